Context: an optimization exercise on an open-source flow, tuned for small area, a short achievable clock period and few clock cycles per item. The choices shown serve that exercise and are no tape-out recipe.
Where RTL was checked, it was by simulation tests only, not by an equivalence proof against the original.
Runs are listed by start time; runs that overlapped did not see each other's results, and the first one shown may already differ from the original design.
The series may have gaps, and a smaller design here may also do less where the tests do not look.
No functional check of the RTL was part of runs 2, 3, 18 and 19.

--- flow/run.sh ---
#!/bin/bash
# synth_recipe.tcl (not shown) runs the flow's synth.tcl, then flattens the netlist and writes it again
# the make line also repeats each setting of config.mk as NAME=value (left out here)
make -C /OpenROAD-flow-scripts/flow DESIGN_CONFIG=/design/flow/config.mk WORK_HOME=/design/flow/orfs CLKGATE_MAP_FILE= SYNTH_SCRIPT=/design/flow/synth_recipe.tcl finish
--- flow/config.mk ---
export PLATFORM = sky130hd
export DESIGN_NAME = hsl_conv
export DESIGN_NICKNAME = hsl_conv
export VERILOG_FILES = /design/flow/design.v
export SDC_FILE = /design/flow/constraint.sdc
export NUM_CORES = 4
export LEC_CHECK = 0
export CAP_MARGIN = 20
export CORE_MARGIN = 2
export CORE_UTILIZATION = 40
export SLEW_MARGIN = 20
--- flow/constraint.sdc ---
create_clock -name core_clock -period 35.0 [get_ports {clk}]
set_input_delay 7.0000 -clock core_clock [delete_from_list [all_inputs] [get_ports {clk}]]
set_output_delay 7.0000 -clock core_clock [all_outputs]
set_load 0.01 [all_outputs]
--- flow/design.v ---
module hsl_conv (
    input  wire       clk,
    input  wire       rst,
    input  wire       in_valid,
    output wire       in_ready,
    input  wire [7:0] in_r,
    input  wire [7:0] in_g,
    input  wire [7:0] in_b,
    output reg        out_valid,
    output reg  [8:0] out_hue,
    output reg  [9:0] out_sat,
    output reg  [9:0] out_light
);
    assign in_ready = 1'b1;
    wire [7:0] mx = (in_r >= in_g) ? ((in_r >= in_b) ? in_r : in_b)
                                   : ((in_g >= in_b) ? in_g : in_b);
    wire [7:0] mn = (in_r <= in_g) ? ((in_r <= in_b) ? in_r : in_b)
                                   : ((in_g <= in_b) ? in_g : in_b);
    wire [7:0] d  = mx - mn;
    wire [8:0] s  = {1'b0, mx} + {1'b0, mn};
    wire [18:0] l_num = 19'd1000 * s + 19'd255;
    wire [8:0]  sden  = (s <= 9'd255) ? s : (9'd510 - s);
    wire [18:0] s_num = 19'd2000 * d + sden;
    wire [9:0]  s_den = {sden, 1'b0};
    reg  [10:0] k;
    always @(*) begin
        if (mx == in_r) begin
            if (in_g >= in_b) k = {3'b0, in_g - in_b};
            else              k = 11'd6 * d - (in_b - in_g);
        end else if (mx == in_g) begin
            k = 11'd2 * d + in_b - in_r;
        end else begin
            k = 11'd4 * d + in_r - in_g;
        end
    end
    wire [17:0] h_num = 18'd120 * k + d;
    wire [8:0]  h_den = {d, 1'b0};
    reg        v1;
    reg        gray1;
    reg [18:0] l_num1;
    reg [18:0] s_num1;
    reg [9:0]  s_den1;
    reg [17:0] h_num1;
    reg [8:0]  h_den1;
    always @(posedge clk) begin
        if (rst) begin
            v1 <= 1'b0;
        end else begin
            v1 <= in_valid;
        end
        gray1  <= (d == 8'd0);
        l_num1 <= l_num;
        s_num1 <= s_num;
        s_den1 <= s_den;
        h_num1 <= h_num;
        h_den1 <= h_den;
    end
    wire [18:0] light_q = l_num1 / 19'd510;
    wire [18:0] sat_q   = gray1 ? 19'd0 : s_num1 / s_den1;
    wire [17:0] hue_q   = gray1 ? 18'd0 : h_num1 / h_den1;
    wire [8:0]  hue_w   = (hue_q[8:0] == 9'd360) ? 9'd0 : hue_q[8:0];
    always @(posedge clk) begin
        if (rst) begin
            out_valid <= 1'b0;
        end else begin
            out_valid <= v1;
        end
        out_hue   <= hue_w;
        out_sat   <= sat_q[9:0];
        out_light <= light_q[9:0];
    end
endmodule
==> results.json, run 1 <==
{
  "status": "timing/DRC/antenna clean",
  "htreeDepth": 3,
  "fillers": 6317,
  "endpoint_kind": "register",
  "yosys-top-cells-area": "ha_1 (21%), dfxtp_1 (7.3%), fa_1 (7.1%), xnor2_1 (5.5%), a21oi_1 (5.0%)",
  "syn_area_um2": 25600,
  "path_buf_inv": 8,
  "worst_pin_slew_ns": 1.02,
  "antenna_cells": 0,
  "grt_pass1_wl_mm": 115,
  "die_h_um": 257,
  "top_usage_layer": "met2",
  "cap_violations": 0,
  "ios": 58,
  "cts_tree": "built",
  "met3_usage": 0.0189,
  "coreArea_um2": 63200,
  "grt-ovfl-total": 0,
  "num_vias": 24538,
  "hold_viol_final": 0,
  "grt_util_met1": 0.287,
  "ys_ff_latch": 94,
  "critPathTopFamily": "compound AO/OA/AOI/OAI gates",
  "required_ns": 35.28,
  "drt_iter0_markers": 1492,
  "rows": 92,
  "post-route-util": 0.456,
  "syn2layout_area_growth_pct": 12.5,
  "antenna_found_initial": 0,
  "cpMaxStageDelayCell": "or3b_2",
  "final_common_cell": "ha_1",
  "ant_nets": 0,
  "syn_avg_cell_area_um2": 7.73,
  "grt_start_max_net_pins": 19,
  "cts_made_buffers": 9,
  "whs_ns": 0.441,
  "clockBufferDepth": 2,
  "met2_usage": 0.347,
  "firstDrtPassIters": 6,
  "synth_top_area_share": 0.211,
  "hold_path_class": "reg2reg",
  "fin_nets": 3980,
  "grt_pass1_vias": 23080,
  "async_flop_share": 0,
  "clock_sink_count": 94,
  "die_w_um": 257,
  "layout_common_cells": "ha_1 (429), inv_1 (272), nor2_1 (259)",
  "netlist.top_cell.by_area": "ha_1",
  "slew_headroom": 0.309,
  "place_congestion": 0.909,
  "drive_above_1_share": 0.124,
  "startpoint_type": "register",
  "seqCellArea_um2": 1880,
  "die_area_um2": 66100,
  "drc_errors": 0,
  "initial_core_util": 0.406,
  "synth_edf_count": 0,
  "wl_mm": 70.4,
  "fmax_mhz": 30.2,
  "seq_area_frac_synth": 0.0734,
  "holdBufCountCts": 0,
  "routedWlPerCell_um": 16.4,
  "ys_types": 116,
  "fin_crit_ns": 33.14,
  "slowest_delay_ns": 0.47,
  "grt_use_total": 0.208,
  "insertion_delay_ns": 0.40,
  "synthCells": 3316,
  "synth_warnings": 1,
  "critPathMaxFanout": 14,
  "routed_via_density": 5.73,
  "multi_input_area_um2": 22900,
  "path_class": "reg2reg",
  "portBuffers": 56,
  "cts_root_buf": "clkbuf_16",
  "finalSetupViolCount": 0,
  "cpMostUsedCell": "o21a_1",
  "hpwlAfterDp_mm": 57.1,
  "cp_data_arrival_time_ns": 33.42,
  "clk_pin_slew_worst_paths_ns": 0.08,
  "min_period_over_period": 0.947,
  "synth_ff_type": "dfxtp_1",
  "timing.clock.skew_ns": 0.0166,
  "final_max_slew_viol_count": 0,
  "synth_fp_nets": 3866
}
[per-stage QoR]
step	setup WS [ns]	TNS [ns]	instance area, um2	std cells
after floorplan	0.128	0	25600	3316
after global placement	-0.266	-1.17	27500	4219
after detailed placement	-0.526	-1.20	27500	4219
after CTS	0.0735	0	27900	4235
after global routing	-0.264	-0.264	28800	4281
final	1.86	0	28800	4281
[registers in the layout, summed over array words and instances (netlist names)]
signal	flops
h_den1	5
out_light	10
s_num1	19
s_den1	5
gray1	1
v1	1
out_valid	1
h_num1	17
out_sat	10
out_hue	9
l_num1	16
[routing by layer]
metal	vias up	wire length, um
li1	12458	-
met1	11471	34600
met2	527	31900
met3	82	2650
met4	0	1260
met5	-	0
[synthesized netlist by cell type (29+ instances only)]
cell type / count
xor2_1: 69
mux2i_1: 32
o21a_1: 132
a211oi_1: 30
a21o_1: 69
a21oi_1: 255
nand4_1: 48
clkbuf_1: 64
inv_1: 274
or3_1: 29
o21ai_0: 127
ha_1: 432
o211ai_1: 29
nor3_1: 151
fa_1: 91
o31ai_1: 53
o21bai_1: 59
xnor2_1: 162
nor2_1: 271
nand3_1: 69
nand2_1: 190
mux2_2: 67
a31oi_1: 31
dfxtp_1: 94
[timing repair]
item | 4_1_cts | 5_1_grt
setup buffers | 0 | 44
gates cloned | 0 | 2
endpoints found under the setup margin | 6 | 8
pin swaps | 0 | 30
gates resized for setup | 9 | 138
[path summary, 6_finish.rpt]
path / cells past startpoint / slack, ns / startpoint / to
min: 1 / 0.44 / v1 / out_valid
max reg2reg: 173 / 1.86 / s_num1[0] / out_sat[0]
min reg2reg: 1 / 0.44 / v1 / out_valid
max: 173 / 1.86 / s_num1[0] / out_sat[0]
[cells by family (layout without fill, tap and decap cells)]
group,Yosys count,after routing,share of synthesized area
AOI/OAI and AO/OA,1018,1019,0.274
xor gates and xnor gates,233,233,0.0808
adders and majority gates,524,524,0.282
buffers and inverters,366,483,0.0566
DFF,94,94,0.0734
muxes,100,100,0.0424
other,1,1,0.000146
and+or+nand+nor,980,981,0.191
[final cells by class]
type,count,area share
inverter,275,0.0359
tap,846,0.0367
timing repair buffer,192,0.0551
sequential,94,0.0653
clock inverter,7,0.00495
clock buffer,9,0.00781
multi-input combinational,2858,0.794
Testbench counts, summed over its fixed seeds: cycles 8,016, items 8,000.
Power of run 1 is left out: the tool's default activity adds up to more than one toggle a clock period on the data nets, which glitch-free logic cannot reach.
==> run 2: changes to the inputs <==
==> flow/design.v (replaced) <==
module hsl_conv (
    input  wire       clk,
    input  wire       rst,
    input  wire       in_valid,
    output wire       in_ready,
    input  wire [7:0] in_r,
    input  wire [7:0] in_g,
    input  wire [7:0] in_b,
    output reg        out_valid,
    output reg  [8:0] out_hue,
    output reg  [9:0] out_sat,
    output reg  [9:0] out_light
);
    localparam [10:0] CUT = 11'b00010001000;    
    assign in_ready = 1'b1;
    reg       v0;
    reg [7:0] r0, g0, b0;
    always @(posedge clk) begin
        if (rst) v0 <= 1'b0;
        else     v0 <= in_valid;
        r0 <= in_r;
        g0 <= in_g;
        b0 <= in_b;
    end
    wire rg = (r0 >= g0);
    wire rb = (r0 >= b0);
    wire gb = (g0 >= b0);
    wire maxr = rg & rb;
    wire maxg = ~maxr & gb;
    wire pos  = maxr ? gb : (maxg ? ~rb : rg);
    wire [7:0] M = maxr ? r0 : (maxg ? g0 : b0);
    wire [7:0] Y = maxr ? g0 : (maxg ? b0 : r0);
    wire [7:0] Z = maxr ? b0 : (maxg ? r0 : g0);
    wire [7:0] mid = pos ? Y : Z;
    wire [7:0] mn  = pos ? Z : Y;
    wire [7:0] d   = M - mn;
    wire [7:0] e   = mid - mn;
    wire [8:0] s   = {1'b0, M} + {1'b0, mn};
    wire [8:0] s510 = 9'd510 - s;
    wire [7:0] D   = s[8] ? s510[7:0] : s[7:0];
    wire [7:0] De  = {D[7:1], D[0] | (D == 8'd0)};
    wire [7:0] de  = {d[7:1], d[0] | (d == 8'd0)};
    wire [17:0] Ns = 18'd1000 * d + D[7:1];
    wire [7:0]  dn = d - {7'd0, ~pos};
    wire [13:0] Nh = 14'd60 * e + dn[7:1];
    wire [9:0]  lt = 2 * s - ((18'd321 * s + 18'd4136) >> 13);
    wire        v   [0:11];
    wire [9:0]  lgt [0:11];
    wire [7:0]  sR  [0:11];    
    wire [9:0]  sNQ [0:11];    
    wire [7:0]  sD  [0:11];
    wire [7:0]  hR  [0:11];
    wire [5:0]  hNQ [0:11];
    wire [7:0]  hD  [0:11];
    wire [2:0]  hsec[0:11];    
    wire        v_a    [0:10];
    wire [9:0]  lgt_a  [0:10];
    wire [7:0]  sR_a   [0:10];
    wire [9:0]  sNQ_a  [0:10];
    wire [7:0]  sD_a   [0:10];
    wire [7:0]  hR_a   [0:10];
    wire [5:0]  hNQ_a  [0:10];
    wire [7:0]  hD_a   [0:10];
    wire [2:0]  hsec_a [0:10];
    assign v_a[0]    = v0;
    assign lgt_a[0]  = lt;
    assign sR_a[0]   = Ns[17:10];
    assign sNQ_a[0]  = Ns[9:0];
    assign sD_a[0]   = De;
    assign hR_a[0]   = Nh[13:6];
    assign hNQ_a[0]  = Nh[5:0];
    assign hD_a[0]   = de;
    assign hsec_a[0] = {maxr, maxg, pos};
    genvar k;
    generate
        for (k = 0; k <= 10; k = k + 1) begin : slot
            if (k > 0) begin : step
                wire [8:0] sT  = {sR[k-1], sNQ[k-1][9]};
                wire [8:0] sDf = sT - {1'b0, sD[k-1]};
                wire       sge = ~sDf[8];
                assign sR_a[k]  = sge ? sDf[7:0] : sT[7:0];
                assign sNQ_a[k] = {sNQ[k-1][8:0], sge};
                assign sD_a[k]  = sD[k-1];
                if (k <= 6) begin : hstep
                    wire [8:0] hT  = {hR[k-1], hNQ[k-1][5]};
                    wire [8:0] hDf = hT - {1'b0, hD[k-1]};
                    wire       hge = ~hDf[8];
                    assign hR_a[k]  = hge ? hDf[7:0] : hT[7:0];
                    assign hNQ_a[k] = {hNQ[k-1][4:0], hge};
                end else begin : hpass
                    assign hR_a[k]  = hR[k-1];
                    assign hNQ_a[k] = hNQ[k-1];
                end
                assign hD_a[k]   = hD[k-1];
                assign hsec_a[k] = hsec[k-1];
                assign v_a[k]    = v[k-1];
                assign lgt_a[k]  = lgt[k-1];
            end
            if (CUT[k]) begin : reg_
                reg        v_q;
                reg [9:0]  lgt_q;
                reg [7:0]  sR_q, sD_q, hR_q, hD_q;
                reg [9:0]  sNQ_q;
                reg [5:0]  hNQ_q;
                reg [2:0]  hsec_q;
                always @(posedge clk) begin
                    if (rst) v_q <= 1'b0;
                    else     v_q <= v_a[k];
                    lgt_q  <= lgt_a[k];
                    sR_q   <= sR_a[k];
                    sNQ_q  <= sNQ_a[k];
                    sD_q   <= sD_a[k];
                    hR_q   <= hR_a[k];
                    hNQ_q  <= hNQ_a[k];
                    hD_q   <= hD_a[k];
                    hsec_q <= hsec_a[k];
                end
                assign v[k] = v_q;       assign lgt[k] = lgt_q;
                assign sR[k] = sR_q;     assign sNQ[k] = sNQ_q;  assign sD[k] = sD_q;
                assign hR[k] = hR_q;     assign hNQ[k] = hNQ_q;  assign hD[k] = hD_q;
                assign hsec[k] = hsec_q;
            end else begin : wire_
                assign v[k] = v_a[k];     assign lgt[k] = lgt_a[k];
                assign sR[k] = sR_a[k];   assign sNQ[k] = sNQ_a[k];  assign sD[k] = sD_a[k];
                assign hR[k] = hR_a[k];   assign hNQ[k] = hNQ_a[k];  assign hD[k] = hD_a[k];
                assign hsec[k] = hsec_a[k];
            end
        end
    endgenerate
    wire [2:0] sec = hsec[10];
    wire [5:0] q   = hNQ[10];
    wire [8:0] base = sec[2] ? (sec[0] ? 9'd0 : 9'd360) : (sec[1] ? 9'd120 : 9'd240);
    wire [8:0] hsum = sec[0] ? base + {3'd0, q} : base - {3'd0, q};
    wire [8:0] hue  = (hsum == 9'd360) ? 9'd0 : hsum;
    always @(posedge clk) begin
        if (rst) out_valid <= 1'b0;
        else     out_valid <= v[10];
        out_hue   <= hue;
        out_sat   <= sNQ[10];
        out_light <= lgt[10];
    end
endmodule
==> results.json, run 2 <==
{
  "status": "timing/DRC/antenna clean",
  "ant_nets": 0,
  "rows": 72,
  "grt_use_total": 0.164,
  "startpoint_type": "register",
  "hpwlAfterDp_mm": 25.9,
  "path_buf_inv": 10,
  "num_vias": 11963,
  "path_class": "reg2reg",
  "required_ns": 35.29,
  "hold_viol_final": 0,
  "netlist.top_cell.by_area": "ha_1",
  "fin_crit_ns": 16.02,
  "cap_violations": 0,
  "grt_start_max_net_pins": 23,
  "layout_common_cells": "ha_1 (281), inv_1 (221), dfxtp_1 (157)",
  "grt_pass1_wl_mm": 55.6,
  "fin_nets": 2196,
  "ys_types": 81,
  "drive_above_1_share": 0.0553,
  "stdcell_count": 2362,
  "drt_iter0_markers": 469,
  "clk_pin_slew_worst_paths_ns": 0.06,
  "die_w_um": 202,
  "tns_ns": 0,
  "rsz0062_at_grt": "false",
  "die_h_um": 202,
  "whs_ns": 0.324,
  "synth_top_area_share": 0.224,
  "insertion_delay_ns": 0.45,
  "fillers": 3704,
  "coreArea_um2": 38600,
  "holdPathStages": 0,
  "slew_headroom": 0.325,
  "ios": 58,
  "syn_avg_cell_area_um2": 8.88,
  "synth_most_common_cell": "ha_1",
  "drc_errors": 0,
  "antenna_found_initial": 0,
  "routedWlPerCell_um": 13.4,
  "timing.clock.skew_ns": 0.0134,
  "synth_fp_nets": 2131,
  "portBuffers": 56,
  "endpoint_kind": "register",
  "synth_edf_count": 0,
  "min_period_over_period": 0.458,
  "cpMostUsedCell": "a21oi_1",
  "largest-register": "slot.reg_.lgt_q",
  "post-route-util": 0.452,
  "wl_mm": 31.7,
  "yosys-top-cells-area": "ha_1 (22%), dfxtp_1 (20%), fa_1 (7.3%), xnor2_1 (6.8%), inv_1 (5.3%)",
  "die_area_um2": 40800,
  "ys_ff_latch": 157,
  "cts_made_buffers": 17,
  "cp.depth": 67,
  "reg2reg_depth": 67,
  "critPathTopFamily": "compound AO/OA/AOI/OAI gates",
  "final_max_slew_viol_count": 0,
  "cts_root_buf": "clkbuf_16",
  "dp_cells": 2330,
  "grt-ovfl-total": 0,
  "holdBufCountCts": 0,
  "routed_via_density": 5.06,
  "syn2layout_area_growth_pct": 11.4,
  "seq_area_frac_synth": 0.200,
  "synth_warnings": 1,
  "post_cts_resize_count": 0,
  "finalSetupViolCount": 0,
  "cpMaxStageDelayCell": "nor2_1",
  "post_cts_buffers": 0,
  "synthCells": 1766,
  "critPathMaxFanout": 15,
  "cts_tree": "built",
  "fmax_mhz": 62.4,
  "synth_ff_type": "dfxtp_1",
  "async_flop_share": 0,
  "clockBufferDepth": 2,
  "initial_core_util": 0.406,
  "hold_path_class": "reg2reg",
  "place_congestion": 0.872,
  "grt_pass1_vias": 12043,
  "firstDrtPassIters": 7,
  "clock_sink_count": 157,
  "syn_area_um2": 15700,
  "reg_top3": "slot.reg_.lgt_q (20), slot.reg_.sNQ_q (19), slot.reg_.sR_q (16)",
  "final_common_cell": "ha_1",
  "slowest_delay_ns": 0.72,
  "antenna_cells": 0,
  "largest_reg_flops": 20,
  "htreeDepth": 4,
  "worst_pin_slew_ns": 1.01,
  "cp_data_arrival_time_ns": 16.31,
  "yosys-top-cells-count": "ha_1 (281), inv_1 (221), dfxtp_1 (157)"
}
==> run 2: kinds of logic after synthesis <==
| kind of cell | count (synthesis) | share of synthesized area |
|---|---|---|
| AO/OA/AOI/OAI | 418 | 0.175 |
| adder cells (fa/ha/maj) | 339 | 0.298 |
| XOR/XNOR | 187 | 0.108 |
| other | 1 | 0.000239 |
| buffers and inverters | 248 | 0.0603 |
| AND/OR/NAND/NOR | 351 | 0.112 |
| flip-flops | 157 | 0.200 |
| multiplexers | 65 | 0.0461 |
==> run 2: metal layers <==
layer / track usage / vias up / wire (um)
met1: 0.207 / 5541 / 14900
met2: 0.286 / 162 / 15200
met3: 0.0258 / 30 / 1010
li1: - / 6230 / -
met5: 0 / - / 0
met4: 0.0481 / 0 / 527
==> run 2: worst register-to-register path, delay by kind of cell, from the launching register on <==
family	cells	cell delay, ns
compound gates	27	5.34
xor+xnor	8	1.92
buf+inv	10	1.78
mux	1	0.40
fa+ha+maj	10	3.72
flops	1	0.40
simple gates	11	2.29
==> run 2: metrics by stage <==
stage / area (um2) / worst slack, ns
after floorplan: 15700 / 19.79
after global placement: 16900 / 19.50
after detailed placement: 16900 / 19.12
after CTS: 17500 / 19.04
after global routing: 17500 / 17.67
final: 17500 / 18.98
==> run 2: layout make-up <==
type                    instances  area (um2)  share of cell area
clock inverters                15         155             0.00888
clock buffers                  17         425              0.0243
repair buffers                 70         666              0.0381
multi-input cells            1361       11600               0.664
well taps                     518         648              0.0371
inverters                     224         841              0.0481
flip-flops and latches        157        3140               0.180
==> run 2: worst paths after layout <==
| kind | start | to | slack [ns] |
|---|---|---|---|
| hold / removal | slot[3].reg_.lgt_q[5] | slot[7].reg_.lgt_q[5] | 0.32 |
| hold reg to reg | slot[3].reg_.lgt_q[5] | slot[7].reg_.lgt_q[5] | 0.32 |
| setup reg to reg | g0[0] | slot[3].reg_.sR_q[2] | 18.98 |
| setup / recovery | g0[0] | slot[3].reg_.sR_q[2] | 18.98 |
Power of run 2 is left out for the same reason.
==> run 3: changes to the inputs <==
==> flow/design.v (replaced) <==
module hsl_conv (
    input  wire       clk,
    input  wire       rst,
    input  wire       in_valid,
    output wire       in_ready,
    input  wire [7:0] in_r,
    input  wire [7:0] in_g,
    input  wire [7:0] in_b,
    output reg        out_valid,
    output reg  [8:0] out_hue,
    output reg  [9:0] out_sat,
    output reg  [9:0] out_light
);
    localparam [11:0] CUT = 12'b000100100010;    
    assign in_ready = 1'b1;
    reg       v0;
    reg [7:0] r0, g0, b0;
    always @(posedge clk) begin
        if (rst) v0 <= 1'b0;
        else     v0 <= in_valid;
        r0 <= in_r;
        g0 <= in_g;
        b0 <= in_b;
    end
    wire        v_a   [0:11], v   [0:11];
    wire [8:0]  s_a   [0:11], s   [0:11];    
    wire [7:0]  d_a   [0:1],  d   [0:1];
    wire [7:0]  e_a   [0:1],  e   [0:1];
    wire [2:0]  sec_a [0:6],  sec [0:6];     
    wire [7:0]  sR_a  [1:11], sR  [1:11];    
    wire [9:0]  sNQ_a [1:11], sNQ [1:11];    
    wire [7:0]  sD_a  [1:11], sD  [1:11];    
    wire [7:0]  hR_a  [1:6],  hR  [1:6];
    wire [5:0]  hNQ_a [1:6],  hNQ [1:6];
    wire [7:0]  hD_a  [1:6],  hD  [1:6];
    wire [8:0]  hue_a [7:11], hue [7:11];
    wire rg = (r0 >= g0);
    wire rb = (r0 >= b0);
    wire gb = (g0 >= b0);
    wire maxr = rg & rb;
    wire maxg = ~maxr & gb;
    wire pos  = maxr ? gb : (maxg ? ~rb : rg);
    wire [7:0] M = maxr ? r0 : (maxg ? g0 : b0);
    wire [7:0] Y = maxr ? g0 : (maxg ? b0 : r0);
    wire [7:0] Z = maxr ? b0 : (maxg ? r0 : g0);
    wire [7:0] mid = pos ? Y : Z;
    wire [7:0] mn  = pos ? Z : Y;
    assign v_a[0]   = v0;
    assign d_a[0]   = M - mn;
    assign e_a[0]   = mid - mn;
    assign s_a[0]   = {1'b0, M} + {1'b0, mn};
    assign sec_a[0] = {maxr, maxg, pos};
    wire [8:0]  s1   = s[0];
    wire [7:0]  d1   = d[0];
    wire [7:0]  e1   = e[0];
    wire        pos1 = sec[0][0];
    wire [7:0]  D    = s1[8] ? ~s1[7:0] - 8'd1 : s1[7:0];    
    wire [17:0] Ns   = {d1, 10'd0} - {d1, 4'd0} - {d1, 3'd0} + D[7:1];
    wire [7:0]  dn   = d1 - {7'd0, ~pos1};
    wire [13:0] Nh   = {e1, 6'd0} - {e1, 2'd0} + dn[7:1];
    assign v_a[1]   = v[0];
    assign s_a[1]   = s1;
    assign d_a[1]   = d1;
    assign e_a[1]   = e1;
    assign sec_a[1] = sec[0];
    assign sR_a[1]  = Ns[17:10];
    assign sNQ_a[1] = Ns[9:0];
    assign sD_a[1]  = {D[7:1], D[0] | (D == 8'd0)};
    assign hR_a[1]  = Nh[13:6];
    assign hNQ_a[1] = Nh[5:0];
    assign hD_a[1]  = {d1[7:1], d1[0] | (d1 == 8'd0)};
    genvar k;
    generate
        for (k = 2; k <= 11; k = k + 1) begin : step
            wire [8:0] sT  = {sR[k-1], sNQ[k-1][9]};
            wire [8:0] sDf = sT - {1'b0, sD[k-1]};
            wire       sge = ~sDf[8];
            assign sR_a[k]  = sge ? sDf[7:0] : sT[7:0];
            assign sNQ_a[k] = {sNQ[k-1][8:0], sge};
            assign sD_a[k]  = sD[k-1];
            assign v_a[k]   = v[k-1];
            assign s_a[k]   = s[k-1];
            if (k <= 7) begin : h
                wire [8:0] hT  = {hR[k-1], hNQ[k-1][5]};
                wire [8:0] hDf = hT - {1'b0, hD[k-1]};
                wire       hge = ~hDf[8];
                wire [7:0] hRn = hge ? hDf[7:0] : hT[7:0];
                wire [5:0] hNn = {hNQ[k-1][4:0], hge};
                wire [2:0] sc  = sec[k-1];
                if (k < 7) begin : mid_
                    assign hR_a[k]  = hRn;
                    assign hNQ_a[k] = hNn;
                    assign hD_a[k]  = hD[k-1];
                    assign sec_a[k] = sc;
                end else begin : last
                    wire [8:0] base = sc[2] ? (sc[0] ? 9'd0 : 9'd360)
                                            : (sc[1] ? 9'd120 : 9'd240);
                    wire [8:0] hsum = sc[0] ? base + {3'd0, hNn} : base - {3'd0, hNn};
                    assign hue_a[k] = (hsum == 9'd360) ? 9'd0 : hsum;
                end
            end else begin : hp
                assign hue_a[k] = hue[k-1];
            end
        end
        for (k = 0; k <= 11; k = k + 1) begin : pipe
            if (CUT[k]) begin : r
                reg v_q;
                always @(posedge clk) begin
                    if (rst) v_q <= 1'b0;
                    else     v_q <= v_a[k];
                end
                assign v[k] = v_q;
            end else begin : w
                assign v[k] = v_a[k];
            end
            if (CUT[k]) begin : rs
                reg [8:0] q;
                always @(posedge clk) q <= s_a[k];
                assign s[k] = q;
            end else begin : ws
                assign s[k] = s_a[k];
            end
            if (k <= 1) begin : de
                if (CUT[k]) begin : r
                    reg [7:0] dq, eq;
                    always @(posedge clk) begin dq <= d_a[k]; eq <= e_a[k]; end
                    assign d[k] = dq; assign e[k] = eq;
                end else begin : w
                    assign d[k] = d_a[k]; assign e[k] = e_a[k];
                end
            end
            if (k <= 6) begin : sc
                if (CUT[k]) begin : r
                    reg [2:0] q;
                    always @(posedge clk) q <= sec_a[k];
                    assign sec[k] = q;
                end else begin : w
                    assign sec[k] = sec_a[k];
                end
            end
            if (k >= 1) begin : sd
                if (CUT[k]) begin : r
                    reg [7:0] rq, dq;
                    reg [9:0] nq;
                    always @(posedge clk) begin rq <= sR_a[k]; nq <= sNQ_a[k]; dq <= sD_a[k]; end
                    assign sR[k] = rq; assign sNQ[k] = nq; assign sD[k] = dq;
                end else begin : w
                    assign sR[k] = sR_a[k]; assign sNQ[k] = sNQ_a[k]; assign sD[k] = sD_a[k];
                end
            end
            if (k >= 1 && k <= 6) begin : hd
                if (CUT[k]) begin : r
                    reg [7:0] rq, dq;
                    reg [5:0] nq;
                    always @(posedge clk) begin rq <= hR_a[k]; nq <= hNQ_a[k]; dq <= hD_a[k]; end
                    assign hR[k] = rq; assign hNQ[k] = nq; assign hD[k] = dq;
                end else begin : w
                    assign hR[k] = hR_a[k]; assign hNQ[k] = hNQ_a[k]; assign hD[k] = hD_a[k];
                end
            end
            if (k >= 7) begin : hu
                if (CUT[k] && k < 11) begin : r
                    reg [8:0] q;
                    always @(posedge clk) q <= hue_a[k];
                    assign hue[k] = q;
                end else begin : w
                    assign hue[k] = hue_a[k];
                end
            end
        end
    endgenerate
    wire [8:0]  sl = s_a[11];
    wire [17:0] lt = {sl, 8'd0} + {sl, 6'd0} + sl + 18'd4136;
    wire [9:0]  light = {sl, 1'b0} - lt[17:13];
    always @(posedge clk) begin
        if (rst) out_valid <= 1'b0;
        else     out_valid <= v_a[11];
        out_hue   <= hue_a[11];
        out_sat   <= sNQ_a[11];
        out_light <= light;
    end
endmodule
--- a/flow/config.mk
+++ b/flow/config.mk
@@ -7,2 +7,3 @@
 export LEC_CHECK = 0
+export ABC_AREA = 1
 export CAP_MARGIN = 20
==> results.json, run 3 <==
{
  "worst_pin_slew_ns": 0.897,
  "fin_crit_ns": 8.39,
  "ant_nets": 0,
  "final_max_slew_viol_count": 0,
  "clock_sink_count": 219,
  "antenna_found_initial": 0,
  "routedWlPerCell_um": 12.7,
  "synth_ff_type": "dfxtp_1",
  "slowest_delay_ns": 0.54,
  "clk_pin_slew_worst_paths_ns": 0.06,
  "critPathMaxFanout": 1,
  "die_h_um": 205,
  "final_common_cell": "nand2_1",
  "min_period_over_period": 0.240,
  "wl_mm": 34.1,
  "synth_top_area_share": 0.273,
  "cp_data_arrival_time_ns": 1.39,
  "htreeDepth": 1,
  "drt_iter0_markers": 599,
  "async_flop_share": 0,
  "grt_pass1_wl_mm": 58.6,
  "initial_core_util": 0.405,
  "grt_pass1_vias": 12832,
  "syn_avg_cell_area_um2": 7.71,
  "startpoint_type": "register",
  "place_congestion": 0.848,
  "largest-register": "pipe.sd.r.nq",
  "grt_use_total": 0.168,
  "largest_reg_flops": 29,
  "rows": 73,
  "ys_ff_latch": 219,
  "cp_cell_sequence": "clkdlybuf4s50_1",
  "reg_top3": "pipe.sd.r.nq (29), pipe.rs.q (27), pipe.sd.r.rq (24)",
  "tns_ns": 0,
  "syn_area_um2": 16100,
  "portBuffers": 56,
  "cap_violations": 0,
  "cts_tree": "built",
  "endpoint_kind": "output port",
  "drive_above_1_share": 0.0622,
  "slew_headroom": 0.396,
  "grt_start_max_net_pins": 48,
  "rsz0062_at_grt": "false",
  "insertion_delay_ns": 0.55,
  "hpwlAfterDp_mm": 28.1,
  "path_buf_inv": 1,
  "cts_root_buf": "clkbuf_16",
  "fmax_mhz": 119,
  "num_vias": 13083,
  "finalSetupViolCount": 0,
  "cpMaxStageDelayCell": "clkdlybuf4s50_1",
  "post_cts_resize_count": 0,
  "firstDrtPassIters": 7,
  "drc_errors": 0,
  "yosys-top-cells-area": "dfxtp_1 (27%), ha_1 (19%), nand2_1 (9.5%), inv_1 (7.8%), xor2_1 (5.7%)",
  "synthCells": 2087,
  "syn2layout_area_growth_pct": 12.4,
  "routed_via_density": 4.86,
  "synth_warnings": 1,
  "critPathTopFamily": "buffers and inverters",
  "antenna_cells": 0,
  "hold_viol_final": 0,
  "fin_nets": 2444,
  "seq_area_frac_synth": 0.273,
  "synth_fp_nets": 2382,
  "post_cts_buffers": 0,
  "die_area_um2": 41800,
  "status": "timing/DRC/antenna clean",
  "path_class": "reg2out",
  "layout_common_cells": "nand2_1 (408), inv_1 (333), ha_1 (243)",
  "die_w_um": 205,
  "ios": 58,
  "holdBufCountCts": 0,
  "clockBufferDepth": 3,
  "required_ns": 28.00,
  "synth_most_common_cell": "nand2_1",
  "synth_edf_count": 0,
  "netlist.top_cell.by_area": "dfxtp_1",
  "cts_made_buffers": 26,
  "coreArea_um2": 39700,
  "hold_path_class": "reg2reg",
  "yosys-top-cells-count": "nand2_1 (408), inv_1 (333), ha_1 (243)",
  "timing.clock.skew_ns": 0.0101,
  "grt-ovfl-total": 0,
  "ys_types": 57
}
[run 3: cell families (layout without fill, tap and decap cells)]
kind of cell	count (synthesis)	after routing	synth area share
xor+xnor	145	145	0.0790
fa+ha+maj	268	268	0.220
buf+inv	360	442	0.0875
mux	1	1	0.000700
other cells	1	1	0.000233
simple gates	716	716	0.205
flops	219	219	0.273
compound gates	377	377	0.135
[run 3: worst paths after layout]
path,startpoint,to,slack [ns],cells after the start
hold / removal,pipe[1].rs.q[4],pipe[5].rs.q[4],0.32,0
setup reg to reg,g0[0],pipe[1].hd.r.rq[5],27.34,29
setup / recovery,out_sat[8],out_sat[8],26.61,1
hold reg to reg,pipe[1].rs.q[4],pipe[5].rs.q[4],0.32,0
[run 3: through the flow]
stage          utilization  area, um2  setup WS [ns]  hold WS [ns]  cells
6_report             0.455      18100          26.61         0.323   2694
3_5_place_dp         0.432      17200          27.17         0.312   2646
2_1_floorplan            -      16100          27.67         0.310   2087
3_3_place_gp         0.432      17200          27.18         0.311   2646
4_1_cts              0.455      18100          26.56         0.325   2694
5_1_grt              0.455      18100          26.53         0.331   2694
[run 3: area by class of cell]
class | count | area (um2)
Timing Repair Buffer | 58 | 576
Clock inverter | 17 | 201
Fill cell | 3916 | 21700
Clock buffer | 31 | 709
Sequential cell | 219 | 4380
Tap cell | 525 | 657
Inverter | 336 | 1260
Multi-Input combinational cell | 1508 | 10300
[run 3: layer usage]
layer | routed length, um | GRT usage
met1 | 15900 | 0.205
met3 | 1020 | 0.0212
met4 | 920 | 0.0549
met5 | 0 | 0
met2 | 16300 | 0.303
Power of run 3 is left out for the same reason.
==> run 4: changes to the inputs <==
--- a/flow/design.v
+++ b/flow/design.v
@@ -13,3 +13,3 @@
 );
-    localparam [11:0] CUT = 12'b000100100010;    
+    localparam [11:0] CUT = 12'b000010001001;    
     assign in_ready = 1'b1;
==> results.json, run 4 <==
{
  "ys_types": 55,
  "holdBufCountCts": 0,
  "clock_sink_count": 185,
  "cts_root_buf": "clkbuf_16",
  "post_cts_buffers": 0,
  "synth_edf_count": 0,
  "largest-register": "pipe.rs.q",
  "ys_ff_latch": 185,
  "grt_use_total": 0.173,
  "syn_avg_cell_area_um2": 7.44,
  "routed_via_density": 4.92,
  "finalSetupViolCount": 0,
  "antenna_cells": 0,
  "r2r_slack_ns": 26.51,
  "drc_errors": 0,
  "synth_ff_type": "dfxtp_1",
  "r2r_start": "pipe[3].hd.r.nq[5]",
  "fmax_mhz": 118,
  "hold_path_class": "reg2reg",
  "place_congestion": 0.878,
  "cpMostUsedCell": "nand3_1",
  "antenna_found_initial": 0,
  "startpoint_type": "register",
  "grt_start_max_net_pins": 51,
  "htreeDepth": 4,
  "die_area_um2": 39100,
  "reg_top3": "pipe.rs.q (27), pipe.sd.r.nq (20), pipe.sd.r.rq (16)",
  "min_period_over_period": 0.243,
  "die_w_um": 198,
  "seqCellArea_um2": 3700,
  "drive_above_1_share": 0.0524,
  "fin_crit_ns": 8.49,
  "final_max_slew_viol_count": 0,
  "critPathTopFamily": "simple AND/OR/NAND/NOR gates",
  "yosys-top-cells-count": "nand2_1 (377), inv_1 (323), ha_1 (240)",
  "synthCells": 2017,
  "slew_headroom": 0.492,
  "cts_made_buffers": 17,
  "cp.depth": 52,
  "crit_path_end": "pipe[7].hu.r.q[5]",
  "status": "timing/DRC/antenna clean",
  "reg2reg_depth": 52,
  "syn_area_um2": 15000,
  "largest_reg_flops": 27,
  "synth_most_common_cell": "nand2_1",
  "grt_pass1_wl_mm": 55.4,
  "drt_iter0_markers": 505,
  "clk_pin_slew_worst_paths_ns": 0.07,
  "rows": 70,
  "async_flop_share": 0,
  "seq_area_frac_synth": 0.247,
  "startpoint": "pipe[3].hd.r.nq[5]",
  "wl_mm": 32.2,
  "cp_data_arrival_time_ns": 8.84,
  "cts_tree": "built",
  "hpwlAfterDp_mm": 26.7,
  "required_ns": 35.34,
  "syn2layout_area_growth_pct": 11.1,
  "tns_ns": 0,
  "initial_core_util": 0.408,
  "ios": 58,
  "firstDrtPassIters": 5,
  "timing.clock.skew_ns": 0.0198,
  "die_h_um": 198,
  "fillers": 3696,
  "r2r_end": "pipe[7].hu.r.q[5]",
  "portBuffers": 56,
  "synth_warnings": 1,
  "insertion_delay_ns": 0.46,
  "slowest_delay_ns": 0.49,
  "final_common_cell": "nand2_1",
  "clockBufferDepth": 2,
  "grt_pass1_vias": 12085,
  "cpMaxStageDelayCell": "fa_1",
  "coreArea_um2": 36800,
  "post_cts_resize_count": 0,
  "path_class": "reg2reg",
  "endpoint_kind": "register",
  "rsz0062_at_grt": "false",
  "critPathMaxFanout": 15,
  "path_buf_inv": 6,
  "multi_input_area_um2": 9950,
  "fin_nets": 2359,
  "hold_viol_final": 0,
  "netlist.top_cell.by_area": "dfxtp_1",
  "grt-ovfl-total": 0,
  "yosys-top-cells-area": "dfxtp_1 (25%), ha_1 (20%), nand2_1 (9.4%), inv_1 (8.1%), xor2_1 (5.7%)",
  "routedWlPerCell_um": 12.6,
  "cap_violations": 0,
  "num_vias": 12535,
  "synth_top_area_share": 0.247,
  "layout_common_cells": "nand2_1 (376), inv_1 (323), ha_1 (240)",
  "synth_fp_nets": 2309,
  "ant_nets": 0,
  "worst_pin_slew_ns": 0.752
}
## run 4: worst min-delay path by stage
stage,depth (start not counted),end,from
after detailed placement,0,pipe[7].rs.q[7],pipe[3].rs.q[7]
after global placement,0,pipe[7].rs.q[1],pipe[3].rs.q[1]
after global routing,0,pipe[3].sc.r.q[2],pipe[0].sc.r.q[2]
after CTS,0,pipe[7].sd.r.nq[9],pipe[3].sd.r.nq[5]
final,0,out_hue[8],pipe[7].hu.r.q[8]
after floorplan,0,out_hue[0],pipe[7].hu.r.q[0]
## run 4: area by class of cell
| class | count | area share |
|---|---|---|
| tap | 468 | 0.0351 |
| multi-input combinational | 1476 | 0.597 |
| timing repair buffer | 57 | 0.0341 |
| clock buffer | 17 | 0.0255 |
| clock inverter | 15 | 0.0115 |
| inverter | 330 | 0.0743 |
| sequential | 185 | 0.222 |
## run 4: layer usage
layer  track usage  wire, um  vias to the layer above  share of wire
met5             0         0                        -              0
met4        0.0535       604                        0          0.019
met2         0.298     14800                      181           0.46
met3        0.0229      1020                       35          0.032
met1         0.224     15700                     5612           0.49
li1              -         -                     6707              -
## run 4: cells by family after synthesis
| kind of cell | after synthesis | share of synthesized area |
|---|---|---|
| xor+xnor | 138 | 0.0811 |
| mux | 2 | 0.00150 |
| compound gates | 390 | 0.147 |
| flops | 185 | 0.247 |
| buf+inv | 356 | 0.0907 |
| fa+ha+maj | 265 | 0.234 |
| other cells | 1 | 0.000250 |
| simple gates | 680 | 0.199 |
## run 4: worst register-to-register path: cells and delay by family (launching register included)
family	cells	cell delay (ns)
AO/OA/AOI/OAI	9	1.67
adder cells (fa/ha/maj)	7	2.56
flip-flops	1	0.33
XOR/XNOR	2	0.33
AND/OR/NAND/NOR	28	2.70
buffers and inverters	6	0.81
## run 4: metrics by stage
step                      worst slack [ns]  instances  instance area [um2]   util  hold WS [ns]
after global placement               26.88       2516                16000  0.436         0.311
after floorplan                      27.15       2017                15000      -         0.310
after CTS                            26.54       2548                16700  0.453         0.330
after global routing                 25.53       2548                16700  0.453         0.334
after detailed placement             26.58       2516                16000  0.436         0.312
final                                26.51       2548                16700  0.453         0.330
Testbench counts for the RTL of run 4, summed over its fixed seeds: cycles 8,040, items 8,000.
Power of run 4 is left out for the same reason.
==> run 5: changes to the inputs <==
==> flow/flow/run.sh (new file) <==
#!/bin/bash
# The standard layout (standard.sh: ORFS synthesis through finish),
# with the port buffers that ORFS inserts at global placement made plain
# buf_2 cells instead of the default delay-cell buffers.
set -euo pipefail
bash standard.sh BUFFER_PORTS_ARGS="-buffer_cell sky130_fd_sc_hd__buf_2" finish > make_finish.log 2>&1
==> flow/standard.sh (new file) <==
#!/bin/bash
# synth_recipe.tcl (not shown) runs the flow's synth.tcl, then flattens the netlist and writes it again
# the make line also repeats each setting of config.mk as NAME=value (left out here)
make -C /OpenROAD-flow-scripts/flow DESIGN_CONFIG=/design/flow/config.mk WORK_HOME=/design/flow/orfs CLKGATE_MAP_FILE= SYNTH_SCRIPT=/design/flow/synth_recipe.tcl "${@:-finish}"
removed: flow/run.sh
==> results.json, run 5 <==
{
  "die_area_um2": 39100,
  "ios": 58,
  "syn_area_um2": 15000,
  "final_common_cell": "nand2_1",
  "syn2layout_area_growth_pct": 9.48,
  "wl_mm": 32.5,
  "min_period_over_period": 0.240,
  "whs_ns": 0.325,
  "ant_nets": 0,
  "drive_above_1_share": 0.0793,
  "clockBufferDepth": 2,
  "clock_sink_count": 185,
  "fmax_mhz": 119,
  "cts_made_buffers": 17,
  "timing.clock.skew_ns": 0.0119,
  "die_w_um": 198,
  "synth_edf_count": 0,
  "firstDrtPassIters": 5,
  "holdPathStages": 0,
  "rows": 70,
  "seq_area_frac_synth": 0.247,
  "synth_fp_nets": 2309,
  "ys_types": 55,
  "hold_viol_final": 0,
  "synth_warnings": 1,
  "drc_errors": 0,
  "layout_common_cells": "nand2_1 (376), inv_1 (323), ha_1 (240)",
  "tns_ns": 0,
  "portBuffers": 56,
  "fillers": 3783,
  "synthCells": 2017,
  "antenna_found_initial": 0,
  "synth_ff_type": "dfxtp_1",
  "finalSetupViolCount": 0,
  "startpoint_type": "register",
  "initial_core_util": 0.408,
  "cp_data_arrival_time_ns": 8.76,
  "post_cts_resize_count": 0,
  "ys_ff_latch": 185,
  "cap_violations": 0,
  "routedWlPerCell_um": 12.7,
  "worst_pin_slew_ns": 0.898,
  "slowest_delay_ns": 0.49,
  "place_congestion": 0.859,
  "post_cts_buffers": 0,
  "largest-register": "pipe.rs.q",
  "coreArea_um2": 36800,
  "drt_iter0_markers": 537,
  "hpwlAfterDp_mm": 26.6,
  "critPathMaxFanout": 15,
  "grt_pass1_vias": 12128,
  "syn_avg_cell_area_um2": 7.44,
  "grt_use_total": 0.175,
  "slew_headroom": 0.394,
  "cts_tree": "built",
  "die_h_um": 198,
  "path_class": "reg2reg",
  "htreeDepth": 4,
  "holdBufCountCts": 0,
  "fin_nets": 2359,
  "synth_top_area_share": 0.247,
  "cpMaxStageDelayCell": "fa_1",
  "yosys-top-cells-count": "nand2_1 (377), inv_1 (323), ha_1 (240)",
  "required_ns": 35.35,
  "fin_crit_ns": 8.40,
  "yosys-top-cells-area": "dfxtp_1 (25%), ha_1 (20%), nand2_1 (9.4%), inv_1 (8.1%), xor2_1 (5.7%)",
  "routed_via_density": 4.90,
  "rsz0062_at_grt": "false",
  "hold_path_class": "reg2reg",
  "final_max_slew_viol_count": 0,
  "synth_most_common_cell": "nand2_1",
  "status": "timing/DRC/antenna clean",
  "antenna_cells": 0,
  "endpoint_kind": "register",
  "netlist.top_cell.by_area": "dfxtp_1",
  "clk_pin_slew_worst_paths_ns": 0.08,
  "reg2reg_depth": 53,
  "reg_top3": "pipe.rs.q (27), pipe.sd.r.nq (20), pipe.sd.r.rq (16)",
  "cts_root_buf": "clkbuf_16",
  "grt_start_max_net_pins": 51,
  "async_flop_share": 0,
  "grt-ovfl-total": 0,
  "largest_reg_flops": 27,
  "insertion_delay_ns": 0.46,
  "num_vias": 12486,
  "grt_pass1_wl_mm": 55.8
}
==> run 5: kinds of logic after synthesis <==
logic type      share of synthesized area
simple gates                        0.199
compound gates                      0.147
buf+inv                            0.0907
fa+ha+maj                           0.234
flops                               0.247
xor+xnor                           0.0811
mux                               0.00150
other cells                      0.000250
==> run 5: worst max-delay path, delay by kind of cell (launching register included) <==
| family | cells | cell delay (ns) |
|---|---|---|
| xor+xnor | 2 | 0.32 |
| simple gates | 29 | 2.76 |
| fa+ha+maj | 7 | 2.51 |
| compound gates | 9 | 1.55 |
| buf+inv | 6 | 0.78 |
| flops | 1 | 0.33 |
==> run 5: final cells by class <==
class | count | area [um2] | share of cell area
Tap cell | 468 | 586 | 0.0357
Inverter | 330 | 1240 | 0.0754
Clock inverter | 15 | 229 | 0.0139
Timing Repair Buffer | 57 | 288 | 0.0175
Sequential cell | 185 | 3700 | 0.226
Clock buffer | 17 | 425 | 0.0259
Multi-Input combinational cell | 1476 | 9950 | 0.606
==> run 5: final timing paths <==
path                                    startpoint            endpoint  slack, ns
worst max-delay path            pipe[3].hd.r.nq[5]   pipe[7].hu.r.q[8]      26.60
worst min register to register  pipe[3].sd.r.nq[2]  pipe[7].sd.r.nq[6]       0.33
worst min-delay path            pipe[3].sd.r.nq[2]  pipe[7].sd.r.nq[6]       0.33
worst max register to register  pipe[3].hd.r.nq[5]   pipe[7].hu.r.q[8]      26.60
==> run 5: layer usage <==
metal	up-vias	part of all wire	GRT usage
met5	-	0	0
met4	0	0.021	0.0615
met3	34	0.024	0.0232
met2	145	0.45	0.294
met1	5588	0.50	0.230
li1	6719	-	-
==> run 5: per-stage QoR <==
stage,area (um2),setup slack (ns),util,std cells
5_1_grt,16400,25.67,0.446,2548
4_1_cts,16400,26.61,0.446,2548
3_5_place_dp,15800,26.66,0.428,2516
3_3_place_gp,15800,26.89,0.428,2516
6_report,16400,26.60,0.446,2548
2_1_floorplan,15000,27.15,-,2017
Power of run 5 is left out for the same reason.
==> run 6: changes to the inputs <==
--- a/flow/design.v
+++ b/flow/design.v
@@ -25,3 +25,4 @@
     wire        v_a   [0:11], v   [0:11];
-    wire [8:0]  s_a   [0:11], s   [0:11];    
+    wire [8:0]  s_a   [0:0],  s   [0:0];     
+    wire [1:0]  lf_a  [1:11], lf  [1:11];    
     wire [7:0]  d_a   [0:1],  d   [0:1];
@@ -35,3 +36,3 @@
     wire [7:0]  hD_a  [1:6],  hD  [1:6];
-    wire [8:0]  hue_a [7:11], hue [7:11];
+    wire [8:0]  hue_a [7:11], hue [7:11];    
     wire rg = (r0 >= g0);
@@ -61,3 +62,3 @@
     assign v_a[1]   = v[0];
-    assign s_a[1]   = s1;
+    assign lf_a[1]  = {s1[8], D == 8'd0};
     assign d_a[1]   = d1;
@@ -81,3 +82,3 @@
             assign v_a[k]   = v[k-1];
-            assign s_a[k]   = s[k-1];
+            assign lf_a[k]  = lf[k-1];
             if (k <= 7) begin : h
@@ -95,6 +96,3 @@
                 end else begin : last
-                    wire [8:0] base = sc[2] ? (sc[0] ? 9'd0 : 9'd360)
-                                            : (sc[1] ? 9'd120 : 9'd240);
-                    wire [8:0] hsum = sc[0] ? base + {3'd0, hNn} : base - {3'd0, hNn};
-                    assign hue_a[k] = (hsum == 9'd360) ? 9'd0 : hsum;
+                    assign hue_a[k] = {sc, hNn};    
                 end
@@ -115,8 +113,18 @@
             end
-            if (CUT[k]) begin : rs
-                reg [8:0] q;
-                always @(posedge clk) q <= s_a[k];
-                assign s[k] = q;
-            end else begin : ws
-                assign s[k] = s_a[k];
+            if (k == 0) begin : s0
+                if (CUT[k]) begin : r
+                    reg [8:0] q;
+                    always @(posedge clk) q <= s_a[k];
+                    assign s[k] = q;
+                end else begin : w
+                    assign s[k] = s_a[k];
+                end
+            end else begin : lg
+                if (CUT[k]) begin : r
+                    reg [1:0] q;
+                    always @(posedge clk) q <= lf_a[k];
+                    assign lf[k] = q;
+                end else begin : w
+                    assign lf[k] = lf_a[k];
+                end
             end
@@ -145,3 +153,10 @@
                     always @(posedge clk) begin rq <= sR_a[k]; nq <= sNQ_a[k]; dq <= sD_a[k]; end
-                    assign sR[k] = rq; assign sNQ[k] = nq; assign sD[k] = dq;
+                    assign sR[k] = rq; assign sD[k] = dq;
+                    if (k <= 8) begin : rb
+                        wire [9:0] msk = 10'b0000000111 << (k - 1);
+                        wire [9:0] ins = {7'd0, dq[3:1]} << (k - 1);
+                        assign sNQ[k] = (nq & ~msk) | ins;
+                    end else begin : kb
+                        assign sNQ[k] = nq;
+                    end
                 end else begin : w
@@ -171,5 +186,12 @@
     endgenerate
-    wire [8:0]  sl = s_a[11];
-    wire [17:0] lt = {sl, 8'd0} + {sl, 6'd0} + sl + 18'd4136;
-    wire [9:0]  light = {sl, 1'b0} - lt[17:13];
+    wire [1:0]  lfe = lf_a[11];
+    wire [7:0]  Dl  = {sD_a[11][7:1], sD_a[11][0] & ~lfe[0]};    
+    wire [16:0] lt  = {Dl, 8'd0} + {Dl, 6'd0} + Dl + 17'd4136;
+    wire [9:0]  L   = {1'b0, Dl, 1'b0} - lt[16:13];
+    wire [9:0]  light = lfe[1] ? 10'd1000 - L : L;
+    wire [2:0] sc   = hue_a[11][8:6];
+    wire [5:0] hq   = hue_a[11][5:0];
+    wire [8:0] base = sc[2] ? (sc[0] ? 9'd0 : 9'd360) : (sc[1] ? 9'd120 : 9'd240);
+    wire [8:0] hsum = sc[0] ? base + {3'd0, hq} : base - {3'd0, hq};
+    wire [8:0] hue_o = (hsum == 9'd360) ? 9'd0 : hsum;
     always @(posedge clk) begin
@@ -177,3 +199,3 @@
         else     out_valid <= v_a[11];
-        out_hue   <= hue_a[11];
+        out_hue   <= hue_o;
         out_sat   <= sNQ_a[11];
==> results.json, run 6 <==
{
  "min_period_over_period": 0.226,
  "die_area_um2": 39000,
  "ys_types": 48,
  "holdBufCountCts": 0,
  "portBuffers": 56,
  "clk_pin_slew_worst_paths_ns": 0.07,
  "grt_start_max_net_pins": 51,
  "grt-ovfl-total": 0,
  "clockBufferDepth": 2,
  "die_w_um": 198,
  "place_congestion": 0.892,
  "htreeDepth": 4,
  "post_cts_buffers": 0,
  "required_ns": 28.00,
  "die_h_um": 198,
  "slew_headroom": 0.415,
  "cpMaxStageDelayCell": "dfxtp_1",
  "critPathMaxFanout": 1,
  "synth_fp_nets": 2354,
  "fillers": 3788,
  "timing.clock.skew_ns": 0.0118,
  "final_common_cell": "nand2_1",
  "seq_area_frac_synth": 0.226,
  "final_max_slew_viol_count": 0,
  "met2_usage": 0.332,
  "insertion_delay_ns": 0.45,
  "yosys-top-cells-count": "nand2_1 (444), inv_1 (309), ha_1 (242)",
  "hpwlAfterDp_mm": 27.7,
  "antenna_found_initial": 0,
  "min_from": "pipe[3].sc.r.q[1]",
  "firstDrtPassIters": 5,
  "endpoint_kind": "output port",
  "drt_iter0_markers": 590,
  "synth_warnings": 1,
  "synth_edf_count": 0,
  "ys_ff_latch": 169,
  "grt_util_met1": 0.223,
  "cts_tree": "built",
  "yosys-top-cells-area": "dfxtp_1 (23%), ha_1 (20%), nand2_1 (11%), inv_1 (7.7%), xor2_1 (6.6%)",
  "rsz0062_at_grt": "false",
  "r2r_slack_ns": 27.32,
  "netlist.top_cell.by_area": "dfxtp_1",
  "r2r_end": "out_sat[0]",
  "status": "timing/DRC/antenna clean",
  "hold_viol_final": 0,
  "cp_cell_sequence": "buf_2",
  "worst_pin_slew_ns": 0.876,
  "synth_most_common_cell": "nand2_1",
  "cp_data_arrival_time_ns": 0.89,
  "path_buf_inv": 1,
  "num_vias": 12838,
  "cts_made_buffers": 17,
  "ant_nets": 0,
  "routed_via_density": 4.95,
  "post_cts_resize_count": 0,
  "synth_top_area_share": 0.226,
  "holdPathStages": 0,
  "synthCells": 2061,
  "finalSetupViolCount": 0,
  "cts_root_buf": "clkbuf_16",
  "cap_violations": 0,
  "largest_reg_flops": 18,
  "routedWlPerCell_um": 13.1,
  "slowest_delay_ns": 0.32,
  "largest-register": "pipe.sd.r.nq",
  "syn_avg_cell_area_um2": 7.27,
  "initial_core_util": 0.407,
  "drc_errors": 0,
  "async_flop_share": 0,
  "coreArea_um2": 36800,
  "syn_area_um2": 15000,
  "top_usage_layer": "met2",
  "grt_pass1_vias": 12314,
  "synth_ff_type": "dfxtp_1",
  "met3_usage": 0.0273,
  "r2r_start": "pipe[7].sd.r.nq[6]",
  "min_to": "pipe[7].hu.r.q[7]",
  "reg_top3": "pipe.sd.r.nq (18), pipe.sd.r.rq (16), pipe.sd.r.dq (12)",
  "antenna_cells": 0,
  "critPathTopFamily": "flip-flops",
  "clock_sink_count": 169,
  "wl_mm": 33.9,
  "tns_ns": 0,
  "hold_path_class": "reg2reg",
  "grt_pass1_wl_mm": 57.6,
  "path_class": "reg2out",
  "syn2layout_area_growth_pct": 8.83,
  "reg2reg_depth": 39,
  "layout_common_cells": "nand2_1 (444), inv_1 (309), ha_1 (242)",
  "rows": 70,
  "drive_above_1_share": 0.0706,
  "fmax_mhz": 127,
  "fin_crit_ns": 7.89,
  "ios": 58,
  "grt_use_total": 0.181,
  "fin_nets": 2405,
  "startpoint_type": "register"
}
==> run 6: changes by cell type after synthesis, moves of 7 or more <==
cell     previous run  this run
a21oi_1           158       149
o21ai_1            28         8
nor2_1            116        88
inv_2               7         0
xor2_1             97       113
dfxtp_1           185       169
nand2_2            28        19
nand2_1           377       444
nand3_1            97       122
o21ai_0           112       144
inv_1             323       309
or2_2               2        10
==> run 6: final cells by class <==
type	instances	area, um2	share of cell area
inverters	311	1170	0.0717
well taps	468	586	0.0359
clock inverters	14	160	0.00982
repair buffers	57	288	0.0176
multi-input cells	1556	10300	0.631
clock buffers	17	425	0.0261
flip-flops and latches	169	3380	0.207
==> run 6: per-layer routing <==
| layer | share of wire | wire length (um) | vias up |
|---|---|---|---|
| li1 | - | - | 6873 |
| met1 | 0.47 | 15800 | 5756 |
| met2 | 0.49 | 16700 | 181 |
| met3 | 0.027 | 920 | 28 |
| met4 | 0.013 | 427 | 0 |
| met5 | 0 | 0 | - |
==> run 6: kinds of logic (layout without fill, tap and decap cells) <==
kind of cell / count (synthesis) / after routing / synth area share
and+or+nand+nor: 746 / 746 / 0.217
AOI/OAI and AO/OA: 393 / 393 / 0.148
buffers and inverters: 336 / 399 / 0.0871
adders and majority gates: 266 / 266 / 0.234
DFF: 169 / 169 / 0.226
xor gates and xnor gates: 148 / 148 / 0.0865
muxes: 2 / 2 / 0.00150
other: 1 / 1 / 0.000250
==> run 6: metrics by stage <==
stage | utilization | std cells | instance area [um2] | setup slack (ns) | hold WS, ns
after floorplan | - | 2061 | 15000 | 27.67 | 0.310
after global placement | 0.427 | 2561 | 15700 | 27.42 | 0.312
after detailed placement | 0.427 | 2561 | 15700 | 27.31 | 0.312
after CTS | 0.443 | 2592 | 16300 | 27.07 | 0.327
after global routing | 0.443 | 2592 | 16300 | 26.34 | 0.328
final | 0.443 | 2592 | 16300 | 27.11 | 0.323
==> run 6: worst max path at each step <==
stage | from | end | cells past startpoint
5_1_grt | pipe[3].hd.r.dq[1] | pipe[7].hu.r.q[0] | 37
3_3_place_gp | pipe[7].sd.r.nq[6] | out_sat[0] | 39
3_5_place_dp | pipe[7].sd.r.nq[6] | out_sat[0] | 39
4_1_cts | out_hue[5] | out_hue[5] | 1
6_report | out_hue[5] | out_hue[5] | 1
2_1_floorplan | out_hue[0] | out_hue[0] | 0
Testbench counts for the RTL of run 6, summed over its fixed seeds: cycles 8,040, items 8,000.
Power of run 6 is left out for the same reason.
==> run 7: changes to the inputs <==
--- a/flow/design.v
+++ b/flow/design.v
@@ -37,2 +37,14 @@
     wire [8:0]  hue_a [7:11], hue [7:11];    
+    function [8:0] add8(input [7:0] a, input [7:0] b, input ci);
+        integer i;
+        reg c;
+        begin
+            c = ci;
+            for (i = 0; i < 8; i = i + 1) begin
+                add8[i] = a[i] ^ b[i] ^ c;
+                c = (a[i] & b[i]) | ((a[i] | b[i]) & c);
+            end
+            add8[8] = c;
+        end
+    endfunction
     wire rg = (r0 >= g0);
@@ -48,6 +60,9 @@
     wire [7:0] mn  = pos ? Z : Y;
+    wire [8:0] xd = add8(M, ~mn, 1'b1);
+    wire [8:0] xe = add8(mid, ~mn, 1'b1);
+    wire [8:0] xs = add8(M, mn, 1'b0);
     assign v_a[0]   = v0;
-    assign d_a[0]   = M - mn;
-    assign e_a[0]   = mid - mn;
-    assign s_a[0]   = {1'b0, M} + {1'b0, mn};
+    assign d_a[0]   = xd[7:0];
+    assign e_a[0]   = xe[7:0];
+    assign s_a[0]   = xs;
     assign sec_a[0] = {maxr, maxg, pos};
@@ -76,5 +91,12 @@
             wire [8:0] sT  = {sR[k-1], sNQ[k-1][9]};
-            wire [8:0] sDf = sT - {1'b0, sD[k-1]};
-            wire       sge = ~sDf[8];
-            assign sR_a[k]  = sge ? sDf[7:0] : sT[7:0];
+            wire [7:0] sDv = sD[k-1];
+            reg  [8:0] sb;                        
+            integer j;
+            always @(*) begin
+                sb[0] = 1'b0;
+                for (j = 0; j < 8; j = j + 1)
+                    sb[j+1] = (~sT[j] & sDv[j]) | ((~sT[j] | sDv[j]) & sb[j]);
+            end
+            wire       sge = sT[8] | ~sb[8];      
+            assign sR_a[k]  = sT[7:0] ^ ({8{sge}} & (sDv ^ sb[7:0]));
             assign sNQ_a[k] = {sNQ[k-1][8:0], sge};
@@ -85,5 +107,12 @@
                 wire [8:0] hT  = {hR[k-1], hNQ[k-1][5]};
-                wire [8:0] hDf = hT - {1'b0, hD[k-1]};
-                wire       hge = ~hDf[8];
-                wire [7:0] hRn = hge ? hDf[7:0] : hT[7:0];
+                wire [7:0] hDv = hD[k-1];
+                reg  [8:0] hb;                    
+                integer j;
+                always @(*) begin
+                    hb[0] = 1'b0;
+                    for (j = 0; j < 8; j = j + 1)
+                        hb[j+1] = (~hT[j] & hDv[j]) | ((~hT[j] | hDv[j]) & hb[j]);
+                end
+                wire       hge = hT[8] | ~hb[8];  
+                wire [7:0] hRn = hT[7:0] ^ ({8{hge}} & (hDv ^ hb[7:0]));
                 wire [5:0] hNn = {hNQ[k-1][4:0], hge};
==> results.json, run 7 <==
{
  "grt_pass1_vias": 9992,
  "post_cts_buffers": 0,
  "tns_ns": 0,
  "hpwlAfterDp_mm": 21.1,
  "hold_viol_final": 0,
  "drc_errors": 0,
  "synth_fp_nets": 2003,
  "largest_reg_flops": 18,
  "cts_tree": "built",
  "synth_most_common_cell": "nand2_1",
  "grt_use_total": 0.165,
  "cpMaxStageDelayCell": "dfxtp_1",
  "initial_core_util": 0.409,
  "fillers": 3246,
  "startpoint_type": "register",
  "endpoint_kind": "output port",
  "drt_iter0_markers": 424,
  "largest-register": "pipe.sd.r.nq",
  "rsz0062_at_grt": "false",
  "die_area_um2": 33900,
  "min_period_over_period": 0.225,
  "ys_ff_latch": 169,
  "clk_pin_slew_worst_paths_ns": 0.07,
  "place_congestion": 0.848,
  "yosys-top-cells-area": "dfxtp_1 (26%), nand2_1 (15%), ha_1 (9.1%), inv_1 (8.7%), xor2_1 (8.6%)",
  "post_cts_resize_count": 0,
  "yosys-top-cells-count": "nand2_1 (515), inv_1 (301), dfxtp_1 (169)",
  "clock_sink_count": 169,
  "synthCells": 1856,
  "ant_nets": 0,
  "fin_crit_ns": 7.87,
  "synth_ff_type": "dfxtp_1",
  "netlist.top_cell.by_area": "dfxtp_1",
  "routed_via_density": 4.71,
  "insertion_delay_ns": 0.44,
  "holdBufCountCts": 0,
  "final_max_slew_viol_count": 0,
  "finalSetupViolCount": 0,
  "ios": 58,
  "firstDrtPassIters": 5,
  "htreeDepth": 4,
  "cts_root_buf": "clkbuf_16",
  "final_common_cell": "nand2_1",
  "syn2layout_area_growth_pct": 8.89,
  "critPathMaxFanout": 1,
  "path_buf_inv": 1,
  "syn_area_um2": 13000,
  "die_w_um": 184,
  "ys_types": 54,
  "seq_area_frac_synth": 0.261,
  "synth_top_area_share": 0.261,
  "fin_nets": 2044,
  "hold_path_class": "reg2reg",
  "cts_made_buffers": 17,
  "drive_above_1_share": 0.0990,
  "reg_top3": "pipe.sd.r.nq (18), pipe.sd.r.rq (16), pipe.sd.r.dq (12)",
  "synth_edf_count": 0,
  "synth_warnings": 1,
  "path_class": "reg2out",
  "required_ns": 28.00,
  "cp_data_arrival_time_ns": 0.87,
  "fmax_mhz": 127,
  "portBuffers": 56,
  "syn_avg_cell_area_um2": 6.99,
  "clockBufferDepth": 2,
  "wl_mm": 26.3,
  "grt_start_max_net_pins": 44,
  "die_h_um": 184,
  "critPathTopFamily": "flip-flops",
  "status": "timing/DRC/antenna clean",
  "grt_pass1_wl_mm": 45.9,
  "slew_headroom": 0.444,
  "worst_pin_slew_ns": 0.825,
  "cap_violations": 0,
  "layout_common_cells": "nand2_1 (515), inv_1 (301), dfxtp_1 (169)",
  "num_vias": 10891,
  "grt-ovfl-total": 0,
  "antenna_cells": 0,
  "antenna_found_initial": 0,
  "routedWlPerCell_um": 11.4,
  "timing.clock.skew_ns": 0.0151,
  "slowest_delay_ns": 0.32,
  "coreArea_um2": 31700,
  "async_flop_share": 0,
  "cp_cell_sequence": "buf_2",
  "rows": 65
}
run 7: cell count changes in the layout (fill, tap and decap cells not counted), sizes merged, moves of 12 or more:
cell and change:
ha -148, a21oi -96, nand2 +77, nand3 +58, o21ai -58, nor2 -21
xor2 +18, nor3 -12, o21bai -12
run 7: final timing paths:
| check | start | slack, ns | endpoint | cells past startpoint |
|---|---|---|---|---|
| max | out_light[3] | 27.13 | out_light[3] | 1 |
| min | pipe[3].sc.r.q[1] | 0.32 | pipe[7].hu.r.q[7] | 0 |
| min reg2reg | pipe[3].sc.r.q[1] | 0.32 | pipe[7].hu.r.q[7] | 0 |
| max reg2reg | pipe[0].s0.r.q[0] | 27.95 | pipe[3].sd.r.rq[6] | 48 |
run 7: worst reg2reg max path, delay by kind of cell, from the launching register on:
family	cells	cell delay, ns
AO/OA/AOI/OAI	13	2.05
adder cells (fa/ha/maj)	3	1.04
XOR/XNOR	2	0.67
flip-flops	1	0.63
AND/OR/NAND/NOR	27	2.27
buffers and inverters	3	0.27
run 7: cell families (layout without fill, tap and decap cells):
logic type	count (synthesis)	count (layout)	synth area share
XOR/XNOR	158	158	0.109
AO/OA/AOI/OAI	208	208	0.0958
flip-flops	169	169	0.261
AND/OR/NAND/NOR	854	854	0.296
adder cells (fa/ha/maj)	120	120	0.131
other	1	1	0.000289
buffers and inverters	346	400	0.108
run 7: layout make-up:
class	count	area (um2)	area share
multi-input cells	1341	8190	0.580
clock inverters	10	119	0.00841
flip-flops and latches	169	3380	0.240
inverters	308	1160	0.0818
repair buffers	60	310	0.0220
clock buffers	22	464	0.0329
well taps	402	503	0.0356
run 7: routing by layer:
layer  wire [um]  track usage
met5           0            0
met2       12900        0.299
met3         643       0.0273
met1       12300        0.200
met4         430       0.0464
run 7: metrics by stage:
stage / cell area [um2] / worst slack, ns / utilization / instances / hold WS (ns)
floorplan: 13000 / 27.67 / - / 1856 / 0.310
global placement: 13500 / 27.60 / 0.427 / 2280 / 0.311
detailed placement: 13500 / 27.58 / 0.427 / 2280 / 0.312
CTS: 14100 / 27.09 / 0.445 / 2312 / 0.324
global route: 14100 / 27.06 / 0.445 / 2312 / 0.331
finish: 14100 / 27.13 / 0.445 / 2312 / 0.322
Testbench counts for the RTL of run 7, summed over its fixed seeds: cycles 8,040, items 8,000.
Power of run 7 is left out for the same reason.
==> run 8: changes to the inputs <==
--- a/flow/config.mk
+++ b/flow/config.mk
@@ -11,2 +11,3 @@
 export CORE_UTILIZATION = 40
+export CTS_BUF_LIST = sky130_fd_sc_hd__clkbuf_8
 export SLEW_MARGIN = 20
==> results.json, run 8 <==
{
  "status": "timing/DRC/antenna clean",
  "firstDrtPassIters": 5,
  "grt-ovfl-total": 0,
  "seq_area_frac_synth": 0.261,
  "synth-xor-area-share": 0.109,
  "synth_most_common_cell": "nand2_1",
  "grt_start_max_net_pins": 44,
  "fmax_mhz": 126,
  "worst_pin_slew_ns": 0.789,
  "met3_usage": 0.0279,
  "portBuffers": 56,
  "drc_errors": 0,
  "path_buf_inv": 1,
  "coreArea_um2": 31700,
  "syn_avg_cell_area_um2": 6.99,
  "antenna_found_initial": 0,
  "die_w_um": 184,
  "ys_types": 54,
  "endpoint_kind": "output port",
  "startpoint_type": "register",
  "die_h_um": 184,
  "synth_warnings": 1,
  "startpoint": "out_hue[2]",
  "async_flop_share": 0,
  "min_from": "pipe[3].sc.r.q[1]",
  "final_common_cell": "nand2_1",
  "ys_ff_latch": 169,
  "syn2layout_area_growth_pct": 7.42,
  "r2r_end": "pipe[3].sd.r.rq[6]",
  "synth_comb_area_leader": "simple AND/OR/NAND/NOR gates",
  "ant_nets": 0,
  "wl_mm": 26.1,
  "largest-register": "pipe.sd.r.nq",
  "reg_top3": "pipe.sd.r.nq (18), pipe.sd.r.rq (16), pipe.sd.r.dq (12)",
  "min_period_over_period": 0.226,
  "synth_top_area_share": 0.261,
  "path_class": "reg2out",
  "yosys.area_share.simple": 0.296,
  "drt_iter0_markers": 368,
  "cpMaxStageDelayCell": "dfxtp_1",
  "final_max_slew_viol_count": 0,
  "cts_made_buffers": 17,
  "routed_via_density": 4.70,
  "grt_util_met1": 0.199,
  "holdPathStages": 0,
  "layout_common_cells": "nand2_1 (515), inv_1 (304), dfxtp_1 (169)",
  "place_congestion": 0.848,
  "timing.clock.skew_ns": 0.0199,
  "synth_ff_type": "dfxtp_1",
  "slew_headroom": 0.468,
  "synth_fp_nets": 2003,
  "post_cts_buffers": 0,
  "rows": 65,
  "r2r_start": "pipe[0].s0.r.q[0]",
  "hold_path_class": "reg2reg",
  "cp_data_arrival_time_ns": 0.92,
  "tns_ns": 0,
  "post_cts_resize_count": 0,
  "finalSetupViolCount": 0,
  "grt_use_total": 0.164,
  "rsz0062_at_grt": "false",
  "synth_mux_area_frac": 0,
  "largest_reg_flops": 18,
  "drive_above_1_share": 0.0990,
  "ios": 58,
  "slowest_delay_ns": 0.32,
  "clk_pin_slew_worst_paths_ns": 0.10,
  "netlist.top_cell.by_area": "dfxtp_1",
  "insertion_delay_ns": 0.49,
  "cp_cell_sequence": "buf_2",
  "seqCellArea_um2": 3380,
  "antenna_cells": 0,
  "dpl-instance-area_um2": 13500,
  "critPathMaxFanout": 1,
  "cap_violations": 0,
  "syn_area_um2": 13000,
  "post-route-util": 0.439,
  "grt_pass1_vias": 9956,
  "synth_compound_area_frac": 0.0958,
  "initial_core_util": 0.409,
  "hpwlAfterDp_mm": 21.1,
  "htreeDepth": 4,
  "grt_pass1_wl_mm": 45.7,
  "synthAdderAreaFrac": 0.131,
  "clockBufferDepth": 2,
  "holdBufCountCts": 0,
  "yosys-top-cells-count": "nand2_1 (515), inv_1 (301), dfxtp_1 (169)",
  "crit_path_end": "out_hue[2]",
  "num_vias": 10877,
  "reg2reg_depth": 48,
  "synth_edf_count": 0,
  "fin_nets": 2044,
  "top_usage_layer": "met2",
  "clock_sink_count": 169,
  "postLayoutCellArea_um2": 13900,
  "cts_root_buf": "clkbuf_8",
  "cp.depth": 1,
  "cts_tree": "built",
  "required_ns": 28.00,
  "multi_input_area_um2": 8190,
  "met2_usage": 0.296,
  "synthCells": 1856,
  "r2r_slack_ns": 27.94,
  "die_area_um2": 33900,
  "routedWlPerCell_um": 11.3,
  "hold_viol_final": 0,
  "critPathTopFamily": "flip-flops",
  "whs_ns": 0.326,
  "fillers": 3275,
  "fin_crit_ns": 7.92,
  "yosys-top-cells-area": "dfxtp_1 (26%), nand2_1 (15%), ha_1 (9.1%), inv_1 (8.7%), xor2_1 (8.6%)"
}
==> run 8: cell counts after synthesis <==
No cell type changed its count.
==> run 8: routing by layer <==
metal  up-vias  wire length (um)
li1       5912                 -
met1      4819             12300
met2       113             12800
met3        33               628
met4         0               464
met5         -                 0
==> run 8: logic make-up (layout without fill, tap and decap cells) <==
family,after synthesis,after routing
simple gates,854,854
buf+inv,346,400
compound gates,208,208
flops,169,169
xor+xnor,158,158
fa+ha+maj,120,120
other cells,1,1
==> run 8: worst min-delay path by stage <==
stage | endpoint | slack (ns)
floorplan | out_sat[4] | 0.31
detailed placement | pipe[7].sd.r.nq[9] | 0.31
CTS | pipe[7].hu.r.q[7] | 0.32
finish | pipe[7].hu.r.q[7] | 0.33
global route | pipe[7].hu.r.q[7] | 0.34
global placement | out_sat[6] | 0.31
==> run 8: final cells by class <==
type / count / share of cell area
Clock buffer: 19 / 0.0188
Timing Repair Buffer: 60 / 0.0223
Inverter: 308 / 0.0830
Multi-Input combinational cell: 1341 / 0.588
Clock inverter: 13 / 0.00934
Tap cell: 402 / 0.0361
Sequential cell: 169 / 0.243
==> run 8: through the flow <==
stage / setup WS, ns / cells
floorplan: 27.67 / 1856
global placement: 27.60 / 2280
detailed placement: 27.58 / 2280
CTS: 27.02 / 2312
global route: 26.99 / 2312
finish: 27.08 / 2312
Power of run 8 is left out for the same reason.
==> run 9: changes to the inputs <==
--- a/flow/design.v
+++ b/flow/design.v
@@ -13,3 +13,3 @@
 );
-    localparam [11:0] CUT = 12'b000010001001;    
+    localparam [11:0] CUT = 12'b000010000101;    
     assign in_ready = 1'b1;
@@ -53,9 +53,12 @@
     wire maxr = rg & rb;
-    wire maxg = ~maxr & gb;
+    wire maxg = ~rg & gb;
+    wire maxb = ~rb & ~gb;
+    wire minr = ~rg & ~rb;
+    wire ming = rg & ~gb;
+    wire minb = rb & gb;
     wire pos  = maxr ? gb : (maxg ? ~rb : rg);
-    wire [7:0] M = maxr ? r0 : (maxg ? g0 : b0);
-    wire [7:0] Y = maxr ? g0 : (maxg ? b0 : r0);
-    wire [7:0] Z = maxr ? b0 : (maxg ? r0 : g0);
-    wire [7:0] mid = pos ? Y : Z;
-    wire [7:0] mn  = pos ? Z : Y;
+    wire [7:0] M   = ({8{maxr}} & r0) | ({8{maxg}} & g0) | ({8{maxb}} & b0);
+    wire [7:0] mn  = ({8{minr}} & r0) | ({8{ming}} & g0) | ({8{minb}} & b0);
+    wire [7:0] mid = ({8{~maxr & ~minr}} & r0) | ({8{~maxg & ~ming}} & g0)
+                   | ({8{~maxb & ~minb}} & b0);
     wire [8:0] xd = add8(M, ~mn, 1'b1);
==> results.json, run 9 <==
{
  "syn_avg_cell_area_um2": 7.09,
  "coreArea_um2": 31400,
  "drt_iter0_markers": 404,
  "reg_top3": "pipe.sd.r.nq (18), pipe.sd.r.rq (16), pipe.sd.r.dq (12)",
  "synthCells": 1794,
  "finalSetupViolCount": 0,
  "htreeDepth": 4,
  "cts_made_buffers": 17,
  "endpoint_kind": "output port",
  "status": "timing/DRC/antenna clean",
  "clockBufferDepth": 2,
  "routed_via_density": 4.70,
  "path_buf_inv": 1,
  "required_ns": 28.00,
  "tns_ns": 0,
  "hpwlAfterDp_mm": 20.9,
  "critPathMaxFanout": 1,
  "synth_ff_type": "dfxtp_1",
  "worst_pin_slew_ns": 0.579,
  "holdPathStages": 0,
  "die_w_um": 182,
  "synth_fp_nets": 1947,
  "firstDrtPassIters": 5,
  "place_congestion": 0.825,
  "async_flop_share": 0,
  "synth_most_common_cell": "nand2_1",
  "reg2reg_depth": 38,
  "timing.clock.skew_ns": 0.0190,
  "insertion_delay_ns": 0.49,
  "die_area_um2": 33200,
  "portBuffers": 56,
  "clock_sink_count": 169,
  "ys_ff_latch": 169,
  "rsz0062_at_grt": "false",
  "post_cts_buffers": 0,
  "netlist.top_cell.by_area": "dfxtp_1",
  "yosys-top-cells-area": "dfxtp_1 (27%), nand2_1 (15%), ha_1 (9.8%), xor2_1 (9.0%), nand3_1 (7.5%)",
  "largest-register": "pipe.sd.r.nq",
  "routedWlPerCell_um": 11.4,
  "ant_nets": 0,
  "drive_above_1_share": 0.107,
  "syn_area_um2": 12700,
  "cts_root_buf": "clkbuf_8",
  "min_period_over_period": 0.226,
  "num_vias": 10552,
  "antenna_found_initial": 0,
  "critPathTopFamily": "flip-flops",
  "syn2layout_area_growth_pct": 7.53,
  "post_cts_resize_count": 0,
  "hold_path_class": "reg2reg",
  "ys_types": 48,
  "final_max_slew_viol_count": 0,
  "die_h_um": 182,
  "synth_edf_count": 0,
  "seq_area_frac_synth": 0.266,
  "hold_viol_final": 0,
  "grt-ovfl-total": 0,
  "grt_start_max_net_pins": 19,
  "cpMaxStageDelayCell": "dfxtp_1",
  "cap_violations": 0,
  "cp.depth": 1,
  "slew_headroom": 0.614,
  "grt_pass1_wl_mm": 45.1,
  "layout_common_cells": "nand2_1 (513), inv_1 (253), nand3_1 (191)",
  "largest_reg_flops": 18,
  "fmax_mhz": 126,
  "final_common_cell": "nand2_1",
  "fin_crit_ns": 7.93,
  "wl_mm": 25.7,
  "path_class": "reg2out",
  "cp_data_arrival_time_ns": 0.93,
  "fin_nets": 1985,
  "rows": 65,
  "slowest_delay_ns": 0.32,
  "drc_errors": 0,
  "cp_cell_sequence": "buf_2",
  "synth_top_area_share": 0.266,
  "yosys-top-cells-count": "nand2_1 (513), inv_1 (253), nand3_1 (191)",
  "antenna_cells": 0,
  "holdBufCountCts": 0,
  "synth_warnings": 1,
  "startpoint_type": "register",
  "grt_use_total": 0.163,
  "cts_tree": "built",
  "fillers": 3242,
  "initial_core_util": 0.405,
  "clk_pin_slew_worst_paths_ns": 0.11,
  "grt_pass1_vias": 10002,
  "ios": 58
}
[run 9: cell count changes after synthesis, moves of 7 or more]
cell,change
o21ai_0,-43
nand3_1,+23
a22o_1,+7
o211ai_1,-12
inv_1,-48
or2_2,+9
nand3b_1,-7
[run 9: final timing paths]
kind                                         start                  to  slack (ns)
worst min register to register  pipe[2].sd.r.nq[4]  pipe[7].sd.r.nq[9]        0.33
worst max register to register   pipe[0].s0.r.q[0]  pipe[2].sd.r.rq[7]       28.37
worst max-delay path                    out_sat[3]          out_sat[3]       27.07
worst min-delay path            pipe[2].sd.r.nq[4]  pipe[7].sd.r.nq[9]        0.33
[run 9: cell families (layout without fill, tap and decap cells)]
family                     Yosys count  count (layout)  share of synthesized area
and+or+nand+nor                    879             879                      0.311
buffers and inverters              306             357                     0.0993
DFF                                169             169                      0.266
xor gates and xnor gates           163             163                      0.112
AOI/OAI and AO/OA                  150             150                     0.0719
adders and majority gates          126             126                      0.139
other                                1               1                   0.000295
[run 9: layer usage]
layer | global-route usage | part of all wire | vias up
met5 | 0 | 0 | -
met4 | 0.0426 | 0.013 | 0
met3 | 0.0261 | 0.029 | 22
met2 | 0.297 | 0.49 | 126
met1 | 0.199 | 0.47 | 4693
li1 | - | - | 5711
[run 9: final cells by class]
class	instances	area (um2)	area share
inverters	268	1010	0.0742
multi-input cells	1319	8070	0.590
flip-flops and latches	169	3380	0.247
clock buffers	17	234	0.0171
repair buffers	57	288	0.0210
clock inverters	15	180	0.0132
well taps	402	503	0.0368
[run 9: metrics by stage]
stage	util	instances	hold slack [ns]	worst slack, ns	cell area (um2)
2_1_floorplan	-	1794	0.310	27.67	12700
3_3_place_gp	0.422	2215	0.311	27.58	13300
3_5_place_dp	0.422	2215	0.312	27.59	13300
4_1_cts	0.436	2247	0.326	27.03	13700
5_1_grt	0.436	2247	0.333	27.00	13700
6_report	0.436	2247	0.331	27.07	13700
Testbench counts for the RTL of run 9, summed over its fixed seeds: cycles 8,040, items 8,000.
Power of run 9 is left out for the same reason.
==> run 10: changes to the inputs <==
==> flow/flow/run.sh (replaced) <==
#!/bin/bash
# The standard layout (standard.sh: ORFS synthesis through finish)
# with two changes in how it is made:
#  - ABC maps the logic with flow/abc_area.script (area-oriented mapping
#    without ABC's own buffering and gate sizing) instead of ORFS's
#    abc_area.script; ORFS's scripts are copied and only that file replaced;
#  - the port buffers ORFS inserts at global placement are buf_2 cells
#    instead of the default delay-cell buffers.
set -euo pipefail
here=$(pwd)
rm -rf "$here/orfs_scripts"
cp -r "$FLOW_HOME/scripts" "$here/orfs_scripts"
cp "$here/flow/abc_area.script" "$here/orfs_scripts/abc_area.script"
bash standard.sh SCRIPTS_DIR="$here/orfs_scripts" \
    BUFFER_PORTS_ARGS="-buffer_cell sky130_fd_sc_hd__buf_2" finish > make_finish.log 2>&1
==> flow/flow/abc_area.script (new file) <==
strash
dch
map -B 0.9
topo
stime -c
==> results.json, run 10 <==
{
  "clockBufferDepth": 2,
  "tns_ns": 0,
  "syn_area_um2": 12200,
  "syn_avg_cell_area_um2": 6.93,
  "r2r_end": "pipe[7].sd.r.rq[0]",
  "min_to": "pipe[7].hu.r.q[7]",
  "critPathTopFamily": "flip-flops",
  "synth_edf_count": 0,
  "synth_ff_type": "dfxtp_1",
  "initial_core_util": 0.408,
  "cts_made_buffers": 17,
  "num_vias": 10547,
  "required_ns": 28.00,
  "worst_pin_slew_ns": 0.578,
  "seqCellArea_um2": 3380,
  "synth_most_common_cell": "nand2_1",
  "holdPathStages": 0,
  "hold_viol_final": 0,
  "synth_top_area_share": 0.278,
  "antenna_cells": 0,
  "dpl-instance-area_um2": 12900,
  "syn2layout_area_growth_pct": 9.96,
  "insertion_delay_ns": 0.47,
  "critPathMaxFanout": 1,
  "clock_sink_count": 169,
  "netlist.top_cell.by_area": "dfxtp_1",
  "yosys-top-cells-count": "nand2_1 (549), clkinv_1 (268), nand3_1 (217)",
  "min_from": "pipe[2].sc.r.q[1]",
  "grt_pass1_vias": 9658,
  "hpwlAfterDp_mm": 19.9,
  "routedWlPerCell_um": 10.7,
  "hold_path_class": "reg2reg",
  "slew_headroom": 0.610,
  "wl_mm": 23.9,
  "cts_tree": "built",
  "seq_area_frac_synth": 0.278,
  "reg2reg_depth": 54,
  "drc_errors": 0,
  "cp_cell_sequence": "buf_2",
  "yosys-top-cells-area": "dfxtp_1 (28%), nand2_1 (17%), ha_1 (10%), xor2_1 (9.4%), nand3_1 (8.9%)",
  "holdBufCountCts": 0,
  "coreArea_um2": 29800,
  "ant_nets": 0,
  "place_congestion": 0.835,
  "cpMaxStageDelayCell": "dfxtp_1",
  "fin_nets": 1984,
  "endpoint_kind": "output port",
  "ys_ff_latch": 169,
  "htreeDepth": 4,
  "path_buf_inv": 1,
  "synthCells": 1757,
  "rsz0062_at_grt": "false",
  "rows": 63,
  "grt-ovfl-total": 0,
  "layout_common_cells": "nand2_1 (549), clkinv_1 (268), nand3_1 (217)",
  "antenna_found_initial": 0,
  "finalSetupViolCount": 0,
  "post-route-util": 0.449,
  "grt_pass1_wl_mm": 42.6,
  "portBuffers": 56,
  "post_cts_buffers": 0,
  "cap_violations": 0,
  "drive_above_1_share": 0.0683,
  "routed_via_density": 4.72,
  "ys_types": 28,
  "die_h_um": 178,
  "timing.clock.skew_ns": 0.0167,
  "largest-register": "pipe.sd.r.nq",
  "synth_warnings": 1,
  "die_w_um": 178,
  "cts_root_buf": "clkbuf_8",
  "reg_top3": "pipe.sd.r.nq (18), pipe.sd.r.rq (16), pipe.sd.r.dq (12)",
  "fmax_mhz": 126,
  "r2r_slack_ns": 27.52,
  "startpoint": "out_light[2]",
  "async_flop_share": 0,
  "r2r_start": "pipe[2].sd.r.nq[3]",
  "postLayoutCellArea_um2": 13400,
  "clk_pin_slew_worst_paths_ns": 0.09,
  "multi_input_area_um2": 7770,
  "grt_start_max_net_pins": 19,
  "synth_fp_nets": 1910,
  "min_period_over_period": 0.226,
  "grt_use_total": 0.162,
  "firstDrtPassIters": 4,
  "largest_reg_flops": 18,
  "startpoint_type": "register",
  "post_cts_resize_count": 0,
  "final_common_cell": "nand2_1",
  "path_class": "reg2out",
  "cp_data_arrival_time_ns": 0.92,
  "die_area_um2": 31800,
  "fin_crit_ns": 7.92,
  "fillers": 3085,
  "final_max_slew_viol_count": 0,
  "slowest_delay_ns": 0.32,
  "drt_iter0_markers": 394,
  "status": "timing/DRC/antenna clean",
  "ios": 58
}
-- run 10: worst max-delay path by stage --
stage | end | slack (ns) | cells past startpoint
floorplan | out_hue[0] | 27.67 | 0
global placement | out_light[2] | 27.58 | 1
detailed placement | pipe[7].sd.r.rq[3] | 27.41 | 54
CTS | out_light[2] | 27.02 | 1
global route | pipe[7].sd.r.rq[0] | 26.05 | 54
finish | out_light[2] | 27.08 | 1
-- run 10: routing by layer --
| layer | GRT usage | wire length [um] | vias to the layer above |
|---|---|---|---|
| li1 | - | - | 5738 |
| met4 | 0.0522 | 395 | 0 |
| met2 | 0.286 | 11500 | 99 |
| met3 | 0.0279 | 528 | 25 |
| met1 | 0.200 | 11500 | 4685 |
| met5 | 0 | 0 | - |
-- run 10: final cells by class --
type	instances	share of cell area
Inverter	268	0.0752
Timing Repair Buffer	56	0.0209
Multi-Input combinational cell	1319	0.581
Clock inverter	13	0.0142
Clock buffer	19	0.0195
Sequential cell	169	0.253
Tap cell	390	0.0365
-- run 10: worst register-to-register path: cells and delay by family (launching register included) --
family,cells,cell delay [ns]
buf+inv,4,0.71
simple gates,47,5.40
flops,1,0.53
xor+xnor,3,0.76
-- run 10: cells by family after synthesis --
logic type,synth area share
adder cells (fa/ha/maj),0.146
AND/OR/NAND/NOR,0.304
AO/OA/AOI/OAI,0.0718
flip-flops,0.278
other,0.000308
XOR/XNOR,0.117
buffers and inverters,0.0833
-- run 10: per-stage QoR --
step / std cells / setup slack [ns] / hold WS [ns]
after global placement: 2202 / 27.58 / 0.311
after floorplan: 1757 / 27.67 / 0.310
after global routing: 2234 / 26.05 / 0.342
final: 2234 / 27.08 / 0.332
after detailed placement: 2202 / 27.41 / 0.313
after CTS: 2234 / 27.02 / 0.335
Power of run 10 is left out for the same reason.
==> run 11: changes to the inputs <==
--- a/flow/design.v
+++ b/flow/design.v
@@ -49,5 +49,15 @@
     endfunction
-    wire rg = (r0 >= g0);
-    wire rb = (r0 >= b0);
-    wire gb = (g0 >= b0);
+    function ge8(input [7:0] a, input [7:0] b);
+        integer i;
+        reg bw;
+        begin
+            bw = 1'b0;
+            for (i = 0; i < 8; i = i + 1)
+                bw = (~a[i] & b[i]) | ((~a[i] | b[i]) & bw);
+            ge8 = ~bw;
+        end
+    endfunction
+    wire rg = ge8(r0, g0);
+    wire rb = ge8(r0, b0);
+    wire gb = ge8(g0, b0);
     wire maxr = rg & rb;
@@ -220,5 +230,255 @@
     wire [7:0]  Dl  = {sD_a[11][7:1], sD_a[11][0] & ~lfe[0]};    
-    wire [16:0] lt  = {Dl, 8'd0} + {Dl, 6'd0} + Dl + 17'd4136;
-    wire [9:0]  L   = {1'b0, Dl, 1'b0} - lt[16:13];
-    wire [9:0]  light = lfe[1] ? 10'd1000 - L : L;
+    reg  [3:0]  lt;                                                
+    always @(*) begin
+        case (Dl)
+            8'd13: lt = 4'd1;
+            8'd14: lt = 4'd1;
+            8'd15: lt = 4'd1;
+            8'd16: lt = 4'd1;
+            8'd17: lt = 4'd1;
+            8'd18: lt = 4'd1;
+            8'd19: lt = 4'd1;
+            8'd20: lt = 4'd1;
+            8'd21: lt = 4'd1;
+            8'd22: lt = 4'd1;
+            8'd23: lt = 4'd1;
+            8'd24: lt = 4'd1;
+            8'd25: lt = 4'd1;
+            8'd26: lt = 4'd1;
+            8'd27: lt = 4'd1;
+            8'd28: lt = 4'd1;
+            8'd29: lt = 4'd1;
+            8'd30: lt = 4'd1;
+            8'd31: lt = 4'd1;
+            8'd32: lt = 4'd1;
+            8'd33: lt = 4'd1;
+            8'd34: lt = 4'd1;
+            8'd35: lt = 4'd1;
+            8'd36: lt = 4'd1;
+            8'd37: lt = 4'd1;
+            8'd38: lt = 4'd1;
+            8'd39: lt = 4'd2;
+            8'd40: lt = 4'd2;
+            8'd41: lt = 4'd2;
+            8'd42: lt = 4'd2;
+            8'd43: lt = 4'd2;
+            8'd44: lt = 4'd2;
+            8'd45: lt = 4'd2;
+            8'd46: lt = 4'd2;
+            8'd47: lt = 4'd2;
+            8'd48: lt = 4'd2;
+            8'd49: lt = 4'd2;
+            8'd50: lt = 4'd2;
+            8'd51: lt = 4'd2;
+            8'd52: lt = 4'd2;
+            8'd53: lt = 4'd2;
+            8'd54: lt = 4'd2;
+            8'd55: lt = 4'd2;
+            8'd56: lt = 4'd2;
+            8'd57: lt = 4'd2;
+            8'd58: lt = 4'd2;
+            8'd59: lt = 4'd2;
+            8'd60: lt = 4'd2;
+            8'd61: lt = 4'd2;
+            8'd62: lt = 4'd2;
+            8'd63: lt = 4'd2;
+            8'd64: lt = 4'd3;
+            8'd65: lt = 4'd3;
+            8'd66: lt = 4'd3;
+            8'd67: lt = 4'd3;
+            8'd68: lt = 4'd3;
+            8'd69: lt = 4'd3;
+            8'd70: lt = 4'd3;
+            8'd71: lt = 4'd3;
+            8'd72: lt = 4'd3;
+            8'd73: lt = 4'd3;
+            8'd74: lt = 4'd3;
+            8'd75: lt = 4'd3;
+            8'd76: lt = 4'd3;
+            8'd77: lt = 4'd3;
+            8'd78: lt = 4'd3;
+            8'd79: lt = 4'd3;
+            8'd80: lt = 4'd3;
+            8'd81: lt = 4'd3;
+            8'd82: lt = 4'd3;
+            8'd83: lt = 4'd3;
+            8'd84: lt = 4'd3;
+            8'd85: lt = 4'd3;
+            8'd86: lt = 4'd3;
+            8'd87: lt = 4'd3;
+            8'd88: lt = 4'd3;
+            8'd89: lt = 4'd3;
+            8'd90: lt = 4'd4;
+            8'd91: lt = 4'd4;
+            8'd92: lt = 4'd4;
+            8'd93: lt = 4'd4;
+            8'd94: lt = 4'd4;
+            8'd95: lt = 4'd4;
+            8'd96: lt = 4'd4;
+            8'd97: lt = 4'd4;
+            8'd98: lt = 4'd4;
+            8'd99: lt = 4'd4;
+            8'd100: lt = 4'd4;
+            8'd101: lt = 4'd4;
+            8'd102: lt = 4'd4;
+            8'd103: lt = 4'd4;
+            8'd104: lt = 4'd4;
+            8'd105: lt = 4'd4;
+            8'd106: lt = 4'd4;
+            8'd107: lt = 4'd4;
+            8'd108: lt = 4'd4;
+            8'd109: lt = 4'd4;
+            8'd110: lt = 4'd4;
+            8'd111: lt = 4'd4;
+            8'd112: lt = 4'd4;
+            8'd113: lt = 4'd4;
+            8'd114: lt = 4'd4;
+            8'd115: lt = 4'd5;
+            8'd116: lt = 4'd5;
+            8'd117: lt = 4'd5;
+            8'd118: lt = 4'd5;
+            8'd119: lt = 4'd5;
+            8'd120: lt = 4'd5;
+            8'd121: lt = 4'd5;
+            8'd122: lt = 4'd5;
+            8'd123: lt = 4'd5;
+            8'd124: lt = 4'd5;
+            8'd125: lt = 4'd5;
+            8'd126: lt = 4'd5;
+            8'd127: lt = 4'd5;
+            8'd128: lt = 4'd5;
+            8'd129: lt = 4'd5;
+            8'd130: lt = 4'd5;
+            8'd131: lt = 4'd5;
+            8'd132: lt = 4'd5;
+            8'd133: lt = 4'd5;
+            8'd134: lt = 4'd5;
+            8'd135: lt = 4'd5;
+            8'd136: lt = 4'd5;
+            8'd137: lt = 4'd5;
+            8'd138: lt = 4'd5;
+            8'd139: lt = 4'd5;
+            8'd140: lt = 4'd5;
+            8'd141: lt = 4'd6;
+            8'd142: lt = 4'd6;
+            8'd143: lt = 4'd6;
+            8'd144: lt = 4'd6;
+            8'd145: lt = 4'd6;
+            8'd146: lt = 4'd6;
+            8'd147: lt = 4'd6;
+            8'd148: lt = 4'd6;
+            8'd149: lt = 4'd6;
+            8'd150: lt = 4'd6;
+            8'd151: lt = 4'd6;
+            8'd152: lt = 4'd6;
+            8'd153: lt = 4'd6;
+            8'd154: lt = 4'd6;
+            8'd155: lt = 4'd6;
+            8'd156: lt = 4'd6;
+            8'd157: lt = 4'd6;
+            8'd158: lt = 4'd6;
+            8'd159: lt = 4'd6;
+            8'd160: lt = 4'd6;
+            8'd161: lt = 4'd6;
+            8'd162: lt = 4'd6;
+            8'd163: lt = 4'd6;
+            8'd164: lt = 4'd6;
+            8'd165: lt = 4'd6;
+            8'd166: lt = 4'd7;
+            8'd167: lt = 4'd7;
+            8'd168: lt = 4'd7;
+            8'd169: lt = 4'd7;
+            8'd170: lt = 4'd7;
+            8'd171: lt = 4'd7;
+            8'd172: lt = 4'd7;
+            8'd173: lt = 4'd7;
+            8'd174: lt = 4'd7;
+            8'd175: lt = 4'd7;
+            8'd176: lt = 4'd7;
+            8'd177: lt = 4'd7;
+            8'd178: lt = 4'd7;
+            8'd179: lt = 4'd7;
+            8'd180: lt = 4'd7;
+            8'd181: lt = 4'd7;
+            8'd182: lt = 4'd7;
+            8'd183: lt = 4'd7;
+            8'd184: lt = 4'd7;
+            8'd185: lt = 4'd7;
+            8'd186: lt = 4'd7;
+            8'd187: lt = 4'd7;
+            8'd188: lt = 4'd7;
+            8'd189: lt = 4'd7;
+            8'd190: lt = 4'd7;
+            8'd191: lt = 4'd7;
+            8'd192: lt = 4'd8;
+            8'd193: lt = 4'd8;
+            8'd194: lt = 4'd8;
+            8'd195: lt = 4'd8;
+            8'd196: lt = 4'd8;
+            8'd197: lt = 4'd8;
+            8'd198: lt = 4'd8;
+            8'd199: lt = 4'd8;
+            8'd200: lt = 4'd8;
+            8'd201: lt = 4'd8;
+            8'd202: lt = 4'd8;
+            8'd203: lt = 4'd8;
+            8'd204: lt = 4'd8;
+            8'd205: lt = 4'd8;
+            8'd206: lt = 4'd8;
+            8'd207: lt = 4'd8;
+            8'd208: lt = 4'd8;
+            8'd209: lt = 4'd8;
+            8'd210: lt = 4'd8;
+            8'd211: lt = 4'd8;
+            8'd212: lt = 4'd8;
+            8'd213: lt = 4'd8;
+            8'd214: lt = 4'd8;
+            8'd215: lt = 4'd8;
+            8'd216: lt = 4'd8;
+            8'd217: lt = 4'd9;
+            8'd218: lt = 4'd9;
+            8'd219: lt = 4'd9;
+            8'd220: lt = 4'd9;
+            8'd221: lt = 4'd9;
+            8'd222: lt = 4'd9;
+            8'd223: lt = 4'd9;
+            8'd224: lt = 4'd9;
+            8'd225: lt = 4'd9;
+            8'd226: lt = 4'd9;
+            8'd227: lt = 4'd9;
+            8'd228: lt = 4'd9;
+            8'd229: lt = 4'd9;
+            8'd230: lt = 4'd9;
+            8'd231: lt = 4'd9;
+            8'd232: lt = 4'd9;
+            8'd233: lt = 4'd9;
+            8'd234: lt = 4'd9;
+            8'd235: lt = 4'd9;
+            8'd236: lt = 4'd9;
+            8'd237: lt = 4'd9;
+            8'd238: lt = 4'd9;
+            8'd239: lt = 4'd9;
+            8'd240: lt = 4'd9;
+            8'd241: lt = 4'd9;
+            8'd242: lt = 4'd9;
+            8'd243: lt = 4'd10;
+            8'd244: lt = 4'd10;
+            8'd245: lt = 4'd10;
+            8'd246: lt = 4'd10;
+            8'd247: lt = 4'd10;
+            8'd248: lt = 4'd10;
+            8'd249: lt = 4'd10;
+            8'd250: lt = 4'd10;
+            8'd251: lt = 4'd10;
+            8'd252: lt = 4'd10;
+            8'd253: lt = 4'd10;
+            8'd254: lt = 4'd10;
+            8'd255: lt = 4'd10;
+            default: lt = 4'd0;
+        endcase
+    end
+    wire        sb  = lfe[1];
+    wire [9:0]  la  = sb ? ~{1'b0, Dl, 1'b0} : {1'b0, Dl, 1'b0};
+    wire [9:0]  lb  = sb ? (10'd1001 + {6'd0, lt}) : {6'h3f, ~lt};
+    wire [9:0]  light = la + lb + {9'd0, ~sb};
     wire [2:0] sc   = hue_a[11][8:6];
@@ -226,3 +486,13 @@
     wire [8:0] base = sc[2] ? (sc[0] ? 9'd0 : 9'd360) : (sc[1] ? 9'd120 : 9'd240);
-    wire [8:0] hsum = sc[0] ? base + {3'd0, hq} : base - {3'd0, hq};
+    wire [8:0] hqx  = {3'd0, hq} ^ {9{~sc[0]}};
+    reg  [8:0] hsum;
+    reg        hc;
+    integer    hi;
+    always @(*) begin
+        hc = ~sc[0];
+        for (hi = 0; hi < 9; hi = hi + 1) begin
+            hsum[hi] = base[hi] ^ hqx[hi] ^ hc;
+            hc = (base[hi] & hqx[hi]) | ((base[hi] | hqx[hi]) & hc);
+        end
+    end
     wire [8:0] hue_o = (hsum == 9'd360) ? 9'd0 : hsum;
==> results.json, run 11 <==
{
  "die_h_um": 175,
  "grt_pass1_wl_mm": 41.8,
  "async_flop_share": 0,
  "fillers": 2986,
  "cpMaxStageDelayCell": "dfxtp_1",
  "dr_wl_met3_um": 576,
  "status": "timing/DRC/antenna clean",
  "yosys-top-cells-area": "dfxtp_1 (29%), nand2_1 (17%), nand3_1 (10%), xor2_1 (9.3%), clkinv_1 (8.3%)",
  "clk_pin_slew_worst_paths_ns": 0.09,
  "tns_ns": 0,
  "routedWlPerCell_um": 10.8,
  "coreArea_um2": 28700,
  "final_max_slew_viol_count": 0,
  "fmax_mhz": 126,
  "fin_nets": 1888,
  "syn_avg_cell_area_um2": 6.88,
  "endpoint_kind": "output port",
  "holdBufCountCts": 0,
  "drc_errors": 0,
  "synth_warnings": 1,
  "antenna_found_initial": 1,
  "die_w_um": 175,
  "firstDrtPassIters": 5,
  "yosys-top-cells-count": "nand2_1 (536), clkinv_1 (259), nand3_1 (242)",
  "hold_viol_final": 0,
  "initial_core_util": 0.407,
  "finalSetupViolCount": 0,
  "cts_root_buf": "clkbuf_8",
  "synth_edf_count": 0,
  "seq_area_frac_synth": 0.289,
  "worst_pin_slew_ns": 0.607,
  "clock_sink_count": 169,
  "rsz0062_at_grt": "false",
  "syn_area_um2": 11700,
  "path_class": "reg2out",
  "final_common_cell": "nand2_1",
  "routed_via_density": 4.75,
  "holdPathStages": 0,
  "portBuffers": 56,
  "drive_above_1_share": 0.0684,
  "wl_mm": 23.5,
  "path_buf_inv": 1,
  "ys_types": 34,
  "grt_pass1_vias": 9502,
  "critPathMaxFanout": 1,
  "required_ns": 28.00,
  "grt_start_max_net_pins": 19,
  "post_cts_resize_count": 0,
  "min_period_over_period": 0.226,
  "antenna_cells": 0,
  "critPathTopFamily": "flip-flops",
  "num_vias": 10298,
  "ios": 58,
  "r2r_slack_ns": 27.36,
  "fin_crit_ns": 7.91,
  "cp_data_arrival_time_ns": 0.91,
  "drt_iter0_markers": 412,
  "wl_met1_mm": 11.1,
  "cts_tree": "built",
  "synth_ff_type": "dfxtp_1",
  "synth_most_common_cell": "nand2_1",
  "reg_top3": "pipe.sd.r.nq (18), pipe.sd.r.rq (16), pipe.sd.r.dq (12)",
  "hpwlAfterDp_mm": 19.1,
  "reg2reg_depth": 56,
  "largest-register": "pipe.sd.r.nq",
  "cp.depth": 1,
  "largest_reg_flops": 18,
  "cap_violations": 0,
  "grt-ovfl-total": 0,
  "clockBufferDepth": 2,
  "post_cts_buffers": 0,
  "grt_use_total": 0.162,
  "startpoint_type": "register",
  "cts_made_buffers": 17,
  "ys_ff_latch": 169,
  "wl_met2_mm": 11.4,
  "syn2layout_area_growth_pct": 9.55,
  "netlist.top_cell.by_area": "dfxtp_1",
  "timing.clock.skew_ns": 0.0183,
  "routed.top_layer": "met4",
  "rows": 62,
  "insertion_delay_ns": 0.47,
  "die_area_um2": 30600,
  "layout_common_cells": "nand2_1 (536), clkinv_1 (259), nand3_1 (242)",
  "slowest_delay_ns": 0.32,
  "synth_top_area_share": 0.289,
  "slew_headroom": 0.594,
  "ant_nets": 0,
  "synth_fp_nets": 1816,
  "htreeDepth": 4,
  "cp_cell_sequence": "buf_2",
  "hold_path_class": "reg2reg",
  "synthCells": 1699,
  "place_congestion": 0.853
}
==> run 11: cell types whose count changed in the layout (fill, tap and decap cells not counted), sizes merged, moves of 7 or more <==
cell and change:
ha -39, nand3 +25, a21oi -16, nor2 -15
nand2 -13, o221ai +9, clkinv -7, nor3 -7
xor2 -7
==> run 11: area by class of cell <==
class / instances / area [um2] / share of cell area
multi-input cells: 1268 / 7320 / 0.571
clock inverters: 13 / 123 / 0.00958
inverters: 259 / 972 / 0.0759
repair buffers: 56 / 280 / 0.0219
clock buffers: 18 / 248 / 0.0193
well taps: 384 / 480 / 0.0375
flip-flops and latches: 169 / 3380 / 0.264
==> run 11: worst paths after layout <==
check                                        start            endpoint
worst max-delay path                    out_sat[7]          out_sat[7]
worst min-delay path             pipe[2].lg.r.q[0]   pipe[7].lg.r.q[0]
worst max register to register  pipe[2].sd.r.nq[3]  pipe[7].sd.r.rq[2]
worst min register to register   pipe[2].lg.r.q[0]   pipe[7].lg.r.q[0]
==> run 11: per-layer routing <==
metal,vias to the layer above,track usage
li1,5573,-
met1,4555,0.205
met2,139,0.283
met3,31,0.0233
met4,0,0.0549
met5,-,0
==> run 11: kinds of logic after synthesis <==
kind of cell	after synthesis	synth area share
AO/OA/AOI/OAI	148	0.0753
multiplexers	1	0.000856
other	1	0.000321
adder cells (fa/ha/maj)	91	0.116
AND/OR/NAND/NOR	867	0.314
buffers and inverters	262	0.0845
flip-flops	169	0.289
XOR/XNOR	160	0.120
==> run 11: stage by stage <==
stage	std cells	hold slack (ns)	cell area [um2]	util	worst slack [ns]
2_1_floorplan	1699	0.310	11700	-	27.67
3_5_place_dp	2136	0.315	12400	0.433	27.35
5_1_grt	2167	0.339	12800	0.446	25.99
3_3_place_gp	2136	0.312	12400	0.433	27.59
4_1_cts	2167	0.325	12800	0.446	27.05
6_report	2167	0.328	12800	0.446	27.09
Testbench counts for the RTL of run 11, summed over its fixed seeds: cycles 8,040, items 8,000.
Power of run 11 is left out for the same reason.
==> run 12: changes to the inputs <==
==> flow/flow/abc_area.script (replaced) <==
strash
dch
map -B 0.5
topo
stime -c
--- a/flow/config.mk
+++ b/flow/config.mk
@@ -12,2 +12,4 @@
 export CTS_BUF_LIST = sky130_fd_sc_hd__clkbuf_8
+export CTS_CLUSTER_DIAMETER = 100
+export CTS_CLUSTER_SIZE = 40
 export SLEW_MARGIN = 20
==> results.json, run 12 <==
{
  "synth_most_common_cell": "nand2_1",
  "hold_path_class": "reg2reg",
  "cts_tree": "built",
  "cts_root_buf": "clkbuf_8",
  "r2r_start": "pipe[2].sd.r.dq[2]",
  "synth_top_area_share": 0.292,
  "clock_sink_count": 169,
  "final_common_cell": "nand2_1",
  "path_buf_inv": 1,
  "grt_use_total": 0.170,
  "layout_common_cells": "nand2_1 (484), clkinv_1 (225), xor2_1 (190)",
  "post_cts_resize_count": 0,
  "largest-register": "pipe.sd.r.nq",
  "place_congestion": 0.832,
  "ios": 58,
  "slew_headroom": 0.524,
  "synth_edf_count": 0,
  "hold_viol_final": 0,
  "timing.clock.skew_ns": 0.0208,
  "r2r_end": "pipe[7].sd.r.rq[6]",
  "seq_area_frac_synth": 0.292,
  "wl_mm": 24.3,
  "yosys-top-cells-count": "nand2_1 (484), clkinv_1 (225), xor2_1 (190)",
  "rsz0062_at_grt": "false",
  "critPathMaxFanout": 1,
  "antenna_cells": 0,
  "num_vias": 9883,
  "insertion_delay_ns": 0.48,
  "syn2layout_area_growth_pct": 9.97,
  "grt_pass1_wl_mm": 42.8,
  "reg2reg_depth": 56,
  "clockBufferDepth": 2,
  "drc_errors": 0,
  "portBuffers": 56,
  "reg_top3": "pipe.sd.r.nq (18), pipe.sd.r.rq (16), pipe.sd.r.dq (12)",
  "ys_types": 36,
  "die_h_um": 174,
  "drive_above_1_share": 0.0713,
  "initial_core_util": 0.404,
  "final_max_slew_viol_count": 0,
  "finalSetupViolCount": 0,
  "drt_iter0_markers": 494,
  "hpwlAfterDp_mm": 19.5,
  "grt_pass1_vias": 9379,
  "fin_crit_ns": 7.92,
  "largest_reg_flops": 18,
  "syn_avg_cell_area_um2": 7.18,
  "min_from": "pipe[2].sc.r.q[0]",
  "synth_ff_type": "dfxtp_1",
  "tns_ns": 0,
  "antenna_found_initial": 0,
  "die_w_um": 174,
  "grt-ovfl-total": 0,
  "path_class": "reg2out",
  "async_flop_share": 0,
  "htreeDepth": 4,
  "cp_cell_sequence": "buf_2",
  "routedWlPerCell_um": 11.7,
  "ant_nets": 0,
  "min_period_over_period": 0.226,
  "worst_pin_slew_ns": 0.708,
  "ys_ff_latch": 169,
  "status": "timing/DRC/antenna clean",
  "holdBufCountCts": 0,
  "grt_start_max_net_pins": 21,
  "synth_fp_nets": 1729,
  "rows": 62,
  "netlist.top_cell.by_area": "dfxtp_1",
  "startpoint_type": "register",
  "cp_data_arrival_time_ns": 0.92,
  "die_area_um2": 30300,
  "slowest_delay_ns": 0.32,
  "endpoint_kind": "output port",
  "firstDrtPassIters": 6,
  "coreArea_um2": 28600,
  "synth_warnings": 1,
  "min_to": "pipe[7].hu.r.q[6]",
  "critPathTopFamily": "flip-flops",
  "required_ns": 28.00,
  "post_cts_buffers": 0,
  "cts_made_buffers": 17,
  "syn_area_um2": 11600,
  "yosys-top-cells-area": "dfxtp_1 (29%), nand2_1 (16%), xor2_1 (14%), clkinv_1 (7.3%), ha_1 (6.6%)",
  "cap_violations": 0,
  "clk_pin_slew_worst_paths_ns": 0.10,
  "r2r_slack_ns": 27.60,
  "fin_nets": 1801,
  "synthCells": 1612,
  "fmax_mhz": 126,
  "cpMaxStageDelayCell": "dfxtp_1",
  "routed_via_density": 4.75,
  "holdPathStages": 0
}
run 12: worst max path at each step:
stage                         end  depth (start not counted)               start
2_1_floorplan          out_hue[0]                          0          out_hue[0]
3_3_place_gp           out_sat[0]                          1          out_sat[0]
3_5_place_dp           out_sat[1]                          1          out_sat[1]
4_1_cts                out_hue[2]                          1          out_hue[2]
5_1_grt        pipe[7].sd.r.rq[6]                         54  pipe[2].sd.r.dq[2]
6_report               out_hue[3]                          1          out_hue[3]
run 12: logic make-up after synthesis:
logic type               share of synthesized area
other                                     0.000324
AND/OR/NAND/NOR                              0.262
buffers and inverters                       0.0743
flip-flops                                   0.292
adder cells (fa/ha/maj)                      0.123
XOR/XNOR                                     0.159
AO/OA/AOI/OAI                               0.0893
run 12: cell type report:
class | instances | area [um2]
inverters | 225 | 845
flip-flops and latches | 169 | 3380
fillers | 2943 | 15900
repair buffers | 56 | 280
well taps | 384 | 480
clock inverters | 14 | 160
multi-input cells | 1215 | 7330
clock buffers | 18 | 248
run 12: through the flow:
stage	instances	setup WS, ns	instance area, um2	util	hold WS [ns]
finish	2081	27.08	12700	0.445	0.326
global route	2081	26.38	12700	0.445	0.323
CTS	2081	27.03	12700	0.445	0.317
detailed placement	2049	27.58	12300	0.430	0.312
global placement	2049	27.59	12300	0.430	0.312
floorplan	1612	27.67	11600	-	0.310
run 12: layer usage:
layer  vias to the layer above  share of wire  GRT usage
met1                      4422           0.49      0.218
li1                       5294              -          -
met5                         -              0          0
met3                        27          0.029     0.0269
met4                         0          0.016     0.0518
met2                       140           0.47      0.292
Power of run 12 is left out for the same reason.
==> run 13: changes to the inputs <==
--- a/flow/config.mk
+++ b/flow/config.mk
@@ -11,5 +11,3 @@
 export CORE_UTILIZATION = 40
-export CTS_BUF_LIST = sky130_fd_sc_hd__clkbuf_8
-export CTS_CLUSTER_DIAMETER = 100
-export CTS_CLUSTER_SIZE = 40
+export CTS_BUF_LIST = sky130_fd_sc_hd__clkbuf_4 sky130_fd_sc_hd__clkbuf_8
 export SLEW_MARGIN = 20
==> results.json, run 13 <==
{
  "grt_use_total": 0.170,
  "hpwlAfterDp_mm": 19.5,
  "reg2reg_depth": 56,
  "syn_area_um2": 11600,
  "status": "timing/DRC/antenna clean",
  "cts_tree": "built",
  "startpoint_type": "register",
  "ys_ff_latch": 169,
  "ios": 58,
  "ys_types": 36,
  "tns_ns": 0,
  "fin_nets": 1801,
  "grt_pass1_wl_mm": 42.8,
  "wl_mm": 24.2,
  "min_period_over_period": 0.226,
  "required_ns": 28.00,
  "synth_edf_count": 0,
  "drt_iter0_markers": 469,
  "portBuffers": 56,
  "netlist.top_cell.by_area": "dfxtp_1",
  "die_h_um": 174,
  "fin_crit_ns": 7.91,
  "cap_violations": 0,
  "rsz0062_at_grt": "false",
  "hold_path_class": "reg2reg",
  "die_area_um2": 30300,
  "num_vias": 9858,
  "rows": 62,
  "endpoint_kind": "output port",
  "drc_errors": 0,
  "antenna_cells": 0,
  "cts_root_buf": "clkbuf_8",
  "synthCells": 1612,
  "seq_area_frac_synth": 0.292,
  "holdBufCountCts": 0,
  "firstDrtPassIters": 5,
  "crit_path_end": "out_hue[3]",
  "htreeDepth": 4,
  "syn2layout_area_growth_pct": 10.0,
  "grt_pass1_vias": 9388,
  "post_cts_resize_count": 0,
  "post_cts_buffers": 0,
  "largest-register": "pipe.sd.r.nq",
  "yosys-top-cells-count": "nand2_1 (484), clkinv_1 (225), xor2_1 (190)",
  "critPathTopFamily": "flip-flops",
  "routed_via_density": 4.74,
  "path_class": "reg2out",
  "timing.clock.skew_ns": 0.0205,
  "slowest_delay_ns": 0.32,
  "cp.depth": 1,
  "clk_pin_slew_worst_paths_ns": 0.10,
  "syn_avg_cell_area_um2": 7.18,
  "fmax_mhz": 126,
  "cp_cell_sequence": "buf_2",
  "cp_data_arrival_time_ns": 0.91,
  "layout_common_cells": "nand2_1 (484), clkinv_1 (225), xor2_1 (190)",
  "place_congestion": 0.832,
  "synth_warnings": 1,
  "largest_reg_flops": 18,
  "initial_core_util": 0.404,
  "cts_made_buffers": 17,
  "antenna_found_initial": 0,
  "drive_above_1_share": 0.0719,
  "coreArea_um2": 28600,
  "grt-ovfl-total": 0,
  "r2r_start": "pipe[2].sd.r.dq[2]",
  "synth_ff_type": "dfxtp_1",
  "yosys-top-cells-area": "dfxtp_1 (29%), nand2_1 (16%), xor2_1 (14%), clkinv_1 (7.3%), ha_1 (6.6%)",
  "synth_most_common_cell": "nand2_1",
  "r2r_slack_ns": 27.60,
  "async_flop_share": 0,
  "grt_start_max_net_pins": 21,
  "final_max_slew_viol_count": 0,
  "synth_top_area_share": 0.292,
  "r2r_end": "pipe[7].sd.r.rq[6]",
  "path_buf_inv": 1,
  "finalSetupViolCount": 0,
  "insertion_delay_ns": 0.48,
  "routedWlPerCell_um": 11.6,
  "clockBufferDepth": 2,
  "startpoint": "out_hue[3]",
  "slew_headroom": 0.524,
  "critPathMaxFanout": 1,
  "die_w_um": 174,
  "final_common_cell": "nand2_1",
  "reg_top3": "pipe.sd.r.nq (18), pipe.sd.r.rq (16), pipe.sd.r.dq (12)",
  "ant_nets": 0,
  "worst_pin_slew_ns": 0.708,
  "cpMaxStageDelayCell": "dfxtp_1",
  "synth_fp_nets": 1729,
  "hold_viol_final": 0,
  "clock_sink_count": 169
}
[run 13: cell type report]
| type | instances | area (um2) |
|---|---|---|
| Clock buffer | 19 | 255 |
| Clock inverter | 13 | 156 |
| Fill cell | 2944 | 15900 |
| Inverter | 225 | 845 |
| Multi-Input combinational cell | 1215 | 7330 |
| Sequential cell | 169 | 3380 |
| Tap cell | 384 | 480 |
| Timing Repair Buffer | 56 | 280 |
[run 13: how the worst min path moves through the flow]
stage | cells past startpoint | from | end | slack, ns
floorplan | 0 | pipe[7].sd.r.nq[0] | out_sat[4] | 0.31
global placement | 0 | pipe[2].sd.r.nq[4] | pipe[7].sd.r.nq[9] | 0.31
detailed placement | 0 | pipe[2].lg.r.q[1] | pipe[7].lg.r.q[1] | 0.31
CTS | 0 | pipe[2].sc.r.q[0] | pipe[7].hu.r.q[6] | 0.32
global route | 0 | pipe[2].sc.r.q[0] | pipe[7].hu.r.q[6] | 0.32
finish | 0 | pipe[2].sc.r.q[0] | pipe[7].hu.r.q[6] | 0.33
[run 13: logic make-up (layout without fill, tap and decap cells)]
kind of cell	after synthesis	after routing	share of synthesized area
xor gates and xnor gates	210	210	0.159
adders and majority gates	98	98	0.123
DFF	169	169	0.292
AOI/OAI and AO/OA	174	174	0.0893
buffers and inverters	228	313	0.0743
other	1	1	0.000324
and+or+nand+nor	732	732	0.262
[run 13: per-layer routing]
layer | track usage | wire length [um] | vias to the layer above
met5 | 0 | 0 | -
met4 | 0.0511 | 380 | 0
met3 | 0.0262 | 737 | 28
met2 | 0.292 | 11300 | 133
met1 | 0.219 | 11800 | 4406
li1 | - | - | 5291
[run 13: stage by stage]
stage                     area (um2)  hold slack (ns)  instances  setup WS, ns  utilization
after floorplan                11600            0.310       1612         27.67            -
after global placement         12300            0.312       2049         27.59        0.430
after detailed placement       12300            0.312       2049         27.58        0.430
after CTS                      12700            0.317       2081         27.04        0.445
after global routing           12700            0.323       2081         26.38        0.445
final                          12700            0.326       2081         27.09        0.445
Power of run 13 is left out for the same reason.
==> run 14: changes to the inputs <==
--- a/flow/config.mk
+++ b/flow/config.mk
@@ -11,3 +11,3 @@
 export CORE_UTILIZATION = 40
-export CTS_BUF_LIST = sky130_fd_sc_hd__clkbuf_4 sky130_fd_sc_hd__clkbuf_8
+export CTS_BUF_LIST = sky130_fd_sc_hd__clkbuf_8
 export SLEW_MARGIN = 20
==> results.json, run 14 <==
{
  "ant_nets": 0,
  "largest_reg_flops": 18,
  "seq_area_frac_synth": 0.292,
  "postLayoutCellArea_um2": 12700,
  "die_w_um": 174,
  "wl_mm": 24.3,
  "synthCells": 1612,
  "syn_avg_cell_area_um2": 7.18,
  "cts_tree": "built",
  "hold_viol_final": 0,
  "grt_pass1_vias": 9379,
  "num_vias": 9883,
  "crit_path_end": "out_hue[3]",
  "synth_ff_type": "dfxtp_1",
  "post_cts_resize_count": 0,
  "routed_via_density": 4.75,
  "final_max_slew_viol_count": 0,
  "cp.depth": 1,
  "yosys-top-cells-area": "dfxtp_1 (29%), nand2_1 (16%), xor2_1 (14%), clkinv_1 (7.3%), ha_1 (6.6%)",
  "path_class": "reg2out",
  "die_h_um": 174,
  "htreeDepth": 4,
  "synth_warnings": 1,
  "timing.clock.skew_ns": 0.0208,
  "r2r_slack_ns": 27.60,
  "grt_start_max_net_pins": 21,
  "layout_common_cells": "nand2_1 (484), clkinv_1 (225), xor2_1 (190)",
  "synth_most_common_cell": "nand2_1",
  "min_period_over_period": 0.226,
  "required_ns": 28.00,
  "place_congestion": 0.832,
  "seqCellArea_um2": 3380,
  "largest-register": "pipe.sd.r.nq",
  "rows": 62,
  "grt_pass1_wl_mm": 42.8,
  "critPathTopFamily": "flip-flops",
  "die_area_um2": 30300,
  "fin_crit_ns": 7.92,
  "syn_area_um2": 11600,
  "drc_errors": 0,
  "initial_core_util": 0.404,
  "slew_headroom": 0.524,
  "reg2reg_depth": 56,
  "cap_violations": 0,
  "critPathMaxFanout": 1,
  "reg_top3": "pipe.sd.r.nq (18), pipe.sd.r.rq (16), pipe.sd.r.dq (12)",
  "clockBufferDepth": 2,
  "cpMaxStageDelayCell": "dfxtp_1",
  "cts_made_buffers": 17,
  "synth_fp_nets": 1729,
  "ys_ff_latch": 169,
  "cp_data_arrival_time_ns": 0.92,
  "firstDrtPassIters": 6,
  "syn2layout_area_growth_pct": 9.97,
  "clk_pin_slew_worst_paths_ns": 0.10,
  "netlist.top_cell.by_area": "dfxtp_1",
  "startpoint_type": "register",
  "antenna_found_initial": 0,
  "ys_types": 36,
  "holdBufCountCts": 0,
  "insertion_delay_ns": 0.48,
  "portBuffers": 56,
  "endpoint_kind": "output port",
  "async_flop_share": 0,
  "status": "timing/DRC/antenna clean",
  "drive_above_1_share": 0.0713,
  "routedWlPerCell_um": 11.7,
  "synth_top_area_share": 0.292,
  "fillers": 2943,
  "clock_sink_count": 169,
  "yosys-top-cells-count": "nand2_1 (484), clkinv_1 (225), xor2_1 (190)",
  "finalSetupViolCount": 0,
  "synth_edf_count": 0,
  "multi_input_area_um2": 7330,
  "dpl-instance-area_um2": 12300,
  "holdPathStages": 0,
  "path_buf_inv": 1,
  "hpwlAfterDp_mm": 19.5,
  "startpoint": "out_hue[3]",
  "post_cts_buffers": 0,
  "final_common_cell": "nand2_1",
  "cts_root_buf": "clkbuf_8",
  "fin_nets": 1801,
  "coreArea_um2": 28600,
  "grt_use_total": 0.170,
  "grt-ovfl-total": 0,
  "slowest_delay_ns": 0.32,
  "ios": 58,
  "tns_ns": 0,
  "hold_path_class": "reg2reg",
  "fmax_mhz": 126,
  "rsz0062_at_grt": "false",
  "cp_cell_sequence": "buf_2",
  "drt_iter0_markers": 494,
  "antenna_cells": 0,
  "r2r_end": "pipe[7].sd.r.rq[6]",
  "worst_pin_slew_ns": 0.708,
  "r2r_start": "pipe[2].sd.r.dq[2]"
}
-- run 14: cell count changes in the layout (fill, tap and decap cells not counted), sizes merged --
cell    before  now
clkbuf      19   18
inv          6    7
-- run 14: worst min-delay path by stage --
stage	start	to	slack [ns]
2_1_floorplan	pipe[7].sd.r.nq[0]	out_sat[4]	0.31
4_1_cts	pipe[2].sc.r.q[0]	pipe[7].hu.r.q[6]	0.32
3_5_place_dp	pipe[2].lg.r.q[1]	pipe[7].lg.r.q[1]	0.31
5_1_grt	pipe[2].sc.r.q[0]	pipe[7].hu.r.q[6]	0.32
6_report	pipe[2].sc.r.q[0]	pipe[7].hu.r.q[6]	0.33
3_3_place_gp	pipe[2].sd.r.nq[4]	pipe[7].sd.r.nq[9]	0.31
-- run 14: worst register-to-register path: cells and delay by family, from the launching register on --
| kind | cells | cell delay (ns) |
|---|---|---|
| buffers and inverters | 3 | 0.59 |
| and+or+nand+nor | 51 | 5.58 |
| xor gates and xnor gates | 2 | 0.54 |
| DFF | 1 | 0.58 |
-- run 14: logic make-up after synthesis --
group / Yosys count / share of synthesized area
compound gates: 174 / 0.0893
xor+xnor: 210 / 0.159
fa+ha+maj: 98 / 0.123
buf+inv: 228 / 0.0743
flops: 169 / 0.292
other cells: 1 / 0.000324
simple gates: 732 / 0.262
-- run 14: per-layer routing --
layer	GRT usage	vias up	part of all wire	wire length (um)
met5	0	-	0	0
met4	0.0518	0	0.016	385
met3	0.0269	27	0.029	710
met2	0.292	140	0.47	11300
met1	0.218	4422	0.49	11800
li1	-	5294	-	-
-- run 14: layout make-up --
| type | instances | area share |
|---|---|---|
| clock buffer | 18 | 0.0195 |
| clock inverter | 14 | 0.0126 |
| inverter | 225 | 0.0664 |
| multi-input combinational | 1215 | 0.576 |
| sequential | 169 | 0.266 |
| tap | 384 | 0.0378 |
| timing repair buffer | 56 | 0.0220 |
-- run 14: through the flow --
step | std cells | hold WS (ns) | setup WS (ns) | utilization
finish | 2081 | 0.326 | 27.08 | 0.445
global route | 2081 | 0.323 | 26.38 | 0.445
CTS | 2081 | 0.317 | 27.03 | 0.445
detailed placement | 2049 | 0.312 | 27.58 | 0.430
global placement | 2049 | 0.312 | 27.59 | 0.430
floorplan | 1612 | 0.310 | 27.67 | -
Power of run 14 is left out for the same reason.
==> run 15: changes to the inputs <==
--- a/flow/design.v
+++ b/flow/design.v
@@ -99,3 +99,3 @@
     assign hNQ_a[1] = Nh[5:0];
-    assign hD_a[1]  = {d1[7:1], d1[0] | (d1 == 8'd0)};
+    assign hD_a[1]  = d1;     
     genvar k;
@@ -196,3 +196,10 @@
                     assign sR[k] = rq; assign sD[k] = dq;
-                    if (k <= 8) begin : rb
+                    if (k <= 6) begin : rd
+                        wire [7:0] dh  = hD[k];
+                        wire       n3  = dh[0] ^ dq[4];
+                        wire       n4  = dh[1] ^ dq[5] ^ (dh[0] & dq[4]);
+                        wire [9:0] msk = 10'b0000011111 << (k - 1);
+                        wire [9:0] ins = {5'd0, n4, n3, dq[3:1]} << (k - 1);
+                        assign sNQ[k] = (nq & ~msk) | ins;
+                    end else if (k <= 8) begin : rb
                         wire [9:0] msk = 10'b0000000111 << (k - 1);
@@ -212,3 +219,13 @@
                     always @(posedge clk) begin rq <= hR_a[k]; nq <= hNQ_a[k]; dq <= hD_a[k]; end
-                    assign hR[k] = rq; assign hNQ[k] = nq; assign hD[k] = dq;
+                    assign hR[k] = rq; assign hD[k] = dq;
+                    if (k <= 5) begin : rb
+                        wire       ng  = ~sec[k][0];
+                        wire       c0  = dq[1] ^ (ng & ~dq[0]);
+                        wire       c1  = dq[2] ^ (ng & ~dq[0] & ~dq[1]);
+                        wire [5:0] msk = 6'b000011 << (k - 1);
+                        wire [5:0] ins = {4'd0, c1, c0} << (k - 1);
+                        assign hNQ[k] = (nq & ~msk) | ins;
+                    end else begin : kb
+                        assign hNQ[k] = nq;
+                    end
                 end else begin : w
@@ -484,3 +501,3 @@
     wire [2:0] sc   = hue_a[11][8:6];
-    wire [5:0] hq   = hue_a[11][5:0];
+    wire [5:0] hq   = (hue_a[11][5:0] == 6'd63) ? 6'd0 : hue_a[11][5:0];    
     wire [8:0] base = sc[2] ? (sc[0] ? 9'd0 : 9'd360) : (sc[1] ? 9'd120 : 9'd240);
==> results.json, run 15 <==
{
  "r2r_end": "out_sat[0]",
  "synth_warnings": 1,
  "syn_area_um2": 11400,
  "synth_top_area_share": 0.289,
  "insertion_delay_ns": 0.47,
  "fillers": 2845,
  "synthCells": 1605,
  "fmax_mhz": 126,
  "routed_via_density": 4.68,
  "firstDrtPassIters": 5,
  "clock_sink_count": 165,
  "reg_top3": "pipe.sd.r.nq (16), pipe.sd.r.rq (16), pipe.sd.r.dq (12)",
  "synth_most_common_cell": "nand2_1",
  "die_area_um2": 29900,
  "yosys.area_share.simple": 0.262,
  "hold_viol_final": 0,
  "min_from": "pipe[2].hd.r.nq[0]",
  "final_max_slew_viol_count": 0,
  "critPathMaxFanout": 1,
  "ys_types": 38,
  "status": "timing/DRC/antenna clean",
  "syn_avg_cell_area_um2": 7.12,
  "timing.clock.skew_ns": 0.0155,
  "place_congestion": 0.818,
  "drc_errors": 0,
  "drt_iter0_markers": 322,
  "slowest_delay_ns": 0.32,
  "die_h_um": 173,
  "grt_pass1_vias": 8887,
  "synth-xor-area-share": 0.157,
  "required_ns": 28.00,
  "grt_use_total": 0.153,
  "drive_above_1_share": 0.0723,
  "fin_nets": 1789,
  "r2r_start": "pipe[7].sd.r.nq[6]",
  "synth_ff_type": "dfxtp_1",
  "rows": 61,
  "ys_ff_latch": 165,
  "cts_tree": "built",
  "ios": 58,
  "reg2reg_depth": 53,
  "endpoint_kind": "output port",
  "min_to": "pipe[7].hu.r.q[5]",
  "hold_path_class": "reg2reg",
  "rsz0062_at_grt": "false",
  "grt_pass1_wl_mm": 39.1,
  "slew_headroom": 0.356,
  "routedWlPerCell_um": 10.8,
  "layout_common_cells": "nand2_1 (479), clkinv_1 (230), xor2_1 (189)",
  "htreeDepth": 4,
  "coreArea_um2": 27900,
  "path_class": "reg2out",
  "yosys-top-cells-count": "nand2_1 (479), clkinv_1 (230), xor2_1 (189)",
  "cpMaxStageDelayCell": "dfxtp_1",
  "die_w_um": 173,
  "r2r_slack_ns": 27.47,
  "post_cts_resize_count": 0,
  "min_period_over_period": 0.226,
  "seq_area_frac_synth": 0.289,
  "synthAdderAreaFrac": 0.117,
  "cap_violations": 0,
  "synth_edf_count": 0,
  "synth_comb_area_leader": "simple AND/OR/NAND/NOR gates",
  "wl_mm": 22.2,
  "cts_made_buffers": 17,
  "holdBufCountCts": 0,
  "tns_ns": 0,
  "synth_mux_area_frac": 0,
  "hpwlAfterDp_mm": 17.9,
  "final_common_cell": "nand2_1",
  "path_buf_inv": 1,
  "yosys-top-cells-area": "dfxtp_1 (29%), nand2_1 (16%), xor2_1 (14%), clkinv_1 (7.6%), nand3_1 (6.4%)",
  "post_cts_buffers": 0,
  "critPathTopFamily": "flip-flops",
  "finalSetupViolCount": 0,
  "antenna_cells": 0,
  "worst_pin_slew_ns": 0.955,
  "holdPathStages": 0,
  "num_vias": 9668,
  "startpoint_type": "register",
  "grt_start_max_net_pins": 19,
  "ant_nets": 0,
  "grt-ovfl-total": 0,
  "synth_fp_nets": 1718,
  "syn2layout_area_growth_pct": 10.7,
  "fin_crit_ns": 7.91,
  "portBuffers": 56,
  "initial_core_util": 0.409,
  "cp_cell_sequence": "buf_2",
  "clockBufferDepth": 2,
  "netlist.top_cell.by_area": "dfxtp_1",
  "cp_data_arrival_time_ns": 0.91,
  "antenna_found_initial": 0,
  "cts_root_buf": "clkbuf_8",
  "async_flop_share": 0,
  "synth_compound_area_frac": 0.0972,
  "clk_pin_slew_worst_paths_ns": 0.10
}
==> run 15: logic make-up (layout without fill, tap and decap cells) <==
kind of cell | Yosys count | after routing
xor gates and xnor gates | 205 | 205
and+or+nand+nor | 720 | 720
adders and majority gates | 90 | 90
AOI/OAI and AO/OA | 190 | 190
buffers and inverters | 234 | 317
DFF | 165 | 165
other | 1 | 1
==> run 15: how the worst max path moves through the flow <==
stage / from / end / cells past startpoint
floorplan: out_hue[0] / out_hue[0] / 0
global placement: out_sat[8] / out_sat[8] / 1
detailed placement: pipe[7].sd.r.dq[0] / out_sat[0] / 55
CTS: out_hue[8] / out_hue[8] / 1
global route: pipe[7].sd.r.dq[0] / out_sat[0] / 53
finish: out_hue[8] / out_hue[8] / 1
==> run 15: layer usage <==
metal  track usage  wire, um
met3        0.0242       545
met4        0.0547       402
met1         0.190     10900
met5             0         0
met2         0.268     10400
==> run 15: cell type report <==
class / instances / area, um2 / area share
flip-flops and latches: 165 / 3300 / 0.261
repair buffers: 56 / 280 / 0.0222
clock inverters: 14 / 249 / 0.0197
clock buffers: 17 / 234 / 0.0185
inverters: 230 / 863 / 0.0683
multi-input cells: 1206 / 7240 / 0.573
well taps: 378 / 473 / 0.0374
==> run 15: through the flow <==
| stage | setup WS, ns | instances | instance area [um2] | hold WS [ns] | util |
|---|---|---|---|---|---|
| after floorplan | 27.67 | 1605 | 11400 | 0.310 | - |
| after global routing | 26.10 | 2066 | 12600 | 0.326 | 0.453 |
| after detailed placement | 27.48 | 2035 | 12200 | 0.313 | 0.435 |
| final | 27.09 | 2066 | 12600 | 0.325 | 0.453 |
| after CTS | 27.05 | 2066 | 12600 | 0.323 | 0.453 |
| after global placement | 27.60 | 2035 | 12200 | 0.310 | 0.435 |
Testbench counts for the RTL of run 15, summed over its fixed seeds: cycles 8,040, items 8,000.
Power of run 15 is left out for the same reason.
==> run 16: changes to the inputs <==
--- a/flow/flow/run.sh
+++ b/flow/flow/run.sh
@@ -2,3 +2,3 @@
 # The standard layout (standard.sh: ORFS synthesis through finish)
-# with two changes in how it is made:
+# with three changes in how it is made:
 #  - ABC maps the logic with flow/abc_area.script (area-oriented mapping
@@ -7,3 +7,5 @@
 #  - the port buffers ORFS inserts at global placement are buf_2 cells
-#    instead of the default delay-cell buffers.
+#    instead of the default delay-cell buffers;
+#  - clock tree synthesis runs with ORFS's own arguments plus
+#    -dont_use_dummy_load (no dummy load cells for balancing).
 set -euo pipefail
@@ -14,2 +16,4 @@
 bash standard.sh SCRIPTS_DIR="$here/orfs_scripts" \
-    BUFFER_PORTS_ARGS="-buffer_cell sky130_fd_sc_hd__buf_2" finish > make_finish.log 2>&1
+    BUFFER_PORTS_ARGS="-buffer_cell sky130_fd_sc_hd__buf_2" \
+    CTS_ARGS="-sink_clustering_enable -repair_clock_nets -buf_list sky130_fd_sc_hd__clkbuf_8 -dont_use_dummy_load" \
+    finish > make_finish.log 2>&1
==> results.json, run 16 <==
{
  "ant_nets": 0,
  "die_h_um": 173,
  "synth_ff_type": "dfxtp_1",
  "ios": 58,
  "endpoint_kind": "output port",
  "cp.depth": 1,
  "required_ns": 28.00,
  "ys_types": 38,
  "die_w_um": 173,
  "synth_edf_count": 0,
  "fmax_mhz": 127,
  "startpoint": "out_hue[8]",
  "die_area_um2": 29900,
  "portBuffers": 56,
  "ys_ff_latch": 165,
  "fin_nets": 1789,
  "holdBufCountCts": 0,
  "cts_root_buf": "clkbuf_8",
  "slowest_delay_ns": 0.32,
  "grt_pass1_wl_mm": 38.7,
  "drive_above_1_share": 0.0651,
  "status": "timing/DRC/antenna clean",
  "met3_usage": 0.0242,
  "cts_made_buffers": 17,
  "critPathMaxFanout": 1,
  "syn_avg_cell_area_um2": 7.12,
  "synthCells": 1605,
  "top_usage_layer": "met2",
  "cp_cell_sequence": "buf_2",
  "final_common_cell": "nand2_1",
  "drc_errors": 0,
  "yosys-top-cells-area": "dfxtp_1 (29%), nand2_1 (16%), xor2_1 (14%), clkinv_1 (7.6%), nand3_1 (6.4%)",
  "clock_sink_count": 165,
  "coreArea_um2": 27900,
  "routedWlPerCell_um": 10.7,
  "synth_most_common_cell": "nand2_1",
  "synth_warnings": 1,
  "reg2reg_depth": 53,
  "min_period_over_period": 0.226,
  "antenna_found_initial": 0,
  "drt_iter0_markers": 338,
  "wl_mm": 22.0,
  "met2_usage": 0.265,
  "r2r_slack_ns": 27.53,
  "synth_top_area_share": 0.289,
  "insertion_delay_ns": 0.46,
  "num_vias": 9605,
  "slew_headroom": 0.378,
  "grt_use_total": 0.152,
  "fillers": 2864,
  "worst_pin_slew_ns": 0.924,
  "yosys-top-cells-count": "nand2_1 (479), clkinv_1 (230), xor2_1 (189)",
  "antenna_cells": 0,
  "grt-ovfl-total": 0,
  "reg_top3": "pipe.sd.r.nq (16), pipe.sd.r.rq (16), pipe.sd.r.dq (12)",
  "initial_core_util": 0.409,
  "layout_common_cells": "nand2_1 (479), clkinv_1 (230), xor2_1 (189)",
  "place_congestion": 0.818,
  "post_cts_buffers": 0,
  "routed_via_density": 4.68,
  "seq_area_frac_synth": 0.289,
  "tns_ns": 0,
  "cpMaxStageDelayCell": "dfxtp_1",
  "path_buf_inv": 1,
  "startpoint_type": "register",
  "rsz0062_at_grt": "false",
  "seqCellArea_um2": 3300,
  "clk_pin_slew_worst_paths_ns": 0.10,
  "cts_tree": "built",
  "post_cts_resize_count": 0,
  "multi_input_area_um2": 7240,
  "finalSetupViolCount": 0,
  "cp_data_arrival_time_ns": 0.90,
  "async_flop_share": 0,
  "r2r_start": "pipe[7].sd.r.nq[6]",
  "crit_path_end": "out_hue[8]",
  "grt_util_met1": 0.187,
  "rows": 61,
  "firstDrtPassIters": 5,
  "syn_area_um2": 11400,
  "grt_start_max_net_pins": 19,
  "final_max_slew_viol_count": 0,
  "critPathTopFamily": "flip-flops",
  "clockBufferDepth": 2,
  "netlist.top_cell.by_area": "dfxtp_1",
  "grt_pass1_vias": 8841,
  "r2r_end": "out_sat[0]",
  "htreeDepth": 4,
  "synth_fp_nets": 1718,
  "hold_path_class": "reg2reg",
  "timing.clock.skew_ns": 0.0322,
  "hpwlAfterDp_mm": 17.9,
  "syn2layout_area_growth_pct": 8.48,
  "path_class": "reg2out",
  "fin_crit_ns": 7.90,
  "hold_viol_final": 0,
  "cap_violations": 0
}
[run 16: cell counts after synthesis]
Identical to the previous run, type by type.
[run 16: how the worst min path moves through the flow]
stage | slack, ns | from | depth (start not counted) | endpoint
after floorplan | 0.31 | pipe[7].sd.r.nq[0] | 0 | out_sat[4]
final | 0.30 | pipe[2].hd.r.nq[0] | 0 | pipe[7].hu.r.q[5]
after detailed placement | 0.31 | pipe[7].sd.r.nq[0] | 0 | out_sat[4]
after CTS | 0.30 | pipe[2].hd.r.nq[0] | 0 | pipe[7].hu.r.q[5]
after global placement | 0.31 | pipe[7].sd.r.nq[4] | 0 | out_sat[8]
after global routing | 0.30 | pipe[2].hd.r.nq[0] | 0 | pipe[7].hu.r.q[5]
[run 16: per-stage QoR]
stage	hold slack [ns]	std cells	instance area, um2	setup WS [ns]	util
global placement	0.310	2035	12200	27.60	0.435
CTS	0.297	2052	12400	27.05	0.444
detailed placement	0.313	2035	12200	27.48	0.435
finish	0.299	2052	12400	27.10	0.444
floorplan	0.310	1605	11400	27.67	-
global route	0.297	2052	12400	26.08	0.444
[run 16: cell type report]
class | count | area share
clock buffer | 17 | 0.0189
inverter | 230 | 0.0697
multi-input combinational | 1206 | 0.584
sequential | 165 | 0.267
tap | 378 | 0.0382
timing repair buffer | 56 | 0.0226
[run 16: cell families after synthesis]
group | after synthesis | synth area share
AOI/OAI and AO/OA | 190 | 0.0972
xor gates and xnor gates | 205 | 0.157
adders and majority gates | 90 | 0.117
buffers and inverters | 234 | 0.0772
DFF | 165 | 0.289
other | 1 | 0.000328
and+or+nand+nor | 720 | 0.262
[run 16: routing by layer]
layer	part of all wire	up-vias
met5	0	-
met2	0.47	104
met3	0.023	26
li1	-	5250
met4	0.019	0
met1	0.49	4225
Power of run 16 is left out for the same reason.
==> run 17: changes to the inputs <==
--- a/flow/flow/run.sh
+++ b/flow/flow/run.sh
@@ -9,3 +9,4 @@
 #  - clock tree synthesis runs with ORFS's own arguments plus
-#    -dont_use_dummy_load (no dummy load cells for balancing).
+#    -dont_use_dummy_load (no dummy load cells for balancing) and a
+#    clkbuf_16 root buffer.
 set -euo pipefail
@@ -17,3 +18,3 @@
     BUFFER_PORTS_ARGS="-buffer_cell sky130_fd_sc_hd__buf_2" \
-    CTS_ARGS="-sink_clustering_enable -repair_clock_nets -buf_list sky130_fd_sc_hd__clkbuf_8 -dont_use_dummy_load" \
+    CTS_ARGS="-sink_clustering_enable -repair_clock_nets -root_buf sky130_fd_sc_hd__clkbuf_16 -buf_list sky130_fd_sc_hd__clkbuf_8 -dont_use_dummy_load" \
     finish > make_finish.log 2>&1
==> results.json, run 17 <==
{
  "critPathTopFamily": "flip-flops",
  "clock_sink_count": 165,
  "reg2reg_depth": 53,
  "ys_types": 38,
  "syn_area_um2": 11400,
  "grt_pass1_vias": 8845,
  "rsz0062_at_grt": "false",
  "hold_viol_final": 0,
  "critPathMaxFanout": 1,
  "post_cts_resize_count": 0,
  "finalSetupViolCount": 0,
  "post_cts_buffers": 0,
  "fin_crit_ns": 7.82,
  "final_max_slew_viol_count": 0,
  "routedWlPerCell_um": 10.7,
  "synth_ff_type": "dfxtp_1",
  "cap_violations": 0,
  "ys_ff_latch": 165,
  "required_ns": 28.00,
  "clk_pin_slew_worst_paths_ns": 0.10,
  "num_vias": 9640,
  "synthCells": 1605,
  "htreeDepth": 4,
  "endpoint_kind": "output port",
  "cts_made_buffers": 17,
  "ant_nets": 0,
  "netlist.top_cell.by_area": "dfxtp_1",
  "grt_use_total": 0.152,
  "cts_root_buf": "clkbuf_16",
  "synth_top_area_share": 0.289,
  "hpwlAfterDp_mm": 17.9,
  "antenna_cells": 0,
  "die_h_um": 173,
  "tns_ns": 0,
  "fmax_mhz": 128,
  "portBuffers": 56,
  "ios": 58,
  "drc_errors": 0,
  "grt-ovfl-total": 0,
  "synth_warnings": 1,
  "timing.clock.skew_ns": 0.0318,
  "syn_avg_cell_area_um2": 7.12,
  "reg_top3": "pipe.sd.r.nq (16), pipe.sd.r.rq (16), pipe.sd.r.dq (12)",
  "layout_common_cells": "nand2_1 (479), clkinv_1 (230), xor2_1 (189)",
  "die_area_um2": 29900,
  "place_congestion": 0.818,
  "cp.depth": 1,
  "drt_iter0_markers": 314,
  "startpoint_type": "register",
  "final_common_cell": "nand2_1",
  "cp_cell_sequence": "buf_2",
  "yosys-top-cells-count": "nand2_1 (479), clkinv_1 (230), xor2_1 (189)",
  "grt_pass1_wl_mm": 38.7,
  "coreArea_um2": 27900,
  "synth_most_common_cell": "nand2_1",
  "seq_area_frac_synth": 0.289,
  "insertion_delay_ns": 0.38,
  "cts_tree": "built",
  "async_flop_share": 0,
  "fin_nets": 1789,
  "slew_headroom": 0.359,
  "die_w_um": 173,
  "syn2layout_area_growth_pct": 8.58,
  "cp_data_arrival_time_ns": 0.82,
  "synth_fp_nets": 1718,
  "yosys-top-cells-area": "dfxtp_1 (29%), nand2_1 (16%), xor2_1 (14%), clkinv_1 (7.6%), nand3_1 (6.4%)",
  "grt_start_max_net_pins": 19,
  "firstDrtPassIters": 5,
  "synth_edf_count": 0,
  "holdPathStages": 0,
  "initial_core_util": 0.409,
  "status": "timing/DRC/antenna clean",
  "rows": 61,
  "clockBufferDepth": 2,
  "holdBufCountCts": 0,
  "slowest_delay_ns": 0.32,
  "antenna_found_initial": 0,
  "wl_mm": 22.0,
  "drive_above_1_share": 0.0651,
  "path_buf_inv": 1,
  "path_class": "reg2out",
  "min_period_over_period": 0.224,
  "cpMaxStageDelayCell": "dfxtp_1",
  "worst_pin_slew_ns": 0.952,
  "routed_via_density": 4.70,
  "hold_path_class": "reg2reg"
}
run 17: cell counts after synthesis:
Identical to the previous run, type by type.
run 17: per-stage QoR:
step                worst slack (ns)  instance area, um2  hold slack, ns  instances  utilization
finish                         27.18               12400           0.298       2052        0.444
global route                   26.08               12400           0.297       2052        0.444
CTS                            27.14               12400           0.296       2052        0.444
detailed placement             27.48               12200           0.313       2035        0.435
global placement               27.60               12200           0.310       2035        0.435
floorplan                      27.67               11400           0.310       1605            -
run 17: final cells by class:
class / instances / area, um2
well taps: 378 / 473
inverters: 230 / 863
flip-flops and latches: 165 / 3300
repair buffers: 56 / 280
fillers: 2863 / 15500
clock buffers: 17 / 245
multi-input cells: 1206 / 7240
run 17: layer usage:
layer,part of all wire,vias to the layer above,global-route usage
met5,0,-,0
met4,0.019,0,0.0569
met3,0.024,27,0.0248
met2,0.47,115,0.265
met1,0.49,4248,0.187
li1,-,5250,-
run 17: worst paths after layout:
kind	start	endpoint	slack, ns
max	out_hue[8]	out_hue[8]	27.18
min	pipe[2].hd.r.nq[0]	pipe[7].hu.r.q[5]	0.30
max reg2reg	pipe[7].sd.r.nq[6]	out_sat[0]	27.50
min reg2reg	pipe[2].hd.r.nq[0]	pipe[7].hu.r.q[5]	0.30
run 17: logic make-up (layout without fill, tap and decap cells):
family | count (synthesis) | in the layout | share of synthesized area
AOI/OAI and AO/OA | 190 | 190 | 0.0972
and+or+nand+nor | 720 | 720 | 0.262
other | 1 | 1 | 0.000328
buffers and inverters | 234 | 303 | 0.0772
adders and majority gates | 90 | 90 | 0.117
xor gates and xnor gates | 205 | 205 | 0.157
DFF | 165 | 165 | 0.289
Power of run 17 is left out for the same reason.
==> run 18: changes to the inputs <==
--- a/flow/design.v
+++ b/flow/design.v
@@ -79,5 +79,5 @@
     assign e_a[0]   = xe[7:0];
-    assign s_a[0]   = xs;
+    assign s_a[0]   = {xs[8], xs[8] ? ~xs[7:0] - 8'd1 : xs[7:0]};
     assign sec_a[0] = {maxr, maxg, pos};
-    wire [8:0]  s1   = s[0];
+    wire [8:0]  s1   = s[0];     
     wire [7:0]  d1   = d[0];
@@ -85,3 +85,3 @@
     wire        pos1 = sec[0][0];
-    wire [7:0]  D    = s1[8] ? ~s1[7:0] - 8'd1 : s1[7:0];    
+    wire [7:0]  D    = s1[7:0];
     wire [17:0] Ns   = {d1, 10'd0} - {d1, 4'd0} - {d1, 3'd0} + D[7:1];
==> flow/flow/run.sh (replaced) <==
#!/bin/bash
# The standard layout (standard.sh: ORFS synthesis through finish)
# with these changes in how it is made:
#  - ABC maps the logic with flow/abc_area.script (area-oriented mapping
#    without ABC's own buffering and gate sizing) instead of ORFS's
#    abc_area.script;
#  - every port still gets a buffer at global placement, but inputs get
#    buf_1 cells and outputs buf_2 cells instead of the default delay-cell
#    buffers (global_place.tcl calls buffer_ports once for each side);
#  - clock tree synthesis runs with ORFS's own arguments plus a clkbuf_16
#    root buffer and -dont_use_dummy_load (no dummy load cells).
# ORFS's scripts are copied into this folder and only those two files
# changed; the copy is used as SCRIPTS_DIR.
set -euo pipefail
here=$(pwd)
rm -rf "$here/orfs_scripts"
cp -r "$FLOW_HOME/scripts" "$here/orfs_scripts"
cp "$here/flow/abc_area.script" "$here/orfs_scripts/abc_area.script"
sed -i 's|^\( *\)buffer_ports {\*}\[env_var_or_empty BUFFER_PORTS_ARGS\]$|\1buffer_ports -inputs -buffer_cell sky130_fd_sc_hd__buf_1\n\1buffer_ports -outputs -buffer_cell sky130_fd_sc_hd__buf_2|' \
    "$here/orfs_scripts/global_place.tcl"
grep -q 'buffer_ports -outputs -buffer_cell' "$here/orfs_scripts/global_place.tcl"
bash standard.sh SCRIPTS_DIR="$here/orfs_scripts" \
    CTS_ARGS="-sink_clustering_enable -repair_clock_nets -root_buf sky130_fd_sc_hd__clkbuf_16 -buf_list sky130_fd_sc_hd__clkbuf_8 -dont_use_dummy_load" \
    finish > make_finish.log 2>&1
==> results.json, run 18 <==
{
  "post_cts_resize_count": 0,
  "netlist.top_cell.by_area": "dfxtp_1",
  "ios": 58,
  "finalSetupViolCount": 0,
  "status": "timing/DRC/antenna clean",
  "crit_path_end": "out_hue[2]",
  "cp.depth": 1,
  "cap_violations": 0,
  "hold_path_class": "reg2reg",
  "die_w_um": 173,
  "syn_area_um2": 11400,
  "r2r_start": "pipe[7].sd.r.dq[0]",
  "rsz0062_at_grt": "false",
  "fmax_mhz": 128,
  "dp_cells": 2002,
  "synth_most_common_cell": "nand2_1",
  "slew_headroom": 0.433,
  "grt_start_max_net_pins": 19,
  "synth_edf_count": 0,
  "stdcell_count": 2019,
  "synth_fp_nets": 1687,
  "place_congestion": 0.833,
  "timing.clock.skew_ns": 0.0328,
  "coreArea_um2": 27900,
  "worst_pin_slew_ns": 0.842,
  "async_flop_share": 0,
  "ys_ff_latch": 165,
  "reg_top3": "pipe.sd.r.nq (16), pipe.sd.r.rq (16), pipe.sd.r.dq (12)",
  "ant_nets": 0,
  "portBuffers": 56,
  "critPathMaxFanout": 1,
  "layout_common_cells": "nand2_1 (466), clkinv_1 (209), xor2_1 (195)",
  "cts_tree": "built",
  "critPathTopFamily": "flip-flops",
  "insertion_delay_ns": 0.38,
  "holdBufCountCts": 0,
  "startpoint": "out_hue[2]",
  "synth_top_area_share": 0.290,
  "drc_errors": 0,
  "cp_cell_sequence": "buf_2",
  "fin_crit_ns": 7.82,
  "clockBufferDepth": 2,
  "num_vias": 9500,
  "grt_pass1_wl_mm": 40.1,
  "multi_input_area_um2": 7280,
  "hpwlAfterDp_mm": 18.7,
  "drive_above_1_share": 0.0488,
  "grt-ovfl-total": 0,
  "yosys-top-cells-area": "dfxtp_1 (29%), nand2_1 (15%), xor2_1 (15%), clkinv_1 (6.9%), ha_1 (6.5%)",
  "min_period_over_period": 0.223,
  "die_area_um2": 29800,
  "seq_area_frac_synth": 0.290,
  "syn_avg_cell_area_um2": 7.24,
  "firstDrtPassIters": 5,
  "startpoint_type": "register",
  "path_class": "reg2out",
  "synth_warnings": 1,
  "routed_via_density": 4.71,
  "synthCells": 1572,
  "die_h_um": 173,
  "fin_nets": 1758,
  "r2r_slack_ns": 27.30,
  "grt_use_total": 0.160,
  "yosys-top-cells-count": "nand2_1 (466), clkinv_1 (209), xor2_1 (195)",
  "hold_viol_final": 0,
  "clk_pin_slew_worst_paths_ns": 0.09,
  "syn2layout_area_growth_pct": 8.32,
  "fillers": 2891,
  "seqCellArea_um2": 3300,
  "tns_ns": 0,
  "htreeDepth": 4,
  "required_ns": 28.00,
  "final_max_slew_viol_count": 0,
  "cpMaxStageDelayCell": "dfxtp_1",
  "wl_mm": 23.2,
  "r2r_end": "out_sat[0]",
  "clock_sink_count": 165,
  "rows": 61,
  "antenna_found_initial": 0,
  "cts_root_buf": "clkbuf_16",
  "slowest_delay_ns": 0.32,
  "initial_core_util": 0.408,
  "antenna_cells": 0,
  "reg2reg_depth": 52,
  "path_buf_inv": 1,
  "routedWlPerCell_um": 11.5,
  "post_cts_buffers": 0,
  "cts_made_buffers": 17,
  "cp_data_arrival_time_ns": 0.82,
  "endpoint_kind": "output port",
  "final_common_cell": "nand2_1",
  "drt_iter0_markers": 320,
  "ys_types": 34,
  "grt_pass1_vias": 8664,
  "synth_ff_type": "dfxtp_1"
}
## run 18: changes by cell type after synthesis, moves of 4 or more
cell	delta
o22ai_1	-4
xor2_1	+6
a21oi_1	-5
o221ai_1	+9
nand3_1	-7
clkinv_1	-21
nand2_1	-13
## run 18: worst min-delay path by stage
stage,start,endpoint,slack [ns],depth (start not counted)
6_report,pipe[7].sd.r.nq[4],out_sat[8],0.32,0
5_1_grt,pipe[7].sd.r.nq[4],out_sat[8],0.32,0
4_1_cts,pipe[7].sd.r.nq[4],out_sat[8],0.32,0
3_5_place_dp,pipe[2].lg.r.q[0],pipe[7].lg.r.q[0],0.31,0
3_3_place_gp,pipe[7].sd.r.nq[2],out_sat[6],0.31,0
2_1_floorplan,pipe[7].sd.r.nq[0],out_sat[4],0.31,0
## run 18: stage by stage
step	utilization	instance area, um2	hold WS, ns	setup WS [ns]
2_1_floorplan	-	11400	0.310	27.67
3_3_place_gp	0.433	12100	0.313	27.25
3_5_place_dp	0.433	12100	0.312	27.31
4_1_cts	0.441	12300	0.318	27.15
5_1_grt	0.441	12300	0.324	25.90
6_report	0.441	12300	0.317	27.18
## run 18: cell families (layout without fill, tap and decap cells)
family,Yosys count,after routing,share of synthesized area
buf+inv,213,282,0.0706
simple gates,698,698,0.256
compound gates,186,186,0.0968
flops,165,165,0.290
xor+xnor,214,214,0.165
fa+ha+maj,95,95,0.122
other cells,1,1,0.000329
## run 18: area by class of cell
class	instances	share of cell area
multi-input cells	1194	0.590
flip-flops and latches	165	0.268
inverters	209	0.0636
well taps	378	0.0384
repair buffers	56	0.0201
clock buffers	17	0.0199
## run 18: per-layer routing
layer  part of all wire  global-route usage
met1               0.50               0.214
met2               0.46               0.267
met3              0.026              0.0240
met4              0.017              0.0498
met5                  0                   0
Power of run 18 is left out for the same reason.
==> run 19: changes to the inputs <==
--- a/flow/design.v
+++ b/flow/design.v
@@ -13,3 +13,3 @@
 );
-    localparam [11:0] CUT = 12'b000010000101;    
+    localparam [11:0] CUT = 12'b000010001001;    
     assign in_ready = 1'b1;
==> results.json, run 19 <==
{
  "layout_common_cells": "nand2_1 (512), clkinv_1 (221), xor2_1 (180)",
  "fin_nets": 1808,
  "drive_above_1_share": 0.0473,
  "hpwlAfterDp_mm": 19.7,
  "portBuffers": 56,
  "timing.clock.skew_ns": 0.0381,
  "fmax_mhz": 128,
  "tns_ns": 0,
  "routed_via_density": 4.76,
  "finalSetupViolCount": 0,
  "ys_ff_latch": 165,
  "insertion_delay_ns": 0.38,
  "die_area_um2": 30100,
  "synth_ff_type": "dfxtp_1",
  "seqCellArea_um2": 3300,
  "wl_mm": 23.9,
  "grt-ovfl-total": 0,
  "rows": 62,
  "startpoint_type": "register",
  "syn_area_um2": 11500,
  "seq_area_frac_synth": 0.288,
  "synth_most_common_cell": "nand2_1",
  "worst_pin_slew_ns": 0.901,
  "path_class": "reg2out",
  "hold_path_class": "reg2reg",
  "clockBufferDepth": 2,
  "synthCells": 1622,
  "cts_root_buf": "clkbuf_16",
  "drt_iter0_markers": 579,
  "multi_input_area_um2": 7340,
  "slowest_delay_ns": 0.30,
  "cts_made_buffers": 17,
  "syn2layout_area_growth_pct": 8.31,
  "cap_violations": 0,
  "htreeDepth": 4,
  "initial_core_util": 0.404,
  "die_w_um": 173,
  "post_cts_buffers": 0,
  "drc_errors": 0,
  "grt_pass1_vias": 9194,
  "slew_headroom": 0.397,
  "critPathTopFamily": "flip-flops",
  "clock_sink_count": 165,
  "whs_ns": 0.321,
  "firstDrtPassIters": 5,
  "synth_warnings": 1,
  "synth_top_area_share": 0.288,
  "num_vias": 9877,
  "critPathMaxFanout": 1,
  "synth_edf_count": 0,
  "required_ns": 28.00,
  "fillers": 2953,
  "antenna_cells": 0,
  "reg_top3": "pipe.sd.r.nq (16), pipe.sd.r.rq (16), pipe.sd.r.dq (12)",
  "async_flop_share": 0,
  "place_congestion": 0.878,
  "yosys-top-cells-count": "nand2_1 (512), clkinv_1 (221), xor2_1 (180)",
  "antenna_found_initial": 0,
  "status": "timing/DRC/antenna clean",
  "cp_data_arrival_time_ns": 0.81,
  "grt_start_max_net_pins": 17,
  "grt_pass1_wl_mm": 42.5,
  "routedWlPerCell_um": 11.5,
  "coreArea_um2": 28500,
  "endpoint_kind": "output port",
  "netlist.top_cell.by_area": "dfxtp_1",
  "grt_use_total": 0.167,
  "fin_crit_ns": 7.81,
  "die_h_um": 173,
  "post_cts_resize_count": 0,
  "holdBufCountCts": 0,
  "cts_tree": "built",
  "syn_avg_cell_area_um2": 7.08,
  "path_buf_inv": 1,
  "ios": 58,
  "clk_pin_slew_worst_paths_ns": 0.09,
  "min_period_over_period": 0.223,
  "ant_nets": 0,
  "cpMaxStageDelayCell": "dfxtp_1",
  "yosys-top-cells-area": "dfxtp_1 (29%), nand2_1 (17%), xor2_1 (14%), clkinv_1 (7.2%), ha_1 (6.4%)",
  "synth_fp_nets": 1737,
  "hold_viol_final": 0,
  "ys_types": 34,
  "rsz0062_at_grt": "false",
  "final_max_slew_viol_count": 0,
  "final_common_cell": "nand2_1",
  "cp_cell_sequence": "buf_2"
}
## run 19: cell count changes in the layout (fill, tap and decap cells not counted), moves of 3 or more
cell	before	now
maj3_1	7	1
nand4_1	8	11
nand2_1	466	512
o21ai_0	81	90
xor2_1	195	180
clkinv_1	209	221
a21oi_1	47	42
nor2_1	53	57
## run 19: worst paths after layout
check / start / end / slack, ns / cells past startpoint
setup / recovery: out_hue[0] / out_hue[0] / 27.19 / 1
hold / removal: pipe[3].hd.r.nq[0] / pipe[7].hu.r.q[4] / 0.32 / 0
setup reg to reg: pipe[0].s0.r.q[0] / pipe[3].sd.r.rq[4] / 27.52 / 40
hold reg to reg: pipe[3].hd.r.nq[0] / pipe[7].hu.r.q[4] / 0.32 / 0
## run 19: area by class of cell
class,instances,area share
clock buffer,17,0.0197
timing repair buffer,56,0.0199
sequential,165,0.265
multi-input combinational,1232,0.590
tap,384,0.0386
inverter,221,0.0667
## run 19: kinds of logic after synthesis
logic type,count (synthesis),synth area share
flip-flops,165,0.288
multiplexers,1,0.000871
other,1,0.000326
XOR/XNOR,199,0.152
AND/OR/NAND/NOR,751,0.271
adder cells (fa/ha/maj),89,0.116
buffers and inverters,225,0.0738
AO/OA/AOI/OAI,191,0.0991
## run 19: layer usage
layer / global-route usage / part of all wire / vias to the layer above
met4: 0.0558 / 0.023 / 0
li1: - / - / 5335
met3: 0.0246 / 0.033 / 37
met1: 0.228 / 0.50 / 4333
met2: 0.272 / 0.44 / 172
met5: 0 / 0 / -
## run 19: stage by stage
| step | util | std cells | setup WS [ns] | cell area (um2) |
|---|---|---|---|---|
| finish | 0.437 | 2075 | 27.19 | 12400 |
| CTS | 0.437 | 2075 | 27.17 | 12400 |
| detailed placement | 0.428 | 2058 | 27.53 | 12200 |
| global route | 0.437 | 2075 | 26.46 | 12400 |
| floorplan | - | 1622 | 27.67 | 11500 |
| global placement | 0.428 | 2058 | 27.60 | 12200 |
Power of run 19 is left out for the same reason.
==> run 20: changes to the inputs <==
--- a/flow/design.v
+++ b/flow/design.v
@@ -13,3 +13,3 @@
 );
-    localparam [11:0] CUT = 12'b000010001001;    
+    localparam [11:0] CUT = 12'b000010000101;    
     assign in_ready = 1'b1;
@@ -79,5 +79,5 @@
     assign e_a[0]   = xe[7:0];
-    assign s_a[0]   = {xs[8], xs[8] ? ~xs[7:0] - 8'd1 : xs[7:0]};
+    assign s_a[0]   = xs;
     assign sec_a[0] = {maxr, maxg, pos};
-    wire [8:0]  s1   = s[0];     
+    wire [8:0]  s1   = s[0];
     wire [7:0]  d1   = d[0];
@@ -85,3 +85,3 @@
     wire        pos1 = sec[0][0];
-    wire [7:0]  D    = s1[7:0];
+    wire [7:0]  D    = s1[8] ? ~s1[7:0] - 8'd1 : s1[7:0];    
     wire [17:0] Ns   = {d1, 10'd0} - {d1, 4'd0} - {d1, 3'd0} + D[7:1];
==> results.json, run 20 <==
{
  "status": "timing/DRC/antenna clean",
  "portBuffers": 56,
  "grt_pass1_wl_mm": 38.9,
  "routedWlPerCell_um": 10.8,
  "wl_mm": 22.3,
  "grt_use_total": 0.153,
  "post_cts_resize_count": 0,
  "critPathMaxFanout": 1,
  "antenna_found_initial": 0,
  "yosys-top-cells-area": "dfxtp_1 (29%), nand2_1 (16%), xor2_1 (14%), clkinv_1 (7.6%), nand3_1 (6.4%)",
  "cp_data_arrival_time_ns": 0.83,
  "startpoint_type": "register",
  "firstDrtPassIters": 5,
  "netlist.top_cell.by_area": "dfxtp_1",
  "synth_ff_type": "dfxtp_1",
  "grt-ovfl-total": 0,
  "synthCells": 1605,
  "die_area_um2": 29900,
  "worst_pin_slew_ns": 0.928,
  "synth_most_common_cell": "nand2_1",
  "path_buf_inv": 1,
  "place_congestion": 0.813,
  "cts_root_buf": "clkbuf_16",
  "fin_crit_ns": 7.83,
  "num_vias": 9724,
  "die_h_um": 173,
  "clockBufferDepth": 2,
  "htreeDepth": 4,
  "synth_edf_count": 0,
  "slew_headroom": 0.375,
  "antenna_cells": 0,
  "finalSetupViolCount": 0,
  "reg_top3": "pipe.sd.r.nq (16), pipe.sd.r.rq (16), pipe.sd.r.dq (12)",
  "timing.clock.skew_ns": 0.0415,
  "startpoint": "out_hue[1]",
  "yosys-top-cells-count": "nand2_1 (479), clkinv_1 (230), xor2_1 (189)",
  "grt_pass1_vias": 8861,
  "seq_area_frac_synth": 0.289,
  "cpMaxStageDelayCell": "dfxtp_1",
  "ys_types": 38,
  "syn2layout_area_growth_pct": 8.29,
  "routed_via_density": 4.74,
  "drt_iter0_markers": 399,
  "drc_errors": 0,
  "cp_cell_sequence": "buf_2",
  "hold_path_class": "reg2reg",
  "drive_above_1_share": 0.0496,
  "layout_common_cells": "nand2_1 (479), clkinv_1 (230), xor2_1 (189)",
  "synth_fp_nets": 1718,
  "initial_core_util": 0.409,
  "synth_warnings": 1,
  "min_period_over_period": 0.224,
  "insertion_delay_ns": 0.39,
  "ant_nets": 0,
  "grt_start_max_net_pins": 19,
  "path_class": "reg2out",
  "async_flop_share": 0,
  "critPathTopFamily": "flip-flops",
  "r2r_start": "pipe[7].sd.r.dq[0]",
  "required_ns": 28.00,
  "hpwlAfterDp_mm": 18.0,
  "cts_made_buffers": 17,
  "hold_viol_final": 0,
  "clk_pin_slew_worst_paths_ns": 0.10,
  "clock_sink_count": 165,
  "syn_avg_cell_area_um2": 7.12,
  "endpoint_kind": "output port",
  "post_cts_buffers": 0,
  "tns_ns": 0,
  "ys_ff_latch": 165,
  "synth_top_area_share": 0.289,
  "syn_area_um2": 11400,
  "coreArea_um2": 27900,
  "ios": 58,
  "slowest_delay_ns": 0.32,
  "die_w_um": 173,
  "fmax_mhz": 128,
  "holdBufCountCts": 0,
  "cap_violations": 0,
  "min_from": "pipe[7].sd.r.nq[0]",
  "fin_nets": 1789,
  "rows": 61,
  "cts_tree": "built",
  "rsz0062_at_grt": "false",
  "final_max_slew_viol_count": 0,
  "final_common_cell": "nand2_1"
}
run 20: changes by cell type in the layout (fill, tap and decap cells not counted), sizes merged, moves of 3 or more:
cell    delta
nand3      +7
maj3       +3
a21oi     +10
xor2       +9
o221ai    -11
nand2     -33
o211ai     -4
o21ai      -5
clkinv     +9
o22ai      +6
xnor2      -3
run 20: cell type report:
class	count	area [um2]
clock buffers	17	245
fillers	2878	15600
inverters	230	863
multi-input cells	1206	7240
flip-flops and latches	165	3300
well taps	378	473
repair buffers	56	248
run 20: per-stage QoR:
stage	std cells	worst slack [ns]	hold slack [ns]	instance area (um2)	util
finish	2052	27.17	0.312	12400	0.443
global route	2052	26.15	0.320	12400	0.443
CTS	2052	27.14	0.306	12400	0.443
detailed placement	2035	27.48	0.312	12100	0.434
global placement	2035	27.60	0.310	12100	0.434
floorplan	1605	27.67	0.310	11400	-
run 20: routing by layer:
layer	global-route usage	wire (um)
met5	0	0
met1	0.190	10800
met3	0.0242	647
met2	0.267	10400
met4	0.0554	482
run 20: cell families after synthesis:
group,after synthesis,share of synthesized area
xor gates and xnor gates,205,0.157
and+or+nand+nor,720,0.262
AOI/OAI and AO/OA,190,0.0972
buffers and inverters,234,0.0772
DFF,165,0.289
adders and majority gates,90,0.117
other,1,0.000328
run 20: worst paths after layout:
kind,depth (start not counted),slack [ns],to
worst max-delay path,1,27.17,out_hue[1]
worst min-delay path,0,0.31,out_sat[4]
worst max register to register,55,27.50,out_sat[0]
worst min register to register,0,0.31,out_sat[4]
Testbench counts for the RTL of run 20, summed over its fixed seeds: cycles 8,040, items 8,000.
Power of run 20 is left out for the same reason.
==> run 21: changes to the inputs <==
==> flow/flow/abc_area.script (replaced) <==
strash
dch
map -B 0.7
topo
stime -c
==> results.json, run 21 <==
{
  "status": "timing/DRC/antenna clean",
  "grt-ovfl-total": 0,
  "die_area_um2": 30200,
  "yosys-top-cells-count": "nand2_1 (513), nand3_1 (245), clkinv_1 (240)",
  "synth_most_common_cell": "nand2_1",
  "cts_made_buffers": 17,
  "final_max_slew_viol_count": 0,
  "timing.clock.skew_ns": 0.0275,
  "critPathMaxFanout": 1,
  "ys_types": 39,
  "drc_errors": 0,
  "insertion_delay_ns": 0.38,
  "synth_fp_nets": 1782,
  "hold_viol_final": 0,
  "antenna_cells": 0,
  "synth_edf_count": 0,
  "endpoint_kind": "output port",
  "reg2reg_depth": 54,
  "slowest_delay_ns": 0.32,
  "die_h_um": 174,
  "place_congestion": 0.839,
  "cts_tree": "built",
  "ios": 58,
  "netlist.top_cell.by_area": "dfxtp_1",
  "r2r_end": "pipe[7].sd.r.rq[0]",
  "min_period_over_period": 0.224,
  "syn2layout_area_growth_pct": 8.28,
  "hpwlAfterDp_mm": 18.8,
  "rows": 62,
  "synth_top_area_share": 0.287,
  "synth_ff_type": "dfxtp_1",
  "yosys-top-cells-area": "dfxtp_1 (29%), nand2_1 (17%), nand3_1 (11%), xor2_1 (10%), clkinv_1 (7.8%)",
  "path_buf_inv": 1,
  "coreArea_um2": 28500,
  "min_to": "out_sat[4]",
  "holdPathStages": 0,
  "r2r_start": "pipe[2].sd.r.nq[3]",
  "async_flop_share": 0,
  "syn_avg_cell_area_um2": 6.90,
  "hold_path_class": "reg2reg",
  "finalSetupViolCount": 0,
  "seq_area_frac_synth": 0.287,
  "min_from": "pipe[7].sd.r.nq[0]",
  "grt_pass1_wl_mm": 40.8,
  "portBuffers": 56,
  "htreeDepth": 4,
  "tns_ns": 0,
  "antenna_found_initial": 0,
  "cp_data_arrival_time_ns": 0.83,
  "cp_cell_sequence": "buf_2",
  "clockBufferDepth": 2,
  "num_vias": 10128,
  "holdBufCountCts": 0,
  "synth_warnings": 1,
  "path_class": "reg2out",
  "cts_root_buf": "clkbuf_16",
  "cap_violations": 0,
  "firstDrtPassIters": 5,
  "syn_area_um2": 11500,
  "ys_ff_latch": 165,
  "routed_via_density": 4.77,
  "ant_nets": 0,
  "clk_pin_slew_worst_paths_ns": 0.09,
  "grt_use_total": 0.160,
  "r2r_slack_ns": 27.34,
  "layout_common_cells": "nand2_1 (513), nand3_1 (245), clkinv_1 (240)",
  "startpoint_type": "register",
  "grt_pass1_vias": 9243,
  "grt_start_max_net_pins": 18,
  "required_ns": 28.00,
  "clock_sink_count": 165,
  "drt_iter0_markers": 381,
  "post_cts_resize_count": 0,
  "post_cts_buffers": 0,
  "wl_mm": 23.1,
  "initial_core_util": 0.404,
  "worst_pin_slew_ns": 0.662,
  "cpMaxStageDelayCell": "dfxtp_1",
  "synthCells": 1669,
  "rsz0062_at_grt": "false",
  "die_w_um": 174,
  "reg_top3": "pipe.sd.r.nq (16), pipe.sd.r.rq (16), pipe.sd.r.dq (12)",
  "fin_crit_ns": 7.83,
  "drive_above_1_share": 0.0529,
  "routedWlPerCell_um": 10.9,
  "slew_headroom": 0.558,
  "final_common_cell": "nand2_1",
  "critPathTopFamily": "flip-flops",
  "fmax_mhz": 128,
  "fin_nets": 1853
}
run 21: changes by cell type after synthesis, sizes merged, moves of 10 or more:
cell,previous run,this run
o21ai,85,53
clkinv,230,240
nand3,145,245
a21oi,52,40
xor2,189,132
nand2,479,513
or2,14,27
run 21: layout make-up:
class                   count  area (um2)
multi-input cells        1260        7300
well taps                 384         480
inverters                 240         901
flip-flops and latches    165        3300
repair buffers             56         248
clock buffers              17         245
fillers                  3013       16100
run 21: stage by stage:
| step | setup slack (ns) | hold WS, ns | utilization | std cells | cell area, um2 |
|---|---|---|---|---|---|
| global placement | 27.55 | 0.314 | 0.429 | 2105 | 12200 |
| CTS | 27.15 | 0.320 | 0.437 | 2122 | 12500 |
| finish | 27.17 | 0.324 | 0.437 | 2122 | 12500 |
| global route | 25.82 | 0.334 | 0.437 | 2122 | 12500 |
| detailed placement | 27.23 | 0.312 | 0.429 | 2105 | 12200 |
| floorplan | 27.67 | 0.310 | - | 1669 | 11500 |
run 21: cells by family (layout without fill, tap and decap cells):
family	count (synthesis)	in the layout	synth area share
AO/OA/AOI/OAI	144	144	0.0762
XOR/XNOR	157	157	0.119
adder cells (fa/ha/maj)	89	89	0.115
buffers and inverters	244	313	0.0798
flip-flops	165	165	0.287
multiplexers	2	2	0.00174
other	1	1	0.000325
AND/OR/NAND/NOR	867	867	0.321
run 21: worst max-delay path by stage:
stage	startpoint	to	slack [ns]	cells after the start
CTS	out_hue[1]	out_hue[1]	27.15	1
global placement	pipe[2].sd.r.nq[3]	pipe[7].sd.r.rq[0]	27.55	54
floorplan	out_hue[0]	out_hue[0]	27.67	0
global route	pipe[2].sd.r.nq[3]	pipe[7].sd.r.rq[0]	25.82	54
detailed placement	pipe[2].sd.r.nq[3]	pipe[7].sd.r.rq[0]	27.23	54
finish	out_hue[6]	out_hue[6]	27.17	1
run 21: metal layers:
layer / GRT usage / part of all wire
met3: 0.0270 / 0.031
met5: 0 / 0
met4: 0.0438 / 0.0099
met2: 0.291 / 0.50
met1: 0.193 / 0.46
Power of run 21 is left out for the same reason.
==> run 22: changes to the inputs <==
--- a/flow/flow/run.sh
+++ b/flow/flow/run.sh
@@ -22,3 +22,3 @@
 bash standard.sh SCRIPTS_DIR="$here/orfs_scripts" \
-    CTS_ARGS="-sink_clustering_enable -repair_clock_nets -root_buf sky130_fd_sc_hd__clkbuf_16 -buf_list sky130_fd_sc_hd__clkbuf_8 -dont_use_dummy_load" \
+    CTS_ARGS="-sink_clustering_enable -repair_clock_nets -root_buf sky130_fd_sc_hd__clkbuf_16 -buf_list sky130_fd_sc_hd__clkbuf_8 -dont_use_dummy_load -sink_clustering_size 30 -sink_clustering_max_diameter 200 -sink_buffer_max_cap_derate 1.0" \
     finish > make_finish.log 2>&1
==> flow/flow/abc_area.script (replaced) <==
strash
dch
map -B 0.5
topo
stime -c
==> results.json, run 22 <==
{
  "status": "timing/DRC/antenna clean",
  "finalSetupViolCount": 0,
  "syn_avg_cell_area_um2": 7.12,
  "fin_crit_ns": 7.83,
  "top_usage_layer": "met2",
  "grt_start_max_net_pins": 19,
  "synth_compound_area_frac": 0.0972,
  "synth_comb_area_leader": "simple AND/OR/NAND/NOR gates",
  "drc_errors": 0,
  "post_cts_resize_count": 0,
  "initial_core_util": 0.409,
  "grt-ovfl-total": 0,
  "slew_headroom": 0.375,
  "antenna_found_initial": 0,
  "cts_root_buf": "clkbuf_16",
  "clk_pin_slew_worst_paths_ns": 0.10,
  "synth_edf_count": 0,
  "grt_use_total": 0.153,
  "slowest_delay_ns": 0.32,
  "synthCells": 1605,
  "startpoint_type": "register",
  "yosys-top-cells-count": "nand2_1 (479), clkinv_1 (230), xor2_1 (189)",
  "clock_sink_count": 165,
  "ys_types": 38,
  "die_h_um": 173,
  "grt_pass1_wl_mm": 38.9,
  "insertion_delay_ns": 0.39,
  "fillers": 2878,
  "rows": 61,
  "min_period_over_period": 0.224,
  "worst_pin_slew_ns": 0.928,
  "ant_nets": 0,
  "critPathMaxFanout": 1,
  "netlist.top_cell.by_area": "dfxtp_1",
  "synth_most_common_cell": "nand2_1",
  "coreArea_um2": 27900,
  "synth_mux_area_frac": 0,
  "grt_pass1_vias": 8861,
  "yosys-top-cells-area": "dfxtp_1 (29%), nand2_1 (16%), xor2_1 (14%), clkinv_1 (7.6%), nand3_1 (6.4%)",
  "seq_area_frac_synth": 0.289,
  "hpwlAfterDp_mm": 18.0,
  "layout_common_cells": "nand2_1 (479), clkinv_1 (230), xor2_1 (189)",
  "portBuffers": 56,
  "rsz0062_at_grt": "false",
  "die_w_um": 173,
  "async_flop_share": 0,
  "drive_above_1_share": 0.0496,
  "synth_fp_nets": 1718,
  "hold_path_class": "reg2reg",
  "synthAdderAreaFrac": 0.117,
  "ys_ff_latch": 165,
  "cts_made_buffers": 17,
  "wl_mm": 22.3,
  "yosys.area_share.simple": 0.262,
  "ios": 58,
  "cp_cell_sequence": "buf_2",
  "post_cts_buffers": 0,
  "holdBufCountCts": 0,
  "cp_data_arrival_time_ns": 0.83,
  "final_max_slew_viol_count": 0,
  "grt_util_met1": 0.190,
  "met3_usage": 0.0242,
  "synth_top_area_share": 0.289,
  "routedWlPerCell_um": 10.8,
  "fmax_mhz": 128,
  "path_buf_inv": 1,
  "cap_violations": 0,
  "firstDrtPassIters": 5,
  "synth-xor-area-share": 0.157,
  "clockBufferDepth": 2,
  "endpoint_kind": "output port",
  "drt_iter0_markers": 399,
  "final_common_cell": "nand2_1",
  "fin_nets": 1789,
  "synth_warnings": 1,
  "reg_top3": "pipe.sd.r.nq (16), pipe.sd.r.rq (16), pipe.sd.r.dq (12)",
  "place_congestion": 0.813,
  "cpMaxStageDelayCell": "dfxtp_1",
  "cts_tree": "built",
  "critPathTopFamily": "flip-flops",
  "htreeDepth": 4,
  "path_class": "reg2out",
  "num_vias": 9724,
  "antenna_cells": 0,
  "die_area_um2": 29900,
  "met2_usage": 0.267,
  "syn_area_um2": 11400,
  "synth_ff_type": "dfxtp_1",
  "timing.clock.skew_ns": 0.0415,
  "tns_ns": 0,
  "required_ns": 28.00,
  "routed_via_density": 4.74,
  "hold_viol_final": 0,
  "syn2layout_area_growth_pct": 8.29
}
run 22: final cells by class:
class	count	area [um2]	area share
multi-input combinational	1206	7240	0.585
sequential	165	3300	0.267
inverter	230	863	0.0698
tap	378	473	0.0382
timing repair buffer	56	248	0.0200
clock buffer	17	245	0.0198
run 22: metrics by stage:
step / setup WS [ns] / instance area [um2] / hold slack [ns] / instances / util
6_report: 27.17 / 12400 / 0.312 / 2052 / 0.443
2_1_floorplan: 27.67 / 11400 / 0.310 / 1605 / -
4_1_cts: 27.14 / 12400 / 0.306 / 2052 / 0.443
3_5_place_dp: 27.48 / 12100 / 0.312 / 2035 / 0.434
3_3_place_gp: 27.60 / 12100 / 0.310 / 2035 / 0.434
5_1_grt: 26.15 / 12400 / 0.320 / 2052 / 0.443
run 22: cells by family (layout without fill, tap and decap cells):
| group | Yosys count | count (layout) |
|---|---|---|
| other | 1 | 1 |
| flip-flops | 165 | 165 |
| AND/OR/NAND/NOR | 720 | 720 |
| adder cells (fa/ha/maj) | 90 | 90 |
| XOR/XNOR | 205 | 205 |
| AO/OA/AOI/OAI | 190 | 190 |
| buffers and inverters | 234 | 303 |
run 22: per-layer routing:
metal  wire [um]  share of wire
met2       10400           0.47
met1       10800           0.48
met5           0              0
met4         482          0.022
met3         647          0.029
run 22: worst paths after layout:
kind	from	depth (start not counted)	to	slack, ns
hold reg to reg	pipe[7].sd.r.nq[0]	0	out_sat[4]	0.31
setup reg to reg	pipe[7].sd.r.dq[0]	55	out_sat[0]	27.50
hold / removal	pipe[7].sd.r.nq[0]	0	out_sat[4]	0.31
setup / recovery	out_hue[1]	1	out_hue[1]	27.17
Power of run 22 is left out for the same reason.
==> run 23: changes to the inputs <==
==> flow/run.sh (new file) <==
#!/bin/bash
# synth_recipe.tcl (not shown) runs the flow's synth.tcl, then flattens the netlist and writes it again
# the make line also repeats each setting of config.mk as NAME=value (left out here)
make -C /OpenROAD-flow-scripts/flow DESIGN_CONFIG=/design/flow/config.mk WORK_HOME=/design/flow/orfs CLKGATE_MAP_FILE= SYNTH_SCRIPT=/design/flow/synth_recipe.tcl finish
removed: flow/flow/run.sh
removed: flow/flow/abc_area.script
removed: flow/standard.sh
==> results.json, run 23 <==
{
  "drc_errors": 0,
  "drive_above_1_share": 0.0744,
  "drt_iter0_markers": 437,
  "cp_cell_sequence": "clkdlybuf4s50_1",
  "syn_avg_cell_area_um2": 7.02,
  "rows": 63,
  "rsz0062_at_grt": "false",
  "synth_fp_nets": 1834,
  "synth_edf_count": 0,
  "htreeDepth": 4,
  "clk_pin_slew_worst_paths_ns": 0.09,
  "whs_ns": 0.327,
  "min_period_over_period": 0.237,
  "synth_most_common_cell": "nand2_1",
  "grt_pass1_wl_mm": 41.0,
  "firstDrtPassIters": 4,
  "clock_sink_count": 165,
  "worst_pin_slew_ns": 0.627,
  "yosys-top-cells-count": "nand2_1 (485), inv_1 (243), nand3_1 (193)",
  "cp_data_arrival_time_ns": 1.31,
  "timing.clock.skew_ns": 0.0187,
  "path_class": "reg2out",
  "clockBufferDepth": 2,
  "reg_top3": "pipe.sd.r.nq (16), pipe.sd.r.rq (16), pipe.sd.r.dq (12)",
  "routed_via_density": 4.72,
  "slowest_delay_ns": 0.52,
  "initial_core_util": 0.407,
  "required_ns": 28.00,
  "post_cts_buffers": 0,
  "die_area_um2": 31600,
  "die_h_um": 178,
  "insertion_delay_ns": 0.47,
  "fin_nets": 1864,
  "synthCells": 1721,
  "endpoint_kind": "output port",
  "netlist.top_cell.by_area": "dfxtp_1",
  "synth_warnings": 1,
  "final_max_slew_viol_count": 0,
  "syn_area_um2": 12100,
  "hpwlAfterDp_mm": 19.2,
  "antenna_found_initial": 0,
  "tns_ns": 0,
  "seq_area_frac_synth": 0.273,
  "post-route-util": 0.444,
  "portBuffers": 56,
  "grt_pass1_vias": 9416,
  "wl_mm": 23.5,
  "setup_ws_ns": 26.69,
  "async_flop_share": 0,
  "status": "timing/DRC/antenna clean",
  "yosys-top-cells-area": "dfxtp_1 (27%), nand2_1 (15%), xor2_1 (9.5%), nand3_1 (8.0%), inv_1 (7.6%)",
  "holdBufCountCts": 0,
  "cap_violations": 0,
  "hold_viol_final": 0,
  "hold_path_class": "reg2reg",
  "critPathMaxFanout": 1,
  "die_w_um": 178,
  "startpoint_type": "register",
  "cts_tree": "built",
  "synth_ff_type": "dfxtp_1",
  "antenna_cells": 0,
  "slew_headroom": 0.582,
  "grt_use_total": 0.157,
  "syn2layout_area_growth_pct": 9.29,
  "fillers": 3050,
  "ant_nets": 0,
  "routedWlPerCell_um": 10.9,
  "fmax_mhz": 120,
  "cts_root_buf": "clkbuf_8",
  "coreArea_um2": 29700,
  "cpMaxStageDelayCell": "clkdlybuf4s50_1",
  "final_common_cell": "nand2_1",
  "layout_common_cells": "nand2_1 (485), inv_1 (248), nand3_1 (193)",
  "finalSetupViolCount": 0,
  "ys_types": 55,
  "critPathTopFamily": "buffers and inverters",
  "ios": 58,
  "ys_ff_latch": 165,
  "post-place-ws_ns": 27.18,
  "path_buf_inv": 1,
  "num_vias": 10154,
  "grt-ovfl-total": 0,
  "fin_crit_ns": 8.31,
  "grt_start_max_net_pins": 18,
  "place_congestion": 0.820,
  "cts_made_buffers": 17,
  "post_cts_resize_count": 0,
  "synth_top_area_share": 0.273
}
## run 23: cell types whose count changed in the layout (fill, tap and decap cells not counted), sizes merged, moves of 7 or more
cell / delta
inv: +257
clkinv: -224
nand3: +84
xor2: -57
clkdlybuf4s50: +56
buf: -55
nand2: +41
o21ai: -20
or2: +13
xnor2: +12
a21oi: -10
a21boi: +7
and2: -7
## run 23: path summary, 6_finish.rpt
check | startpoint | end | slack [ns] | cells past startpoint
setup / recovery | out_sat[6] | out_sat[6] | 26.69 | 1
hold / removal | pipe[2].sc.r.q[2] | pipe[7].hu.r.q[8] | 0.33 | 0
hold reg to reg | pipe[2].sc.r.q[2] | pipe[7].hu.r.q[8] | 0.33 | 0
setup reg to reg | pipe[2].sd.r.dq[0] | pipe[7].sd.r.rq[0] | 28.60 | 59
## run 23: layout make-up
type	count	area [um2]	share of cell area
clock buffers	20	275	0.0208
clock inverters	9	43.8	0.00332
inverters	256	968	0.0734
multi-input cells	1254	7560	0.572
flip-flops and latches	165	3300	0.250
well taps	390	488	0.0370
repair buffers	57	568	0.0430
## run 23: per-layer routing
metal,vias up,part of all wire,global-route usage
li1,5470,-,-
met1,4538,0.47,0.189
met2,110,0.48,0.282
met3,36,0.023,0.0236
met4,0,0.020,0.0523
met5,-,0,0
## run 23: metrics by stage
| step | cell area, um2 | std cells |
|---|---|---|
| finish | 13200 | 2151 |
| global route | 13200 | 2151 |
| CTS | 13200 | 2151 |
| detailed placement | 12900 | 2122 |
| global placement | 12900 | 2122 |
| floorplan | 12100 | 1721 |
## run 23: kinds of logic after synthesis
group                    synth area share
other                            0.000310
XOR/XNOR                            0.117
flip-flops                          0.273
buffers and inverters               0.101
AND/OR/NAND/NOR                     0.322
adder cells (fa/ha/maj)             0.108
AO/OA/AOI/OAI                      0.0777
multiplexers                     0.000829
## run 23: worst reg2reg max path, delay by kind of cell, from the launching register on
kind	cells	cell delay, ns
and+or+nand+nor	59	5.61
DFF	1	0.69
Power of run 23 is left out for the same reason.

afterwards: timing with drivers on the ports:
The results above use ideal ports. As a check the final layouts listed here were re-extracted and re-timed, cells and wires unchanged.
Step 1 (the two cells are an assumption about what drives the block):
set clk [get_ports {clk}]
set_driving_cell -lib_cell sky130_fd_sc_hd__clkbuf_16 $clk
set_driving_cell -lib_cell sky130_fd_sc_hd__buf_2 [delete_from_list [all_inputs] $clk]
Step 2 times the ports against the registers' clock, not the clock port: input delays grow and output delays shrink by t, the midpoint of the rising clock arrivals with the driver on.
Three values: ideal, step 1, step 2; two values: the first two.
| run | t, ns | setup WS [ns] | worst register clock-pin slew, ns | worst slew at a driven data input, ns | pins driven straight from the clock port |
|---|---|---|---|---|---|
| run 1 | 0.444 | 1.856 / 1.856 / 1.856 | 0.09 / 0.09 | 0.05 | 1 |
| run 2 | 0.499 | 18.976 / 18.976 / 18.976 | 0.07 / 0.07 | 0.04 | 1 |
| run 3 | 0.595 | 26.607 / 26.558 / 27.153 | 0.06 / 0.06 | 0.03 | 1 |
| run 4 | 0.503 | 26.506 / 26.506 / 26.506 | 0.08 / 0.08 | 0.03 | 1 |
| run 5 | 0.510 | 26.596 / 26.596 / 26.596 | 0.09 / 0.09 | 0.03 | 1 |
| run 6 | 0.497 | 27.106 / 27.054 / 27.325 | 0.07 / 0.07 | 0.03 | 1 |
| run 7 | 0.481 | 27.127 / 27.078 / 27.560 | 0.07 / 0.07 | 0.03 | 1 |
| run 8 | 0.520 | 27.076 / 27.032 / 27.552 | 0.10 / 0.10 | 0.03 | 1 |
| run 9 | 0.518 | 27.074 / 27.033 / 27.551 | 0.11 / 0.11 | 0.03 | 1 |
| run 10 | 0.512 | 27.082 / 27.035 / 27.523 | 0.10 / 0.10 | 0.03 | 1 |
| run 11 | 0.504 | 27.087 / 27.042 / 27.360 | 0.09 / 0.09 | 0.03 | 1 |
| run 12 | 0.512 | 27.083 / 27.040 / 27.552 | 0.10 / 0.10 | 0.03 | 1 |
| run 13 | 0.510 | 27.087 / 27.042 / 27.552 | 0.10 / 0.10 | 0.03 | 1 |
| run 14 | 0.512 | 27.083 / 27.040 / 27.552 | 0.10 / 0.10 | 0.03 | 1 |
| run 15 | 0.502 | 27.095 / 27.051 / 27.465 | 0.10 / 0.10 | 0.03 | 1 |
| run 16 | 0.488 | 27.100 / 27.056 / 27.525 | 0.10 / 0.10 | 0.03 | 1 |
| run 17 | 0.418 | 27.176 / 27.126 / 27.502 | 0.10 / 0.10 | 0.03 | 1 |
| run 18 | 0.415 | 27.183 / 27.132 / 27.303 | 0.09 / 0.09 | 0.03 | 1 |
| run 19 | 0.416 | 27.187 / 27.140 / 27.524 | 0.10 / 0.10 | 0.03 | 1 |
| run 20 | 0.416 | 27.175 / 27.124 / 27.501 | 0.10 / 0.10 | 0.03 | 1 |
| run 21 | 0.422 | 27.168 / 27.117 / 27.339 | 0.09 / 0.09 | 0.03 | 1 |
| run 22 | 0.416 | 27.175 / 27.124 / 27.501 | 0.10 / 0.10 | 0.03 | 1 |
| run 23 | 0.498 | 26.693 / 26.651 / 27.149 | 0.09 / 0.09 | 0.03 | 1 |
After both steps setup and hold are still met in every run listed.
